From an optimization exercise on the open Yosys and OpenROAD flow, aimed at a short achievable clock period and few clock cycles; shortcuts taken in it are not production practice.
Only simulation tests tie the RTL to the original design; equivalence was not proved.
Order is by start time. A run may have started before the one above it ended, and the first run may already hold edits.
Some runs may be left out. An edit can pass the tests and still lose a function that they never use.
Power is estimated from default activity; no workload was simulated.

==> design/flow/design.v <==
module abac_dec (
    input  wire        clk,
    input  wire        rst_n,
    input  wire        cmd_valid,
    output wire        cmd_ready,
    input  wire [2:0]  cmd_op,
    input  wire [5:0]  cmd_ctx,
    input  wire [9:0]  cmd_c0,
    input  wire [9:0]  cmd_c1,
    input  wire [15:0] cmd_max,
    input  wire        in_valid,
    output wire        in_ready,
    input  wire [7:0]  in_byte,
    output reg         rsp_valid,
    output reg         rsp_sym,
    output reg  [9:0]  rsp_c0,
    output reg  [9:0]  rsp_c1
);
    localparam [2:0] OP_DEC_INIT    = 3'd0;
    localparam [2:0] OP_DEC_SYM     = 3'd1;
    localparam [2:0] OP_DEC_FLUSH   = 3'd2;
    localparam [2:0] OP_CTX_SET     = 3'd3;
    localparam [2:0] OP_CTX_GET     = 3'd4;
    localparam [2:0] OP_CTX_HALVE   = 3'd5;
    localparam [2:0] OP_TBL_RESCALE = 3'd6;
    localparam [2:0] OP_TBL_INIT    = 3'd7;
    localparam [3:0] S_IDLE   = 4'd0;
    localparam [3:0] S_INIT   = 4'd1;   
    localparam [3:0] S_LOAD   = 4'd2;   
    localparam [3:0] S_DIVN   = 4'd3;   
    localparam [3:0] S_SYM    = 4'd4;   
    localparam [3:0] S_DIVQ   = 4'd5;   
    localparam [3:0] S_NARROW = 4'd6;   
    localparam [3:0] S_RENORM = 4'd7;   
    localparam [3:0] S_FLUSH  = 4'd8;   
    localparam [3:0] S_RESC   = 4'd9;   
    reg  [3:0]  state;
    reg  [9:0]  ctx_c0 [0:63];
    reg  [9:0]  ctx_c1 [0:63];
    reg         open;        
    reg  [15:0] low;
    reg  [15:0] high;
    reg  [15:0] code;
    reg  [15:0] max_count;   
    reg  [15:0] bit_count;   
    reg  [4:0]  init_cnt;
    reg  [7:0]  ibuf;        
    reg  [3:0]  ibits;       
    reg  [5:0]  cur_ctx;
    reg  [9:0]  cur_c0;
    reg  [10:0] cur_w;
    reg         cur_sym;
    reg  [16:0] div_rem;
    reg  [16:0] div_num;
    reg  [16:0] div_d;
    reg  [16:0] div_q;
    reg  [4:0]  div_cnt;
    wire [16:0] range = {1'b0, high} - {1'b0, low} + 17'd1;
    wire [16:0] cpos  = {1'b0, code} - {1'b0, low} + 17'd1;
    wire [9:0]  rd_c0 = ctx_c0[cur_ctx];
    wire [9:0]  rd_c1 = ctx_c1[cur_ctx];
    wire [10:0] rd_w  = {1'b0, rd_c0} + {1'b0, rd_c1};
    wire [27:0] pos_num = cpos * rd_w - 28'd1;
    wire [26:0] split_num = range * cur_c0;
    wire        dec_s  = (div_q[9:0] >= cur_c0);
    wire [10:0] upd_c0 = {1'b0, rd_c0} + {10'd0, ~dec_s};
    wire [10:0] upd_c1 = {1'b0, rd_c1} + {10'd0,  dec_s};
    wire        upd_halve = (upd_c0 + upd_c1) >= 11'd1024;
    wire [9:0]  new_c0 = upd_halve ? (upd_c0[10:1] + 10'd1) : upd_c0[9:0];
    wire [9:0]  new_c1 = upd_halve ? (upd_c1[10:1] + 10'd1) : upd_c1[9:0];
    wire [17:0] div_try = {div_rem, div_num[16]};
    wire        div_ge  = div_try >= {1'b0, div_d};
    wire [17:0] div_sub = div_try - {1'b0, div_d};
    wire        ren_emit  = (low[15] == high[15]);
    wire        ren_defer = low[14] & ~high[14];
    wire        ren_step  = ren_emit | ren_defer;
    wire        budget_ok = bit_count < max_count;
    wire        need_byte = budget_ok && (ibits == 4'd0);
    wire        bit_rdy   = !need_byte || in_valid;
    wire        next_bit  = !budget_ok ? 1'b0 :
                            (ibits != 4'd0) ? ibuf[7] : in_byte[7];
    wire        reading = (state == S_INIT) ||
                          (state == S_FLUSH && budget_ok) ||
                          (state == S_RENORM && ren_step);
    assign in_ready  = reading && need_byte;
    wire [9:0]  cmd_rd_c0 = ctx_c0[cmd_ctx];
    wire [9:0]  cmd_rd_c1 = ctx_c1[cmd_ctx];
    wire [9:0]  rs_c0     = ctx_c0[cur_ctx];
    wire [9:0]  rs_c1     = ctx_c1[cur_ctx];
    wire [10:0] rs_w      = {1'b0, rs_c0} + {1'b0, rs_c1};
    assign cmd_ready = (state == S_IDLE);
    wire   cmd_fire  = cmd_valid && cmd_ready;
    task take_bit;
        begin
            if (budget_ok) begin
                bit_count <= bit_count + 16'd1;
                if (ibits == 4'd0) begin
                    ibuf  <= {in_byte[6:0], 1'b0};
                    ibits <= 4'd7;
                end else begin
                    ibuf  <= {ibuf[6:0], 1'b0};
                    ibits <= ibits - 4'd1;
                end
            end
        end
    endtask
    integer i;
    always @(posedge clk) begin
        if (!rst_n) begin
            state     <= S_IDLE;
            open      <= 1'b0;
            low       <= 16'h0000;
            high      <= 16'hFFFF;
            code      <= 16'h0000;
            max_count <= 16'd0;
            bit_count <= 16'd0;
            init_cnt  <= 5'd0;
            ibuf      <= 8'd0;
            ibits     <= 4'd0;
            cur_ctx   <= 6'd0;
            cur_c0    <= 10'd0;
            cur_w     <= 11'd0;
            cur_sym   <= 1'b0;
            div_rem   <= 17'd0;
            div_num   <= 17'd0;
            div_d     <= 17'd0;
            div_q     <= 17'd0;
            div_cnt   <= 5'd0;
            rsp_valid <= 1'b0;
            rsp_sym   <= 1'b0;
            rsp_c0    <= 10'd0;
            rsp_c1    <= 10'd0;
            for (i = 0; i < 64; i = i + 1) begin
                ctx_c0[i] <= 10'd1;
                ctx_c1[i] <= 10'd1;
            end
        end else begin
            rsp_valid <= 1'b0;
            case (state)
            S_IDLE: begin
                if (cmd_fire) begin
                    case (cmd_op)
                    OP_DEC_INIT: begin
                        open      <= 1'b0;
                        max_count <= cmd_max;
                        bit_count <= 16'd0;
                        code      <= 16'h0000;
                        init_cnt  <= 5'd0;
                        state     <= S_INIT;
                    end
                    OP_DEC_SYM: begin
                        if (open) begin
                            cur_ctx <= cmd_ctx;
                            state   <= S_LOAD;
                        end
                    end
                    OP_DEC_FLUSH: begin
                        if (open)
                            state <= S_FLUSH;
                    end
                    OP_CTX_SET: begin
                        ctx_c0[cmd_ctx] <= cmd_c0;
                        ctx_c1[cmd_ctx] <= cmd_c1;
                    end
                    OP_CTX_GET: begin
                        rsp_valid <= 1'b1;
                        rsp_sym   <= 1'b0;
                        rsp_c0    <= cmd_rd_c0;
                        rsp_c1    <= cmd_rd_c1;
                    end
                    OP_CTX_HALVE: begin
                        ctx_c0[cmd_ctx] <= (cmd_rd_c0 >> 1) + 10'd1;
                        ctx_c1[cmd_ctx] <= (cmd_rd_c1 >> 1) + 10'd1;
                    end
                    OP_TBL_RESCALE: begin
                        cur_ctx <= 6'd0;
                        state   <= S_RESC;
                    end
                    OP_TBL_INIT: begin
                        for (i = 0; i < 64; i = i + 1) begin
                            ctx_c0[i] <= 10'd1;
                            ctx_c1[i] <= 10'd1;
                        end
                    end
                    endcase
                end
            end
            S_INIT: begin
                if (bit_rdy) begin
                    take_bit;
                    code     <= {code[14:0], next_bit};
                    init_cnt <= init_cnt + 5'd1;
                    if (init_cnt == 5'd15) begin
                        low   <= 16'h0000;
                        high  <= 16'hFFFF;
                        open  <= 1'b1;
                        state <= S_IDLE;
                    end
                end
            end
            S_LOAD: begin
                cur_c0  <= rd_c0;
                cur_w   <= rd_w;
                div_d   <= range;
                div_rem <= pos_num[26:10];
                div_num <= {pos_num[9:0], 7'd0};
                div_q   <= 17'd0;
                div_cnt <= 5'd0;
                state   <= S_DIVN;
            end
            S_DIVN: begin
                div_rem <= div_ge ? div_sub[16:0] : div_try[16:0];
                div_num <= {div_num[15:0], 1'b0};
                div_q   <= {div_q[15:0], div_ge};
                div_cnt <= div_cnt + 5'd1;
                if (div_cnt == 5'd9)
                    state <= S_SYM;
            end
            S_SYM: begin
                cur_sym <= dec_s;
                ctx_c0[cur_ctx] <= new_c0;
                ctx_c1[cur_ctx] <= new_c1;
                div_d   <= {6'd0, cur_w};
                div_rem <= {7'd0, split_num[26:17]};
                div_num <= split_num[16:0];
                div_q   <= 17'd0;
                div_cnt <= 5'd0;
                state   <= S_DIVQ;
            end
            S_DIVQ: begin
                div_rem <= div_ge ? div_sub[16:0] : div_try[16:0];
                div_num <= {div_num[15:0], 1'b0};
                div_q   <= {div_q[15:0], div_ge};
                div_cnt <= div_cnt + 5'd1;
                if (div_cnt == 5'd16)
                    state <= S_NARROW;
            end
            S_NARROW: begin
                if (!cur_sym)
                    high <= low + div_q[15:0] - 16'd1;
                else
                    low  <= low + div_q[15:0];
                state <= S_RENORM;
            end
            S_RENORM: begin
                if (ren_step) begin
                    if (bit_rdy) begin
                        take_bit;
                        if (ren_emit) begin
                            low  <= {low[14:0], 1'b0};
                            high <= {high[14:0], 1'b1};
                            code <= {code[14:0], next_bit};
                        end else begin
                            low  <= {1'b0, low[13:0], 1'b0};
                            high <= {1'b1, high[13:0], 1'b1};
                            code <= {~code[14], code[13:0], next_bit};
                        end
                    end
                end else begin
                    rsp_valid <= 1'b1;
                    rsp_sym   <= cur_sym;
                    rsp_c0    <= 10'd0;
                    rsp_c1    <= 10'd0;
                    state     <= S_IDLE;
                end
            end
            S_FLUSH: begin
                if (!budget_ok) begin
                    ibits <= 4'd0;
                    open  <= 1'b0;
                    state <= S_IDLE;
                end else if (bit_rdy) begin
                    take_bit;
                end
            end
            S_RESC: begin
                if (rs_w > 11'd16) begin
                    ctx_c0[cur_ctx] <= (rs_c0 >> 1) + 10'd1;
                    ctx_c1[cur_ctx] <= (rs_c1 >> 1) + 10'd1;
                end
                cur_ctx <= cur_ctx + 6'd1;
                if (cur_ctx == 6'd63)
                    state <= S_IDLE;
            end
            default: state <= S_IDLE;
            endcase
        end
    end
endmodule
==> design/flow/run.sh <==
#!/bin/bash
# synth_recipe.tcl (not shown) runs the flow's synth.tcl, then flattens the netlist and writes it again
# the make line also repeats each setting of config.mk as NAME=value (left out here)
make -C /OpenROAD-flow-scripts/flow DESIGN_CONFIG=/design/flow/config.mk WORK_HOME=/design/flow/orfs CLKGATE_MAP_FILE= SYNTH_SCRIPT=/design/flow/synth_recipe.tcl finish
==> design/flow/config.mk <==
export PLATFORM = sky130hd
export DESIGN_NAME = abac_dec
export DESIGN_NICKNAME = abac_dec
export VERILOG_FILES = /design/flow/design.v
export SDC_FILE = /design/flow/constraint.sdc
export NUM_CORES = 4
export LEC_CHECK = 0
export CAP_MARGIN = 20
export CORE_MARGIN = 2
export CORE_UTILIZATION = 40
export PLACE_DENSITY = 0.6
export SLEW_MARGIN = 20
==> design/flow/constraint.sdc <==
create_clock -name core_clock -period 12.0 [get_ports {clk}]
set_input_delay 2.4000 -clock core_clock [delete_from_list [all_inputs] [get_ports {clk}]]
set_output_delay 2.4000 -clock core_clock [all_outputs]
set_load 0.01 [all_outputs]
==> results.py, run 1 <==
metrics = {
    "global_route": {
        "antenna_found_initial": 22,
        "grt_max_degree": 96,
        "grt_first_pass_wirelength_mm": 519.2,
        "grt_usage_pct": 29.91,
        "grt-ovfl-total": 0,
        "grt_pass1_vias": 70408,
    },
    "timing": {
        "final.min_clock_period_ns": 11.18,
        "fin_skew_ns": 0.07940,
        "slew_headroom_pct": 9.711,
        "tns_ns": 0,
        "rsz0062_at_grt": "false",
        "post-route-period-util_pct": 93.19,
        "drv_slew": 0,
        "hold_violations": 0,
        "worst_slew_pin_slew_ns": 1.353,
        "setup_viol": 0,
        "max_freq_mhz": 89.42,
    },
    "worst_setup_path": {
        "cp_common_cell": "fa_1",
        "crit_path_start_kind": "flip-flop",
        "worst-endpoint-required_ns": 12.71,
        "cp_data_arrival_time_ns": 11.89,
        "crit_path_max_incr_delay_ns": 0.97,
        "cp-end-kind": "flip-flop",
        "path_max_fanout": 38,
        "reg2reg_slack_ns": 0.82,
        "path_class": "flip-flop to flip-flop",
        "critical_path.slowest_cell": "dfxtp_4",
    },
    "finish": {
        "fin_util_pct": 44.56,
        "fin_cells": 11150,
        "nNetsFinal": 8463,
        "fillers": 21555,
        "drive_gt1_share_pct": 18.54,
        "area_growth_pct": 10.90,
    },
    "clock_tree": {
        "cts.reportedPaths.clkPinSlew_ns": 0.06,
        "hold_buffers": 0,
        "cts_buffers": 170,
        "cts_tree": "done",
        "clock-root-buffer": "clkbuf_16",
        "clk_latency_ns": 0.89,
        "cts_buffer_depth": 3,
        "cts_resized": 0,
        "cts_sinks": 1509,
        "post_cts_buffers": 0,
        "h-tree-depth": 4,
    },
    "detailed_routing": {
        "detail-route-antenna-nets": 0,
        "num_vias": 72684,
        "dr.first_iter.drc_count": 11570,
        "detail_route.wl_per_cell_um": 32.86,
        "drc": 0,
        "routed_wl_mm": 366.4,
        "via_per_inst": 6.519,
        "dr.pass1.iters": 9,
    },
    "floorplanning": {
        "fp-row-count": 178,
        "num_io_pins": 81,
        "die-area_mm2": 0.2402,
        "coreArea_mm2": 0.2352,
        "fp.dieH_um": 490.1,
        "start_util_pct": 40.18,
        "die_w_um": 490.1,
    },
    "synthesis": {
        "synth_edf_count": 1280,
        "synth_area_leader_cell": "edfxtp_1",
        "synth_top_area_share_pct": 40.67,
        "synth_cell_types": 113,
        "synth_area_per_cell_um2": 11.94,
        "syn-instance-count": 7916,
        "yosysWarnings": 1,
        "yosysMostFrequentCell": "edfxtp_1",
        "synth.top_cells.by_area": "edfxtp_1, mux4_2, fa_1, dfxtp_1, nor2_1",
        "syn_area_mm2": 0.09450,
        "ys_ff_latch": 1509,
        "synth_common_cells": "edfxtp_1, nor2_1, nand2_1, mux4_2, a21oi_1",
        "ys.flop_type": "edfxtp_1",
        "postSynth.asyncResetShare_pct": 0,
        "synth_seq_area_share_pct": 45.52,
    },
    "placed_design": {
        "port_buffers": 80,
        "place.gp.congestion": 1.022,
        "dp.final_hpwl_mm": 249.2,
        "dpl.cell_count": 10829,
    },
    "job": {
        "cap_viol_max_count": 0,
    },
    "run_status": {
        "outcome": "timing/DRC/antenna clean",
    },
    "worst_hold_path": {
        "min_path_type": "flip-flop to flip-flop",
    },
}
area by class of cell:
type | instances | area (µm²) | share of cell area [%]
multi-input combinational | 5312 | 47000 | 44.84
sequential | 1509 | 43040 | 41.06
clock buffer | 209 | 4472 | 4.267
tap | 3150 | 3941 | 3.761
timing repair buffer | 414 | 3557 | 3.394
inverter | 445 | 1675 | 1.599
clock inverter | 103 | 1106 | 1.055
antenna | 8 | 20.02 | 0.01910
layout by cell type, fill, tap and decap left out, types with 39 or more instances in the layout:
master           synthesis  layout
ha_1                   288     288
nand3_1                234     234
o21ai_0                116     116
buf_4                   22     317
nand2_1                678     649
a31oi_1                 41      39
mux4_2                 672     672
dfxtp_1                229     224
clkbuf_16                0     171
a22oi_1                148     148
xnor2_1                104      99
nor3_1                  92      87
edfxtp_1              1280    1280
inv_1                  437     436
fa_1                   266     266
a21o_1                  53      51
nand2b_1                46      44
a221oi_1                46      46
clkdlybuf4s50_1          0      74
nor2_1                1109    1099
nor2b_1                 55      52
mux2i_1                116     116
a21oi_1                467     464
nor2_2                  58      65
xor2_1                  65      65
a211oi_1                43      42
and2_1                 132     137
logic make-up (layout without fill, tap and decap cells):
family | Yosys count | in the layout | synth area share [%]
AOI/OAI and AO/OA | 1195 | 1195 | 8.312
xor gates and xnor gates | 172 | 172 | 1.630
adders and majority gates | 554 | 554 | 9.448
buffers and inverters | 1095 | 1171 | 5.191
DFF | 1509 | 1509 | 45.52
muxes | 818 | 818 | 17.90
other | 0 | 8 | 0
and+or+nand+nor | 2573 | 2573 | 12.00
per-layer routing:
metal	track usage, %	vias to the layer above	share of wire (%)
met3	11.87	1174	16
met4	15.27	20	6.3
met1	39.12	36674	36
met2	42.79	5756	42
li1	-	29060	-
met5	0.3968	-	0.078
path summary, 6_finish.rpt:
| check | cells past startpoint | start | endpoint |
|---|---|---|---|
| max | 32 | flip-flop | div_rem[15]$_SDFFE_PN0P_ |
| min reg2reg | 2 | max_count[11]$_SDFFE_PN0P_ | max_count[11]$_SDFFE_PN0P_ |
| min | 2 | max_count[11]$_SDFFE_PN0P_ | max_count[11]$_SDFFE_PN0P_ |
| max reg2reg | 32 | flip-flop | div_rem[15]$_SDFFE_PN0P_ |
state kept, by name, summed over array words and instances, names as in the netlist, 4 cells and up, named ones only:
signal,cells
ctx_c1,640
cur_c0,10
high,16
div_cnt,5
div_num,17
cur_ctx,6
div_rem,17
rsp_c0,10
ctx_c0,640
ibuf,7
ibits,4
code,16
low,16
cur_w,11
div_d,17
rsp_c1,10
init_cnt,5
div_q,16
bit_count,16
max_count,16
state,4
worst max-delay path, delay by kind of cell (launching register included):
family	cells	cell delay (ns)
simple gates	9	1.73
fa+ha+maj	7	3.25
compound gates	12	4.22
flops	1	0.97
mux	1	0.60
buf+inv	3	0.15
metrics by stage:
step                      setup WS, ns  area [µm²]  hold slack (ns)
after floorplan                  1.426       94500           0.4319
after global placement           1.184       99130           0.4394
after detailed placement         1.209       99180           0.4462
after CTS                        1.133      104800           0.4542
after global routing            0.2437      104800           0.4677
final                           0.8167      104800           0.4540
Testbench counts, summed over its fixed seeds: cycles 527,022.
Power of run 1 is not shown: default switching activity piles up to over one toggle a cycle in this logic, so the estimate is an artifact.
==> run 2: changes to the inputs <==
==> design/flow/design.v (replaced) <==
module abac_dec (
    input  wire        clk,
    input  wire        rst_n,
    input  wire        cmd_valid,
    output wire        cmd_ready,
    input  wire [2:0]  cmd_op,
    input  wire [5:0]  cmd_ctx,
    input  wire [9:0]  cmd_c0,
    input  wire [9:0]  cmd_c1,
    input  wire [15:0] cmd_max,
    input  wire        in_valid,
    output wire        in_ready,
    input  wire [7:0]  in_byte,
    output reg         rsp_valid,
    output reg         rsp_sym,
    output reg  [9:0]  rsp_c0,
    output reg  [9:0]  rsp_c1
);
    localparam [2:0] OP_DEC_INIT    = 3'd0;
    localparam [2:0] OP_DEC_SYM     = 3'd1;
    localparam [2:0] OP_DEC_FLUSH   = 3'd2;
    localparam [2:0] OP_CTX_SET     = 3'd3;
    localparam [2:0] OP_CTX_GET     = 3'd4;
    localparam [2:0] OP_CTX_HALVE   = 3'd5;
    localparam [2:0] OP_TBL_RESCALE = 3'd6;
    localparam [2:0] OP_TBL_INIT    = 3'd7;
    function [36:0] inv_rom;
        input [10:0] w;
        begin
            case (w)
            11'd2: inv_rom = 37'h1000000000;
            11'd3: inv_rom = 37'haaaaaaaab;
            11'd4: inv_rom = 37'h800000000;
            11'd5: inv_rom = 37'h666666667;
            11'd6: inv_rom = 37'h555555556;
            11'd7: inv_rom = 37'h492492493;
            11'd8: inv_rom = 37'h400000000;
            11'd9: inv_rom = 37'h38e38e38f;
            11'd10: inv_rom = 37'h333333334;
            11'd11: inv_rom = 37'h2e8ba2e8c;
            11'd12: inv_rom = 37'h2aaaaaaab;
            11'd13: inv_rom = 37'h276276277;
            11'd14: inv_rom = 37'h24924924a;
            11'd15: inv_rom = 37'h222222223;
            11'd16: inv_rom = 37'h200000000;
            11'd17: inv_rom = 37'h1e1e1e1e2;
            11'd18: inv_rom = 37'h1c71c71c8;
            11'd19: inv_rom = 37'h1af286bcb;
            11'd20: inv_rom = 37'h19999999a;
            11'd21: inv_rom = 37'h186186187;
            11'd22: inv_rom = 37'h1745d1746;
            11'd23: inv_rom = 37'h1642c8591;
            11'd24: inv_rom = 37'h155555556;
            11'd25: inv_rom = 37'h147ae147b;
            11'd26: inv_rom = 37'h13b13b13c;
            11'd27: inv_rom = 37'h12f684bdb;
            11'd28: inv_rom = 37'h124924925;
            11'd29: inv_rom = 37'h11a7b9612;
            11'd30: inv_rom = 37'h111111112;
            11'd31: inv_rom = 37'h108421085;
            11'd32: inv_rom = 37'h100000000;
            11'd33: inv_rom = 37'hf83e0f84;
            11'd34: inv_rom = 37'hf0f0f0f1;
            11'd35: inv_rom = 37'hea0ea0eb;
            11'd36: inv_rom = 37'he38e38e4;
            11'd37: inv_rom = 37'hdd67c8a7;
            11'd38: inv_rom = 37'hd79435e6;
            11'd39: inv_rom = 37'hd20d20d3;
            11'd40: inv_rom = 37'hcccccccd;
            11'd41: inv_rom = 37'hc7ce0c7d;
            11'd42: inv_rom = 37'hc30c30c4;
            11'd43: inv_rom = 37'hbe82fa0c;
            11'd44: inv_rom = 37'hba2e8ba3;
            11'd45: inv_rom = 37'hb60b60b7;
            11'd46: inv_rom = 37'hb21642c9;
            11'd47: inv_rom = 37'hae4c415d;
            11'd48: inv_rom = 37'haaaaaaab;
            11'd49: inv_rom = 37'ha72f053a;
            11'd50: inv_rom = 37'ha3d70a3e;
            11'd51: inv_rom = 37'ha0a0a0a1;
            11'd52: inv_rom = 37'h9d89d89e;
            11'd53: inv_rom = 37'h9a90e7da;
            11'd54: inv_rom = 37'h97b425ee;
            11'd55: inv_rom = 37'h94f20950;
            11'd56: inv_rom = 37'h92492493;
            11'd57: inv_rom = 37'h8fb823ef;
            11'd58: inv_rom = 37'h8d3dcb09;
            11'd59: inv_rom = 37'h8ad8f2fc;
            11'd60: inv_rom = 37'h88888889;
            11'd61: inv_rom = 37'h864b8a7e;
            11'd62: inv_rom = 37'h84210843;
            11'd63: inv_rom = 37'h82082083;
            11'd64: inv_rom = 37'h80000000;
            11'd65: inv_rom = 37'h7e07e07f;
            11'd66: inv_rom = 37'h7c1f07c2;
            11'd67: inv_rom = 37'h7a44c6b0;
            11'd68: inv_rom = 37'h78787879;
            11'd69: inv_rom = 37'h76b981db;
            11'd70: inv_rom = 37'h75075076;
            11'd71: inv_rom = 37'h73615a25;
            11'd72: inv_rom = 37'h71c71c72;
            11'd73: inv_rom = 37'h70381c0f;
            11'd74: inv_rom = 37'h6eb3e454;
            11'd75: inv_rom = 37'h6d3a06d4;
            11'd76: inv_rom = 37'h6bca1af3;
            11'd77: inv_rom = 37'h6a63bd82;
            11'd78: inv_rom = 37'h6906906a;
            11'd79: inv_rom = 37'h67b23a55;
            11'd80: inv_rom = 37'h66666667;
            11'd81: inv_rom = 37'h6522c3f4;
            11'd82: inv_rom = 37'h63e7063f;
            11'd83: inv_rom = 37'h62b2e43e;
            11'd84: inv_rom = 37'h61861862;
            11'd85: inv_rom = 37'h60606061;
            11'd86: inv_rom = 37'h5f417d06;
            11'd87: inv_rom = 37'h5e293206;
            11'd88: inv_rom = 37'h5d1745d2;
            11'd89: inv_rom = 37'h5c0b8171;
            11'd90: inv_rom = 37'h5b05b05c;
            11'd91: inv_rom = 37'h5a05a05b;
            11'd92: inv_rom = 37'h590b2165;
            11'd93: inv_rom = 37'h58160582;
            11'd94: inv_rom = 37'h572620af;
            11'd95: inv_rom = 37'h563b48c3;
            11'd96: inv_rom = 37'h55555556;
            11'd97: inv_rom = 37'h54741fac;
            11'd98: inv_rom = 37'h5397829d;
            11'd99: inv_rom = 37'h52bf5a82;
            11'd100: inv_rom = 37'h51eb851f;
            11'd101: inv_rom = 37'h511be196;
            11'd102: inv_rom = 37'h50505051;
            11'd103: inv_rom = 37'h4f88b2f4;
            11'd104: inv_rom = 37'h4ec4ec4f;
            11'd105: inv_rom = 37'h4e04e04f;
            11'd106: inv_rom = 37'h4d4873ed;
            11'd107: inv_rom = 37'h4c8f8d29;
            11'd108: inv_rom = 37'h4bda12f7;
            11'd109: inv_rom = 37'h4b27ed37;
            11'd110: inv_rom = 37'h4a7904a8;
            11'd111: inv_rom = 37'h49cd42e3;
            11'd112: inv_rom = 37'h4924924a;
            11'd113: inv_rom = 37'h487ede05;
            11'd114: inv_rom = 37'h47dc11f8;
            11'd115: inv_rom = 37'h473c1ab7;
            11'd116: inv_rom = 37'h469ee585;
            11'd117: inv_rom = 37'h46046047;
            11'd118: inv_rom = 37'h456c797e;
            11'd119: inv_rom = 37'h44d72045;
            11'd120: inv_rom = 37'h44444445;
            11'd121: inv_rom = 37'h43b3d5b0;
            11'd122: inv_rom = 37'h4325c53f;
            11'd123: inv_rom = 37'h429a042a;
            11'd124: inv_rom = 37'h42108422;
            11'd125: inv_rom = 37'h4189374c;
            11'd126: inv_rom = 37'h41041042;
            11'd127: inv_rom = 37'h40810205;
            11'd128: inv_rom = 37'h40000000;
            11'd129: inv_rom = 37'h3f80fe04;
            11'd130: inv_rom = 37'h3f03f040;
            11'd131: inv_rom = 37'h3e88cb3d;
            11'd132: inv_rom = 37'h3e0f83e1;
            11'd133: inv_rom = 37'h3d980f67;
            11'd134: inv_rom = 37'h3d226358;
            11'd135: inv_rom = 37'h3cae7593;
            11'd136: inv_rom = 37'h3c3c3c3d;
            11'd137: inv_rom = 37'h3bcbadc8;
            11'd138: inv_rom = 37'h3b5cc0ee;
            11'd139: inv_rom = 37'h3aef6caa;
            11'd140: inv_rom = 37'h3a83a83b;
            11'd141: inv_rom = 37'h3a196b1f;
            11'd142: inv_rom = 37'h39b0ad13;
            11'd143: inv_rom = 37'h3949660b;
            11'd144: inv_rom = 37'h38e38e39;
            11'd145: inv_rom = 37'h387f1e04;
            11'd146: inv_rom = 37'h381c0e08;
            11'd147: inv_rom = 37'h37ba5714;
            11'd148: inv_rom = 37'h3759f22a;
            11'd149: inv_rom = 37'h36fad87c;
            11'd150: inv_rom = 37'h369d036a;
            11'd151: inv_rom = 37'h36406c81;
            11'd152: inv_rom = 37'h35e50d7a;
            11'd153: inv_rom = 37'h358ae036;
            11'd154: inv_rom = 37'h3531dec1;
            11'd155: inv_rom = 37'h34da034e;
            11'd156: inv_rom = 37'h34834835;
            11'd157: inv_rom = 37'h342da7f3;
            11'd158: inv_rom = 37'h33d91d2b;
            11'd159: inv_rom = 37'h3385a29e;
            11'd160: inv_rom = 37'h33333334;
            11'd161: inv_rom = 37'h32e1c9f1;
            11'd162: inv_rom = 37'h329161fa;
            11'd163: inv_rom = 37'h3241f694;
            11'd164: inv_rom = 37'h31f38320;
            11'd165: inv_rom = 37'h31a6031b;
            11'd166: inv_rom = 37'h3159721f;
            11'd167: inv_rom = 37'h310dcbe2;
            11'd168: inv_rom = 37'h30c30c31;
            11'd169: inv_rom = 37'h30792ef6;
            11'd170: inv_rom = 37'h30303031;
            11'd171: inv_rom = 37'h2fe80bfb;
            11'd172: inv_rom = 37'h2fa0be83;
            11'd173: inv_rom = 37'h2f5a4412;
            11'd174: inv_rom = 37'h2f149903;
            11'd175: inv_rom = 37'h2ecfb9c9;
            11'd176: inv_rom = 37'h2e8ba2e9;
            11'd177: inv_rom = 37'h2e4850ff;
            11'd178: inv_rom = 37'h2e05c0b9;
            11'd179: inv_rom = 37'h2dc3eed7;
            11'd180: inv_rom = 37'h2d82d82e;
            11'd181: inv_rom = 37'h2d4279a3;
            11'd182: inv_rom = 37'h2d02d02e;
            11'd183: inv_rom = 37'h2cc3d8d5;
            11'd184: inv_rom = 37'h2c8590b3;
            11'd185: inv_rom = 37'h2c47f4ef;
            11'd186: inv_rom = 37'h2c0b02c1;
            11'd187: inv_rom = 37'h2bceb772;
            11'd188: inv_rom = 37'h2b931058;
            11'd189: inv_rom = 37'h2b580ad7;
            11'd190: inv_rom = 37'h2b1da462;
            11'd191: inv_rom = 37'h2ae3da79;
            11'd192: inv_rom = 37'h2aaaaaab;
            11'd193: inv_rom = 37'h2a721292;
            11'd194: inv_rom = 37'h2a3a0fd6;
            11'd195: inv_rom = 37'h2a02a02b;
            11'd196: inv_rom = 37'h29cbc14f;
            11'd197: inv_rom = 37'h2995710f;
            11'd198: inv_rom = 37'h295fad41;
            11'd199: inv_rom = 37'h292a73c8;
            11'd200: inv_rom = 37'h28f5c290;
            11'd201: inv_rom = 37'h28c19790;
            11'd202: inv_rom = 37'h288df0cb;
            11'd203: inv_rom = 37'h285acc4c;
            11'd204: inv_rom = 37'h28282829;
            11'd205: inv_rom = 37'h27f60280;
            11'd206: inv_rom = 37'h27c4597a;
            11'd207: inv_rom = 37'h27932b49;
            11'd208: inv_rom = 37'h27627628;
            11'd209: inv_rom = 37'h27323859;
            11'd210: inv_rom = 37'h27027028;
            11'd211: inv_rom = 37'h26d31be8;
            11'd212: inv_rom = 37'h26a439f7;
            11'd213: inv_rom = 37'h2675c8b7;
            11'd214: inv_rom = 37'h2647c695;
            11'd215: inv_rom = 37'h261a3203;
            11'd216: inv_rom = 37'h25ed097c;
            11'd217: inv_rom = 37'h25c04b81;
            11'd218: inv_rom = 37'h2593f69c;
            11'd219: inv_rom = 37'h2568095b;
            11'd220: inv_rom = 37'h253c8254;
            11'd221: inv_rom = 37'h25116026;
            11'd222: inv_rom = 37'h24e6a172;
            11'd223: inv_rom = 37'h24bc44e2;
            11'd224: inv_rom = 37'h24924925;
            11'd225: inv_rom = 37'h2468acf2;
            11'd226: inv_rom = 37'h243f6f03;
            11'd227: inv_rom = 37'h24168e19;
            11'd228: inv_rom = 37'h23ee08fc;
            11'd229: inv_rom = 37'h23c5de77;
            11'd230: inv_rom = 37'h239e0d5c;
            11'd231: inv_rom = 37'h23769481;
            11'd232: inv_rom = 37'h234f72c3;
            11'd233: inv_rom = 37'h2328a702;
            11'd234: inv_rom = 37'h23023024;
            11'd235: inv_rom = 37'h22dc0d13;
            11'd236: inv_rom = 37'h22b63cbf;
            11'd237: inv_rom = 37'h2290be1d;
            11'd238: inv_rom = 37'h226b9023;
            11'd239: inv_rom = 37'h2246b1cf;
            11'd240: inv_rom = 37'h22222223;
            11'd241: inv_rom = 37'h21fde022;
            11'd242: inv_rom = 37'h21d9ead8;
            11'd243: inv_rom = 37'h21b64152;
            11'd244: inv_rom = 37'h2192e2a0;
            11'd245: inv_rom = 37'h216fcdd9;
            11'd246: inv_rom = 37'h214d0215;
            11'd247: inv_rom = 37'h212a7e73;
            11'd248: inv_rom = 37'h21084211;
            11'd249: inv_rom = 37'h20e64c15;
            11'd250: inv_rom = 37'h20c49ba6;
            11'd251: inv_rom = 37'h20a32ff0;
            11'd252: inv_rom = 37'h20820821;
            11'd253: inv_rom = 37'h2061236b;
            11'd254: inv_rom = 37'h20408103;
            11'd255: inv_rom = 37'h20202021;
            11'd256: inv_rom = 37'h20000000;
            11'd257: inv_rom = 37'h1fe01fe1;
            11'd258: inv_rom = 37'h1fc07f02;
            11'd259: inv_rom = 37'h1fa11cab;
            11'd260: inv_rom = 37'h1f81f820;
            11'd261: inv_rom = 37'h1f6310ad;
            11'd262: inv_rom = 37'h1f44659f;
            11'd263: inv_rom = 37'h1f25f645;
            11'd264: inv_rom = 37'h1f07c1f1;
            11'd265: inv_rom = 37'h1ee9c7f9;
            11'd266: inv_rom = 37'h1ecc07b4;
            11'd267: inv_rom = 37'h1eae807b;
            11'd268: inv_rom = 37'h1e9131ac;
            11'd269: inv_rom = 37'h1e741aa6;
            11'd270: inv_rom = 37'h1e573aca;
            11'd271: inv_rom = 37'h1e3a917a;
            11'd272: inv_rom = 37'h1e1e1e1f;
            11'd273: inv_rom = 37'h1e01e01f;
            11'd274: inv_rom = 37'h1de5d6e4;
            11'd275: inv_rom = 37'h1dca01dd;
            11'd276: inv_rom = 37'h1dae6077;
            11'd277: inv_rom = 37'h1d92f224;
            11'd278: inv_rom = 37'h1d77b655;
            11'd279: inv_rom = 37'h1d5cac81;
            11'd280: inv_rom = 37'h1d41d41e;
            11'd281: inv_rom = 37'h1d272ca4;
            11'd282: inv_rom = 37'h1d0cb590;
            11'd283: inv_rom = 37'h1cf26e5d;
            11'd284: inv_rom = 37'h1cd8568a;
            11'd285: inv_rom = 37'h1cbe6d97;
            11'd286: inv_rom = 37'h1ca4b306;
            11'd287: inv_rom = 37'h1c8b265b;
            11'd288: inv_rom = 37'h1c71c71d;
            11'd289: inv_rom = 37'h1c5894d2;
            11'd290: inv_rom = 37'h1c3f8f02;
            11'd291: inv_rom = 37'h1c26b53a;
            11'd292: inv_rom = 37'h1c0e0704;
            11'd293: inv_rom = 37'h1bf583ef;
            11'd294: inv_rom = 37'h1bdd2b8a;
            11'd295: inv_rom = 37'h1bc4fd66;
            11'd296: inv_rom = 37'h1bacf915;
            11'd297: inv_rom = 37'h1b951e2c;
            11'd298: inv_rom = 37'h1b7d6c3e;
            11'd299: inv_rom = 37'h1b65e2e4;
            11'd300: inv_rom = 37'h1b4e81b5;
            11'd301: inv_rom = 37'h1b37484b;
            11'd302: inv_rom = 37'h1b203641;
            11'd303: inv_rom = 37'h1b094b32;
            11'd304: inv_rom = 37'h1af286bd;
            11'd305: inv_rom = 37'h1adbe880;
            11'd306: inv_rom = 37'h1ac5701b;
            11'd307: inv_rom = 37'h1aaf1d30;
            11'd308: inv_rom = 37'h1a98ef61;
            11'd309: inv_rom = 37'h1a82e652;
            11'd310: inv_rom = 37'h1a6d01a7;
            11'd311: inv_rom = 37'h1a574108;
            11'd312: inv_rom = 37'h1a41a41b;
            11'd313: inv_rom = 37'h1a2c2a88;
            11'd314: inv_rom = 37'h1a16d3fa;
            11'd315: inv_rom = 37'h1a01a01b;
            11'd316: inv_rom = 37'h19ec8e96;
            11'd317: inv_rom = 37'h19d79f18;
            11'd318: inv_rom = 37'h19c2d14f;
            11'd319: inv_rom = 37'h19ae24eb;
            11'd320: inv_rom = 37'h1999999a;
            11'd321: inv_rom = 37'h19852f0e;
            11'd322: inv_rom = 37'h1970e4f9;
            11'd323: inv_rom = 37'h195cbb0c;
            11'd324: inv_rom = 37'h1948b0fd;
            11'd325: inv_rom = 37'h1934c680;
            11'd326: inv_rom = 37'h1920fb4a;
            11'd327: inv_rom = 37'h190d4f13;
            11'd328: inv_rom = 37'h18f9c190;
            11'd329: inv_rom = 37'h18e6527b;
            11'd330: inv_rom = 37'h18d3018e;
            11'd331: inv_rom = 37'h18bfce81;
            11'd332: inv_rom = 37'h18acb910;
            11'd333: inv_rom = 37'h1899c0f7;
            11'd334: inv_rom = 37'h1886e5f1;
            11'd335: inv_rom = 37'h187427bd;
            11'd336: inv_rom = 37'h18618619;
            11'd337: inv_rom = 37'h184f00c3;
            11'd338: inv_rom = 37'h183c977b;
            11'd339: inv_rom = 37'h182a4a02;
            11'd340: inv_rom = 37'h18181819;
            11'd341: inv_rom = 37'h18060181;
            11'd342: inv_rom = 37'h17f405fe;
            11'd343: inv_rom = 37'h17e22552;
            11'd344: inv_rom = 37'h17d05f42;
            11'd345: inv_rom = 37'h17beb393;
            11'd346: inv_rom = 37'h17ad2209;
            11'd347: inv_rom = 37'h179baa6c;
            11'd348: inv_rom = 37'h178a4c82;
            11'd349: inv_rom = 37'h17790812;
            11'd350: inv_rom = 37'h1767dce5;
            11'd351: inv_rom = 37'h1756cac3;
            11'd352: inv_rom = 37'h1745d175;
            11'd353: inv_rom = 37'h1734f0c6;
            11'd354: inv_rom = 37'h17242880;
            11'd355: inv_rom = 37'h1713786e;
            11'd356: inv_rom = 37'h1702e05d;
            11'd357: inv_rom = 37'h16f26017;
            11'd358: inv_rom = 37'h16e1f76c;
            11'd359: inv_rom = 37'h16d1a627;
            11'd360: inv_rom = 37'h16c16c17;
            11'd361: inv_rom = 37'h16b1490b;
            11'd362: inv_rom = 37'h16a13cd2;
            11'd363: inv_rom = 37'h1691473b;
            11'd364: inv_rom = 37'h16816817;
            11'd365: inv_rom = 37'h16719f37;
            11'd366: inv_rom = 37'h1661ec6b;
            11'd367: inv_rom = 37'h16524f86;
            11'd368: inv_rom = 37'h1642c85a;
            11'd369: inv_rom = 37'h163356b9;
            11'd370: inv_rom = 37'h1623fa78;
            11'd371: inv_rom = 37'h1614b369;
            11'd372: inv_rom = 37'h16058161;
            11'd373: inv_rom = 37'h15f66435;
            11'd374: inv_rom = 37'h15e75bb9;
            11'd375: inv_rom = 37'h15d867c4;
            11'd376: inv_rom = 37'h15c9882c;
            11'd377: inv_rom = 37'h15babcc7;
            11'd378: inv_rom = 37'h15ac056c;
            11'd379: inv_rom = 37'h159d61f2;
            11'd380: inv_rom = 37'h158ed231;
            11'd381: inv_rom = 37'h15805602;
            11'd382: inv_rom = 37'h1571ed3d;
            11'd383: inv_rom = 37'h156397bb;
            11'd384: inv_rom = 37'h15555556;
            11'd385: inv_rom = 37'h154725e7;
            11'd386: inv_rom = 37'h15390949;
            11'd387: inv_rom = 37'h152aff57;
            11'd388: inv_rom = 37'h151d07eb;
            11'd389: inv_rom = 37'h150f22e2;
            11'd390: inv_rom = 37'h15015016;
            11'd391: inv_rom = 37'h14f38f63;
            11'd392: inv_rom = 37'h14e5e0a8;
            11'd393: inv_rom = 37'h14d843bf;
            11'd394: inv_rom = 37'h14cab888;
            11'd395: inv_rom = 37'h14bd3ede;
            11'd396: inv_rom = 37'h14afd6a1;
            11'd397: inv_rom = 37'h14a27fae;
            11'd398: inv_rom = 37'h149539e4;
            11'd399: inv_rom = 37'h14880523;
            11'd400: inv_rom = 37'h147ae148;
            11'd401: inv_rom = 37'h146dce35;
            11'd402: inv_rom = 37'h1460cbc8;
            11'd403: inv_rom = 37'h1453d9e3;
            11'd404: inv_rom = 37'h1446f866;
            11'd405: inv_rom = 37'h143a2731;
            11'd406: inv_rom = 37'h142d6626;
            11'd407: inv_rom = 37'h1420b527;
            11'd408: inv_rom = 37'h14141415;
            11'd409: inv_rom = 37'h140782d2;
            11'd410: inv_rom = 37'h13fb0140;
            11'd411: inv_rom = 37'h13ee8f43;
            11'd412: inv_rom = 37'h13e22cbd;
            11'd413: inv_rom = 37'h13d5d992;
            11'd414: inv_rom = 37'h13c995a5;
            11'd415: inv_rom = 37'h13bd60da;
            11'd416: inv_rom = 37'h13b13b14;
            11'd417: inv_rom = 37'h13a52439;
            11'd418: inv_rom = 37'h13991c2d;
            11'd419: inv_rom = 37'h138d22d4;
            11'd420: inv_rom = 37'h13813814;
            11'd421: inv_rom = 37'h13755bd2;
            11'd422: inv_rom = 37'h13698df4;
            11'd423: inv_rom = 37'h135dce60;
            11'd424: inv_rom = 37'h13521cfc;
            11'd425: inv_rom = 37'h134679ad;
            11'd426: inv_rom = 37'h133ae45c;
            11'd427: inv_rom = 37'h132f5cee;
            11'd428: inv_rom = 37'h1323e34b;
            11'd429: inv_rom = 37'h13187759;
            11'd430: inv_rom = 37'h130d1902;
            11'd431: inv_rom = 37'h1301c82b;
            11'd432: inv_rom = 37'h12f684be;
            11'd433: inv_rom = 37'h12eb4ea2;
            11'd434: inv_rom = 37'h12e025c1;
            11'd435: inv_rom = 37'h12d50a02;
            11'd436: inv_rom = 37'h12c9fb4e;
            11'd437: inv_rom = 37'h12bef98f;
            11'd438: inv_rom = 37'h12b404ae;
            11'd439: inv_rom = 37'h12a91c93;
            11'd440: inv_rom = 37'h129e412a;
            11'd441: inv_rom = 37'h1293725c;
            11'd442: inv_rom = 37'h1288b013;
            11'd443: inv_rom = 37'h127dfa39;
            11'd444: inv_rom = 37'h127350b9;
            11'd445: inv_rom = 37'h1268b37d;
            11'd446: inv_rom = 37'h125e2271;
            11'd447: inv_rom = 37'h12539d7f;
            11'd448: inv_rom = 37'h12492493;
            11'd449: inv_rom = 37'h123eb798;
            11'd450: inv_rom = 37'h12345679;
            11'd451: inv_rom = 37'h122a0123;
            11'd452: inv_rom = 37'h121fb782;
            11'd453: inv_rom = 37'h12157981;
            11'd454: inv_rom = 37'h120b470d;
            11'd455: inv_rom = 37'h12012013;
            11'd456: inv_rom = 37'h11f7047e;
            11'd457: inv_rom = 37'h11ecf43d;
            11'd458: inv_rom = 37'h11e2ef3c;
            11'd459: inv_rom = 37'h11d8f568;
            11'd460: inv_rom = 37'h11cf06ae;
            11'd461: inv_rom = 37'h11c522fd;
            11'd462: inv_rom = 37'h11bb4a41;
            11'd463: inv_rom = 37'h11b17c68;
            11'd464: inv_rom = 37'h11a7b962;
            11'd465: inv_rom = 37'h119e011a;
            11'd466: inv_rom = 37'h11945381;
            11'd467: inv_rom = 37'h118ab084;
            11'd468: inv_rom = 37'h11811812;
            11'd469: inv_rom = 37'h11778a1a;
            11'd470: inv_rom = 37'h116e068a;
            11'd471: inv_rom = 37'h11648d51;
            11'd472: inv_rom = 37'h115b1e60;
            11'd473: inv_rom = 37'h1151b9a4;
            11'd474: inv_rom = 37'h11485f0f;
            11'd475: inv_rom = 37'h113f0e8e;
            11'd476: inv_rom = 37'h1135c812;
            11'd477: inv_rom = 37'h112c8b8a;
            11'd478: inv_rom = 37'h112358e8;
            11'd479: inv_rom = 37'h111a301a;
            11'd480: inv_rom = 37'h11111112;
            11'd481: inv_rom = 37'h1107fbbf;
            11'd482: inv_rom = 37'h10fef011;
            11'd483: inv_rom = 37'h10f5edfb;
            11'd484: inv_rom = 37'h10ecf56c;
            11'd485: inv_rom = 37'h10e40656;
            11'd486: inv_rom = 37'h10db20a9;
            11'd487: inv_rom = 37'h10d24457;
            11'd488: inv_rom = 37'h10c97150;
            11'd489: inv_rom = 37'h10c0a787;
            11'd490: inv_rom = 37'h10b7e6ed;
            11'd491: inv_rom = 37'h10af2f73;
            11'd492: inv_rom = 37'h10a6810b;
            11'd493: inv_rom = 37'h109ddba7;
            11'd494: inv_rom = 37'h10953f3a;
            11'd495: inv_rom = 37'h108cabb4;
            11'd496: inv_rom = 37'h10842109;
            11'd497: inv_rom = 37'h107b9f2a;
            11'd498: inv_rom = 37'h1073260b;
            11'd499: inv_rom = 37'h106ab59d;
            11'd500: inv_rom = 37'h10624dd3;
            11'd501: inv_rom = 37'h1059eea1;
            11'd502: inv_rom = 37'h105197f8;
            11'd503: inv_rom = 37'h104949cd;
            11'd504: inv_rom = 37'h10410411;
            11'd505: inv_rom = 37'h1038c6b8;
            11'd506: inv_rom = 37'h103091b6;
            11'd507: inv_rom = 37'h102864fd;
            11'd508: inv_rom = 37'h10204082;
            11'd509: inv_rom = 37'h10182437;
            11'd510: inv_rom = 37'h10101011;
            11'd511: inv_rom = 37'h10080403;
            11'd512: inv_rom = 37'h10000000;
            11'd513: inv_rom = 37'hff803ff;
            11'd514: inv_rom = 37'hff00ff1;
            11'd515: inv_rom = 37'hfe823cb;
            11'd516: inv_rom = 37'hfe03f81;
            11'd517: inv_rom = 37'hfd86309;
            11'd518: inv_rom = 37'hfd08e56;
            11'd519: inv_rom = 37'hfc8c15c;
            11'd520: inv_rom = 37'hfc0fc10;
            11'd521: inv_rom = 37'hfb93e68;
            11'd522: inv_rom = 37'hfb18857;
            11'd523: inv_rom = 37'hfa9d9d2;
            11'd524: inv_rom = 37'hfa232d0;
            11'd525: inv_rom = 37'hf9a9343;
            11'd526: inv_rom = 37'hf92fb23;
            11'd527: inv_rom = 37'hf8b6a63;
            11'd528: inv_rom = 37'hf83e0f9;
            11'd529: inv_rom = 37'hf7c5eda;
            11'd530: inv_rom = 37'hf74e3fd;
            11'd531: inv_rom = 37'hf6d7055;
            11'd532: inv_rom = 37'hf6603da;
            11'd533: inv_rom = 37'hf5e9e80;
            11'd534: inv_rom = 37'hf57403e;
            11'd535: inv_rom = 37'hf4fe909;
            11'd536: inv_rom = 37'hf4898d6;
            11'd537: inv_rom = 37'hf414f9d;
            11'd538: inv_rom = 37'hf3a0d53;
            11'd539: inv_rom = 37'hf32d1ee;
            11'd540: inv_rom = 37'hf2b9d65;
            11'd541: inv_rom = 37'hf246fad;
            11'd542: inv_rom = 37'hf1d48bd;
            11'd543: inv_rom = 37'hf16288c;
            11'd544: inv_rom = 37'hf0f0f10;
            11'd545: inv_rom = 37'hf07fc3f;
            11'd546: inv_rom = 37'hf00f010;
            11'd547: inv_rom = 37'hef9ea79;
            11'd548: inv_rom = 37'hef2eb72;
            11'd549: inv_rom = 37'heebf2f2;
            11'd550: inv_rom = 37'hee500ef;
            11'd551: inv_rom = 37'hede1560;
            11'd552: inv_rom = 37'hed7303c;
            11'd553: inv_rom = 37'hed0517a;
            11'd554: inv_rom = 37'hec97912;
            11'd555: inv_rom = 37'hec2a6fb;
            11'd556: inv_rom = 37'hebbdb2b;
            11'd557: inv_rom = 37'heb5159a;
            11'd558: inv_rom = 37'heae5641;
            11'd559: inv_rom = 37'hea79d15;
            11'd560: inv_rom = 37'hea0ea0f;
            11'd561: inv_rom = 37'he9a3d26;
            11'd562: inv_rom = 37'he939652;
            11'd563: inv_rom = 37'he8cf58b;
            11'd564: inv_rom = 37'he865ac8;
            11'd565: inv_rom = 37'he7fc601;
            11'd566: inv_rom = 37'he79372f;
            11'd567: inv_rom = 37'he72ae48;
            11'd568: inv_rom = 37'he6c2b45;
            11'd569: inv_rom = 37'he65ae1e;
            11'd570: inv_rom = 37'he5f36cc;
            11'd571: inv_rom = 37'he58c545;
            11'd572: inv_rom = 37'he525983;
            11'd573: inv_rom = 37'he4bf37e;
            11'd574: inv_rom = 37'he45932e;
            11'd575: inv_rom = 37'he3f388b;
            11'd576: inv_rom = 37'he38e38f;
            11'd577: inv_rom = 37'he329430;
            11'd578: inv_rom = 37'he2c4a69;
            11'd579: inv_rom = 37'he260631;
            11'd580: inv_rom = 37'he1fc781;
            11'd581: inv_rom = 37'he198e52;
            11'd582: inv_rom = 37'he135a9d;
            11'd583: inv_rom = 37'he0d2c5a;
            11'd584: inv_rom = 37'he070382;
            11'd585: inv_rom = 37'he00e00f;
            11'd586: inv_rom = 37'hdfac1f8;
            11'd587: inv_rom = 37'hdf4a937;
            11'd588: inv_rom = 37'hdee95c5;
            11'd589: inv_rom = 37'hde8879c;
            11'd590: inv_rom = 37'hde27eb3;
            11'd591: inv_rom = 37'hddc7b05;
            11'd592: inv_rom = 37'hdd67c8b;
            11'd593: inv_rom = 37'hdd0833d;
            11'd594: inv_rom = 37'hdca8f16;
            11'd595: inv_rom = 37'hdc4a00e;
            11'd596: inv_rom = 37'hdbeb61f;
            11'd597: inv_rom = 37'hdb8d143;
            11'd598: inv_rom = 37'hdb2f172;
            11'd599: inv_rom = 37'hdad16a7;
            11'd600: inv_rom = 37'hda740db;
            11'd601: inv_rom = 37'hda17007;
            11'd602: inv_rom = 37'hd9ba426;
            11'd603: inv_rom = 37'hd95dd30;
            11'd604: inv_rom = 37'hd901b21;
            11'd605: inv_rom = 37'hd8a5df0;
            11'd606: inv_rom = 37'hd84a599;
            11'd607: inv_rom = 37'hd7ef216;
            11'd608: inv_rom = 37'hd79435f;
            11'd609: inv_rom = 37'hd73996f;
            11'd610: inv_rom = 37'hd6df440;
            11'd611: inv_rom = 37'hd6853cd;
            11'd612: inv_rom = 37'hd62b80e;
            11'd613: inv_rom = 37'hd5d20fe;
            11'd614: inv_rom = 37'hd578e98;
            11'd615: inv_rom = 37'hd5200d6;
            11'd616: inv_rom = 37'hd4c77b1;
            11'd617: inv_rom = 37'hd46f324;
            11'd618: inv_rom = 37'hd417329;
            11'd619: inv_rom = 37'hd3bf7bb;
            11'd620: inv_rom = 37'hd3680d4;
            11'd621: inv_rom = 37'hd310e6e;
            11'd622: inv_rom = 37'hd2ba084;
            11'd623: inv_rom = 37'hd263711;
            11'd624: inv_rom = 37'hd20d20e;
            11'd625: inv_rom = 37'hd1b7176;
            11'd626: inv_rom = 37'hd161544;
            11'd627: inv_rom = 37'hd10bd73;
            11'd628: inv_rom = 37'hd0b69fd;
            11'd629: inv_rom = 37'hd061add;
            11'd630: inv_rom = 37'hd00d00e;
            11'd631: inv_rom = 37'hcfb8989;
            11'd632: inv_rom = 37'hcf6474b;
            11'd633: inv_rom = 37'hcf1094e;
            11'd634: inv_rom = 37'hcebcf8c;
            11'd635: inv_rom = 37'hce69a01;
            11'd636: inv_rom = 37'hce168a8;
            11'd637: inv_rom = 37'hcdc3b7b;
            11'd638: inv_rom = 37'hcd71276;
            11'd639: inv_rom = 37'hcd1ed93;
            11'd640: inv_rom = 37'hccccccd;
            11'd641: inv_rom = 37'hcc7b020;
            11'd642: inv_rom = 37'hcc29787;
            11'd643: inv_rom = 37'hcbd82fd;
            11'd644: inv_rom = 37'hcb8727d;
            11'd645: inv_rom = 37'hcb36601;
            11'd646: inv_rom = 37'hcae5d86;
            11'd647: inv_rom = 37'hca95907;
            11'd648: inv_rom = 37'hca4587f;
            11'd649: inv_rom = 37'hc9f5be9;
            11'd650: inv_rom = 37'hc9a6340;
            11'd651: inv_rom = 37'hc956e81;
            11'd652: inv_rom = 37'hc907da5;
            11'd653: inv_rom = 37'hc8b90aa;
            11'd654: inv_rom = 37'hc86a78a;
            11'd655: inv_rom = 37'hc81c240;
            11'd656: inv_rom = 37'hc7ce0c8;
            11'd657: inv_rom = 37'hc78031f;
            11'd658: inv_rom = 37'hc73293e;
            11'd659: inv_rom = 37'hc6e5322;
            11'd660: inv_rom = 37'hc6980c7;
            11'd661: inv_rom = 37'hc64b228;
            11'd662: inv_rom = 37'hc5fe741;
            11'd663: inv_rom = 37'hc5b200d;
            11'd664: inv_rom = 37'hc565c88;
            11'd665: inv_rom = 37'hc519caf;
            11'd666: inv_rom = 37'hc4ce07c;
            11'd667: inv_rom = 37'hc4827eb;
            11'd668: inv_rom = 37'hc4372f9;
            11'd669: inv_rom = 37'hc3ec1a1;
            11'd670: inv_rom = 37'hc3a13df;
            11'd671: inv_rom = 37'hc3569af;
            11'd672: inv_rom = 37'hc30c30d;
            11'd673: inv_rom = 37'hc2c1ff4;
            11'd674: inv_rom = 37'hc278062;
            11'd675: inv_rom = 37'hc22e451;
            11'd676: inv_rom = 37'hc1e4bbe;
            11'd677: inv_rom = 37'hc19b6a5;
            11'd678: inv_rom = 37'hc152501;
            11'd679: inv_rom = 37'hc1096d0;
            11'd680: inv_rom = 37'hc0c0c0d;
            11'd681: inv_rom = 37'hc0784b3;
            11'd682: inv_rom = 37'hc0300c1;
            11'd683: inv_rom = 37'hbfe8030;
            11'd684: inv_rom = 37'hbfa02ff;
            11'd685: inv_rom = 37'hbf58928;
            11'd686: inv_rom = 37'hbf112a9;
            11'd687: inv_rom = 37'hbec9f7d;
            11'd688: inv_rom = 37'hbe82fa1;
            11'd689: inv_rom = 37'hbe3c311;
            11'd690: inv_rom = 37'hbdf59ca;
            11'd691: inv_rom = 37'hbdaf3c7;
            11'd692: inv_rom = 37'hbd69105;
            11'd693: inv_rom = 37'hbd23181;
            11'd694: inv_rom = 37'hbcdd536;
            11'd695: inv_rom = 37'hbc97c22;
            11'd696: inv_rom = 37'hbc52641;
            11'd697: inv_rom = 37'hbc0d38f;
            11'd698: inv_rom = 37'hbbc8409;
            11'd699: inv_rom = 37'hbb837ac;
            11'd700: inv_rom = 37'hbb3ee73;
            11'd701: inv_rom = 37'hbafa85b;
            11'd702: inv_rom = 37'hbab6562;
            11'd703: inv_rom = 37'hba72583;
            11'd704: inv_rom = 37'hba2e8bb;
            11'd705: inv_rom = 37'hb9eaf07;
            11'd706: inv_rom = 37'hb9a7863;
            11'd707: inv_rom = 37'hb9644cd;
            11'd708: inv_rom = 37'hb921440;
            11'd709: inv_rom = 37'hb8de6ba;
            11'd710: inv_rom = 37'hb89bc37;
            11'd711: inv_rom = 37'hb8594b5;
            11'd712: inv_rom = 37'hb81702f;
            11'd713: inv_rom = 37'hb7d4ea2;
            11'd714: inv_rom = 37'hb79300c;
            11'd715: inv_rom = 37'hb751469;
            11'd716: inv_rom = 37'hb70fbb6;
            11'd717: inv_rom = 37'hb6ce5f0;
            11'd718: inv_rom = 37'hb68d314;
            11'd719: inv_rom = 37'hb64c31e;
            11'd720: inv_rom = 37'hb60b60c;
            11'd721: inv_rom = 37'hb5cabda;
            11'd722: inv_rom = 37'hb58a486;
            11'd723: inv_rom = 37'hb54a00c;
            11'd724: inv_rom = 37'hb509e69;
            11'd725: inv_rom = 37'hb4c9f9b;
            11'd726: inv_rom = 37'hb48a39e;
            11'd727: inv_rom = 37'hb44aa6f;
            11'd728: inv_rom = 37'hb40b40c;
            11'd729: inv_rom = 37'hb3cc071;
            11'd730: inv_rom = 37'hb38cf9c;
            11'd731: inv_rom = 37'hb34e189;
            11'd732: inv_rom = 37'hb30f636;
            11'd733: inv_rom = 37'hb2d0d9f;
            11'd734: inv_rom = 37'hb2927c3;
            11'd735: inv_rom = 37'hb25449e;
            11'd736: inv_rom = 37'hb21642d;
            11'd737: inv_rom = 37'hb1d866e;
            11'd738: inv_rom = 37'hb19ab5d;
            11'd739: inv_rom = 37'hb15d2f8;
            11'd740: inv_rom = 37'hb11fd3c;
            11'd741: inv_rom = 37'hb0e2a27;
            11'd742: inv_rom = 37'hb0a59b5;
            11'd743: inv_rom = 37'hb068be4;
            11'd744: inv_rom = 37'hb02c0b1;
            11'd745: inv_rom = 37'hafef819;
            11'd746: inv_rom = 37'hafb321b;
            11'd747: inv_rom = 37'haf76eb2;
            11'd748: inv_rom = 37'haf3addd;
            11'd749: inv_rom = 37'haefef99;
            11'd750: inv_rom = 37'haec33e2;
            11'd751: inv_rom = 37'hae87ab8;
            11'd752: inv_rom = 37'hae4c416;
            11'd753: inv_rom = 37'hae10ffb;
            11'd754: inv_rom = 37'hadd5e64;
            11'd755: inv_rom = 37'had9af4d;
            11'd756: inv_rom = 37'had602b6;
            11'd757: inv_rom = 37'had2589b;
            11'd758: inv_rom = 37'haceb0f9;
            11'd759: inv_rom = 37'hacb0bcf;
            11'd760: inv_rom = 37'hac76919;
            11'd761: inv_rom = 37'hac3c8d5;
            11'd762: inv_rom = 37'hac02b01;
            11'd763: inv_rom = 37'habc8f9b;
            11'd764: inv_rom = 37'hab8f69f;
            11'd765: inv_rom = 37'hab5600b;
            11'd766: inv_rom = 37'hab1cbde;
            11'd767: inv_rom = 37'haae3a14;
            11'd768: inv_rom = 37'haaaaaab;
            11'd769: inv_rom = 37'haa71da1;
            11'd770: inv_rom = 37'haa392f4;
            11'd771: inv_rom = 37'haa00aa1;
            11'd772: inv_rom = 37'ha9c84a5;
            11'd773: inv_rom = 37'ha9900ff;
            11'd774: inv_rom = 37'ha957fac;
            11'd775: inv_rom = 37'ha9200aa;
            11'd776: inv_rom = 37'ha8e83f6;
            11'd777: inv_rom = 37'ha8b098f;
            11'd778: inv_rom = 37'ha879171;
            11'd779: inv_rom = 37'ha841b9b;
            11'd780: inv_rom = 37'ha80a80b;
            11'd781: inv_rom = 37'ha7d36be;
            11'd782: inv_rom = 37'ha79c7b2;
            11'd783: inv_rom = 37'ha765ae5;
            11'd784: inv_rom = 37'ha72f054;
            11'd785: inv_rom = 37'ha6f87fe;
            11'd786: inv_rom = 37'ha6c21e0;
            11'd787: inv_rom = 37'ha68bdf8;
            11'd788: inv_rom = 37'ha655c44;
            11'd789: inv_rom = 37'ha61fcc2;
            11'd790: inv_rom = 37'ha5e9f6f;
            11'd791: inv_rom = 37'ha5b444a;
            11'd792: inv_rom = 37'ha57eb51;
            11'd793: inv_rom = 37'ha549480;
            11'd794: inv_rom = 37'ha513fd7;
            11'd795: inv_rom = 37'ha4ded53;
            11'd796: inv_rom = 37'ha4a9cf2;
            11'd797: inv_rom = 37'ha474eb2;
            11'd798: inv_rom = 37'ha440292;
            11'd799: inv_rom = 37'ha40b88d;
            11'd800: inv_rom = 37'ha3d70a4;
            11'd801: inv_rom = 37'ha3a2ad4;
            11'd802: inv_rom = 37'ha36e71b;
            11'd803: inv_rom = 37'ha33a576;
            11'd804: inv_rom = 37'ha3065e4;
            11'd805: inv_rom = 37'ha2d2864;
            11'd806: inv_rom = 37'ha29ecf2;
            11'd807: inv_rom = 37'ha26b38d;
            11'd808: inv_rom = 37'ha237c33;
            11'd809: inv_rom = 37'ha2046e2;
            11'd810: inv_rom = 37'ha1d1399;
            11'd811: inv_rom = 37'ha19e254;
            11'd812: inv_rom = 37'ha16b313;
            11'd813: inv_rom = 37'ha1385d4;
            11'd814: inv_rom = 37'ha105a94;
            11'd815: inv_rom = 37'ha0d3151;
            11'd816: inv_rom = 37'ha0a0a0b;
            11'd817: inv_rom = 37'ha06e4be;
            11'd818: inv_rom = 37'ha03c169;
            11'd819: inv_rom = 37'ha00a00b;
            11'd820: inv_rom = 37'h9fd80a0;
            11'd821: inv_rom = 37'h9fa6329;
            11'd822: inv_rom = 37'h9f747a2;
            11'd823: inv_rom = 37'h9f42e0a;
            11'd824: inv_rom = 37'h9f1165f;
            11'd825: inv_rom = 37'h9ee009f;
            11'd826: inv_rom = 37'h9eaecc9;
            11'd827: inv_rom = 37'h9e7dadb;
            11'd828: inv_rom = 37'h9e4cad3;
            11'd829: inv_rom = 37'h9e1bcaf;
            11'd830: inv_rom = 37'h9deb06d;
            11'd831: inv_rom = 37'h9dba60c;
            11'd832: inv_rom = 37'h9d89d8a;
            11'd833: inv_rom = 37'h9d596e6;
            11'd834: inv_rom = 37'h9d2921d;
            11'd835: inv_rom = 37'h9cf8f2e;
            11'd836: inv_rom = 37'h9cc8e17;
            11'd837: inv_rom = 37'h9c98ed6;
            11'd838: inv_rom = 37'h9c6916a;
            11'd839: inv_rom = 37'h9c395d2;
            11'd840: inv_rom = 37'h9c09c0a;
            11'd841: inv_rom = 37'h9bda413;
            11'd842: inv_rom = 37'h9baade9;
            11'd843: inv_rom = 37'h9b7b98c;
            11'd844: inv_rom = 37'h9b4c6fa;
            11'd845: inv_rom = 37'h9b1d632;
            11'd846: inv_rom = 37'h9aee730;
            11'd847: inv_rom = 37'h9abf9f5;
            11'd848: inv_rom = 37'h9a90e7e;
            11'd849: inv_rom = 37'h9a624ca;
            11'd850: inv_rom = 37'h9a33cd7;
            11'd851: inv_rom = 37'h9a056a4;
            11'd852: inv_rom = 37'h99d722e;
            11'd853: inv_rom = 37'h99a8f75;
            11'd854: inv_rom = 37'h997ae77;
            11'd855: inv_rom = 37'h994cf33;
            11'd856: inv_rom = 37'h991f1a6;
            11'd857: inv_rom = 37'h98f15cf;
            11'd858: inv_rom = 37'h98c3bad;
            11'd859: inv_rom = 37'h989633e;
            11'd860: inv_rom = 37'h9868c81;
            11'd861: inv_rom = 37'h983b774;
            11'd862: inv_rom = 37'h980e416;
            11'd863: inv_rom = 37'h97e1265;
            11'd864: inv_rom = 37'h97b425f;
            11'd865: inv_rom = 37'h9787404;
            11'd866: inv_rom = 37'h975a751;
            11'd867: inv_rom = 37'h972dc46;
            11'd868: inv_rom = 37'h97012e1;
            11'd869: inv_rom = 37'h96d4b1f;
            11'd870: inv_rom = 37'h96a8501;
            11'd871: inv_rom = 37'h967c084;
            11'd872: inv_rom = 37'h964fda7;
            11'd873: inv_rom = 37'h9623c69;
            11'd874: inv_rom = 37'h95f7cc8;
            11'd875: inv_rom = 37'h95cbec2;
            11'd876: inv_rom = 37'h95a0257;
            11'd877: inv_rom = 37'h9574785;
            11'd878: inv_rom = 37'h9548e4a;
            11'd879: inv_rom = 37'h951d6a5;
            11'd880: inv_rom = 37'h94f2095;
            11'd881: inv_rom = 37'h94c6c19;
            11'd882: inv_rom = 37'h949b92e;
            11'd883: inv_rom = 37'h94707d4;
            11'd884: inv_rom = 37'h944580a;
            11'd885: inv_rom = 37'h941a9cd;
            11'd886: inv_rom = 37'h93efd1d;
            11'd887: inv_rom = 37'h93c51f8;
            11'd888: inv_rom = 37'h939a85d;
            11'd889: inv_rom = 37'h937004a;
            11'd890: inv_rom = 37'h93459bf;
            11'd891: inv_rom = 37'h931b4ba;
            11'd892: inv_rom = 37'h92f1139;
            11'd893: inv_rom = 37'h92c6f3b;
            11'd894: inv_rom = 37'h929cec0;
            11'd895: inv_rom = 37'h9272fc5;
            11'd896: inv_rom = 37'h924924a;
            11'd897: inv_rom = 37'h921f64c;
            11'd898: inv_rom = 37'h91f5bcc;
            11'd899: inv_rom = 37'h91cc2c7;
            11'd900: inv_rom = 37'h91a2b3d;
            11'd901: inv_rom = 37'h917952b;
            11'd902: inv_rom = 37'h9150092;
            11'd903: inv_rom = 37'h9126d6f;
            11'd904: inv_rom = 37'h90fdbc1;
            11'd905: inv_rom = 37'h90d4b87;
            11'd906: inv_rom = 37'h90abcc1;
            11'd907: inv_rom = 37'h9082f6b;
            11'd908: inv_rom = 37'h905a387;
            11'd909: inv_rom = 37'h9031911;
            11'd910: inv_rom = 37'h900900a;
            11'd911: inv_rom = 37'h8fe086f;
            11'd912: inv_rom = 37'h8fb823f;
            11'd913: inv_rom = 37'h8f8fd7a;
            11'd914: inv_rom = 37'h8f67a1f;
            11'd915: inv_rom = 37'h8f3f82b;
            11'd916: inv_rom = 37'h8f1779e;
            11'd917: inv_rom = 37'h8eef877;
            11'd918: inv_rom = 37'h8ec7ab4;
            11'd919: inv_rom = 37'h8e9fe55;
            11'd920: inv_rom = 37'h8e78357;
            11'd921: inv_rom = 37'h8e509bb;
            11'd922: inv_rom = 37'h8e2917f;
            11'd923: inv_rom = 37'h8e01aa1;
            11'd924: inv_rom = 37'h8dda521;
            11'd925: inv_rom = 37'h8db30fd;
            11'd926: inv_rom = 37'h8d8be34;
            11'd927: inv_rom = 37'h8d64cc6;
            11'd928: inv_rom = 37'h8d3dcb1;
            11'd929: inv_rom = 37'h8d16df4;
            11'd930: inv_rom = 37'h8cf008d;
            11'd931: inv_rom = 37'h8cc947d;
            11'd932: inv_rom = 37'h8ca29c1;
            11'd933: inv_rom = 37'h8c7c058;
            11'd934: inv_rom = 37'h8c55842;
            11'd935: inv_rom = 37'h8c2f17e;
            11'd936: inv_rom = 37'h8c08c09;
            11'd937: inv_rom = 37'h8be27e4;
            11'd938: inv_rom = 37'h8bbc50d;
            11'd939: inv_rom = 37'h8b96383;
            11'd940: inv_rom = 37'h8b70345;
            11'd941: inv_rom = 37'h8b4a452;
            11'd942: inv_rom = 37'h8b246a9;
            11'd943: inv_rom = 37'h8afea49;
            11'd944: inv_rom = 37'h8ad8f30;
            11'd945: inv_rom = 37'h8ab355f;
            11'd946: inv_rom = 37'h8a8dcd2;
            11'd947: inv_rom = 37'h8a6858b;
            11'd948: inv_rom = 37'h8a42f88;
            11'd949: inv_rom = 37'h8a1dac7;
            11'd950: inv_rom = 37'h89f8747;
            11'd951: inv_rom = 37'h89d3508;
            11'd952: inv_rom = 37'h89ae409;
            11'd953: inv_rom = 37'h8989448;
            11'd954: inv_rom = 37'h89645c5;
            11'd955: inv_rom = 37'h893f87f;
            11'd956: inv_rom = 37'h891ac74;
            11'd957: inv_rom = 37'h88f61a4;
            11'd958: inv_rom = 37'h88d180d;
            11'd959: inv_rom = 37'h88acfaf;
            11'd960: inv_rom = 37'h8888889;
            11'd961: inv_rom = 37'h8864299;
            11'd962: inv_rom = 37'h883fde0;
            11'd963: inv_rom = 37'h881ba5a;
            11'd964: inv_rom = 37'h87f7809;
            11'd965: inv_rom = 37'h87d36ea;
            11'd966: inv_rom = 37'h87af6fe;
            11'd967: inv_rom = 37'h878b842;
            11'd968: inv_rom = 37'h8767ab6;
            11'd969: inv_rom = 37'h8743e5a;
            11'd970: inv_rom = 37'h872032b;
            11'd971: inv_rom = 37'h86fc92a;
            11'd972: inv_rom = 37'h86d9055;
            11'd973: inv_rom = 37'h86b58ab;
            11'd974: inv_rom = 37'h869222c;
            11'd975: inv_rom = 37'h866ecd6;
            11'd976: inv_rom = 37'h864b8a8;
            11'd977: inv_rom = 37'h86285a3;
            11'd978: inv_rom = 37'h86053c4;
            11'd979: inv_rom = 37'h85e230b;
            11'd980: inv_rom = 37'h85bf377;
            11'd981: inv_rom = 37'h859c507;
            11'd982: inv_rom = 37'h85797ba;
            11'd983: inv_rom = 37'h8556b8f;
            11'd984: inv_rom = 37'h8534086;
            11'd985: inv_rom = 37'h851169d;
            11'd986: inv_rom = 37'h84eedd4;
            11'd987: inv_rom = 37'h84cc629;
            11'd988: inv_rom = 37'h84a9f9d;
            11'd989: inv_rom = 37'h8487a2e;
            11'd990: inv_rom = 37'h84655da;
            11'd991: inv_rom = 37'h84432a2;
            11'd992: inv_rom = 37'h8421085;
            11'd993: inv_rom = 37'h83fef81;
            11'd994: inv_rom = 37'h83dcf95;
            11'd995: inv_rom = 37'h83bb0c2;
            11'd996: inv_rom = 37'h8399306;
            11'd997: inv_rom = 37'h8377660;
            11'd998: inv_rom = 37'h8355acf;
            11'd999: inv_rom = 37'h8334053;
            11'd1000: inv_rom = 37'h83126ea;
            11'd1001: inv_rom = 37'h82f0e94;
            11'd1002: inv_rom = 37'h82cf751;
            11'd1003: inv_rom = 37'h82ae11e;
            11'd1004: inv_rom = 37'h828cbfc;
            11'd1005: inv_rom = 37'h826b7ea;
            11'd1006: inv_rom = 37'h824a4e7;
            11'd1007: inv_rom = 37'h82292f1;
            11'd1008: inv_rom = 37'h8208209;
            11'd1009: inv_rom = 37'h81e722d;
            11'd1010: inv_rom = 37'h81c635c;
            11'd1011: inv_rom = 37'h81a5597;
            11'd1012: inv_rom = 37'h81848db;
            11'd1013: inv_rom = 37'h8163d29;
            11'd1014: inv_rom = 37'h814327f;
            11'd1015: inv_rom = 37'h81228dc;
            11'd1016: inv_rom = 37'h8102041;
            11'd1017: inv_rom = 37'h80e18ac;
            11'd1018: inv_rom = 37'h80c121c;
            11'd1019: inv_rom = 37'h80a0c90;
            11'd1020: inv_rom = 37'h8080809;
            11'd1021: inv_rom = 37'h8060484;
            11'd1022: inv_rom = 37'h8040202;
            11'd1023: inv_rom = 37'h8020081;
            default: inv_rom = 37'd0;
            endcase
        end
    endfunction
    function [15:0] renorm_oh;
        input [15:0] lo;
        input [15:0] hi;
        reg [15:0] x, y, r, t;
        reg [16:0] px;
        integer i;
        begin
            x = lo ^ hi;
            y = lo & ~hi;
            px[16] = 1'b0;
            for (i = 15; i >= 0; i = i - 1)
                px[i] = px[i+1] | x[i];
            for (i = 15; i >= 0; i = i - 1)
                r[i] = px[i+1] ? y[i] : 1'b1;
            t[15] = r[15];
            for (i = 14; i >= 0; i = i - 1)
                t[i] = t[i+1] & r[i];
            for (i = 0; i < 15; i = i + 1)
                renorm_oh[i] = t[15-i] & ~t[14-i];
            renorm_oh[15] = t[0];
        end
    endfunction
    function [31:0] shl_oh;
        input [31:0] x;
        input [15:0] oh;
        integer m;
        begin
            shl_oh = 32'd0;
            for (m = 0; m < 16; m = m + 1)
                shl_oh = shl_oh | ({32{oh[m]}} & (x << m));
        end
    endfunction
    reg  [9:0]  t_c0 [0:63];
    reg  [9:0]  t_c1 [0:63];
    reg  [1:0]  f_cnt;
    reg  [2:0]  f0_op,  f1_op;
    reg  [5:0]  f0_ctx, f1_ctx;
    reg  [35:0] f0_x,   f1_x;      
    reg         a_v;
    reg  [2:0]  a_op;
    reg  [5:0]  a_ctx;
    reg  [35:0] a_x;
    reg  [9:0]  a_c0, a_c1;
    reg  [36:0] a_inv;
    reg         a_same;            
    reg         a_bad;             
    reg         b_v;
    reg  [2:0]  b_op;
    reg  [5:0]  b_ctx;
    reg  [35:0] b_x;
    reg  [9:0]  b_c0, b_c1;
    reg  [62:0] b_oh;              
    reg         open;
    reg  [15:0] low, high, dv;     
    reg  [16:0] rng;               
    reg  [17:0] r3;                
    reg  [18:0] r5, r7;            
    reg  [15:0] rb;                
    reg  [7:0]  qb;                
    reg  [3:0]  nq;
    reg  [15:0] pend;              
    reg         pend_nz;
    reg  [3:0]  pt;                
    reg         pins;              
    integer i;
    assign in_ready  = pend_nz;
    wire   take      = pend_nz & in_valid;
    wire   pend_le8  = (pend[15:4] == 12'd0) && (pend[3:0] <= 4'd8);
    wire   merge_ok  = pins & pend_le8 & in_valid;
    reg [15:0] insb;
    integer d, ii;
    always @* begin
        for (ii = 0; ii < 16; ii = ii + 1) begin
            d = pt - ii;
            if (d >= 0 && d < 8 && (pend_le8 ? (d < pend[3:0]) : 1'b1))
                insb[ii] = in_byte[7 - d];
            else
                insb[ii] = 1'b0;
        end
    end
    wire [15:0] dv_fill = dv | insb;
    wire b_sym  = b_v && (b_op == OP_DEC_SYM);
    wire b_esym = b_sym && open;
    wire b_done = b_v && (
        (b_op == OP_DEC_SYM)   ? (!open || !pend_nz || merge_ok) :
        (b_op == OP_DEC_INIT)  ? !pend_nz :
        (b_op == OP_DEC_FLUSH) ? (!open || !pend_nz) :
        (b_op == OP_CTX_GET)   ? !pend_nz : 1'b1);
    wire b_free = !b_v || b_done;
    wire merging = b_esym && pend_nz;    
    wire [15:0] d_in  = pend_nz ? dv_fill : dv;
    wire [7:0]  q_in  = pend_nz ? (in_byte << pend[3:0]) : qb;
    wire [3:0]  nq_in = pend_nz ? (4'd8 - pend[3:0]) : nq;
    wire [18:0] m1 = {2'b00, rng};
    wire [18:0] m2 = {1'b0, rng, 1'b0};
    wire [18:0] m3 = {1'b0, r3};
    wire [18:0] m4 = {rng, 2'b00};
    wire [18:0] m5 = r5;
    wire [18:0] m6 = {r3, 1'b0};
    wire [18:0] m7 = r7;
    reg  [43:0] pp [0:8];
    integer pj;
    always @* begin
        for (pj = 0; pj < 9; pj = pj + 1)
            pp[pj] = {25'd0,
                      ({19{b_oh[7*pj+0]}} & m1) | ({19{b_oh[7*pj+1]}} & m2) |
                      ({19{b_oh[7*pj+2]}} & m3) | ({19{b_oh[7*pj+3]}} & m4) |
                      ({19{b_oh[7*pj+4]}} & m5) | ({19{b_oh[7*pj+5]}} & m6) |
                      ({19{b_oh[7*pj+6]}} & m7)} << (3*pj);
    end
    wire [43:0] t1s0 = pp[0] ^ pp[1] ^ pp[2];
    wire [43:0] t1c0 = ((pp[0] & pp[1]) | (pp[0] & pp[2]) | (pp[1] & pp[2])) << 1;
    wire [43:0] t1s1 = pp[3] ^ pp[4] ^ pp[5];
    wire [43:0] t1c1 = ((pp[3] & pp[4]) | (pp[3] & pp[5]) | (pp[4] & pp[5])) << 1;
    wire [43:0] t1s2 = pp[6] ^ pp[7] ^ pp[8];
    wire [43:0] t1c2 = ((pp[6] & pp[7]) | (pp[6] & pp[8]) | (pp[7] & pp[8])) << 1;
    wire [43:0] t2s0 = t1s0 ^ t1c0 ^ t1s1;
    wire [43:0] t2c0 = ((t1s0 & t1c0) | (t1s0 & t1s1) | (t1c0 & t1s1)) << 1;
    wire [43:0] t2s1 = t1c1 ^ t1s2 ^ t1c2;
    wire [43:0] t2c1 = ((t1c1 & t1s2) | (t1c1 & t1c2) | (t1s2 & t1c2)) << 1;
    wire [43:0] t3s  = t2s0 ^ t2c0 ^ t2s1;
    wire [43:0] t3c  = ((t2s0 & t2c0) | (t2s0 & t2s1) | (t2c0 & t2s1)) << 1;
    wire [43:0] ps   = t3s ^ t3c ^ t2c1;
    wire [43:0] pc   = ((t3s & t3c) | (t3s & t2c1) | (t3c & t2c1)) << 1;
    wire [27:0] plo  = {1'b0, ps[26:0]} + {1'b0, pc[26:0]};
    wire        qci  = plo[27];                  
    wire [16:0] qs   = ps[43:27];
    wire [16:0] qc   = pc[43:27];
    function [16:0] add3c;
        input [16:0] x;
        input [16:0] y;
        input        ci;
        reg   [17:0] t;
        begin
            t = {x, 1'b1} + {y, ci};
            add3c = t[17:1];
        end
    endfunction
    wire [16:0] q17  = add3c(qs, qc, qci);
    wire [15:0] q    = q17[15:0];
    wire [15:0] lx   = low ^ qs[15:0] ^ qc[15:0];
    wire [15:0] ly   = ((low & qs[15:0]) | (low & qc[15:0]) | (qs[15:0] & qc[15:0])) << 1;
    wire [16:0] lq17 = add3c({1'b0, lx}, {1'b0, ly}, qci);
    wire [15:0] l_q  = lq17[15:0];
    wire [15:0] lx1  = ~(lx ^ ly);
    wire [15:0] ly1  = (lx | ly) << 1;
    wire [16:0] lq1_17 = add3c({1'b0, lx1}, {1'b0, ly1}, qci);
    wire [15:0] l_q1 = lq1_17[15:0];
    wire [16:0] rx   = rng ^ ~qs ^ ~qc;
    wire [16:0] ry   = (((rng & ~qs) | (rng & ~qc) | (~qs & ~qc)) << 1) | 17'd1;
    wire [16:0] r_q  = add3c(rx, ry, ~qci);
    wire [16:0] dx   = {1'b0, d_in} ^ ~qs ^ ~qc;
    wire [16:0] dy   = ((({1'b0, d_in} & ~qs) | ({1'b0, d_in} & ~qc) | (~qs & ~qc)) << 1) | 17'd1;
    wire [16:0] dq17 = add3c(dx, dy, ~qci);
    wire [15:0] d_q  = dq17[15:0];
    wire        s    = ~dq17[16];
    wire [17:0] q3   = {2'b0, q} + {1'b0, q, 1'b0};
    wire [18:0] q5   = {3'b0, q} + {1'b0, q, 2'b0};
    wire [18:0] q7   = {q, 3'b0} - {3'b0, q};
    wire [17:0] rq3  = {1'b0, r_q} + {r_q, 1'b0};
    wire [18:0] rq5  = {2'b0, r_q} + {r_q, 2'b0};
    wire [18:0] rq7  = {r_q, 3'b0} - {3'b0, r_q};
    wire [15:0] k0 = renorm_oh(low, l_q1);
    wire [15:0] k1 = renorm_oh(l_q, high);
    wire [3:0]  avail = (rb < {12'd0, nq_in}) ? rb[3:0] : nq_in;
    wire [7:0]  qmask = ~(8'hFF >> avail);
    wire [7:0]  qm    = q_in & qmask;
    wire [31:0] low_s0 = shl_oh({16'd0, low}, k0);
    wire [15:0] low_n0 = {1'b0, low_s0[14:0]};
    wire [31:0] low_s1 = shl_oh({16'd0, l_q}, k1);
    wire [15:0] low_n1 = {1'b0, low_s1[14:0]};
    wire [31:0] hls0   = shl_oh({l_q1, 16'hFFFF}, k0);
    wire [31:0] hls1   = shl_oh({high, 16'hFFFF}, k1);
    wire [31:0] rng_s0 = shl_oh({16'd0, q}, k0);
    wire [16:0] rng_n0 = rng_s0[16:0];
    wire [31:0] rng_s1 = shl_oh({15'd0, r_q}, k1);
    wire [16:0] rng_n1 = rng_s1[16:0];
    wire [31:0] dsh0   = shl_oh({d_in, qm, 8'd0}, k0);
    wire [31:0] dsh1   = shl_oh({d_q,  qm, 8'd0}, k1);
    wire [31:0] r3_s0  = shl_oh({14'd0, q3}, k0);
    wire [17:0] r3_n0  = r3_s0[17:0];
    wire [31:0] r3_s1  = shl_oh({14'd0, rq3}, k1);
    wire [17:0] r3_n1  = r3_s1[17:0];
    wire [31:0] r5_s0  = shl_oh({13'd0, q5}, k0);
    wire [18:0] r5_n0  = r5_s0[18:0];
    wire [31:0] r5_s1  = shl_oh({13'd0, rq5}, k1);
    wire [18:0] r5_n1  = r5_s1[18:0];
    wire [31:0] r7_s0  = shl_oh({13'd0, q7}, k0);
    wire [18:0] r7_n0  = r7_s0[18:0];
    wire [31:0] r7_s1  = shl_oh({13'd0, rq7}, k1);
    wire [18:0] r7_n1  = r7_s1[18:0];
    wire [15:0] low_n  = s ? low_n1 : low_n0;
    wire [15:0] high_n = {1'b1, s ? hls1[30:16] : hls0[30:16]};
    wire [16:0] rng_n  = s ? rng_n1 : rng_n0;
    wire [17:0] r3_n   = s ? r3_n1 : r3_n0;
    wire [18:0] r5_n   = s ? r5_n1 : r5_n0;
    wire [18:0] r7_n   = s ? r7_n1 : r7_n0;
    wire [15:0] dv_n   = s ? dsh1[31:16] : dsh0[31:16];
    reg  [3:0]  c_rd   [0:15];
    reg         c_miss [0:15];
    reg  [15:0] c_rb   [0:15];
    reg  [3:0]  c_pend [0:15];
    reg  [3:0]  c_pt   [0:15];
    reg  [7:0]  c_qb   [0:15];
    reg  [3:0]  c_nq   [0:15];
    integer j;
    always @* begin
        for (j = 0; j < 16; j = j + 1) begin
            c_rd[j]   = (rb < j) ? rb[3:0] : j;
            c_miss[j] = c_rd[j] > nq_in;
            c_rb[j]   = rb - {12'd0, c_rd[j]};
            c_pend[j] = c_rd[j] - nq_in;
            c_pt[j]   = j - 1 - nq_in;
            c_qb[j]   = q_in << c_rd[j];
            c_nq[j]   = nq_in - c_rd[j];
        end
    end
    integer jj;
    reg         miss0, miss1;
    reg  [15:0] rb_n0, rb_n1;
    reg  [3:0]  pend_n0, pend_n1, pt_n0, pt_n1, nq_n0, nq_n1;
    reg  [7:0]  qb_n0, qb_n1;
    always @* begin
        miss0 = 1'b0; rb_n0 = 16'd0; pend_n0 = 4'd0; pt_n0 = 4'd0; nq_n0 = 4'd0; qb_n0 = 8'd0;
        miss1 = 1'b0; rb_n1 = 16'd0; pend_n1 = 4'd0; pt_n1 = 4'd0; nq_n1 = 4'd0; qb_n1 = 8'd0;
        for (jj = 0; jj < 16; jj = jj + 1) begin
            miss0   = miss0   | (k0[jj] & c_miss[jj]);
            rb_n0   = rb_n0   | ({16{k0[jj]}} & c_rb[jj]);
            pend_n0 = pend_n0 | ({4{k0[jj]}} & c_pend[jj]);
            pt_n0   = pt_n0   | ({4{k0[jj]}} & c_pt[jj]);
            nq_n0   = nq_n0   | ({4{k0[jj]}} & c_nq[jj]);
            qb_n0   = qb_n0   | ({8{k0[jj]}} & c_qb[jj]);
            miss1   = miss1   | (k1[jj] & c_miss[jj]);
            rb_n1   = rb_n1   | ({16{k1[jj]}} & c_rb[jj]);
            pend_n1 = pend_n1 | ({4{k1[jj]}} & c_pend[jj]);
            pt_n1   = pt_n1   | ({4{k1[jj]}} & c_pt[jj]);
            nq_n1   = nq_n1   | ({4{k1[jj]}} & c_nq[jj]);
            qb_n1   = qb_n1   | ({8{k1[jj]}} & c_qb[jj]);
        end
    end
    wire        miss   = s ? miss1   : miss0;
    wire [15:0] rb_n   = s ? rb_n1   : rb_n0;
    wire [3:0]  pend_n = s ? pend_n1 : pend_n0;
    wire [3:0]  pt_n   = s ? pt_n1   : pt_n0;
    wire [7:0]  qb_n   = s ? qb_n1   : qb_n0;
    wire [3:0]  nq_n   = s ? nq_n1   : nq_n0;
    wire [10:0] u0_c0 = {1'b0, b_c0} + 11'd1;
    wire [10:0] u0_c1 = {1'b0, b_c1};
    wire [10:0] u1_c0 = {1'b0, b_c0};
    wire [10:0] u1_c1 = {1'b0, b_c1} + 11'd1;
    wire        u0_h  = (u0_c0 + u0_c1) >= 11'd1024;
    wire        u1_h  = (u1_c0 + u1_c1) >= 11'd1024;
    wire [9:0]  n0_c0 = u0_h ? (u0_c0[10:1] + 10'd1) : u0_c0[9:0];
    wire [9:0]  n0_c1 = u0_h ? (u0_c1[10:1] + 10'd1) : u0_c1[9:0];
    wire [9:0]  n1_c0 = u1_h ? (u1_c0[10:1] + 10'd1) : u1_c0[9:0];
    wire [9:0]  n1_c1 = u1_h ? (u1_c1[10:1] + 10'd1) : u1_c1[9:0];
    wire [9:0]  nw_c0 = s ? n1_c0 : n0_c0;
    wire [9:0]  nw_c1 = s ? n1_c1 : n0_c1;
    wire [15:0] imax   = b_x[35:20];
    wire [3:0]  i_av   = (imax < {12'd0, nq}) ? imax[3:0] : nq;
    wire [7:0]  i_qm   = qb & ~(8'hFF >> i_av);
    wire [4:0]  i_rd   = (imax < 16'd16) ? imax[4:0] : 5'd16;
    wire        i_miss = i_rd > {1'b0, nq};
    wire [15:0] f_skip = (rb > {12'd0, nq}) ? (rb - {12'd0, nq}) : 16'd0;
    wire [10:0] a_w    = {1'b0, a_c0} + {1'b0, a_c1};
    wire        hazard = a_v && a_bad || a_v && b_v && (
        (a_same && a_w == 11'd1023) ||
        ((b_op == OP_CTX_SET || b_op == OP_CTX_HALVE) && b_ctx == a_ctx) ||
        (b_op == OP_TBL_RESCALE) || (b_op == OP_TBL_INIT));
    wire a_adv  = a_v && b_free && !hazard;
    wire a_take = (!a_v || a_adv) && (f_cnt != 2'd0);
    wire a_rel  = a_v && !a_adv && b_free;         
    wire a_load = a_take || a_rel;
    function [46:0] pmul;
        input [9:0]  c;
        input [36:0] v;
        reg   [46:0] r [0:10];
        reg   [46:0] u0s, u0c, u1s, u1c, u2s, u2c, u3s, u3c, u4s, u4c, u5s, u5c;
        reg   [46:0] u6s, u6c, u7s, u7c, u8s, u8c;
        integer n;
        begin
            for (n = 0; n < 10; n = n + 1)
                r[n] = {10'd0, {37{c[n]}} & v} << n;
            r[10] = 47'd1023;
            u0s = r[0] ^ r[1] ^ r[2];  u0c = ((r[0] & r[1]) | (r[0] & r[2]) | (r[1] & r[2])) << 1;
            u1s = r[3] ^ r[4] ^ r[5];  u1c = ((r[3] & r[4]) | (r[3] & r[5]) | (r[4] & r[5])) << 1;
            u2s = r[6] ^ r[7] ^ r[8];  u2c = ((r[6] & r[7]) | (r[6] & r[8]) | (r[7] & r[8])) << 1;
            u3s = u0s ^ u0c ^ u1s;     u3c = ((u0s & u0c) | (u0s & u1s) | (u0c & u1s)) << 1;
            u4s = u1c ^ u2s ^ u2c;     u4c = ((u1c & u2s) | (u1c & u2c) | (u2s & u2c)) << 1;
            u5s = u3s ^ u3c ^ u4s;     u5c = ((u3s & u3c) | (u3s & u4s) | (u3c & u4s)) << 1;
            u6s = u4c ^ r[9] ^ r[10];  u6c = ((u4c & r[9]) | (u4c & r[10]) | (r[9] & r[10])) << 1;
            u7s = u5s ^ u5c ^ u6s;     u7c = ((u5s & u5c) | (u5s & u6s) | (u5c & u6s)) << 1;
            u8s = u7s ^ u7c ^ u6c;     u8c = ((u7s & u7c) | (u7s & u6c) | (u7c & u6c)) << 1;
            pmul = u8s + u8c;
        end
    endfunction
    function [62:0] onehot8;
        input [26:0] v;
        integer n;
        begin
            for (n = 0; n < 9; n = n + 1) begin
                onehot8[7*n+0] = v[3*n+2 -: 3] == 3'd1;
                onehot8[7*n+1] = v[3*n+2 -: 3] == 3'd2;
                onehot8[7*n+2] = v[3*n+2 -: 3] == 3'd3;
                onehot8[7*n+3] = v[3*n+2 -: 3] == 3'd4;
                onehot8[7*n+4] = v[3*n+2 -: 3] == 3'd5;
                onehot8[7*n+5] = v[3*n+2 -: 3] == 3'd6;
                onehot8[7*n+6] = v[3*n+2 -: 3] == 3'd7;
            end
        end
    endfunction
    wire [46:0] ya  = pmul(a_c0 + 10'd1, a_inv);
    wire [46:0] yb  = pmul(a_c0, a_inv);
    wire [62:0] oha = onehot8(ya[36:10]);
    wire [62:0] ohb = onehot8(yb[36:10]);
    wire b_tset  = b_v && (b_op == OP_CTX_SET);
    wire b_thalf = b_v && (b_op == OP_CTX_HALVE);
    wire b_tresc = b_v && (b_op == OP_TBL_RESCALE);
    wire b_tinit = b_v && (b_op == OP_TBL_INIT);
    wire [9:0]  th_c0 = t_c0[f0_ctx];
    wire [9:0]  th_c1 = t_c1[f0_ctx];
    wire [9:0]  tr_c0 = t_c0[a_ctx];
    wire [9:0]  tr_c1 = t_c1[a_ctx];
    function [19:0] after_b;
        input [5:0] ctx;
        input [9:0] c0;
        input [9:0] c1;
        reg   [10:0] w;
        begin
            w = {1'b0, c0} + {1'b0, c1};
            after_b = {c1, c0};
            if (b_tset && b_ctx == ctx)
                after_b = b_x[19:0];
            else if ((b_thalf && b_ctx == ctx) || (b_tresc && w > 11'd16))
                after_b = {(c1 >> 1) + 10'd1, (c0 >> 1) + 10'd1};
            else if (b_tinit)
                after_b = {10'd1, 10'd1};
        end
    endfunction
    wire [19:0] oh_v = after_b(f0_ctx, th_c0, th_c1);
    wire [19:0] or_v = after_b(a_ctx, tr_c0, tr_c1);
    wire [10:0] oh_w = {1'b0, oh_v[9:0]} + {1'b0, oh_v[19:10]};
    wire [10:0] or_w = {1'b0, or_v[9:0]} + {1'b0, or_v[19:10]};
    wire bs_h = b_esym && (b_ctx == f0_ctx);
    wire bs_r = b_esym && (b_ctx == a_ctx);
    wire open_after = b_v ? ((b_op == OP_DEC_INIT) ? 1'b1 :
                             (b_op == OP_DEC_FLUSH) ? 1'b0 : open) : open;
    wire as_h = a_v && (a_op == OP_DEC_SYM) && open_after && (a_ctx == f0_ctx);
    wire        b_half = ({1'b0, b_c0} + {1'b0, b_c1}) >= 11'd1023;
    wire [10:0] b_w1   = {1'b0, b_c0} + {1'b0, b_c1} + 11'd1;
    wire [10:0] wh     = bs_h ? b_w1 : oh_w;
    wire [11:0] wh_a   = {wh, 1'b1} + {11'd0, as_h};
    wire [36:0] inv_h  = inv_rom(wh_a[11:1]);
    wire [10:0] wr     = bs_r ? b_w1 : or_w;
    wire [36:0] inv_r  = inv_rom(wr);
    wire fwd_sym = b_done && b_esym && (b_ctx == (a_take ? f0_ctx : a_ctx));
    wire [19:0] ov_v = a_take ? oh_v : or_v;
    wire [9:0] v0_c0 = fwd_sym ? n0_c0 : ov_v[9:0];
    wire [9:0] v0_c1 = fwd_sym ? n0_c1 : ov_v[19:10];
    wire [9:0] v1_c0 = fwd_sym ? n1_c0 : ov_v[9:0];
    wire [9:0] v1_c1 = fwd_sym ? n1_c1 : ov_v[19:10];
    wire same_next = a_take && (b_free ? as_h : bs_h);
    wire [36:0] l_inv = a_take ? inv_h : inv_r;
    wire        l_bad = a_take ? (b_done && bs_h && b_half) : (bs_r && b_half);
    wire ssel = fwd_sym & s;
    wire enq = cmd_valid && !f_cnt[1];
    assign cmd_ready = !f_cnt[1];
    always @(posedge clk) begin
        if (!rst_n) begin
            f_cnt     <= 2'd0;
            a_v       <= 1'b0;
            b_v       <= 1'b0;
            open      <= 1'b0;
            rb        <= 16'd0;
            qb        <= 8'd0;
            nq        <= 4'd0;
            pend      <= 16'd0;
            pend_nz   <= 1'b0;
            pt        <= 4'd0;
            pins      <= 1'b0;
            low       <= 16'h0000;
            high      <= 16'hFFFF;
            rng       <= 17'h10000;
            r3        <= 18'h30000;
            r5        <= 19'h50000;
            r7        <= 19'h70000;
            dv        <= 16'd0;
            rsp_valid <= 1'b0;
            rsp_sym   <= 1'b0;
            rsp_c0    <= 10'd0;
            rsp_c1    <= 10'd0;
            f0_op <= 3'd0; f0_ctx <= 6'd0; f0_x <= 36'd0;
            f1_op <= 3'd0; f1_ctx <= 6'd0; f1_x <= 36'd0;
            a_op <= 3'd0; a_ctx <= 6'd0; a_x <= 36'd0;
            a_c0 <= 10'd0; a_c1 <= 10'd0; a_inv <= 37'd0; a_same <= 1'b0; a_bad <= 1'b0;
            b_op <= 3'd0; b_ctx <= 6'd0; b_x <= 36'd0;
            b_c0 <= 10'd0; b_c1 <= 10'd0; b_oh <= 63'd0;
            for (i = 0; i < 64; i = i + 1) begin
                t_c0[i] <= 10'd1;
                t_c1[i] <= 10'd1;
            end
        end else begin
            if (a_take) begin
                if (f_cnt == 2'd2) begin
                    f0_op <= f1_op; f0_ctx <= f1_ctx; f0_x <= f1_x;
                end else if (enq) begin
                    f0_op <= cmd_op; f0_ctx <= cmd_ctx;
                    f0_x <= {cmd_max, cmd_c1, cmd_c0};
                end
            end else if (enq) begin
                if (f_cnt == 2'd0) begin
                    f0_op <= cmd_op; f0_ctx <= cmd_ctx;
                    f0_x <= {cmd_max, cmd_c1, cmd_c0};
                end else begin
                    f1_op <= cmd_op; f1_ctx <= cmd_ctx;
                    f1_x <= {cmd_max, cmd_c1, cmd_c0};
                end
            end
            f_cnt <= f_cnt + {1'b0, enq} - {1'b0, a_take};
            if (a_load) begin
                a_v    <= 1'b1;
                if (a_take) begin
                    a_op  <= f0_op;
                    a_ctx <= f0_ctx;
                    a_x   <= f0_x;
                end
                a_c0   <= ssel ? v1_c0 : v0_c0;
                a_c1   <= ssel ? v1_c1 : v0_c1;
                a_inv  <= l_inv;
                a_bad  <= l_bad;
                a_same <= same_next;
            end else if (a_adv) begin
                a_v <= 1'b0;
            end
            if (b_free) begin
                b_v <= a_adv;
                if (a_adv) begin
                    b_op  <= a_op;
                    b_ctx <= a_ctx;
                    b_x   <= a_x;
                    if (a_same && !s) begin
                        b_c0 <= a_c0 + 10'd1;
                        b_c1 <= a_c1;
                        b_oh <= oha;
                    end else if (a_same) begin
                        b_c0 <= a_c0;
                        b_c1 <= a_c1 + 10'd1;
                        b_oh <= ohb;
                    end else begin
                        b_c0 <= a_c0;
                        b_c1 <= a_c1;
                        b_oh <= ohb;
                    end
                end
            end
            if (take) begin
                if (pins)
                    dv <= dv_fill;
                if (pend_le8) begin
                    pend    <= 16'd0;
                    pend_nz <= 1'b0;
                    if (pins) begin
                        qb <= in_byte << pend[3:0];
                        nq <= 4'd8 - pend[3:0];
                    end
                end else begin
                    pend <= pend - 16'd8;
                    pt   <= pt - 4'd8;
                end
            end
            rsp_valid <= 1'b0;
            if (b_done) begin
                case (b_op)
                OP_DEC_INIT: begin
                    open <= 1'b1;
                    low  <= 16'h0000;
                    high <= 16'hFFFF;
                    rng  <= 17'h10000;
                    r3   <= 18'h30000;
                    r5   <= 19'h50000;
                    r7   <= 19'h70000;
                    dv   <= {i_qm, 8'd0};
                    rb   <= imax - {11'd0, i_rd};
                    pins <= 1'b1;
                    if (i_miss) begin
                        pend    <= {11'd0, i_rd} - {12'd0, nq};
                        pend_nz <= 1'b1;
                        pt      <= 4'd15 - nq;
                        qb      <= 8'd0;
                        nq      <= 4'd0;
                    end else begin
                        qb <= qb << i_rd[3:0];
                        nq <= nq - i_rd[3:0];
                    end
                end
                OP_DEC_SYM: if (open) begin
                    low  <= low_n;
                    high <= high_n;
                    rng  <= rng_n;
                    r3   <= r3_n;
                    r5   <= r5_n;
                    r7   <= r7_n;
                    dv   <= dv_n;
                    rb   <= rb_n;
                    pins <= 1'b1;
                    if (miss) begin
                        pend    <= {12'd0, pend_n};
                        pend_nz <= 1'b1;
                        pt      <= pt_n;
                        qb      <= 8'd0;
                        nq      <= 4'd0;
                    end else begin
                        pend    <= 16'd0;
                        pend_nz <= 1'b0;
                        qb      <= qb_n;
                        nq      <= nq_n;
                    end
                    t_c0[b_ctx] <= nw_c0;
                    t_c1[b_ctx] <= nw_c1;
                    rsp_valid <= 1'b1;
                    rsp_sym   <= s;
                    rsp_c0    <= 10'd0;
                    rsp_c1    <= 10'd0;
                end
                OP_DEC_FLUSH: if (open) begin
                    open    <= 1'b0;
                    rb      <= 16'd0;
                    qb      <= 8'd0;
                    nq      <= 4'd0;
                    pins    <= 1'b0;
                    pend    <= f_skip;
                    pend_nz <= f_skip != 16'd0;
                end
                OP_CTX_SET: begin
                    t_c0[b_ctx] <= b_x[9:0];
                    t_c1[b_ctx] <= b_x[19:10];
                end
                OP_CTX_GET: begin
                    rsp_valid <= 1'b1;
                    rsp_sym   <= 1'b0;
                    rsp_c0    <= b_c0;
                    rsp_c1    <= b_c1;
                end
                OP_CTX_HALVE: begin
                    t_c0[b_ctx] <= (b_c0 >> 1) + 10'd1;
                    t_c1[b_ctx] <= (b_c1 >> 1) + 10'd1;
                end
                OP_TBL_RESCALE: begin
                    for (i = 0; i < 64; i = i + 1) begin
                        if (({1'b0, t_c0[i]} + {1'b0, t_c1[i]}) > 11'd16) begin
                            t_c0[i] <= (t_c0[i] >> 1) + 10'd1;
                            t_c1[i] <= (t_c1[i] >> 1) + 10'd1;
                        end
                    end
                end
                OP_TBL_INIT: begin
                    for (i = 0; i < 64; i = i + 1) begin
                        t_c0[i] <= 10'd1;
                        t_c1[i] <= 10'd1;
                    end
                end
                endcase
            end
        end
    end
endmodule
--- a/design/flow/config.mk
+++ b/design/flow/config.mk
@@ -9,4 +9,6 @@
 export CORE_MARGIN = 2
 export CORE_UTILIZATION = 40
 export PLACE_DENSITY = 0.6
+export SETUP_SLACK_MARGIN = 2
 export SLEW_MARGIN = 20
+export SYNTH_MEMORY_MAX_BITS = 131072
==> results.py, run 2 <==
metrics = {
    "floorplanning": {
        "start_util_pct": 40.18,
        "num_io_pins": 81,
        "die_w_um": 798.8,
        "fp-row-count": 291,
        "fp.dieH_um": 798.8,
    },
    "placed_design": {
        "post-place-ws_ns": -0.1610,
        "place.gp.congestion": 1.482,
        "dpl_cell_area_mm2": 0.2795,
        "port_buffers": 80,
        "dp.final_hpwl_mm": 1460,
    },
    "synthesis": {
        "ys.flop_type": "edfxtp_1",
        "synth_common_cells": "nand2_1, o21ai_0, nor2_1, clkbuf_1, a21oi_1",
        "yosysMostFrequentCell": "nand2_1",
        "syn-instance-count": 31394,
        "synth_area_leader_cell": "edfxtp_1",
        "postSynth.asyncResetShare_pct": 0,
        "synth_area_per_cell_um2": 8.048,
        "synth_edf_count": 1280,
        "yosysWarnings": 11,
        "ys_ff_latch": 1805,
        "synth_seq_area_share_pct": 19.37,
        "synth_top_area_share_pct": 15.21,
        "syn_area_mm2": 0.2526,
        "synth.top_cells.by_area": "edfxtp_1, ha_1, mux4_2, fa_1, o21ai_0",
        "synth_cell_types": 136,
    },
    "clock_tree": {
        "cts_sinks": 1805,
        "cts_buffers": 229,
        "cts_buffer_depth": 4,
        "hold_buffers": 0,
        "clock-root-buffer": "clkbuf_16",
        "h-tree-depth": 4,
    },
    "global_route": {
        "grt_usage_pct": 69.24,
        "grt-ovfl-total": 2967,
        "grt_first_pass_wirelength_mm": 3135,
        "grt_max_degree": 182,
        "grt_pass1_vias": 346745,
    },
    "run_status": {
        "outcome.stop_stage": "global routing",
        "outcome": "did not finish",
        "firstError": "[ERROR GRT-0116] Global routing finished with congestion. Check the congestion regions in the DRC Viewer.",
    },
}
==> run 2: what timing repair did <==
item | in CTS
gates resized for setup | 915
setup buffers | 144
endpoints found under the hold margin | 0
pin swaps | 119
cloned | 26
endpoints found under the setup margin | 184
==> run 2: how the worst max path moves through the flow <==
stage	startpoint	to	slack, ns	depth (start not counted)
after floorplan	flip-flop	a_inv[15]$_SDFFE_PN0P_	1.99	47
after global placement	flip-flop	a_inv[23]$_SDFFE_PN0P_	-1.08	33
after detailed placement	flip-flop	a_inv[8]$_SDFFE_PN0P_	-0.16	36
after CTS	flip-flop	a_inv[11]$_SDFFE_PN0P_	1.90	38
==> run 2: through the flow <==
stage | std cells | TNS, ns
3_5_place_dp | 39803 | -0.2640
2_1_floorplan | 31417 | 0
4_1_cts | 40396 | 0
3_3_place_gp | 39788 | -18.06
==> run 2: layer usage <==
metal	global-route usage, %	GRT overflow
met3	54.98	361
met4	62.80	965
met5	31.17	54
met1	72.88	302
met2	82.61	1285
==> run 2: kinds of logic after synthesis <==
| logic type | after synthesis | synth area share, % |
|---|---|---|
| fa+ha+maj | 2317 | 13.65 |
| flops | 1805 | 19.37 |
| xor+xnor | 1677 | 5.861 |
| simple gates | 9778 | 18.30 |
| compound gates | 10329 | 27.32 |
| other cells | 2 | 0.002972 |
| mux | 1102 | 8.641 |
| buf+inv | 4384 | 6.855 |
Testbench counts for the RTL of run 2, summed over its fixed seeds: cycles 16,868.
==> run 3: changes to the inputs <==
--- a/design/flow/design.v
+++ b/design/flow/design.v
@@ -1063,14 +1063,17 @@
         begin
             x = lo ^ hi;
             y = lo & ~hi;
-            px[16] = 1'b0;
-            for (i = 15; i >= 0; i = i - 1)
-                px[i] = px[i+1] | x[i];
-            for (i = 15; i >= 0; i = i - 1)
-                r[i] = px[i+1] ? y[i] : 1'b1;
-            t[15] = r[15];
-            for (i = 14; i >= 0; i = i - 1)
-                t[i] = t[i+1] & r[i];
+            px = {1'b0, x};
+            px = px | (px >> 1);
+            px = px | (px >> 2);
+            px = px | (px >> 4);
+            px = px | (px >> 8);
+            r = ~px[16:1] | y;
+            t = r;
+            t = t & ({1'b1, t[15:1]});
+            t = t & ({2'b11, t[15:2]});
+            t = t & ({4'hF, t[15:4]});
+            t = t & ({8'hFF, t[15:8]});
             for (i = 0; i < 15; i = i + 1)
                 renorm_oh[i] = t[15-i] & ~t[14-i];
             renorm_oh[15] = t[0];
@@ -1088,13 +1091,17 @@
     endfunction
     reg  [9:0]  t_c0 [0:63];
     reg  [9:0]  t_c1 [0:63];
+    reg  [10:0] t_w  [0:63];        
+    reg  [10:0] t_w1 [0:63];        
     reg  [1:0]  f_cnt;
     reg  [2:0]  f0_op,  f1_op;
     reg  [5:0]  f0_ctx, f1_ctx;
+    reg  [63:0] f0_oh,  f1_oh;     
     reg  [35:0] f0_x,   f1_x;      
     reg         a_v;
     reg  [2:0]  a_op;
     reg  [5:0]  a_ctx;
+    reg  [63:0] a_oh;
     reg  [35:0] a_x;
     reg  [9:0]  a_c0, a_c1;
     reg  [36:0] a_inv;
@@ -1105,12 +1112,11 @@
     reg  [5:0]  b_ctx;
     reg  [35:0] b_x;
     reg  [9:0]  b_c0, b_c1;
-    reg  [62:0] b_oh;              
+    reg  [26:0] b_m1;              
+    reg  [30:0] b_m3, b_m5, b_m7, b_m9, b_m11, b_m13, b_m15;
     reg         open;
     reg  [15:0] low, high, dv;     
-    reg  [16:0] rng;               
-    reg  [17:0] r3;                
-    reg  [18:0] r5, r7;            
+    reg  [15:0] rm1;               
     reg  [15:0] rb;                
     reg  [7:0]  qb;                
     reg  [3:0]  nq;
@@ -1119,8 +1125,10 @@
     reg  [3:0]  pt;                
     reg         pins;              
     integer i;
-    assign in_ready  = pend_nz;
+    wire   init_rdy  = b_v && (b_op == OP_DEC_INIT) && !pend_nz && i_miss;
+    assign in_ready  = pend_nz | init_rdy;
     wire   take      = pend_nz & in_valid;
+    wire   i_take    = init_rdy & in_valid;
     wire   pend_le8  = (pend[15:4] == 12'd0) && (pend[3:0] <= 4'd8);
     wire   merge_ok  = pins & pend_le8 & in_valid;
     reg [15:0] insb;
@@ -1147,37 +1155,152 @@
     wire [15:0] d_in  = pend_nz ? dv_fill : dv;
     wire [7:0]  q_in  = pend_nz ? (in_byte << pend[3:0]) : qb;
     wire [3:0]  nq_in = pend_nz ? (4'd8 - pend[3:0]) : nq;
-    wire [18:0] m1 = {2'b00, rng};
-    wire [18:0] m2 = {1'b0, rng, 1'b0};
-    wire [18:0] m3 = {1'b0, r3};
-    wire [18:0] m4 = {rng, 2'b00};
-    wire [18:0] m5 = r5;
-    wire [18:0] m6 = {r3, 1'b0};
-    wire [18:0] m7 = r7;
-    reg  [43:0] pp [0:8];
-    integer pj;
+    wire [31:0] pm [0:16];
+    assign pm[0]  = 32'd0;
+    assign pm[1]  = {5'd0, b_m1};
+    assign pm[2]  = {4'd0, b_m1, 1'b0};
+    assign pm[3]  = {1'd0, b_m3};
+    assign pm[4]  = {3'd0, b_m1, 2'b0};
+    assign pm[5]  = {1'd0, b_m5};
+    assign pm[6]  = {b_m3, 1'b0};
+    assign pm[7]  = {1'd0, b_m7};
+    assign pm[8]  = {2'd0, b_m1, 3'b0};
+    assign pm[9]  = {1'd0, b_m9};
+    assign pm[10] = {b_m5, 1'b0};
+    assign pm[11] = {1'd0, b_m11};
+    assign pm[12] = {b_m3[29:0], 2'b0};
+    assign pm[13] = {1'd0, b_m13};
+    assign pm[14] = {b_m7, 1'b0};
+    assign pm[15] = {1'd0, b_m15};
+    assign pm[16] = {1'd0, b_m1, 4'b0};
+    reg  [43:0] pp [0:3];
+    reg  [31:0] psel;
+    integer pj, pv;
     always @* begin
-        for (pj = 0; pj < 9; pj = pj + 1)
-            pp[pj] = {25'd0,
-                      ({19{b_oh[7*pj+0]}} & m1) | ({19{b_oh[7*pj+1]}} & m2) |
-                      ({19{b_oh[7*pj+2]}} & m3) | ({19{b_oh[7*pj+3]}} & m4) |
-                      ({19{b_oh[7*pj+4]}} & m5) | ({19{b_oh[7*pj+5]}} & m6) |
-                      ({19{b_oh[7*pj+6]}} & m7)} << (3*pj);
+        for (pj = 0; pj < 4; pj = pj + 1) begin
+            psel = 32'd0;
+            for (pv = 0; pv < 16; pv = pv + 1)
+                if (pj == 0)
+                    psel = psel | ({32{rm1[3:0] == pv}} & pm[pv+1]);
+                else
+                    psel = psel | ({32{rm1[4*pj+3 -: 4] == pv}} & pm[pv]);
+            pp[pj] = {12'd0, psel} << (4*pj);
+        end
     end
-    wire [43:0] t1s0 = pp[0] ^ pp[1] ^ pp[2];
-    wire [43:0] t1c0 = ((pp[0] & pp[1]) | (pp[0] & pp[2]) | (pp[1] & pp[2])) << 1;
-    wire [43:0] t1s1 = pp[3] ^ pp[4] ^ pp[5];
-    wire [43:0] t1c1 = ((pp[3] & pp[4]) | (pp[3] & pp[5]) | (pp[4] & pp[5])) << 1;
-    wire [43:0] t1s2 = pp[6] ^ pp[7] ^ pp[8];
-    wire [43:0] t1c2 = ((pp[6] & pp[7]) | (pp[6] & pp[8]) | (pp[7] & pp[8])) << 1;
-    wire [43:0] t2s0 = t1s0 ^ t1c0 ^ t1s1;
-    wire [43:0] t2c0 = ((t1s0 & t1c0) | (t1s0 & t1s1) | (t1c0 & t1s1)) << 1;
-    wire [43:0] t2s1 = t1c1 ^ t1s2 ^ t1c2;
-    wire [43:0] t2c1 = ((t1c1 & t1s2) | (t1c1 & t1c2) | (t1s2 & t1c2)) << 1;
-    wire [43:0] t3s  = t2s0 ^ t2c0 ^ t2s1;
-    wire [43:0] t3c  = ((t2s0 & t2c0) | (t2s0 & t2s1) | (t2c0 & t2s1)) << 1;
-    wire [43:0] ps   = t3s ^ t3c ^ t2c1;
-    wire [43:0] pc   = ((t3s & t3c) | (t3s & t2c1) | (t3c & t2c1)) << 1;
+    wire dd1 = pp[0][12] ^ pp[1][12];
+    wire dd2 = pp[0][12] & pp[1][12];
+    wire dd3 = pp[0][13] ^ pp[1][13] ^ pp[2][13];
+    wire dd4 = (pp[0][13] & pp[1][13]) | (pp[0][13] & pp[2][13]) | (pp[1][13] & pp[2][13]);
+    wire dd5 = pp[0][14] ^ pp[1][14] ^ pp[2][14];
+    wire dd6 = (pp[0][14] & pp[1][14]) | (pp[0][14] & pp[2][14]) | (pp[1][14] & pp[2][14]);
+    wire dd7 = pp[0][15] ^ pp[1][15] ^ pp[2][15];
+    wire dd8 = (pp[0][15] & pp[1][15]) | (pp[0][15] & pp[2][15]) | (pp[1][15] & pp[2][15]);
+    wire dd9 = pp[0][16] ^ pp[1][16] ^ pp[2][16];
+    wire dd10 = (pp[0][16] & pp[1][16]) | (pp[0][16] & pp[2][16]) | (pp[1][16] & pp[2][16]);
+    wire dd11 = pp[0][17] ^ pp[1][17] ^ pp[2][17];
+    wire dd12 = (pp[0][17] & pp[1][17]) | (pp[0][17] & pp[2][17]) | (pp[1][17] & pp[2][17]);
+    wire dd13 = pp[0][18] ^ pp[1][18] ^ pp[2][18];
+    wire dd14 = (pp[0][18] & pp[1][18]) | (pp[0][18] & pp[2][18]) | (pp[1][18] & pp[2][18]);
+    wire dd15 = pp[0][19] ^ pp[1][19] ^ pp[2][19];
+    wire dd16 = (pp[0][19] & pp[1][19]) | (pp[0][19] & pp[2][19]) | (pp[1][19] & pp[2][19]);
+    wire dd17 = pp[0][20] ^ pp[1][20] ^ pp[2][20];
+    wire dd18 = (pp[0][20] & pp[1][20]) | (pp[0][20] & pp[2][20]) | (pp[1][20] & pp[2][20]);
+    wire dd19 = pp[0][21] ^ pp[1][21] ^ pp[2][21];
+    wire dd20 = (pp[0][21] & pp[1][21]) | (pp[0][21] & pp[2][21]) | (pp[1][21] & pp[2][21]);
+    wire dd21 = pp[0][22] ^ pp[1][22] ^ pp[2][22];
+    wire dd22 = (pp[0][22] & pp[1][22]) | (pp[0][22] & pp[2][22]) | (pp[1][22] & pp[2][22]);
+    wire dd23 = pp[0][23] ^ pp[1][23] ^ pp[2][23];
+    wire dd24 = (pp[0][23] & pp[1][23]) | (pp[0][23] & pp[2][23]) | (pp[1][23] & pp[2][23]);
+    wire dd25 = pp[0][24] ^ pp[1][24] ^ pp[2][24];
+    wire dd26 = (pp[0][24] & pp[1][24]) | (pp[0][24] & pp[2][24]) | (pp[1][24] & pp[2][24]);
+    wire dd27 = pp[0][25] ^ pp[1][25] ^ pp[2][25];
+    wire dd28 = (pp[0][25] & pp[1][25]) | (pp[0][25] & pp[2][25]) | (pp[1][25] & pp[2][25]);
+    wire dd29 = pp[0][26] ^ pp[1][26] ^ pp[2][26];
+    wire dd30 = (pp[0][26] & pp[1][26]) | (pp[0][26] & pp[2][26]) | (pp[1][26] & pp[2][26]);
+    wire dd31 = pp[0][27] ^ pp[1][27] ^ pp[2][27];
+    wire dd32 = (pp[0][27] & pp[1][27]) | (pp[0][27] & pp[2][27]) | (pp[1][27] & pp[2][27]);
+    wire dd33 = pp[0][28] ^ pp[1][28] ^ pp[2][28];
+    wire dd34 = (pp[0][28] & pp[1][28]) | (pp[0][28] & pp[2][28]) | (pp[1][28] & pp[2][28]);
+    wire dd35 = pp[0][29] ^ pp[1][29] ^ pp[2][29];
+    wire dd36 = (pp[0][29] & pp[1][29]) | (pp[0][29] & pp[2][29]) | (pp[1][29] & pp[2][29]);
+    wire dd37 = pp[0][30] ^ pp[1][30] ^ pp[2][30];
+    wire dd38 = (pp[0][30] & pp[1][30]) | (pp[0][30] & pp[2][30]) | (pp[1][30] & pp[2][30]);
+    wire dd39 = pp[0][31] ^ pp[1][31] ^ pp[2][31];
+    wire dd40 = (pp[0][31] & pp[1][31]) | (pp[0][31] & pp[2][31]) | (pp[1][31] & pp[2][31]);
+    wire dd41 = pp[1][32] ^ pp[2][32];
+    wire dd42 = pp[1][32] & pp[2][32];
+    wire dd43 = pp[1][33] ^ pp[2][33];
+    wire dd44 = pp[1][33] & pp[2][33];
+    wire dd45 = pp[1][34] ^ pp[2][34];
+    wire dd46 = pp[1][34] & pp[2][34];
+    wire dd47 = pp[1][35] ^ pp[2][35];
+    wire dd48 = pp[1][35] & pp[2][35];
+    wire dd49 = pp[0][8] ^ pp[1][8];
+    wire dd50 = pp[0][8] & pp[1][8];
+    wire dd51 = pp[0][9] ^ pp[1][9] ^ pp[2][9];
+    wire dd52 = (pp[0][9] & pp[1][9]) | (pp[0][9] & pp[2][9]) | (pp[1][9] & pp[2][9]);
+    wire dd53 = pp[0][10] ^ pp[1][10] ^ pp[2][10];
+    wire dd54 = (pp[0][10] & pp[1][10]) | (pp[0][10] & pp[2][10]) | (pp[1][10] & pp[2][10]);
+    wire dd55 = pp[0][11] ^ pp[1][11] ^ pp[2][11];
+    wire dd56 = (pp[0][11] & pp[1][11]) | (pp[0][11] & pp[2][11]) | (pp[1][11] & pp[2][11]);
+    wire dd57 = dd1 ^ pp[2][12] ^ pp[3][12];
+    wire dd58 = (dd1 & pp[2][12]) | (dd1 & pp[3][12]) | (pp[2][12] & pp[3][12]);
+    wire dd59 = dd2 ^ dd3 ^ pp[3][13];
+    wire dd60 = (dd2 & dd3) | (dd2 & pp[3][13]) | (dd3 & pp[3][13]);
+    wire dd61 = dd4 ^ dd5 ^ pp[3][14];
+    wire dd62 = (dd4 & dd5) | (dd4 & pp[3][14]) | (dd5 & pp[3][14]);
+    wire dd63 = dd6 ^ dd7 ^ pp[3][15];
+    wire dd64 = (dd6 & dd7) | (dd6 & pp[3][15]) | (dd7 & pp[3][15]);
+    wire dd65 = dd8 ^ dd9 ^ pp[3][16];
+    wire dd66 = (dd8 & dd9) | (dd8 & pp[3][16]) | (dd9 & pp[3][16]);
+    wire dd67 = dd10 ^ dd11 ^ pp[3][17];
+    wire dd68 = (dd10 & dd11) | (dd10 & pp[3][17]) | (dd11 & pp[3][17]);
+    wire dd69 = dd12 ^ dd13 ^ pp[3][18];
+    wire dd70 = (dd12 & dd13) | (dd12 & pp[3][18]) | (dd13 & pp[3][18]);
+    wire dd71 = dd14 ^ dd15 ^ pp[3][19];
+    wire dd72 = (dd14 & dd15) | (dd14 & pp[3][19]) | (dd15 & pp[3][19]);
+    wire dd73 = dd16 ^ dd17 ^ pp[3][20];
+    wire dd74 = (dd16 & dd17) | (dd16 & pp[3][20]) | (dd17 & pp[3][20]);
+    wire dd75 = dd18 ^ dd19 ^ pp[3][21];
+    wire dd76 = (dd18 & dd19) | (dd18 & pp[3][21]) | (dd19 & pp[3][21]);
+    wire dd77 = dd20 ^ dd21 ^ pp[3][22];
+    wire dd78 = (dd20 & dd21) | (dd20 & pp[3][22]) | (dd21 & pp[3][22]);
+    wire dd79 = dd22 ^ dd23 ^ pp[3][23];
+    wire dd80 = (dd22 & dd23) | (dd22 & pp[3][23]) | (dd23 & pp[3][23]);
+    wire dd81 = dd24 ^ dd25 ^ pp[3][24];
+    wire dd82 = (dd24 & dd25) | (dd24 & pp[3][24]) | (dd25 & pp[3][24]);
+    wire dd83 = dd26 ^ dd27 ^ pp[3][25];
+    wire dd84 = (dd26 & dd27) | (dd26 & pp[3][25]) | (dd27 & pp[3][25]);
+    wire dd85 = dd28 ^ dd29 ^ pp[3][26];
+    wire dd86 = (dd28 & dd29) | (dd28 & pp[3][26]) | (dd29 & pp[3][26]);
+    wire dd87 = dd30 ^ dd31 ^ pp[3][27];
+    wire dd88 = (dd30 & dd31) | (dd30 & pp[3][27]) | (dd31 & pp[3][27]);
+    wire dd89 = dd32 ^ dd33 ^ pp[3][28];
+    wire dd90 = (dd32 & dd33) | (dd32 & pp[3][28]) | (dd33 & pp[3][28]);
+    wire dd91 = dd34 ^ dd35 ^ pp[3][29];
+    wire dd92 = (dd34 & dd35) | (dd34 & pp[3][29]) | (dd35 & pp[3][29]);
+    wire dd93 = dd36 ^ dd37 ^ pp[3][30];
+    wire dd94 = (dd36 & dd37) | (dd36 & pp[3][30]) | (dd37 & pp[3][30]);
+    wire dd95 = dd38 ^ dd39 ^ pp[3][31];
+    wire dd96 = (dd38 & dd39) | (dd38 & pp[3][31]) | (dd39 & pp[3][31]);
+    wire dd97 = dd40 ^ dd41 ^ pp[3][32];
+    wire dd98 = (dd40 & dd41) | (dd40 & pp[3][32]) | (dd41 & pp[3][32]);
+    wire dd99 = dd42 ^ dd43 ^ pp[3][33];
+    wire dd100 = (dd42 & dd43) | (dd42 & pp[3][33]) | (dd43 & pp[3][33]);
+    wire dd101 = dd44 ^ dd45 ^ pp[3][34];
+    wire dd102 = (dd44 & dd45) | (dd44 & pp[3][34]) | (dd45 & pp[3][34]);
+    wire dd103 = dd46 ^ dd47 ^ pp[3][35];
+    wire dd104 = (dd46 & dd47) | (dd46 & pp[3][35]) | (dd47 & pp[3][35]);
+    wire dd105 = dd48 ^ pp[2][36] ^ pp[3][36];
+    wire dd106 = (dd48 & pp[2][36]) | (dd48 & pp[3][36]) | (pp[2][36] & pp[3][36]);
+    wire dd107 = pp[2][37] ^ pp[3][37];
+    wire dd108 = pp[2][37] & pp[3][37];
+    wire dd109 = pp[2][38] ^ pp[3][38];
+    wire dd110 = pp[2][38] & pp[3][38];
+    wire dd111 = pp[2][39] ^ pp[3][39];
+    wire dd112 = pp[2][39] & pp[3][39];
+    wire [43:0] ps = {pp[3][43], pp[3][42], pp[3][41], dd112, dd110, dd108, dd106, dd104, dd102, dd100, dd98, dd96, dd94, dd92, dd90, dd88, dd86, dd84, dd82, dd80, dd78, dd76, dd74, dd72, dd70, dd68, dd66, dd64, dd62, dd60, dd58, dd56, dd54, dd52, dd50, dd49, pp[0][7], pp[0][6], pp[0][5], pp[0][4], pp[0][3], pp[0][2], pp[0][1], pp[0][0]};
+    wire [43:0] pc = {1'b0, 1'b0, 1'b0, pp[3][40], dd111, dd109, dd107, dd105, dd103, dd101, dd99, dd97, dd95, dd93, dd91, dd89, dd87, dd85, dd83, dd81, dd79, dd77, dd75, dd73, dd71, dd69, dd67, dd65, dd63, dd61, dd59, dd57, dd55, dd53, dd51, pp[2][8], pp[1][7], pp[1][6], pp[1][5], pp[1][4], 1'b0, 1'b0, 1'b0, 1'b0};
     wire [27:0] plo  = {1'b0, ps[26:0]} + {1'b0, pc[26:0]};
     wire        qci  = plo[27];                  
     wire [16:0] qs   = ps[43:27];
@@ -1202,20 +1325,18 @@
     wire [15:0] ly1  = (lx | ly) << 1;
     wire [16:0] lq1_17 = add3c({1'b0, lx1}, {1'b0, ly1}, qci);
     wire [15:0] l_q1 = lq1_17[15:0];
-    wire [16:0] rx   = rng ^ ~qs ^ ~qc;
-    wire [16:0] ry   = (((rng & ~qs) | (rng & ~qc) | (~qs & ~qc)) << 1) | 17'd1;
+    wire [16:0] rx   = {1'b0, rm1} ^ ~qs ^ ~qc;
+    wire [16:0] ry   = ((({1'b0, rm1} & ~qs) | ({1'b0, rm1} & ~qc) | (~qs & ~qc)) << 1) | 17'd1;
     wire [16:0] r_q  = add3c(rx, ry, ~qci);
+    wire [16:0] qx1  = ~(qs ^ qc);
+    wire [16:0] qy1  = (qs | qc) << 1;
+    wire [16:0] qm1_17 = add3c(qx1, qy1, qci);
+    wire [15:0] q_m1 = qm1_17[15:0];
     wire [16:0] dx   = {1'b0, d_in} ^ ~qs ^ ~qc;
     wire [16:0] dy   = ((({1'b0, d_in} & ~qs) | ({1'b0, d_in} & ~qc) | (~qs & ~qc)) << 1) | 17'd1;
     wire [16:0] dq17 = add3c(dx, dy, ~qci);
     wire [15:0] d_q  = dq17[15:0];
     wire        s    = ~dq17[16];
-    wire [17:0] q3   = {2'b0, q} + {1'b0, q, 1'b0};
-    wire [18:0] q5   = {3'b0, q} + {1'b0, q, 2'b0};
-    wire [18:0] q7   = {q, 3'b0} - {3'b0, q};
-    wire [17:0] rq3  = {1'b0, r_q} + {r_q, 1'b0};
-    wire [18:0] rq5  = {2'b0, r_q} + {r_q, 2'b0};
-    wire [18:0] rq7  = {r_q, 3'b0} - {3'b0, r_q};
     wire [15:0] k0 = renorm_oh(low, l_q1);
     wire [15:0] k1 = renorm_oh(l_q, high);
     wire [3:0]  avail = (rb < {12'd0, nq_in}) ? rb[3:0] : nq_in;
@@ -1227,30 +1348,13 @@
     wire [15:0] low_n1 = {1'b0, low_s1[14:0]};
     wire [31:0] hls0   = shl_oh({l_q1, 16'hFFFF}, k0);
     wire [31:0] hls1   = shl_oh({high, 16'hFFFF}, k1);
-    wire [31:0] rng_s0 = shl_oh({16'd0, q}, k0);
-    wire [16:0] rng_n0 = rng_s0[16:0];
-    wire [31:0] rng_s1 = shl_oh({15'd0, r_q}, k1);
-    wire [16:0] rng_n1 = rng_s1[16:0];
+    wire [31:0] rng_s0 = shl_oh({q_m1, 16'hFFFF}, k0);
+    wire [31:0] rng_s1 = shl_oh({r_q[15:0], 16'hFFFF}, k1);
     wire [31:0] dsh0   = shl_oh({d_in, qm, 8'd0}, k0);
     wire [31:0] dsh1   = shl_oh({d_q,  qm, 8'd0}, k1);
-    wire [31:0] r3_s0  = shl_oh({14'd0, q3}, k0);
-    wire [17:0] r3_n0  = r3_s0[17:0];
-    wire [31:0] r3_s1  = shl_oh({14'd0, rq3}, k1);
-    wire [17:0] r3_n1  = r3_s1[17:0];
-    wire [31:0] r5_s0  = shl_oh({13'd0, q5}, k0);
-    wire [18:0] r5_n0  = r5_s0[18:0];
-    wire [31:0] r5_s1  = shl_oh({13'd0, rq5}, k1);
-    wire [18:0] r5_n1  = r5_s1[18:0];
-    wire [31:0] r7_s0  = shl_oh({13'd0, q7}, k0);
-    wire [18:0] r7_n0  = r7_s0[18:0];
-    wire [31:0] r7_s1  = shl_oh({13'd0, rq7}, k1);
-    wire [18:0] r7_n1  = r7_s1[18:0];
     wire [15:0] low_n  = s ? low_n1 : low_n0;
     wire [15:0] high_n = {1'b1, s ? hls1[30:16] : hls0[30:16]};
-    wire [16:0] rng_n  = s ? rng_n1 : rng_n0;
-    wire [17:0] r3_n   = s ? r3_n1 : r3_n0;
-    wire [18:0] r5_n   = s ? r5_n1 : r5_n0;
-    wire [18:0] r7_n   = s ? r7_n1 : r7_n0;
+    wire [15:0] rm1_n  = s ? rng_s1[31:16] : rng_s0[31:16];
     wire [15:0] dv_n   = s ? dsh1[31:16] : dsh0[31:16];
     reg  [3:0]  c_rd   [0:15];
     reg         c_miss [0:15];
@@ -1312,20 +1416,37 @@
     wire [9:0]  n1_c1 = u1_h ? (u1_c1[10:1] + 10'd1) : u1_c1[9:0];
     wire [9:0]  nw_c0 = s ? n1_c0 : n0_c0;
     wire [9:0]  nw_c1 = s ? n1_c1 : n0_c1;
+    wire [10:0] n0_w  = {1'b0, n0_c0} + {1'b0, n0_c1};
+    wire [10:0] n1_w  = {1'b0, n1_c0} + {1'b0, n1_c1};
+    wire [10:0] n0_w1 = {1'b0, n0_c0} + {1'b0, n0_c1} + 11'd1;
+    wire [10:0] n1_w1 = {1'b0, n1_c0} + {1'b0, n1_c1} + 11'd1;
+    wire [10:0] nw_w  = s ? n1_w  : n0_w;
+    wire [10:0] nw_w1 = s ? n1_w1 : n0_w1;
+    wire [10:0] set_w = {1'b0, b_x[9:0]} + {1'b0, b_x[19:10]};
+    wire [10:0] hv_w  = {1'b0, (b_c0 >> 1)} + {1'b0, (b_c1 >> 1)} + 11'd2;
     wire [15:0] imax   = b_x[35:20];
     wire [3:0]  i_av   = (imax < {12'd0, nq}) ? imax[3:0] : nq;
     wire [7:0]  i_qm   = qb & ~(8'hFF >> i_av);
     wire [4:0]  i_rd   = (imax < 16'd16) ? imax[4:0] : 5'd16;
     wire        i_miss = i_rd > {1'b0, nq};
+    wire [23:0] i_win  = ({qb, 16'd0} | ({16'd0, in_byte} << (5'd16 - {1'b0, nq}))) &
+                         ~(24'hFFFFFF >> i_rd);
+    wire [4:0]  i_more = i_rd - {1'b0, nq};         
+    wire        i_gt8  = i_more > 5'd8;
     wire [15:0] f_skip = (rb > {12'd0, nq}) ? (rb - {12'd0, nq}) : 16'd0;
     wire [10:0] a_w    = {1'b0, a_c0} + {1'b0, a_c1};
+    wire        a_needs = (a_op == OP_DEC_SYM) || (a_op == OP_CTX_GET) || (a_op == OP_CTX_HALVE);
     wire        hazard = a_v && a_bad || a_v && b_v && (
         (a_same && a_w == 11'd1023) ||
-        ((b_op == OP_CTX_SET || b_op == OP_CTX_HALVE) && b_ctx == a_ctx) ||
-        (b_op == OP_TBL_RESCALE) || (b_op == OP_TBL_INIT));
+        a_needs && ((b_op == OP_CTX_SET || b_op == OP_CTX_HALVE) && b_ctx == a_ctx) ||
+        a_needs && ((b_op == OP_TBL_RESCALE) || (b_op == OP_TBL_INIT)));
     wire a_adv  = a_v && b_free && !hazard;
-    wire a_take = (!a_v || a_adv) && (f_cnt != 2'd0);
-    wire a_rel  = a_v && !a_adv && b_free;         
+    wire h_needs    = (f0_op == OP_DEC_SYM) || (f0_op == OP_CTX_GET) || (f0_op == OP_CTX_HALVE);
+    wire head_block = h_needs && b_v && (
+        (b_op == OP_CTX_HALVE && b_ctx == f0_ctx) ||
+        (b_op == OP_TBL_RESCALE) || (b_op == OP_TBL_INIT));
+    wire a_take = (!a_v || a_adv) && (f_cnt != 2'd0) && !head_block;
+    wire a_rel  = a_v && a_bad && !b_v;
     wire a_load = a_take || a_rel;
     function [46:0] pmul;
         input [9:0]  c;
@@ -1350,76 +1471,77 @@
             pmul = u8s + u8c;
         end
     endfunction
-    function [62:0] onehot8;
-        input [26:0] v;
-        integer n;
+    wire [46:0] ya  = pmul(a_c0 + 10'd1, a_inv);
+    wire [46:0] yb  = pmul(a_c0, a_inv);
+    wire [26:0] pa = ya[36:10];
+    wire [26:0] pb = yb[36:10];
+    function [30:0] cs3;                 
+        input [30:0] x;
+        input [30:0] y;
+        input [30:0] z;
+        reg   [30:0] u, v;
         begin
-            for (n = 0; n < 9; n = n + 1) begin
-                onehot8[7*n+0] = v[3*n+2 -: 3] == 3'd1;
-                onehot8[7*n+1] = v[3*n+2 -: 3] == 3'd2;
-                onehot8[7*n+2] = v[3*n+2 -: 3] == 3'd3;
-                onehot8[7*n+3] = v[3*n+2 -: 3] == 3'd4;
-                onehot8[7*n+4] = v[3*n+2 -: 3] == 3'd5;
-                onehot8[7*n+5] = v[3*n+2 -: 3] == 3'd6;
-                onehot8[7*n+6] = v[3*n+2 -: 3] == 3'd7;
-            end
+            u = x ^ y ^ z;
+            v = ((x & y) | (x & z) | (y & z)) << 1;
+            cs3 = u + v;
         end
     endfunction
-    wire [46:0] ya  = pmul(a_c0 + 10'd1, a_inv);
-    wire [46:0] yb  = pmul(a_c0, a_inv);
-    wire [62:0] oha = onehot8(ya[36:10]);
-    wire [62:0] ohb = onehot8(yb[36:10]);
-    wire b_tset  = b_v && (b_op == OP_CTX_SET);
-    wire b_thalf = b_v && (b_op == OP_CTX_HALVE);
-    wire b_tresc = b_v && (b_op == OP_TBL_RESCALE);
-    wire b_tinit = b_v && (b_op == OP_TBL_INIT);
-    wire [9:0]  th_c0 = t_c0[f0_ctx];
-    wire [9:0]  th_c1 = t_c1[f0_ctx];
-    wire [9:0]  tr_c0 = t_c0[a_ctx];
-    wire [9:0]  tr_c1 = t_c1[a_ctx];
-    function [19:0] after_b;
-        input [5:0] ctx;
-        input [9:0] c0;
-        input [9:0] c1;
-        reg   [10:0] w;
+    function [216:0] mults;              
+        input [26:0] v;
+        reg   [30:0] w;
         begin
-            w = {1'b0, c0} + {1'b0, c1};
-            after_b = {c1, c0};
-            if (b_tset && b_ctx == ctx)
-                after_b = b_x[19:0];
-            else if ((b_thalf && b_ctx == ctx) || (b_tresc && w > 11'd16))
-                after_b = {(c1 >> 1) + 10'd1, (c0 >> 1) + 10'd1};
-            else if (b_tinit)
-                after_b = {10'd1, 10'd1};
+            w = {4'd0, v};
+            mults[30:0]    = w + (w << 1);
+            mults[61:31]   = w + (w << 2);
+            mults[92:62]   = (w << 3) - w;
+            mults[123:93]  = w + (w << 3);
+            mults[154:124] = cs3(w, w << 1, w << 3);
+            mults[185:155] = cs3(w, w << 2, w << 3);
+            mults[216:186] = (w << 4) - w;
         end
     endfunction
-    wire [19:0] oh_v = after_b(f0_ctx, th_c0, th_c1);
-    wire [19:0] or_v = after_b(a_ctx, tr_c0, tr_c1);
-    wire [10:0] oh_w = {1'b0, oh_v[9:0]} + {1'b0, oh_v[19:10]};
-    wire [10:0] or_w = {1'b0, or_v[9:0]} + {1'b0, or_v[19:10]};
+    wire [216:0] ma = mults(pa);
+    wire [216:0] mb = mults(pb);
+    wire        rd_own = a_v && a_bad && !b_v;
+    wire [63:0] rd_oh  = rd_own ? a_oh : f0_oh;
+    reg  [9:0]  th_c0, th_c1;
+    reg  [10:0] th_w, th_w1;
+    integer ti;
+    always @* begin
+        th_c0 = 10'd0; th_c1 = 10'd0; th_w = 11'd0; th_w1 = 11'd0;
+        for (ti = 0; ti < 64; ti = ti + 1) begin
+            th_c0 = th_c0 | ({10{rd_oh[ti]}} & t_c0[ti]);
+            th_c1 = th_c1 | ({10{rd_oh[ti]}} & t_c1[ti]);
+            th_w  = th_w  | ({11{rd_oh[ti]}} & t_w[ti]);
+            th_w1 = th_w1 | ({11{rd_oh[ti]}} & t_w1[ti]);
+        end
+    end
     wire bs_h = b_esym && (b_ctx == f0_ctx);
-    wire bs_r = b_esym && (b_ctx == a_ctx);
     wire open_after = b_v ? ((b_op == OP_DEC_INIT) ? 1'b1 :
                              (b_op == OP_DEC_FLUSH) ? 1'b0 : open) : open;
     wire as_h = a_v && (a_op == OP_DEC_SYM) && open_after && (a_ctx == f0_ctx);
     wire        b_half = ({1'b0, b_c0} + {1'b0, b_c1}) >= 11'd1023;
     wire [10:0] b_w1   = {1'b0, b_c0} + {1'b0, b_c1} + 11'd1;
-    wire [10:0] wh     = bs_h ? b_w1 : oh_w;
-    wire [11:0] wh_a   = {wh, 1'b1} + {11'd0, as_h};
-    wire [36:0] inv_h  = inv_rom(wh_a[11:1]);
-    wire [10:0] wr     = bs_r ? b_w1 : or_w;
-    wire [36:0] inv_r  = inv_rom(wr);
-    wire fwd_sym = b_done && b_esym && (b_ctx == (a_take ? f0_ctx : a_ctx));
-    wire [19:0] ov_v = a_take ? oh_v : or_v;
-    wire [9:0] v0_c0 = fwd_sym ? n0_c0 : ov_v[9:0];
-    wire [9:0] v0_c1 = fwd_sym ? n0_c1 : ov_v[19:10];
-    wire [9:0] v1_c0 = fwd_sym ? n1_c0 : ov_v[9:0];
-    wire [9:0] v1_c1 = fwd_sym ? n1_c1 : ov_v[19:10];
+    wire [10:0] b_w2   = {1'b0, b_c0} + {1'b0, b_c1} + 11'd2;
+    wire        bset_h = b_v && (b_op == OP_CTX_SET) && (b_ctx == f0_ctx);
+    wire [10:0] set_w1 = set_w + 11'd1;
+    wire [10:0] wh     = rd_own ? th_w :
+                         bset_h ? (as_h ? set_w1 : set_w) :
+                         bs_h ? (as_h ? b_w2 : b_w1) : (as_h ? th_w1 : th_w);
+    wire [36:0] inv_h  = inv_rom(wh);
+    wire fwd_sym = b_done && bs_h;
+    wire [9:0] tf_c0 = (bset_h && !rd_own) ? b_x[9:0]   : th_c0;
+    wire [9:0] tf_c1 = (bset_h && !rd_own) ? b_x[19:10] : th_c1;
+    wire [9:0] v0_c0 = fwd_sym ? n0_c0 : tf_c0;
+    wire [9:0] v0_c1 = fwd_sym ? n0_c1 : tf_c1;
+    wire [9:0] v1_c0 = fwd_sym ? n1_c0 : tf_c0;
+    wire [9:0] v1_c1 = fwd_sym ? n1_c1 : tf_c1;
     wire same_next = a_take && (b_free ? as_h : bs_h);
-    wire [36:0] l_inv = a_take ? inv_h : inv_r;
-    wire        l_bad = a_take ? (b_done && bs_h && b_half) : (bs_r && b_half);
+    wire [36:0] l_inv = inv_h;
+    wire        l_bad = a_take && fwd_sym && b_half;
     wire ssel = fwd_sym & s;
     wire enq = cmd_valid && !f_cnt[1];
+    wire [63:0] cmd_oh = 64'd1 << cmd_ctx;
     assign cmd_ready = !f_cnt[1];
     always @(posedge clk) begin
         if (!rst_n) begin
@@ -1436,39 +1558,40 @@
             pins      <= 1'b0;
             low       <= 16'h0000;
             high      <= 16'hFFFF;
-            rng       <= 17'h10000;
-            r3        <= 18'h30000;
-            r5        <= 19'h50000;
-            r7        <= 19'h70000;
+            rm1       <= 16'hFFFF;
             dv        <= 16'd0;
             rsp_valid <= 1'b0;
             rsp_sym   <= 1'b0;
             rsp_c0    <= 10'd0;
             rsp_c1    <= 10'd0;
-            f0_op <= 3'd0; f0_ctx <= 6'd0; f0_x <= 36'd0;
-            f1_op <= 3'd0; f1_ctx <= 6'd0; f1_x <= 36'd0;
-            a_op <= 3'd0; a_ctx <= 6'd0; a_x <= 36'd0;
+            f0_op <= 3'd0; f0_ctx <= 6'd0; f0_x <= 36'd0; f0_oh <= 64'd0;
+            f1_op <= 3'd0; f1_ctx <= 6'd0; f1_x <= 36'd0; f1_oh <= 64'd0;
+            a_op <= 3'd0; a_ctx <= 6'd0; a_oh <= 64'd0; a_x <= 36'd0;
             a_c0 <= 10'd0; a_c1 <= 10'd0; a_inv <= 37'd0; a_same <= 1'b0; a_bad <= 1'b0;
             b_op <= 3'd0; b_ctx <= 6'd0; b_x <= 36'd0;
-            b_c0 <= 10'd0; b_c1 <= 10'd0; b_oh <= 63'd0;
+            b_c0 <= 10'd0; b_c1 <= 10'd0;
+            b_m1 <= 27'd0; b_m3 <= 31'd0; b_m5 <= 31'd0; b_m7 <= 31'd0;
+            b_m9 <= 31'd0; b_m11 <= 31'd0; b_m13 <= 31'd0; b_m15 <= 31'd0;
             for (i = 0; i < 64; i = i + 1) begin
                 t_c0[i] <= 10'd1;
                 t_c1[i] <= 10'd1;
+                t_w[i]  <= 11'd2;
+                t_w1[i] <= 11'd3;
             end
         end else begin
             if (a_take) begin
                 if (f_cnt == 2'd2) begin
-                    f0_op <= f1_op; f0_ctx <= f1_ctx; f0_x <= f1_x;
+                    f0_op <= f1_op; f0_ctx <= f1_ctx; f0_x <= f1_x; f0_oh <= f1_oh;
                 end else if (enq) begin
-                    f0_op <= cmd_op; f0_ctx <= cmd_ctx;
+                    f0_op <= cmd_op; f0_ctx <= cmd_ctx; f0_oh <= cmd_oh;
                     f0_x <= {cmd_max, cmd_c1, cmd_c0};
                 end
             end else if (enq) begin
                 if (f_cnt == 2'd0) begin
-                    f0_op <= cmd_op; f0_ctx <= cmd_ctx;
+                    f0_op <= cmd_op; f0_ctx <= cmd_ctx; f0_oh <= cmd_oh;
                     f0_x <= {cmd_max, cmd_c1, cmd_c0};
                 end else begin
-                    f1_op <= cmd_op; f1_ctx <= cmd_ctx;
+                    f1_op <= cmd_op; f1_ctx <= cmd_ctx; f1_oh <= cmd_oh;
                     f1_x <= {cmd_max, cmd_c1, cmd_c0};
                 end
             end
@@ -1478,6 +1601,7 @@
                 if (a_take) begin
                     a_op  <= f0_op;
                     a_ctx <= f0_ctx;
+                    a_oh  <= f0_oh;
                     a_x   <= f0_x;
                 end
                 a_c0   <= ssel ? v1_c0 : v0_c0;
@@ -1487,6 +1611,8 @@
                 a_same <= same_next;
             end else if (a_adv) begin
                 a_v <= 1'b0;
+            end else if (a_v && b_done) begin
+                a_bad <= 1'b1;           
             end
             if (b_free) begin
                 b_v <= a_adv;
@@ -1497,15 +1623,19 @@
                     if (a_same && !s) begin
                         b_c0 <= a_c0 + 10'd1;
                         b_c1 <= a_c1;
-                        b_oh <= oha;
                     end else if (a_same) begin
                         b_c0 <= a_c0;
                         b_c1 <= a_c1 + 10'd1;
-                        b_oh <= ohb;
                     end else begin
                         b_c0 <= a_c0;
                         b_c1 <= a_c1;
-                        b_oh <= ohb;
+                    end
+                    if (a_same && !s) begin
+                        b_m1 <= pa;
+                        {b_m15, b_m13, b_m11, b_m9, b_m7, b_m5, b_m3} <= ma;
+                    end else begin
+                        b_m1 <= pb;
+                        {b_m15, b_m13, b_m11, b_m9, b_m7, b_m5, b_m3} <= mb;
                     end
                 end
             end
@@ -1531,14 +1661,22 @@
                     open <= 1'b1;
                     low  <= 16'h0000;
                     high <= 16'hFFFF;
-                    rng  <= 17'h10000;
-                    r3   <= 18'h30000;
-                    r5   <= 19'h50000;
-                    r7   <= 19'h70000;
-                    dv   <= {i_qm, 8'd0};
+                    rm1  <= 16'hFFFF;
+                    dv   <= i_take ? i_win[23:8] : {i_qm, 8'd0};
                     rb   <= imax - {11'd0, i_rd};
                     pins <= 1'b1;
-                    if (i_miss) begin
+                    if (i_take) begin
+                        if (i_gt8) begin
+                            pend    <= {11'd0, i_more} - 16'd8;
+                            pend_nz <= 1'b1;
+                            pt      <= 4'd7 - nq;
+                            qb      <= 8'd0;
+                            nq      <= 4'd0;
+                        end else begin
+                            qb <= in_byte << i_more[3:0];
+                            nq <= 4'd8 - i_more[3:0];
+                        end
+                    end else if (i_miss) begin
                         pend    <= {11'd0, i_rd} - {12'd0, nq};
                         pend_nz <= 1'b1;
                         pt      <= 4'd15 - nq;
@@ -1552,10 +1690,7 @@
                 OP_DEC_SYM: if (open) begin
                     low  <= low_n;
                     high <= high_n;
-                    rng  <= rng_n;
-                    r3   <= r3_n;
-                    r5   <= r5_n;
-                    r7   <= r7_n;
+                    rm1  <= rm1_n;
                     dv   <= dv_n;
                     rb   <= rb_n;
                     pins <= 1'b1;
@@ -1573,6 +1708,8 @@
                     end
                     t_c0[b_ctx] <= nw_c0;
                     t_c1[b_ctx] <= nw_c1;
+                    t_w[b_ctx]  <= nw_w;
+                    t_w1[b_ctx] <= nw_w1;
                     rsp_valid <= 1'b1;
                     rsp_sym   <= s;
                     rsp_c0    <= 10'd0;
@@ -1590,6 +1727,8 @@
                 OP_CTX_SET: begin
                     t_c0[b_ctx] <= b_x[9:0];
                     t_c1[b_ctx] <= b_x[19:10];
+                    t_w[b_ctx]  <= set_w;
+                    t_w1[b_ctx] <= set_w + 11'd1;
                 end
                 OP_CTX_GET: begin
                     rsp_valid <= 1'b1;
@@ -1600,12 +1739,16 @@
                 OP_CTX_HALVE: begin
                     t_c0[b_ctx] <= (b_c0 >> 1) + 10'd1;
                     t_c1[b_ctx] <= (b_c1 >> 1) + 10'd1;
+                    t_w[b_ctx]  <= hv_w;
+                    t_w1[b_ctx] <= hv_w + 11'd1;
                 end
                 OP_TBL_RESCALE: begin
                     for (i = 0; i < 64; i = i + 1) begin
-                        if (({1'b0, t_c0[i]} + {1'b0, t_c1[i]}) > 11'd16) begin
+                        if (t_w[i] > 11'd16) begin
                             t_c0[i] <= (t_c0[i] >> 1) + 10'd1;
                             t_c1[i] <= (t_c1[i] >> 1) + 10'd1;
+                            t_w[i]  <= {1'b0, (t_c0[i] >> 1)} + {1'b0, (t_c1[i] >> 1)} + 11'd2;
+                            t_w1[i] <= {1'b0, (t_c0[i] >> 1)} + {1'b0, (t_c1[i] >> 1)} + 11'd3;
                         end
                     end
                 end
@@ -1613,6 +1756,8 @@
                     for (i = 0; i < 64; i = i + 1) begin
                         t_c0[i] <= 10'd1;
                         t_c1[i] <= 10'd1;
+                        t_w[i]  <= 11'd2;
+                        t_w1[i] <= 11'd3;
                     end
                 end
                 endcase
--- a/design/flow/config.mk
+++ b/design/flow/config.mk
@@ -7,8 +7,8 @@
 export LEC_CHECK = 0
 export CAP_MARGIN = 20
 export CORE_MARGIN = 2
-export CORE_UTILIZATION = 40
-export PLACE_DENSITY = 0.6
-export SETUP_SLACK_MARGIN = 2
+export CORE_UTILIZATION = 35
+export PLACE_DENSITY = 0.5
+export SETUP_SLACK_MARGIN = 3
 export SLEW_MARGIN = 20
 export SYNTH_MEMORY_MAX_BITS = 131072
==> results.py, run 3 <==
metrics = {
    "run_status": {
        "outcome": "did not finish",
        "firstError": "[ERROR GRT-0232] Routing congestion too high. Check the congestion heatmap in the GUI.",
        "outcome.stop_stage": "global routing",
    },
    "synthesis": {
        "synth_area_leader_cell": "edfxtp_1",
        "synth_seq_area_share_pct": 30.07,
        "synth_cell_types": 132,
        "yosysMostFrequentCell": "nand2_1",
        "synth.top_cells.by_area": "edfxtp_1, ha_1, xnor2_1, dfxtp_1, fa_1",
        "syn-instance-count": 38330,
        "synth_common_cells": "nand2_1, edfxtp_1, nor2_1, a21oi_1, o21ai_0",
        "synth_top_area_share_pct": 25.02,
        "syn_area_mm2": 0.3226,
        "ys.flop_type": "edfxtp_1",
        "yosysWarnings": 11,
        "ys_ff_latch": 3502,
        "postSynth.asyncResetShare_pct": 0,
        "synth_edf_count": 2688,
        "synth_area_per_cell_um2": 8.416,
    },
    "clock_tree": {
        "cts_buffer_depth": 5,
        "cts_buffers": 461,
        "cts_sinks": 3502,
        "clock-root-buffer": "clkbuf_16",
        "hold_buffers": 0,
        "h-tree-depth": 5,
    },
    "global_route": {
        "grt_usage_pct": 65.18,
        "grt_max_degree": 204,
        "grt-ovfl-total": 2,
    },
    "floorplanning": {
        "die_w_um": 964.1,
        "fp.dieH_um": 964.1,
        "start_util_pct": 35.11,
        "num_io_pins": 81,
        "fp-row-count": 352,
    },
    "placed_design": {
        "place.gp.congestion": 1.385,
        "dpl_cell_area_mm2": 0.3560,
        "port_buffers": 80,
        "dp.final_hpwl_mm": 2391,
    },
}
-- run 3: changes by cell type after synthesis, moves of 370 or more --
cell | before | now
inv_1 | 1395 | 1830
a22oi_1 | 641 | 1227
clkbuf_1 | 2012 | 2382
o22ai_1 | 681 | 1407
nand3_1 | 1677 | 2262
xor2_1 | 759 | 1165
a22o_1 | 38 | 516
mux4_2 | 854 | 19
nand2_1 | 2872 | 3499
xnor2_1 | 908 | 1922
a21oi_1 | 1999 | 2439
nor2_1 | 2155 | 2526
edfxtp_1 | 1280 | 2688
-- run 3: stage by stage --
step / instances / worst slack [ns]
global placement: 50471 / 0.08446
detailed placement: 50512 / 0.5294
CTS: 51802 / 2.510
floorplan: 38353 / 2.957
-- run 3: repair_timing --
item / in CTS
pin swaps: 379
setup buffers: 448
cloned: 14
gates resized for setup: 1038
endpoints found under the setup margin: 1707
-- run 3: per-layer routing --
metal / GRT usage, % / overflow
met1: 68.73 / 0
met3: 52.77 / 0
met4: 57.94 / 0
met5: 34.20 / 0
met2: 76.88 / 2
-- run 3: cell families after synthesis --
family	share of synthesized area, %
compound gates	25.23
simple gates	16.86
buf+inv	5.934
flops	30.07
xor+xnor	8.408
fa+ha+maj	12.35
mux	1.141
other cells	0.002328
-- run 3: worst max-delay path by stage --
stage	start	cells after the start	endpoint	slack [ns]
CTS	a_c0[1]$_SDFFE_PN0P_	45	b_m13[29]$_SDFFE_PN0P_	2.51
detailed placement	a_c0[0]$_SDFFE_PN0P_	41	b_m13[29]$_SDFFE_PN0P_	0.53
global placement	a_c0[0]$_SDFFE_PN0P_	44	b_m13[29]$_SDFFE_PN0P_	0.08
floorplan	a_c0[1]$_SDFFE_PN0P_	39	b_m11[28]$_SDFFE_PN0P_	2.96
Testbench counts for the RTL of run 3, summed over its fixed seeds: cycles 16,761.
==> run 4: changes to the inputs <==
==> design/flow/design.v (replaced) <==
module abac_dec (
    input  wire        clk,
    input  wire        rst_n,
    input  wire        cmd_valid,
    output wire        cmd_ready,
    input  wire [2:0]  cmd_op,
    input  wire [5:0]  cmd_ctx,
    input  wire [9:0]  cmd_c0,
    input  wire [9:0]  cmd_c1,
    input  wire [15:0] cmd_max,
    input  wire        in_valid,
    output wire        in_ready,
    input  wire [7:0]  in_byte,
    output reg         rsp_valid,
    output reg         rsp_sym,
    output reg  [9:0]  rsp_c0,
    output reg  [9:0]  rsp_c1
);
    localparam [2:0] OP_DEC_INIT    = 3'd0;
    localparam [2:0] OP_DEC_SYM     = 3'd1;
    localparam [2:0] OP_DEC_FLUSH   = 3'd2;
    localparam [2:0] OP_CTX_SET     = 3'd3;
    localparam [2:0] OP_CTX_GET     = 3'd4;
    localparam [2:0] OP_CTX_HALVE   = 3'd5;
    localparam [2:0] OP_TBL_RESCALE = 3'd6;
    localparam [2:0] OP_TBL_INIT    = 3'd7;
    localparam [3:0] S_IDLE   = 4'd0;
    localparam [3:0] S_INIT   = 4'd1;   
    localparam [3:0] S_LOAD   = 4'd2;   
    localparam [3:0] S_DIVN   = 4'd3;   
    localparam [3:0] S_SYM    = 4'd4;   
    localparam [3:0] S_DIVQ   = 4'd5;   
    localparam [3:0] S_NARROW = 4'd6;   
    localparam [3:0] S_RENORM = 4'd7;   
    localparam [3:0] S_FLUSH  = 4'd8;   
    localparam [3:0] S_RESC   = 4'd9;   
    reg  [3:0]  state;
    reg  [9:0]  ctx_c0 [0:63];
    reg  [9:0]  ctx_c1 [0:63];
    reg         open;        
    reg  [15:0] low;
    reg  [15:0] high;
    reg  [15:0] code;
    reg  [15:0] max_count;   
    reg  [15:0] bit_count;   
    reg  [4:0]  init_cnt;
    reg  [7:0]  ibuf;        
    reg  [3:0]  ibits;       
    reg  [5:0]  cur_ctx;
    reg  [9:0]  cur_c0;
    reg  [10:0] cur_w;
    reg         cur_sym;
    reg  [16:0] div_rem;
    reg  [16:0] div_num;
    reg  [16:0] div_d;
    reg  [12:0] div_d3;      
    reg  [17:0] div_n18;     
    reg  [16:0] div_q;
    reg  [4:0]  div_cnt;
    wire [16:0] range = {1'b0, high} - {1'b0, low} + 17'd1;
    wire [16:0] cpos  = {1'b0, code} - {1'b0, low} + 17'd1;
    wire [9:0]  rd_c0 = ctx_c0[cur_ctx];
    wire [9:0]  rd_c1 = ctx_c1[cur_ctx];
    wire [10:0] rd_w  = {1'b0, rd_c0} + {1'b0, rd_c1};
    wire [27:0] pos_num = cpos * rd_w - 28'd1;
    wire [26:0] split_num = range * cur_c0;
    wire        dec_s  = (div_q[9:0] >= cur_c0);
    wire [10:0] upd_c0 = {1'b0, rd_c0} + {10'd0, ~dec_s};
    wire [10:0] upd_c1 = {1'b0, rd_c1} + {10'd0,  dec_s};
    wire        upd_halve = (upd_c0 + upd_c1) >= 11'd1024;
    wire [9:0]  new_c0 = upd_halve ? (upd_c0[10:1] + 10'd1) : upd_c0[9:0];
    wire [9:0]  new_c1 = upd_halve ? (upd_c1[10:1] + 10'd1) : upd_c1[9:0];
    wire [13:0] div_try = {div_rem[11:0], div_n18[17:16]};
    wire [13:0] d1      = {3'd0, div_d[10:0]};
    wire [13:0] d2      = {2'd0, div_d[10:0], 1'b0};
    wire [13:0] d3      = {1'd0, div_d3};
    wire        ge3     = div_try >= d3;
    wire        ge2     = div_try >= d2;
    wire        ge1     = div_try >= d1;
    wire [1:0]  qdig    = ge3 ? 2'd3 : ge2 ? 2'd2 : ge1 ? 2'd1 : 2'd0;
    wire [13:0] div_nr  = ge3 ? div_try - d3 : ge2 ? div_try - d2 : ge1 ? div_try - d1 : div_try;
    wire [15:0] qv      = div_q[15:0];
    wire        s_new   = ({1'b0, code} - {1'b0, low}) >= {1'b0, qv};
    wire [9:0]  rq_c0   = ctx_c0[cur_ctx];
    wire [9:0]  rq_c1   = ctx_c1[cur_ctx];
    wire [10:0] uq_c0   = {1'b0, rq_c0} + {10'd0, ~s_new};
    wire [10:0] uq_c1   = {1'b0, rq_c1} + {10'd0,  s_new};
    wire        uq_h    = (uq_c0 + uq_c1) >= 11'd1024;
    wire [9:0]  nq_c0   = uq_h ? (uq_c0[10:1] + 10'd1) : uq_c0[9:0];
    wire [9:0]  nq_c1   = uq_h ? (uq_c1[10:1] + 10'd1) : uq_c1[9:0];
    wire [26:0] split_ld = range * rd_c0;
    wire        ren_emit  = (low[15] == high[15]);
    wire        ren_defer = low[14] & ~high[14];
    wire        ren_step  = ren_emit | ren_defer;
    wire        budget_ok = bit_count < max_count;
    wire        need_byte = budget_ok && (ibits == 4'd0);
    wire        bit_rdy   = !need_byte || in_valid;
    wire        next_bit  = !budget_ok ? 1'b0 :
                            (ibits != 4'd0) ? ibuf[7] : in_byte[7];
    wire        reading = (state == S_INIT) ||
                          (state == S_FLUSH && budget_ok) ||
                          (state == S_RENORM && ren_step);
    assign in_ready  = reading && need_byte;
    wire [9:0]  cmd_rd_c0 = ctx_c0[cmd_ctx];
    wire [9:0]  cmd_rd_c1 = ctx_c1[cmd_ctx];
    wire [9:0]  rs_c0     = ctx_c0[cur_ctx];
    wire [9:0]  rs_c1     = ctx_c1[cur_ctx];
    wire [10:0] rs_w      = {1'b0, rs_c0} + {1'b0, rs_c1};
    assign cmd_ready = (state == S_IDLE);
    wire   cmd_fire  = cmd_valid && cmd_ready;
    task take_bit;
        begin
            if (budget_ok) begin
                bit_count <= bit_count + 16'd1;
                if (ibits == 4'd0) begin
                    ibuf  <= {in_byte[6:0], 1'b0};
                    ibits <= 4'd7;
                end else begin
                    ibuf  <= {ibuf[6:0], 1'b0};
                    ibits <= ibits - 4'd1;
                end
            end
        end
    endtask
    integer i;
    always @(posedge clk) begin
        if (!rst_n) begin
            state     <= S_IDLE;
            open      <= 1'b0;
            low       <= 16'h0000;
            high      <= 16'hFFFF;
            code      <= 16'h0000;
            max_count <= 16'd0;
            bit_count <= 16'd0;
            init_cnt  <= 5'd0;
            ibuf      <= 8'd0;
            ibits     <= 4'd0;
            cur_ctx   <= 6'd0;
            cur_c0    <= 10'd0;
            cur_w     <= 11'd0;
            cur_sym   <= 1'b0;
            div_rem   <= 17'd0;
            div_num   <= 17'd0;
            div_d     <= 17'd0;
            div_d3    <= 13'd0;
            div_n18   <= 18'd0;
            div_q     <= 17'd0;
            div_cnt   <= 5'd0;
            rsp_valid <= 1'b0;
            rsp_sym   <= 1'b0;
            rsp_c0    <= 10'd0;
            rsp_c1    <= 10'd0;
            for (i = 0; i < 64; i = i + 1) begin
                ctx_c0[i] <= 10'd1;
                ctx_c1[i] <= 10'd1;
            end
        end else begin
            rsp_valid <= 1'b0;
            case (state)
            S_IDLE: begin
                if (cmd_fire) begin
                    case (cmd_op)
                    OP_DEC_INIT: begin
                        open      <= 1'b0;
                        max_count <= cmd_max;
                        bit_count <= 16'd0;
                        code      <= 16'h0000;
                        init_cnt  <= 5'd0;
                        state     <= S_INIT;
                    end
                    OP_DEC_SYM: begin
                        if (open) begin
                            cur_ctx <= cmd_ctx;
                            state   <= S_LOAD;
                        end
                    end
                    OP_DEC_FLUSH: begin
                        if (open)
                            state <= S_FLUSH;
                    end
                    OP_CTX_SET: begin
                        ctx_c0[cmd_ctx] <= cmd_c0;
                        ctx_c1[cmd_ctx] <= cmd_c1;
                    end
                    OP_CTX_GET: begin
                        rsp_valid <= 1'b1;
                        rsp_sym   <= 1'b0;
                        rsp_c0    <= cmd_rd_c0;
                        rsp_c1    <= cmd_rd_c1;
                    end
                    OP_CTX_HALVE: begin
                        ctx_c0[cmd_ctx] <= (cmd_rd_c0 >> 1) + 10'd1;
                        ctx_c1[cmd_ctx] <= (cmd_rd_c1 >> 1) + 10'd1;
                    end
                    OP_TBL_RESCALE: begin
                        cur_ctx <= 6'd0;
                        state   <= S_RESC;
                    end
                    OP_TBL_INIT: begin
                        for (i = 0; i < 64; i = i + 1) begin
                            ctx_c0[i] <= 10'd1;
                            ctx_c1[i] <= 10'd1;
                        end
                    end
                    endcase
                end
            end
            S_INIT: begin
                if (bit_rdy) begin
                    take_bit;
                    code     <= {code[14:0], next_bit};
                    init_cnt <= init_cnt + 5'd1;
                    if (init_cnt == 5'd15) begin
                        low   <= 16'h0000;
                        high  <= 16'hFFFF;
                        open  <= 1'b1;
                        state <= S_IDLE;
                    end
                end
            end
            S_LOAD: begin
                cur_c0  <= rd_c0;
                cur_w   <= rd_w;
                div_d   <= {6'd0, rd_w};
                div_d3  <= {2'd0, rd_w} + {1'b0, rd_w, 1'b0};
                div_rem <= {8'd0, split_ld[26:18]};
                div_n18 <= split_ld[17:0];
                div_q   <= 17'd0;
                div_cnt <= 5'd0;
                state   <= S_DIVQ;
            end
            S_DIVQ: begin
                div_rem <= {3'd0, div_nr};
                div_n18 <= {div_n18[15:0], 2'b00};
                div_q   <= {div_q[14:0], qdig};
                div_cnt <= div_cnt + 5'd1;
                if (div_cnt == 5'd8)
                    state <= S_NARROW;
            end
            S_NARROW: begin
                cur_sym <= s_new;
                ctx_c0[cur_ctx] <= nq_c0;
                ctx_c1[cur_ctx] <= nq_c1;
                if (!s_new)
                    high <= low + qv - 16'd1;
                else
                    low  <= low + qv;
                state <= S_RENORM;
            end
            S_RENORM: begin
                if (ren_step) begin
                    if (bit_rdy) begin
                        take_bit;
                        if (ren_emit) begin
                            low  <= {low[14:0], 1'b0};
                            high <= {high[14:0], 1'b1};
                            code <= {code[14:0], next_bit};
                        end else begin
                            low  <= {1'b0, low[13:0], 1'b0};
                            high <= {1'b1, high[13:0], 1'b1};
                            code <= {~code[14], code[13:0], next_bit};
                        end
                    end
                end else begin
                    rsp_valid <= 1'b1;
                    rsp_sym   <= cur_sym;
                    rsp_c0    <= 10'd0;
                    rsp_c1    <= 10'd0;
                    state     <= S_IDLE;
                end
            end
            S_FLUSH: begin
                if (!budget_ok) begin
                    ibits <= 4'd0;
                    open  <= 1'b0;
                    state <= S_IDLE;
                end else if (bit_rdy) begin
                    take_bit;
                end
            end
            S_RESC: begin
                if (rs_w > 11'd16) begin
                    ctx_c0[cur_ctx] <= (rs_c0 >> 1) + 10'd1;
                    ctx_c1[cur_ctx] <= (rs_c1 >> 1) + 10'd1;
                end
                cur_ctx <= cur_ctx + 6'd1;
                if (cur_ctx == 6'd63)
                    state <= S_IDLE;
            end
            default: state <= S_IDLE;
            endcase
        end
    end
endmodule
==> design/flow/config.mk (replaced) <==
export PLATFORM = sky130hd
export DESIGN_NAME = abac_dec
export DESIGN_NICKNAME = abac_dec
export VERILOG_FILES = /design/flow/design.v
export SDC_FILE = /design/flow/constraint.sdc
export NUM_CORES = 4
export LEC_CHECK = 0
export CAP_MARGIN = 20
export CORE_MARGIN = 2
export CORE_UTILIZATION = 40
export PLACE_DENSITY = 0.6
export SLEW_MARGIN = 20
==> results.py, run 4 <==
metrics = {
    "run_status": {
        "outcome": "timing/DRC/antenna clean",
    },
    "finish": {
        "nNetsFinal": 7511,
        "seq_area_mm2": 0.04266,
        "drive_gt1_share_pct": 19.97,
        "mostFrequentLayoutCells": "nor2_1, edfxtp_1, mux4_2",
        "area_growth_pct": 11.11,
        "final_common_cell": "nor2_1",
        "multi_input_area_mm2": 0.04244,
        "fin_util_pct": 44.80,
        "fillers": 19718,
        "reg.largest.list": "ctx_c0: 640 flops, ctx_c1: 640 flops, div_n18: 18 flops",
    },
    "worst_hold_path": {
        "min_path_type": "flip-flop to flip-flop",
        "hold_depth": 2,
    },
    "detailed_routing": {
        "dr.pass1.iters": 6,
        "detail-route-antenna-nets": 0,
        "detail_route.wl_per_cell_um": 32.08,
        "num_vias": 64578,
        "routed_wl_mm": 326.7,
        "via_per_inst": 6.341,
        "drc": 0,
        "dr.first_iter.drc_count": 9312,
    },
    "timing": {
        "tns_ns": 0,
        "post-route-period-util_pct": 94.30,
        "fin_skew_ns": 0.08247,
        "worst_slew_pin_slew_ns": 1.261,
        "max_freq_mhz": 88.37,
        "drv_slew": 0,
        "slew_headroom_pct": 15.92,
        "final.setup.worst_slack_ns": 0.6835,
        "hold_violations": 0,
        "rsz0062_at_grt": "false",
        "final.min_clock_period_ns": 11.32,
        "setup_viol": 0,
    },
    "floorplanning": {
        "start_util_pct": 40.32,
        "fp.dieH_um": 475.1,
        "fp-row-count": 172,
        "die-area_mm2": 0.2257,
        "num_io_pins": 81,
        "coreArea_mm2": 0.2202,
        "die_w_um": 475.1,
    },
    "synthesis": {
        "synth_seq_area_share_pct": 48.04,
        "postSynth.asyncResetShare_pct": 0,
        "synth_cell_types": 109,
        "synth_top_area_share_pct": 43.30,
        "synth_edf_count": 1280,
        "synth_area_leader_cell": "edfxtp_1",
        "ys.flop_type": "edfxtp_1",
        "ys_ff_latch": 1490,
        "syn-instance-count": 7138,
        "synth.top_cells.by_area": "edfxtp_1, mux4_2, nor2_1, dfxtp_1, ha_1",
        "yosysWarnings": 1,
        "syn_area_mm2": 0.08877,
        "synth_common_cells": "nor2_1, edfxtp_1, mux4_2, nand2_1, clkbuf_1",
        "yosysMostFrequentCell": "nor2_1",
        "synth_area_per_cell_um2": 12.44,
    },
    "global_route": {
        "grt_usage_pct": 28.77,
        "grt-ovfl-total": 0,
        "grt_pass1_vias": 62405,
        "grt_max_degree": 91,
        "antenna_found_initial": 13,
        "grt_first_pass_wirelength_mm": 462.7,
    },
    "clock_tree": {
        "h-tree-depth": 4,
        "cts_tree": "done",
        "clk_latency_ns": 0.87,
        "clock-root-buffer": "clkbuf_16",
        "cts_buffer_depth": 3,
        "cts_buffers": 165,
        "cts_sinks": 1490,
        "cts.reportedPaths.clkPinSlew_ns": 0.06,
    },
    "placed_design": {
        "port_buffers": 80,
        "post-place-ws_ns": 0.7757,
        "dp.final_hpwl_mm": 225.5,
        "place.gp.congestion": 1.009,
    },
    "worst_setup_path": {
        "path_class": "flip-flop to flip-flop",
        "crit_path_start_kind": "flip-flop",
        "cp-end-kind": "flip-flop",
        "path_max_fanout": 64,
        "cp_data_arrival_time_ns": 11.86,
        "critical_path.slowest_cell": "buf_4",
        "rr_worst_depth": 40,
        "worst-endpoint-required_ns": 12.54,
        "crit_path_max_incr_delay_ns": 0.77,
    },
    "pwr": {
        "finalPower_mw": 14.71,
        "vdd_drop_max_v": 0.0001676,
        "leakage_nw": 33.73,
        "power.density_mw_per_mm2": 149.2,
    },
    "job": {
        "cap_viol_max_count": 0,
    },
}
==> run 4: worst paths after layout <==
check	from	slack, ns	to
max reg2reg	low[1]$_SDFFE_PN0P_	0.68	ctx_c1[8][1]$_SDFFCE_PN0P_
min reg2reg	max_count[11]$_SDFFE_PN0P_	0.45	max_count[11]$_SDFFE_PN0P_
max	low[1]$_SDFFE_PN0P_	0.68	ctx_c1[8][1]$_SDFFCE_PN0P_
min	max_count[11]$_SDFFE_PN0P_	0.45	max_count[11]$_SDFFE_PN0P_
==> run 4: final cells by class <==
| cell class | instances | area share (%) |
|---|---|---|
| clock inverter | 93 | 1.034 |
| clock buffer | 213 | 4.538 |
| sequential | 1490 | 43.25 |
| multi-input combinational | 4749 | 43.03 |
| antenna | 6 | 0.01522 |
| tap | 2958 | 3.752 |
| timing repair buffer | 365 | 3.196 |
| inverter | 310 | 1.189 |
==> run 4: cell families (layout without fill, tap and decap cells) <==
logic type	after synthesis	count (layout)	share of synthesized area [%]
AO/OA/AOI/OAI	824	824	6.289
XOR/XNOR	150	150	1.559
adder cells (fa/ha/maj)	373	373	6.332
buffers and inverters	899	981	4.474
flip-flops	1490	1490	48.04
multiplexers	880	880	20.81
other	0	6	0
AND/OR/NAND/NOR	2522	2522	12.50
==> run 4: stage by stage <==
stage / area (µm²) / cells / hold slack, ns
floorplan: 88770 / 7138 / 0.4319
global placement: 92980 / 9867 / 0.4404
detailed placement: 93010 / 9868 / 0.4487
CTS: 98510 / 10174 / 0.4579
global route: 98620 / 10181 / 0.4713
finish: 98630 / 10184 / 0.4542
==> run 4: what timing repair did <==
item | CTS | global route
endpoints found under the setup margin | 0 | 32
hold buffers | 0 | 0
gates resized for setup | 0 | 0
setup buffers | 0 | 4
==> run 4: report_power, final <==
group | internal [mW] | switching [mW]
logic | 1.20 | 2.21
clock network | 2.94 | 2.29
registers | 5.89 | 0.180
==> run 4: worst max-delay path: cells and delay by family (launching register included) <==
| kind | cells | cell delay, ns |
|---|---|---|
| muxes | 1 | 0.42 |
| DFF | 1 | 0.57 |
| AOI/OAI and AO/OA | 17 | 3.45 |
| and+or+nand+nor | 13 | 3.08 |
| xor gates and xnor gates | 1 | 0.33 |
| adders and majority gates | 5 | 2.00 |
| buffers and inverters | 3 | 1.01 |
==> run 4: routing by layer <==
layer,share of wire [%],wire [µm],global-route usage (%)
met4,5.9,19160,14.56
met1,37,120200,37.73
met2,44,143100,42.55
met3,13,43920,9.523
met5,0.10,341,0
Testbench counts for the RTL of run 4, summed over its fixed seeds: cycles 223,953.
==> run 5: changes to the inputs <==
--- a/design/flow/design.v
+++ b/design/flow/design.v
@@ -223,8 +223,8 @@
                 cur_w   <= rd_w;
                 div_d   <= {6'd0, rd_w};
                 div_d3  <= {2'd0, rd_w} + {1'b0, rd_w, 1'b0};
-                div_rem <= {8'd0, split_ld[26:18]};
-                div_n18 <= split_ld[17:0];
+                div_rem <= {6'd0, split_ld[26:16]};
+                div_n18 <= {split_ld[15:0], 2'b00};
                 div_q   <= 17'd0;
                 div_cnt <= 5'd0;
                 state   <= S_DIVQ;
@@ -234,7 +234,7 @@
                 div_n18 <= {div_n18[15:0], 2'b00};
                 div_q   <= {div_q[14:0], qdig};
                 div_cnt <= div_cnt + 5'd1;
-                if (div_cnt == 5'd8)
+                if (div_cnt == 5'd7)
                     state <= S_NARROW;
             end
             S_NARROW: begin
==> results.py, run 5 <==
metrics = {
    "run_status": {
        "outcome": "timing/DRC/antenna clean",
    },
    "synthesis": {
        "syn-instance-count": 7199,
        "yosysMostFrequentCell": "nor2_1",
        "synth_top_area_share_pct": 43.44,
        "syn_area_mm2": 0.08848,
        "synth_area_per_cell_um2": 12.29,
        "synth_area_leader_cell": "edfxtp_1",
        "ys.flop_type": "edfxtp_1",
        "synth.top_cells.by_area": "edfxtp_1, mux4_2, nor2_1, dfxtp_1, ha_1",
        "postSynth.asyncResetShare_pct": 0,
        "yosysWarnings": 1,
        "synth_seq_area_share_pct": 48.15,
        "synth_edf_count": 1280,
        "synth_common_cells": "nor2_1, edfxtp_1, mux4_2, nand2_1, clkbuf_1",
        "ys_ff_latch": 1488,
        "synth_cell_types": 101,
    },
    "timing": {
        "rsz0062_at_grt": "false",
        "hold_ws_ns": 0.4540,
        "max_freq_mhz": 95.83,
        "setup_viol": 0,
        "post-route-period-util_pct": 86.96,
        "final.min_clock_period_ns": 10.44,
        "drv_slew": 0,
        "fin_skew_ns": 0.06472,
        "worst_slew_pin_slew_ns": 1.254,
        "tns_ns": 0,
        "final.setup.worst_slack_ns": 1.565,
        "slew_headroom_pct": 15.21,
        "hold_violations": 0,
    },
    "worst_setup_path": {
        "critical-path-top-delay-family": "compound AO/OA/AOI/OAI gates",
        "cp-end-kind": "flip-flop",
        "crit_path_start_kind": "flip-flop",
        "cp_common_cell": "o21ai_0",
        "path_class": "flip-flop to flip-flop",
        "critical_path.slowest_cell": "xnor2_4",
        "path_max_fanout": 33,
        "worst-endpoint-required_ns": 12.57,
        "crit_path_max_incr_delay_ns": 0.74,
        "cp_data_arrival_time_ns": 11.01,
        "worstPathBufferInverterCount": 4,
    },
    "detailed_routing": {
        "via_per_inst": 6.366,
        "detail_route.wl_per_cell_um": 31.66,
        "drc": 0,
        "detail-route-antenna-nets": 0,
        "dr.first_iter.drc_count": 9852,
        "routed_wl_mm": 326.0,
        "num_vias": 65558,
        "dr.pass1.iters": 8,
    },
    "finish": {
        "reg.largest.list": "ctx_c0: 640 flops, ctx_c1: 640 flops",
        "nNetsFinal": 7621,
        "final_common_cell": "nor2_1",
        "drive_gt1_share_pct": 19.58,
        "area_growth_pct": 11.90,
        "mostFrequentLayoutCells": "nor2_1, edfxtp_1, mux4_2",
        "stdcell_area_mm2": 0.09901,
        "fillers": 19855,
    },
    "clock_tree": {
        "cts_buffer_depth": 3,
        "h-tree-depth": 4,
        "cts_tree": "done",
        "cts_resized": 0,
        "cts_buffers": 164,
        "hold_buffers": 0,
        "post_cts_buffers": 0,
        "cts.reportedPaths.clkPinSlew_ns": 0.06,
        "clock-root-buffer": "clkbuf_16",
        "cts_sinks": 1488,
        "clk_latency_ns": 0.86,
    },
    "global_route": {
        "grt-ovfl-total": 0,
        "antenna_found_initial": 31,
        "grt_usage_pct": 28.79,
        "grt_pass1_vias": 63473,
        "grt_first_pass_wirelength_mm": 464.2,
        "grt_max_degree": 125,
    },
    "floorplanning": {
        "fp-row-count": 172,
        "die-area_mm2": 0.2250,
        "fp.dieH_um": 474.3,
        "coreArea_mm2": 0.2197,
        "die_w_um": 474.3,
        "start_util_pct": 40.27,
        "num_io_pins": 81,
    },
    "placed_design": {
        "place.gp.congestion": 0.9791,
        "port_buffers": 80,
        "dpl_cell_area_mm2": 0.09335,
        "post-place-ws_ns": 1.760,
        "dp.final_hpwl_mm": 217.4,
    },
    "worst_hold_path": {
        "min_path_type": "flip-flop to flip-flop",
    },
    "job": {
        "cap_viol_max_count": 0,
    },
    "pwr": {
        "leakage_nw": 34.27,
        "finalPower_mw": 14.80,
        "power.density_mw_per_mm2": 149.4,
        "vdd_drop_max_v": 0.0001195,
    },
}
## run 5: logic make-up after synthesis
kind of cell / count (synthesis) / share of synthesized area, %
AND/OR/NAND/NOR: 2557 / 12.18
flip-flops: 1488 / 48.15
multiplexers: 925 / 21.04
buffers and inverters: 854 / 4.259
AO/OA/AOI/OAI: 832 / 6.308
adder cells (fa/ha/maj): 372 / 6.338
XOR/XNOR: 171 / 1.729
## run 5: report_power, final
part	internal (mW)	leakage [nW]	switching (mW)
clock network	3.02	2.69	2.28
logic	1.27	17.0	2.20
registers	5.87	14.5	0.159
total	10.2	34.3	4.64
## run 5: final timing paths
check	from	to	slack (ns)	cells after the start
hold / removal	div_d3[5]$_SDFFE_PN0P_	div_d3[5]$_SDFFE_PN0P_	0.45	2
setup reg to reg	low[1]$_SDFFE_PN0P_	ctx_c0[45][5]$_SDFFCE_PN0P_	1.56	41
setup / recovery	low[1]$_SDFFE_PN0P_	ctx_c0[45][5]$_SDFFCE_PN0P_	1.56	41
hold reg to reg	div_d3[5]$_SDFFE_PN0P_	div_d3[5]$_SDFFE_PN0P_	0.45	2
## run 5: tightest hold or removal path: stages (launching register included)
cell	delay [ns]
dfxtp_1	0.31
nand2_1	0.05
a21oi_1	0.05
## run 5: cell type report
cell class,instances,area (µm²),share of cell area [%]
diodes,10,25.02,0.02527
clock buffers,189,4250,4.293
clock inverters,115,1334,1.347
inverters,297,1124,1.135
multi-input cells,4857,42360,42.79
flip-flops and latches,1488,42620,43.05
well taps,2958,3701,3.738
repair buffers,384,3595,3.631
## run 5: per-layer routing
| layer | part of all wire [%] | global-route usage (%) | up-vias |
|---|---|---|---|
| li1 | - | - | 26700 |
| met5 | 0.041 | 0 | - |
| met2 | 44 | 42.78 | 4616 |
| met1 | 37 | 38.11 | 33380 |
| met4 | 4.8 | 11.90 | 22 |
| met3 | 15 | 10.33 | 840 |
## run 5: metrics by stage
step           std cells  utilization, %
4_1_cts            10286           45.03
3_3_place_gp        9981           42.48
6_report           10298           45.06
3_5_place_dp        9982           42.49
5_1_grt            10289           45.05
2_1_floorplan       7199               -
Testbench counts for the RTL of run 5, summed over its fixed seeds: cycles 208,002.

[separate check: timing with driven ports]
No port has a modelled driver above. Below, the same layouts with a new extraction and two added sets of constraints. Step 1 (the two cells are an assumption about what drives the block):
set clk [get_ports {clk}]
set_driving_cell -lib_cell sky130_fd_sc_hd__clkbuf_16 $clk
set_driving_cell -lib_cell sky130_fd_sc_hd__buf_2 [delete_from_list [all_inputs] $clk]
Step 2 times the ports against the registers' clock, not the clock port: input delays grow and output delays shrink by t, the midpoint of the rising clock arrivals with the driver on. a / b / c = ideal / step 1 / step 2; a / b = the first two.
| run | t (ns) | slack for setup (ns) | worst setup path after step 2 | clock arrival spread, ns | worst register clock-pin slew, ns |
|---|---|---|---|---|---|
| run 1 | 0.933 | 0.817 / 0.817 / 0.817 | register to register | 0.080 / 0.079 | 0.07 / 0.07 |
| run 4 | 0.918 | 0.684 / 0.684 / 0.684 | register to register | 0.083 / 0.083 | 0.07 / 0.07 |
| run 5 | 0.916 | 1.565 / 1.565 / 1.565 | register to register | 0.064 / 0.064 | 0.07 / 0.07 |
After both steps every run listed still meets setup and hold.
